What follows belongs to an exercise in optimizing a design on an open flow for small area, a short achievable clock period and few clock cycles per item; a production flow would make more cautious choices.
At most, simulation tests tie the RTL to the original design; equivalence was not proved.
The runs stand in the order in which they began. Some may have run side by side, so a run need not build on the results above it, and the first need not be the original design.
Not every run is shown, and edits may drop behaviour that the tests do not exercise.
No functional check of the RTL was part of runs 2 to 7.
Power is estimated from default activity; no workload was simulated.

`flow/design.v`:
```
module hse_huff_rom (
    input  wire [4:0]  tab,    
    input  wire [3:0]  x,
    input  wire [3:0]  y,
    output reg  [18:0] code,   
    output reg  [4:0]  len     
);
    always @(*) begin
        code = 19'd0;
        len  = 5'd0;
        case ({tab, x, y})
            {5'd1, 4'd0, 4'd0}: begin code = 19'h00001; len = 5'd1; end
            {5'd1, 4'd0, 4'd1}: begin code = 19'h00001; len = 5'd3; end
            {5'd1, 4'd1, 4'd0}: begin code = 19'h00001; len = 5'd2; end
            {5'd1, 4'd1, 4'd1}: begin code = 19'h00000; len = 5'd3; end
            {5'd2, 4'd0, 4'd0}: begin code = 19'h00001; len = 5'd1; end
            {5'd2, 4'd0, 4'd1}: begin code = 19'h00002; len = 5'd3; end
            {5'd2, 4'd0, 4'd2}: begin code = 19'h00001; len = 5'd6; end
            {5'd2, 4'd1, 4'd0}: begin code = 19'h00003; len = 5'd3; end
            {5'd2, 4'd1, 4'd1}: begin code = 19'h00001; len = 5'd3; end
            {5'd2, 4'd1, 4'd2}: begin code = 19'h00001; len = 5'd5; end
            {5'd2, 4'd2, 4'd0}: begin code = 19'h00003; len = 5'd5; end
            {5'd2, 4'd2, 4'd1}: begin code = 19'h00002; len = 5'd5; end
            {5'd2, 4'd2, 4'd2}: begin code = 19'h00000; len = 5'd6; end
            {5'd3, 4'd0, 4'd0}: begin code = 19'h00003; len = 5'd2; end
            {5'd3, 4'd0, 4'd1}: begin code = 19'h00002; len = 5'd2; end
            {5'd3, 4'd0, 4'd2}: begin code = 19'h00001; len = 5'd6; end
            {5'd3, 4'd1, 4'd0}: begin code = 19'h00001; len = 5'd3; end
            {5'd3, 4'd1, 4'd1}: begin code = 19'h00001; len = 5'd2; end
            {5'd3, 4'd1, 4'd2}: begin code = 19'h00001; len = 5'd5; end
            {5'd3, 4'd2, 4'd0}: begin code = 19'h00003; len = 5'd5; end
            {5'd3, 4'd2, 4'd1}: begin code = 19'h00002; len = 5'd5; end
            {5'd3, 4'd2, 4'd2}: begin code = 19'h00000; len = 5'd6; end
            {5'd5, 4'd0, 4'd0}: begin code = 19'h00001; len = 5'd1; end
            {5'd5, 4'd0, 4'd1}: begin code = 19'h00002; len = 5'd3; end
            {5'd5, 4'd0, 4'd2}: begin code = 19'h00006; len = 5'd6; end
            {5'd5, 4'd0, 4'd3}: begin code = 19'h00005; len = 5'd7; end
            {5'd5, 4'd1, 4'd0}: begin code = 19'h00003; len = 5'd3; end
            {5'd5, 4'd1, 4'd1}: begin code = 19'h00001; len = 5'd3; end
            {5'd5, 4'd1, 4'd2}: begin code = 19'h00004; len = 5'd6; end
            {5'd5, 4'd1, 4'd3}: begin code = 19'h00004; len = 5'd7; end
            {5'd5, 4'd2, 4'd0}: begin code = 19'h00007; len = 5'd6; end
            {5'd5, 4'd2, 4'd1}: begin code = 19'h00005; len = 5'd6; end
            {5'd5, 4'd2, 4'd2}: begin code = 19'h00007; len = 5'd7; end
            {5'd5, 4'd2, 4'd3}: begin code = 19'h00001; len = 5'd8; end
            {5'd5, 4'd3, 4'd0}: begin code = 19'h00006; len = 5'd7; end
            {5'd5, 4'd3, 4'd1}: begin code = 19'h00001; len = 5'd6; end
            {5'd5, 4'd3, 4'd2}: begin code = 19'h00001; len = 5'd7; end
            {5'd5, 4'd3, 4'd3}: begin code = 19'h00000; len = 5'd8; end
            {5'd6, 4'd0, 4'd0}: begin code = 19'h00007; len = 5'd3; end
            {5'd6, 4'd0, 4'd1}: begin code = 19'h00003; len = 5'd3; end
            {5'd6, 4'd0, 4'd2}: begin code = 19'h00005; len = 5'd5; end
            {5'd6, 4'd0, 4'd3}: begin code = 19'h00001; len = 5'd7; end
            {5'd6, 4'd1, 4'd0}: begin code = 19'h00006; len = 5'd3; end
            {5'd6, 4'd1, 4'd1}: begin code = 19'h00002; len = 5'd2; end
            {5'd6, 4'd1, 4'd2}: begin code = 19'h00003; len = 5'd4; end
            {5'd6, 4'd1, 4'd3}: begin code = 19'h00002; len = 5'd5; end
            {5'd6, 4'd2, 4'd0}: begin code = 19'h00005; len = 5'd4; end
            {5'd6, 4'd2, 4'd1}: begin code = 19'h00004; len = 5'd4; end
            {5'd6, 4'd2, 4'd2}: begin code = 19'h00004; len = 5'd5; end
            {5'd6, 4'd2, 4'd3}: begin code = 19'h00001; len = 5'd6; end
            {5'd6, 4'd3, 4'd0}: begin code = 19'h00003; len = 5'd6; end
            {5'd6, 4'd3, 4'd1}: begin code = 19'h00003; len = 5'd5; end
            {5'd6, 4'd3, 4'd2}: begin code = 19'h00002; len = 5'd6; end
            {5'd6, 4'd3, 4'd3}: begin code = 19'h00000; len = 5'd7; end
            {5'd7, 4'd0, 4'd0}: begin code = 19'h00003; len = 5'd2; end
            {5'd7, 4'd0, 4'd1}: begin code = 19'h00005; len = 5'd3; end
            {5'd7, 4'd0, 4'd2}: begin code = 19'h00007; len = 5'd4; end
            {5'd7, 4'd0, 4'd3}: begin code = 19'h00009; len = 5'd5; end
            {5'd7, 4'd0, 4'd4}: begin code = 19'h0000b; len = 5'd6; end
            {5'd7, 4'd0, 4'd5}: begin code = 19'h00008; len = 5'd7; end
            {5'd7, 4'd1, 4'd0}: begin code = 19'h00004; len = 5'd3; end
            {5'd7, 4'd1, 4'd1}: begin code = 19'h00006; len = 5'd4; end
            {5'd7, 4'd1, 4'd2}: begin code = 19'h00008; len = 5'd5; end
            {5'd7, 4'd1, 4'd3}: begin code = 19'h0000a; len = 5'd6; end
            {5'd7, 4'd1, 4'd4}: begin code = 19'h00007; len = 5'd7; end
            {5'd7, 4'd1, 4'd5}: begin code = 19'h00006; len = 5'd7; end
            {5'd7, 4'd2, 4'd0}: begin code = 19'h00005; len = 5'd4; end
            {5'd7, 4'd2, 4'd1}: begin code = 19'h00007; len = 5'd5; end
            {5'd7, 4'd2, 4'd2}: begin code = 19'h00009; len = 5'd6; end
            {5'd7, 4'd2, 4'd3}: begin code = 19'h00005; len = 5'd7; end
            {5'd7, 4'd2, 4'd4}: begin code = 19'h00004; len = 5'd7; end
            {5'd7, 4'd2, 4'd5}: begin code = 19'h00004; len = 5'd9; end
            {5'd7, 4'd3, 4'd0}: begin code = 19'h00006; len = 5'd5; end
            {5'd7, 4'd3, 4'd1}: begin code = 19'h00008; len = 5'd6; end
            {5'd7, 4'd3, 4'd2}: begin code = 19'h00007; len = 5'd6; end
            {5'd7, 4'd3, 4'd3}: begin code = 19'h00005; len = 5'd8; end
            {5'd7, 4'd3, 4'd4}: begin code = 19'h00003; len = 5'd9; end
            {5'd7, 4'd3, 4'd5}: begin code = 19'h00002; len = 5'd9; end
            {5'd7, 4'd4, 4'd0}: begin code = 19'h00006; len = 5'd6; end
            {5'd7, 4'd4, 4'd1}: begin code = 19'h00005; len = 5'd6; end
            {5'd7, 4'd4, 4'd2}: begin code = 19'h00004; len = 5'd8; end
            {5'd7, 4'd4, 4'd3}: begin code = 19'h00003; len = 5'd8; end
            {5'd7, 4'd4, 4'd4}: begin code = 19'h00001; len = 5'd9; end
            {5'd7, 4'd4, 4'd5}: begin code = 19'h00001; len = 5'd11; end
            {5'd7, 4'd5, 4'd0}: begin code = 19'h00009; len = 5'd7; end
            {5'd7, 4'd5, 4'd1}: begin code = 19'h00007; len = 5'd8; end
            {5'd7, 4'd5, 4'd2}: begin code = 19'h00006; len = 5'd8; end
            {5'd7, 4'd5, 4'd3}: begin code = 19'h00005; len = 5'd9; end
            {5'd7, 4'd5, 4'd4}: begin code = 19'h00001; len = 5'd10; end
            {5'd7, 4'd5, 4'd5}: begin code = 19'h00000; len = 5'd11; end
            {5'd8, 4'd0, 4'd0}: begin code = 19'h00003; len = 5'd2; end
            {5'd8, 4'd0, 4'd1}: begin code = 19'h0000b; len = 5'd4; end
            {5'd8, 4'd0, 4'd2}: begin code = 19'h0000a; len = 5'd4; end
            {5'd8, 4'd0, 4'd3}: begin code = 19'h0000b; len = 5'd5; end
            {5'd8, 4'd0, 4'd4}: begin code = 19'h0000c; len = 5'd6; end
            {5'd8, 4'd0, 4'd5}: begin code = 19'h0000b; len = 5'd6; end
            {5'd8, 4'd1, 4'd0}: begin code = 19'h00009; len = 5'd4; end
            {5'd8, 4'd1, 4'd1}: begin code = 19'h00008; len = 5'd4; end
            {5'd8, 4'd1, 4'd2}: begin code = 19'h0000a; len = 5'd5; end
            {5'd8, 4'd1, 4'd3}: begin code = 19'h00009; len = 5'd5; end
            {5'd8, 4'd1, 4'd4}: begin code = 19'h0000a; len = 5'd6; end
            {5'd8, 4'd1, 4'd5}: begin code = 19'h00007; len = 5'd7; end
            {5'd8, 4'd2, 4'd0}: begin code = 19'h00007; len = 5'd4; end
            {5'd8, 4'd2, 4'd1}: begin code = 19'h00008; len = 5'd5; end
            {5'd8, 4'd2, 4'd2}: begin code = 19'h00007; len = 5'd5; end
            {5'd8, 4'd2, 4'd3}: begin code = 19'h00009; len = 5'd6; end
            {5'd8, 4'd2, 4'd4}: begin code = 19'h00006; len = 5'd7; end
            {5'd8, 4'd2, 4'd5}: begin code = 19'h00005; len = 5'd7; end
            {5'd8, 4'd3, 4'd0}: begin code = 19'h00006; len = 5'd4; end
            {5'd8, 4'd3, 4'd1}: begin code = 19'h00008; len = 5'd6; end
            {5'd8, 4'd3, 4'd2}: begin code = 19'h00007; len = 5'd6; end
            {5'd8, 4'd3, 4'd3}: begin code = 19'h00004; len = 5'd7; end
            {5'd8, 4'd3, 4'd4}: begin code = 19'h00003; len = 5'd8; end
            {5'd8, 4'd3, 4'd5}: begin code = 19'h00002; len = 5'd8; end
            {5'd8, 4'd4, 4'd0}: begin code = 19'h00006; len = 5'd6; end
            {5'd8, 4'd4, 4'd1}: begin code = 19'h00005; len = 5'd6; end
            {5'd8, 4'd4, 4'd2}: begin code = 19'h00003; len = 5'd7; end
            {5'd8, 4'd4, 4'd3}: begin code = 19'h00001; len = 5'd8; end
            {5'd8, 4'd4, 4'd4}: begin code = 19'h00005; len = 5'd8; end
            {5'd8, 4'd4, 4'd5}: begin code = 19'h00001; len = 5'd9; end
            {5'd8, 4'd5, 4'd0}: begin code = 19'h0000d; len = 5'd6; end
            {5'd8, 4'd5, 4'd1}: begin code = 19'h00009; len = 5'd7; end
            {5'd8, 4'd5, 4'd2}: begin code = 19'h00008; len = 5'd7; end
            {5'd8, 4'd5, 4'd3}: begin code = 19'h00004; len = 5'd8; end
            {5'd8, 4'd5, 4'd4}: begin code = 19'h00001; len = 5'd10; end
            {5'd8, 4'd5, 4'd5}: begin code = 19'h00000; len = 5'd10; end
            {5'd9, 4'd0, 4'd0}: begin code = 19'h00007; len = 5'd3; end
            {5'd9, 4'd0, 4'd1}: begin code = 19'h0000d; len = 5'd4; end
            {5'd9, 4'd0, 4'd2}: begin code = 19'h0000c; len = 5'd4; end
            {5'd9, 4'd0, 4'd3}: begin code = 19'h0000b; len = 5'd4; end
            {5'd9, 4'd0, 4'd4}: begin code = 19'h0000e; len = 5'd5; end
            {5'd9, 4'd0, 4'd5}: begin code = 19'h0000d; len = 5'd5; end
            {5'd9, 4'd1, 4'd0}: begin code = 19'h0000a; len = 5'd4; end
            {5'd9, 4'd1, 4'd1}: begin code = 19'h00009; len = 5'd4; end
            {5'd9, 4'd1, 4'd2}: begin code = 19'h0000c; len = 5'd5; end
            {5'd9, 4'd1, 4'd3}: begin code = 19'h0000c; len = 5'd6; end
            {5'd9, 4'd1, 4'd4}: begin code = 19'h0000b; len = 5'd6; end
            {5'd9, 4'd1, 4'd5}: begin code = 19'h0000a; len = 5'd6; end
            {5'd9, 4'd2, 4'd0}: begin code = 19'h00008; len = 5'd4; end
            {5'd9, 4'd2, 4'd1}: begin code = 19'h0000b; len = 5'd5; end
            {5'd9, 4'd2, 4'd2}: begin code = 19'h0000a; len = 5'd5; end
            {5'd9, 4'd2, 4'd3}: begin code = 19'h00009; len = 5'd6; end
            {5'd9, 4'd2, 4'd4}: begin code = 19'h00003; len = 5'd7; end
            {5'd9, 4'd2, 4'd5}: begin code = 19'h00008; len = 5'd6; end
            {5'd9, 4'd3, 4'd0}: begin code = 19'h00009; len = 5'd5; end
            {5'd9, 4'd3, 4'd1}: begin code = 19'h00008; len = 5'd5; end
            {5'd9, 4'd3, 4'd2}: begin code = 19'h00007; len = 5'd6; end
            {5'd9, 4'd3, 4'd3}: begin code = 19'h00006; len = 5'd6; end
            {5'd9, 4'd3, 4'd4}: begin code = 19'h00002; len = 5'd7; end
            {5'd9, 4'd3, 4'd5}: begin code = 19'h00000; len = 5'd8; end
            {5'd9, 4'd4, 4'd0}: begin code = 19'h00007; len = 5'd5; end
            {5'd9, 4'd4, 4'd1}: begin code = 19'h00005; len = 5'd6; end
            {5'd9, 4'd4, 4'd2}: begin code = 19'h00004; len = 5'd6; end
            {5'd9, 4'd4, 4'd3}: begin code = 19'h00007; len = 5'd7; end
            {5'd9, 4'd4, 4'd4}: begin code = 19'h00006; len = 5'd7; end
            {5'd9, 4'd4, 4'd5}: begin code = 19'h00003; len = 5'd8; end
            {5'd9, 4'd5, 4'd0}: begin code = 19'h0000f; len = 5'd5; end
            {5'd9, 4'd5, 4'd1}: begin code = 19'h0000d; len = 5'd6; end
            {5'd9, 4'd5, 4'd2}: begin code = 19'h00005; len = 5'd7; end
            {5'd9, 4'd5, 4'd3}: begin code = 19'h00004; len = 5'd7; end
            {5'd9, 4'd5, 4'd4}: begin code = 19'h00002; len = 5'd8; end
            {5'd9, 4'd5, 4'd5}: begin code = 19'h00001; len = 5'd8; end
            {5'd10, 4'd0, 4'd0}: begin code = 19'h00007; len = 5'd3; end
            {5'd10, 4'd0, 4'd1}: begin code = 19'h00006; len = 5'd3; end
            {5'd10, 4'd0, 4'd2}: begin code = 19'h00009; len = 5'd4; end
            {5'd10, 4'd0, 4'd3}: begin code = 19'h0000a; len = 5'd5; end
            {5'd10, 4'd0, 4'd4}: begin code = 19'h0000c; len = 5'd6; end
            {5'd10, 4'd0, 4'd5}: begin code = 19'h00013; len = 5'd7; end
            {5'd10, 4'd0, 4'd6}: begin code = 19'h0000e; len = 5'd7; end
            {5'd10, 4'd0, 4'd7}: begin code = 19'h0000d; len = 5'd8; end
            {5'd10, 4'd1, 4'd0}: begin code = 19'h00005; len = 5'd3; end
            {5'd10, 4'd1, 4'd1}: begin code = 19'h00008; len = 5'd4; end
            {5'd10, 4'd1, 4'd2}: begin code = 19'h00009; len = 5'd5; end
            {5'd10, 4'd1, 4'd3}: begin code = 19'h0000b; len = 5'd6; end
            {5'd10, 4'd1, 4'd4}: begin code = 19'h0000f; len = 5'd6; end
            {5'd10, 4'd1, 4'd5}: begin code = 19'h0000d; len = 5'd7; end
            {5'd10, 4'd1, 4'd6}: begin code = 19'h0000c; len = 5'd8; end
            {5'd10, 4'd1, 4'd7}: begin code = 19'h00007; len = 5'd8; end
            {5'd10, 4'd2, 4'd0}: begin code = 19'h00007; len = 5'd4; end
            {5'd10, 4'd2, 4'd1}: begin code = 19'h00008; len = 5'd5; end
            {5'd10, 4'd2, 4'd2}: begin code = 19'h0000a; len = 5'd6; end
            {5'd10, 4'd2, 4'd3}: begin code = 19'h0000e; len = 5'd6; end
            {5'd10, 4'd2, 4'd4}: begin code = 19'h0000c; len = 5'd7; end
            {5'd10, 4'd2, 4'd5}: begin code = 19'h00010; len = 5'd7; end
            {5'd10, 4'd2, 4'd6}: begin code = 19'h00008; len = 5'd9; end
            {5'd10, 4'd2, 4'd7}: begin code = 19'h00006; len = 5'd10; end
            {5'd10, 4'd3, 4'd0}: begin code = 19'h0000d; len = 5'd5; end
            {5'd10, 4'd3, 4'd1}: begin code = 19'h0000c; len = 5'd5; end
            {5'd10, 4'd3, 4'd2}: begin code = 19'h0000d; len = 5'd6; end
            {5'd10, 4'd3, 4'd3}: begin code = 19'h0000b; len = 5'd7; end
            {5'd10, 4'd3, 4'd4}: begin code = 19'h0000b; len = 5'd8; end
            {5'd10, 4'd3, 4'd5}: begin code = 19'h00007; len = 5'd9; end
            {5'd10, 4'd3, 4'd6}: begin code = 19'h0000c; len = 5'd9; end
            {5'd10, 4'd3, 4'd7}: begin code = 19'h0000b; len = 5'd10; end
            {5'd10, 4'd4, 4'd0}: begin code = 19'h0000b; len = 5'd5; end
            {5'd10, 4'd4, 4'd1}: begin code = 19'h00012; len = 5'd7; end
            {5'd10, 4'd4, 4'd2}: begin code = 19'h0000a; len = 5'd7; end
            {5'd10, 4'd4, 4'd3}: begin code = 19'h0000a; len = 5'd8; end
            {5'd10, 4'd4, 4'd4}: begin code = 19'h00006; len = 5'd9; end
            {5'd10, 4'd4, 4'd5}: begin code = 19'h0000b; len = 5'd9; end
            {5'd10, 4'd4, 4'd6}: begin code = 19'h0000a; len = 5'd10; end
            {5'd10, 4'd4, 4'd7}: begin code = 19'h00004; len = 5'd10; end
            {5'd10, 4'd5, 4'd0}: begin code = 19'h00011; len = 5'd7; end
            {5'd10, 4'd5, 4'd1}: begin code = 19'h00009; len = 5'd7; end
            {5'd10, 4'd5, 4'd2}: begin code = 19'h00009; len = 5'd8; end
            {5'd10, 4'd5, 4'd3}: begin code = 19'h0000f; len = 5'd8; end
            {5'd10, 4'd5, 4'd4}: begin code = 19'h0000a; len = 5'd9; end
            {5'd10, 4'd5, 4'd5}: begin code = 19'h00009; len = 5'd10; end
            {5'd10, 4'd5, 4'd6}: begin code = 19'h00003; len = 5'd10; end
            {5'd10, 4'd5, 4'd7}: begin code = 19'h00005; len = 5'd11; end
            {5'd10, 4'd6, 4'd0}: begin code = 19'h00008; len = 5'd7; end
            {5'd10, 4'd6, 4'd1}: begin code = 19'h00008; len = 5'd8; end
            {5'd10, 4'd6, 4'd2}: begin code = 19'h0000e; len = 5'd8; end
            {5'd10, 4'd6, 4'd3}: begin code = 19'h00009; len = 5'd9; end
            {5'd10, 4'd6, 4'd4}: begin code = 19'h00008; len = 5'd10; end
            {5'd10, 4'd6, 4'd5}: begin code = 19'h00003; len = 5'd11; end
            {5'd10, 4'd6, 4'd6}: begin code = 19'h00002; len = 5'd12; end
            {5'd10, 4'd6, 4'd7}: begin code = 19'h00000; len = 5'd12; end
            {5'd10, 4'd7, 4'd0}: begin code = 19'h0000f; len = 5'd7; end
            {5'd10, 4'd7, 4'd1}: begin code = 19'h0000d; len = 5'd9; end
            {5'd10, 4'd7, 4'd2}: begin code = 19'h00005; len = 5'd10; end
            {5'd10, 4'd7, 4'd3}: begin code = 19'h00007; len = 5'd10; end
            {5'd10, 4'd7, 4'd4}: begin code = 19'h00002; len = 5'd11; end
            {5'd10, 4'd7, 4'd5}: begin code = 19'h00004; len = 5'd11; end
            {5'd10, 4'd7, 4'd6}: begin code = 19'h00003; len = 5'd12; end
            {5'd10, 4'd7, 4'd7}: begin code = 19'h00001; len = 5'd12; end
            {5'd11, 4'd0, 4'd0}: begin code = 19'h00007; len = 5'd3; end
            {5'd11, 4'd0, 4'd1}: begin code = 19'h00006; len = 5'd3; end
            {5'd11, 4'd0, 4'd2}: begin code = 19'h0000b; len = 5'd4; end
            {5'd11, 4'd0, 4'd3}: begin code = 19'h0000b; len = 5'd5; end
            {5'd11, 4'd0, 4'd4}: begin code = 19'h0000e; len = 5'd5; end
            {5'd11, 4'd0, 4'd5}: begin code = 19'h00013; len = 5'd6; end
            {5'd11, 4'd0, 4'd6}: begin code = 19'h0000b; len = 5'd6; end
            {5'd11, 4'd0, 4'd7}: begin code = 19'h00013; len = 5'd7; end
            {5'd11, 4'd1, 4'd0}: begin code = 19'h00009; len = 5'd4; end
            {5'd11, 4'd1, 4'd1}: begin code = 19'h0000a; len = 5'd4; end
            {5'd11, 4'd1, 4'd2}: begin code = 19'h0000a; len = 5'd5; end
            {5'd11, 4'd1, 4'd3}: begin code = 19'h0000d; len = 5'd5; end
            {5'd11, 4'd1, 4'd4}: begin code = 19'h00012; len = 5'd6; end
            {5'd11, 4'd1, 4'd5}: begin code = 19'h0000d; len = 5'd7; end
            {5'd11, 4'd1, 4'd6}: begin code = 19'h00012; len = 5'd7; end
            {5'd11, 4'd1, 4'd7}: begin code = 19'h00009; len = 5'd8; end
            {5'd11, 4'd2, 4'd0}: begin code = 19'h0000f; len = 5'd5; end
            {5'd11, 4'd2, 4'd1}: begin code = 19'h00011; len = 5'd5; end
            {5'd11, 4'd2, 4'd2}: begin code = 19'h0000d; len = 5'd6; end
            {5'd11, 4'd2, 4'd3}: begin code = 19'h00011; len = 5'd6; end
            {5'd11, 4'd2, 4'd4}: begin code = 19'h0000c; len = 5'd7; end
            {5'd11, 4'd2, 4'd5}: begin code = 19'h0000e; len = 5'd8; end
            {5'd11, 4'd2, 4'd6}: begin code = 19'h00008; len = 5'd8; end
            {5'd11, 4'd2, 4'd7}: begin code = 19'h00007; len = 5'd9; end
            {5'd11, 4'd3, 4'd0}: begin code = 19'h00010; len = 5'd5; end
            {5'd11, 4'd3, 4'd1}: begin code = 19'h0000c; len = 5'd6; end
            {5'd11, 4'd3, 4'd2}: begin code = 19'h00010; len = 5'd6; end
            {5'd11, 4'd3, 4'd3}: begin code = 19'h0000b; len = 5'd7; end
            {5'd11, 4'd3, 4'd4}: begin code = 19'h00011; len = 5'd7; end
            {5'd11, 4'd3, 4'd5}: begin code = 19'h00007; len = 5'd8; end
            {5'd11, 4'd3, 4'd6}: begin code = 19'h00006; len = 5'd9; end
            {5'd11, 4'd3, 4'd7}: begin code = 19'h0000b; len = 5'd9; end
            {5'd11, 4'd4, 4'd0}: begin code = 19'h0000c; len = 5'd5; end
            {5'd11, 4'd4, 4'd1}: begin code = 19'h0000f; len = 5'd6; end
            {5'd11, 4'd4, 4'd2}: begin code = 19'h0000a; len = 5'd7; end
            {5'd11, 4'd4, 4'd3}: begin code = 19'h00010; len = 5'd7; end
            {5'd11, 4'd4, 4'd4}: begin code = 19'h00006; len = 5'd8; end
            {5'd11, 4'd4, 4'd5}: begin code = 19'h0000c; len = 5'd8; end
            {5'd11, 4'd4, 4'd6}: begin code = 19'h0000a; len = 5'd9; end
            {5'd11, 4'd4, 4'd7}: begin code = 19'h00004; len = 5'd10; end
            {5'd11, 4'd5, 4'd0}: begin code = 19'h0000e; len = 5'd6; end
            {5'd11, 4'd5, 4'd1}: begin code = 19'h0000a; len = 5'd6; end
            {5'd11, 4'd5, 4'd2}: begin code = 19'h0000f; len = 5'd7; end
            {5'd11, 4'd5, 4'd3}: begin code = 19'h00011; len = 5'd8; end
            {5'd11, 4'd5, 4'd4}: begin code = 19'h0000b; len = 5'd8; end
            {5'd11, 4'd5, 4'd5}: begin code = 19'h00009; len = 5'd9; end
            {5'd11, 4'd5, 4'd6}: begin code = 19'h00004; len = 5'd9; end
            {5'd11, 4'd5, 4'd7}: begin code = 19'h00006; len = 5'd10; end
            {5'd11, 4'd6, 4'd0}: begin code = 19'h00009; len = 5'd7; end
            {5'd11, 4'd6, 4'd1}: begin code = 19'h0000e; len = 5'd7; end
            {5'd11, 4'd6, 4'd2}: begin code = 19'h00010; len = 5'd8; end
            {5'd11, 4'd6, 4'd3}: begin code = 19'h0000a; len = 5'd8; end
            {5'd11, 4'd6, 4'd4}: begin code = 19'h00007; len = 5'd10; end
            {5'd11, 4'd6, 4'd5}: begin code = 19'h00003; len = 5'd10; end
            {5'd11, 4'd6, 4'd6}: begin code = 19'h00005; len = 5'd10; end
            {5'd11, 4'd6, 4'd7}: begin code = 19'h00000; len = 5'd11; end
            {5'd11, 4'd7, 4'd0}: begin code = 19'h0000d; len = 5'd8; end
            {5'd11, 4'd7, 4'd1}: begin code = 19'h0000f; len = 5'd8; end
            {5'd11, 4'd7, 4'd2}: begin code = 19'h00005; len = 5'd9; end
            {5'd11, 4'd7, 4'd3}: begin code = 19'h00008; len = 5'd9; end
            {5'd11, 4'd7, 4'd4}: begin code = 19'h00002; len = 5'd10; end
            {5'd11, 4'd7, 4'd5}: begin code = 19'h00002; len = 5'd11; end
            {5'd11, 4'd7, 4'd6}: begin code = 19'h00003; len = 5'd11; end
            {5'd11, 4'd7, 4'd7}: begin code = 19'h00001; len = 5'd11; end
            {5'd12, 4'd0, 4'd0}: begin code = 19'h0000f; len = 5'd4; end
            {5'd12, 4'd0, 4'd1}: begin code = 19'h0000c; len = 5'd4; end
            {5'd12, 4'd0, 4'd2}: begin code = 19'h0000e; len = 5'd4; end
            {5'd12, 4'd0, 4'd3}: begin code = 19'h0000e; len = 5'd5; end
            {5'd12, 4'd0, 4'd4}: begin code = 19'h00011; len = 5'd5; end
            {5'd12, 4'd0, 4'd5}: begin code = 19'h00019; len = 5'd6; end
            {5'd12, 4'd0, 4'd6}: begin code = 19'h0000d; len = 5'd7; end
            {5'd12, 4'd0, 4'd7}: begin code = 19'h00015; len = 5'd7; end
            {5'd12, 4'd1, 4'd0}: begin code = 19'h0000b; len = 5'd4; end
            {5'd12, 4'd1, 4'd1}: begin code = 19'h0000d; len = 5'd4; end
            {5'd12, 4'd1, 4'd2}: begin code = 19'h0000d; len = 5'd5; end
            {5'd12, 4'd1, 4'd3}: begin code = 19'h00010; len = 5'd5; end
            {5'd12, 4'd1, 4'd4}: begin code = 19'h00018; len = 5'd6; end
            {5'd12, 4'd1, 4'd5}: begin code = 19'h00011; len = 5'd6; end
            {5'd12, 4'd1, 4'd6}: begin code = 19'h00014; len = 5'd7; end
            {5'd12, 4'd1, 4'd7}: begin code = 19'h0000a; len = 5'd7; end
            {5'd12, 4'd2, 4'd0}: begin code = 19'h00012; len = 5'd5; end
            {5'd12, 4'd2, 4'd1}: begin code = 19'h00015; len = 5'd5; end
            {5'd12, 4'd2, 4'd2}: begin code = 19'h0000f; len = 5'd5; end
            {5'd12, 4'd2, 4'd3}: begin code = 19'h00017; len = 5'd6; end
            {5'd12, 4'd2, 4'd4}: begin code = 19'h00010; len = 5'd6; end
            {5'd12, 4'd2, 4'd5}: begin code = 19'h00013; len = 5'd7; end
            {5'd12, 4'd2, 4'd6}: begin code = 19'h00008; len = 5'd7; end
            {5'd12, 4'd2, 4'd7}: begin code = 19'h00008; len = 5'd8; end
            {5'd12, 4'd3, 4'd0}: begin code = 19'h00014; len = 5'd5; end
            {5'd12, 4'd3, 4'd1}: begin code = 19'h00013; len = 5'd6; end
            {5'd12, 4'd3, 4'd2}: begin code = 19'h00013; len = 5'd5; end
            {5'd12, 4'd3, 4'd3}: begin code = 19'h0000f; len = 5'd6; end
            {5'd12, 4'd3, 4'd4}: begin code = 19'h00012; len = 5'd7; end
            {5'd12, 4'd3, 4'd5}: begin code = 19'h00007; len = 5'd7; end
            {5'd12, 4'd3, 4'd6}: begin code = 19'h00007; len = 5'd8; end
            {5'd12, 4'd3, 4'd7}: begin code = 19'h0000d; len = 5'd8; end
            {5'd12, 4'd4, 4'd0}: begin code = 19'h00012; len = 5'd6; end
            {5'd12, 4'd4, 4'd1}: begin code = 19'h00016; len = 5'd6; end
            {5'd12, 4'd4, 4'd2}: begin code = 19'h0000e; len = 5'd6; end
            {5'd12, 4'd4, 4'd3}: begin code = 19'h00014; len = 5'd6; end
            {5'd12, 4'd4, 4'd4}: begin code = 19'h00019; len = 5'd7; end
            {5'd12, 4'd4, 4'd5}: begin code = 19'h00006; len = 5'd8; end
            {5'd12, 4'd4, 4'd6}: begin code = 19'h0000c; len = 5'd8; end
            {5'd12, 4'd4, 4'd7}: begin code = 19'h00005; len = 5'd8; end
            {5'd12, 4'd5, 4'd0}: begin code = 19'h00015; len = 5'd6; end
            {5'd12, 4'd5, 4'd1}: begin code = 19'h00009; len = 5'd7; end
            {5'd12, 4'd5, 4'd2}: begin code = 19'h00011; len = 5'd7; end
            {5'd12, 4'd5, 4'd3}: begin code = 19'h00018; len = 5'd7; end
            {5'd12, 4'd5, 4'd4}: begin code = 19'h0000e; len = 5'd7; end
            {5'd12, 4'd5, 4'd5}: begin code = 19'h0000b; len = 5'd8; end
            {5'd12, 4'd5, 4'd6}: begin code = 19'h00001; len = 5'd9; end
            {5'd12, 4'd5, 4'd7}: begin code = 19'h00004; len = 5'd9; end
            {5'd12, 4'd6, 4'd0}: begin code = 19'h0000d; len = 5'd6; end
            {5'd12, 4'd6, 4'd1}: begin code = 19'h00010; len = 5'd7; end
            {5'd12, 4'd6, 4'd2}: begin code = 19'h00017; len = 5'd7; end
            {5'd12, 4'd6, 4'd3}: begin code = 19'h0000c; len = 5'd7; end
            {5'd12, 4'd6, 4'd4}: begin code = 19'h0000a; len = 5'd8; end
            {5'd12, 4'd6, 4'd5}: begin code = 19'h00004; len = 5'd8; end
            {5'd12, 4'd6, 4'd6}: begin code = 19'h00003; len = 5'd9; end
            {5'd12, 4'd6, 4'd7}: begin code = 19'h00000; len = 5'd10; end
            {5'd12, 4'd7, 4'd0}: begin code = 19'h0000f; len = 5'd7; end
            {5'd12, 4'd7, 4'd1}: begin code = 19'h00016; len = 5'd7; end
            {5'd12, 4'd7, 4'd2}: begin code = 19'h0000b; len = 5'd7; end
            {5'd12, 4'd7, 4'd3}: begin code = 19'h00009; len = 5'd8; end
            {5'd12, 4'd7, 4'd4}: begin code = 19'h00003; len = 5'd8; end
            {5'd12, 4'd7, 4'd5}: begin code = 19'h00002; len = 5'd9; end
            {5'd12, 4'd7, 4'd6}: begin code = 19'h00005; len = 5'd9; end
            {5'd12, 4'd7, 4'd7}: begin code = 19'h00001; len = 5'd10; end
            {5'd13, 4'd0, 4'd0}: begin code = 19'h0000f; len = 5'd4; end
            {5'd13, 4'd0, 4'd1}: begin code = 19'h0000e; len = 5'd4; end
            {5'd13, 4'd0, 4'd2}: begin code = 19'h0000d; len = 5'd4; end
            {5'd13, 4'd0, 4'd3}: begin code = 19'h00016; len = 5'd5; end
            {5'd13, 4'd0, 4'd4}: begin code = 19'h00017; len = 5'd6; end
            {5'd13, 4'd0, 4'd5}: begin code = 19'h00016; len = 5'd6; end
            {5'd13, 4'd0, 4'd6}: begin code = 19'h00019; len = 5'd7; end
            {5'd13, 4'd0, 4'd7}: begin code = 19'h00028; len = 5'd7; end
            {5'd13, 4'd0, 4'd8}: begin code = 19'h00025; len = 5'd7; end
            {5'd13, 4'd0, 4'd9}: begin code = 19'h00028; len = 5'd8; end
            {5'd13, 4'd0, 4'd10}: begin code = 19'h00024; len = 5'd8; end
            {5'd13, 4'd0, 4'd11}: begin code = 19'h0002a; len = 5'd9; end
            {5'd13, 4'd0, 4'd12}: begin code = 19'h00027; len = 5'd9; end
            {5'd13, 4'd0, 4'd13}: begin code = 19'h00020; len = 5'd10; end
            {5'd13, 4'd0, 4'd14}: begin code = 19'h00036; len = 5'd11; end
            {5'd13, 4'd0, 4'd15}: begin code = 19'h00033; len = 5'd11; end
            {5'd13, 4'd1, 4'd0}: begin code = 19'h00017; len = 5'd5; end
            {5'd13, 4'd1, 4'd1}: begin code = 19'h0000c; len = 5'd4; end
            {5'd13, 4'd1, 4'd2}: begin code = 19'h00015; len = 5'd5; end
            {5'd13, 4'd1, 4'd3}: begin code = 19'h00013; len = 5'd5; end
            {5'd13, 4'd1, 4'd4}: begin code = 19'h00015; len = 5'd6; end
            {5'd13, 4'd1, 4'd5}: begin code = 19'h00026; len = 5'd7; end
            {5'd13, 4'd1, 4'd6}: begin code = 19'h00024; len = 5'd7; end
            {5'd13, 4'd1, 4'd7}: begin code = 19'h00026; len = 5'd8; end
            {5'd13, 4'd1, 4'd8}: begin code = 19'h00022; len = 5'd8; end
            {5'd13, 4'd1, 4'd9}: begin code = 19'h0001f; len = 5'd8; end
            {5'd13, 4'd1, 4'd10}: begin code = 19'h00024; len = 5'd9; end
            {5'd13, 4'd1, 4'd11}: begin code = 19'h00020; len = 5'd9; end
            {5'd13, 4'd1, 4'd12}: begin code = 19'h00037; len = 5'd10; end
            {5'd13, 4'd1, 4'd13}: begin code = 19'h00033; len = 5'd10; end
            {5'd13, 4'd1, 4'd14}: begin code = 19'h0002e; len = 5'd11; end
            {5'd13, 4'd1, 4'd15}: begin code = 19'h0001f; len = 5'd12; end
            {5'd13, 4'd2, 4'd0}: begin code = 19'h00014; len = 5'd5; end
            {5'd13, 4'd2, 4'd1}: begin code = 19'h00012; len = 5'd5; end
            {5'd13, 4'd2, 4'd2}: begin code = 19'h00011; len = 5'd5; end
            {5'd13, 4'd2, 4'd3}: begin code = 19'h0001f; len = 5'd6; end
            {5'd13, 4'd2, 4'd4}: begin code = 19'h0001d; len = 5'd6; end
            {5'd13, 4'd2, 4'd5}: begin code = 19'h00022; len = 5'd7; end
            {5'd13, 4'd2, 4'd6}: begin code = 19'h00020; len = 5'd8; end
            {5'd13, 4'd2, 4'd7}: begin code = 19'h0001e; len = 5'd8; end
            {5'd13, 4'd2, 4'd8}: begin code = 19'h00022; len = 5'd9; end
            {5'd13, 4'd2, 4'd9}: begin code = 19'h0001e; len = 5'd9; end
            {5'd13, 4'd2, 4'd10}: begin code = 19'h00034; len = 5'd9; end
            {5'd13, 4'd2, 4'd11}: begin code = 19'h00030; len = 5'd10; end
            {5'd13, 4'd2, 4'd12}: begin code = 19'h0002c; len = 5'd10; end
            {5'd13, 4'd2, 4'd13}: begin code = 19'h00028; len = 5'd11; end
            {5'd13, 4'd2, 4'd14}: begin code = 19'h00025; len = 5'd11; end
            {5'd13, 4'd2, 4'd15}: begin code = 19'h00017; len = 5'd12; end
            {5'd13, 4'd3, 4'd0}: begin code = 19'h00010; len = 5'd5; end
            {5'd13, 4'd3, 4'd1}: begin code = 19'h0001e; len = 5'd6; end
            {5'd13, 4'd3, 4'd2}: begin code = 19'h0001c; len = 5'd6; end
            {5'd13, 4'd3, 4'd3}: begin code = 19'h0001a; len = 5'd6; end
            {5'd13, 4'd3, 4'd4}: begin code = 19'h00020; len = 5'd7; end
            {5'd13, 4'd3, 4'd5}: begin code = 19'h0001e; len = 5'd7; end
            {5'd13, 4'd3, 4'd6}: begin code = 19'h0001c; len = 5'd8; end
            {5'd13, 4'd3, 4'd7}: begin code = 19'h00035; len = 5'd9; end
            {5'd13, 4'd3, 4'd8}: begin code = 19'h00033; len = 5'd9; end
            {5'd13, 4'd3, 4'd9}: begin code = 19'h0002e; len = 5'd10; end
            {5'd13, 4'd3, 4'd10}: begin code = 19'h0002a; len = 5'd10; end
            {5'd13, 4'd3, 4'd11}: begin code = 19'h00026; len = 5'd10; end
            {5'd13, 4'd3, 4'd12}: begin code = 19'h00022; len = 5'd11; end
            {5'd13, 4'd3, 4'd13}: begin code = 19'h0001d; len = 5'd11; end
            {5'd13, 4'd3, 4'd14}: begin code = 19'h0002e; len = 5'd12; end
            {5'd13, 4'd3, 4'd15}: begin code = 19'h0002c; len = 5'd12; end
            {5'd13, 4'd4, 4'd0}: begin code = 19'h0001b; len = 5'd6; end
            {5'd13, 4'd4, 4'd1}: begin code = 19'h00019; len = 5'd6; end
            {5'd13, 4'd4, 4'd2}: begin code = 19'h0001f; len = 5'd7; end
            {5'd13, 4'd4, 4'd3}: begin code = 19'h0001d; len = 5'd7; end
            {5'd13, 4'd4, 4'd4}: begin code = 19'h0001b; len = 5'd7; end
            {5'd13, 4'd4, 4'd5}: begin code = 19'h0002e; len = 5'd8; end
            {5'd13, 4'd4, 4'd6}: begin code = 19'h0002d; len = 5'd8; end
            {5'd13, 4'd4, 4'd7}: begin code = 19'h00031; len = 5'd9; end
            {5'd13, 4'd4, 4'd8}: begin code = 19'h00028; len = 5'd10; end
            {5'd13, 4'd4, 4'd9}: begin code = 19'h00025; len = 5'd10; end
            {5'd13, 4'd4, 4'd10}: begin code = 19'h0001f; len = 5'd11; end
            {5'd13, 4'd4, 4'd11}: begin code = 19'h0001a; len = 5'd11; end
            {5'd13, 4'd4, 4'd12}: begin code = 19'h0003a; len = 5'd11; end
            {5'd13, 4'd4, 4'd13}: begin code = 19'h00029; len = 5'd12; end
            {5'd13, 4'd4, 4'd14}: begin code = 19'h00027; len = 5'd12; end
            {5'd13, 4'd4, 4'd15}: begin code = 19'h0001b; len = 5'd13; end
            {5'd13, 4'd5, 4'd0}: begin code = 19'h00018; len = 5'd6; end
            {5'd13, 4'd5, 4'd1}: begin code = 19'h0001c; len = 5'd7; end
            {5'd13, 4'd5, 4'd2}: begin code = 19'h0001a; len = 5'd7; end
            {5'd13, 4'd5, 4'd3}: begin code = 19'h00029; len = 5'd7; end
            {5'd13, 4'd5, 4'd4}: begin code = 19'h0002b; len = 5'd8; end
            {5'd13, 4'd5, 4'd5}: begin code = 19'h00029; len = 5'd8; end
            {5'd13, 4'd5, 4'd6}: begin code = 19'h0002e; len = 5'd9; end
            {5'd13, 4'd5, 4'd7}: begin code = 19'h0002c; len = 5'd9; end
            {5'd13, 4'd5, 4'd8}: begin code = 19'h00023; len = 5'd10; end
            {5'd13, 4'd5, 4'd9}: begin code = 19'h00018; len = 5'd11; end
            {5'd13, 4'd5, 4'd10}: begin code = 19'h00038; len = 5'd11; end
            {5'd13, 4'd5, 4'd11}: begin code = 19'h00034; len = 5'd11; end
            {5'd13, 4'd5, 4'd12}: begin code = 19'h00030; len = 5'd11; end
            {5'd13, 4'd5, 4'd13}: begin code = 19'h00023; len = 5'd12; end
            {5'd13, 4'd5, 4'd14}: begin code = 19'h00018; len = 5'd13; end
            {5'd13, 4'd5, 4'd15}: begin code = 19'h00016; len = 5'd13; end
            {5'd13, 4'd6, 4'd0}: begin code = 19'h00018; len = 5'd7; end
            {5'd13, 4'd6, 4'd1}: begin code = 19'h00027; len = 5'd7; end
            {5'd13, 4'd6, 4'd2}: begin code = 19'h0002a; len = 5'd8; end
            {5'd13, 4'd6, 4'd3}: begin code = 19'h00027; len = 5'd8; end
            {5'd13, 4'd6, 4'd4}: begin code = 19'h00023; len = 5'd8; end
            {5'd13, 4'd6, 4'd5}: begin code = 19'h00029; len = 5'd9; end
            {5'd13, 4'd6, 4'd6}: begin code = 19'h00026; len = 5'd9; end
            {5'd13, 4'd6, 4'd7}: begin code = 19'h0001f; len = 5'd10; end
            {5'd13, 4'd6, 4'd8}: begin code = 19'h00039; len = 5'd10; end
            {5'd13, 4'd6, 4'd9}: begin code = 19'h00032; len = 5'd11; end
            {5'd13, 4'd6, 4'd10}: begin code = 19'h00024; len = 5'd12; end
            {5'd13, 4'd6, 4'd11}: begin code = 19'h00021; len = 5'd12; end
            {5'd13, 4'd6, 4'd12}: begin code = 19'h0001d; len = 5'd12; end
            {5'd13, 4'd6, 4'd13}: begin code = 19'h0001a; len = 5'd12; end
            {5'd13, 4'd6, 4'd14}: begin code = 19'h00013; len = 5'd13; end
            {5'd13, 4'd6, 4'd15}: begin code = 19'h0001e; len = 5'd14; end
            {5'd13, 4'd7, 4'd0}: begin code = 19'h00023; len = 5'd7; end
            {5'd13, 4'd7, 4'd1}: begin code = 19'h00025; len = 5'd8; end
            {5'd13, 4'd7, 4'd2}: begin code = 19'h00021; len = 5'd8; end
            {5'd13, 4'd7, 4'd3}: begin code = 19'h00028; len = 5'd9; end
            {5'd13, 4'd7, 4'd4}: begin code = 19'h00023; len = 5'd9; end
            {5'd13, 4'd7, 4'd5}: begin code = 19'h0001f; len = 5'd9; end
            {5'd13, 4'd7, 4'd6}: begin code = 19'h00036; len = 5'd10; end
            {5'd13, 4'd7, 4'd7}: begin code = 19'h00032; len = 5'd10; end
            {5'd13, 4'd7, 4'd8}: begin code = 19'h0002d; len = 5'd11; end
            {5'd13, 4'd7, 4'd9}: begin code = 19'h0002a; len = 5'd11; end
            {5'd13, 4'd7, 4'd10}: begin code = 19'h0001c; len = 5'd12; end
            {5'd13, 4'd7, 4'd11}: begin code = 19'h00014; len = 5'd13; end
            {5'd13, 4'd7, 4'd12}: begin code = 19'h00011; len = 5'd13; end
            {5'd13, 4'd7, 4'd13}: begin code = 19'h00026; len = 5'd13; end
            {5'd13, 4'd7, 4'd14}: begin code = 19'h00023; len = 5'd13; end
            {5'd13, 4'd7, 4'd15}: begin code = 19'h0001a; len = 5'd14; end
            {5'd13, 4'd8, 4'd0}: begin code = 19'h00021; len = 5'd7; end
            {5'd13, 4'd8, 4'd1}: begin code = 19'h0001d; len = 5'd8; end
            {5'd13, 4'd8, 4'd2}: begin code = 19'h00021; len = 5'd9; end
            {5'd13, 4'd8, 4'd3}: begin code = 19'h0001d; len = 5'd9; end
            {5'd13, 4'd8, 4'd4}: begin code = 19'h00034; len = 5'd10; end
            {5'd13, 4'd8, 4'd5}: begin code = 19'h0002f; len = 5'd10; end
            {5'd13, 4'd8, 4'd6}: begin code = 19'h0002b; len = 5'd10; end
            {5'd13, 4'd8, 4'd7}: begin code = 19'h00027; len = 5'd11; end
            {5'd13, 4'd8, 4'd8}: begin code = 19'h00024; len = 5'd11; end
            {5'd13, 4'd8, 4'd9}: begin code = 19'h00016; len = 5'd12; end
            {5'd13, 4'd8, 4'd10}: begin code = 19'h00014; len = 5'd12; end
            {5'd13, 4'd8, 4'd11}: begin code = 19'h00025; len = 5'd13; end
            {5'd13, 4'd8, 4'd12}: begin code = 19'h0001b; len = 5'd14; end
            {5'd13, 4'd8, 4'd13}: begin code = 19'h0001e; len = 5'd13; end
            {5'd13, 4'd8, 4'd14}: begin code = 19'h00016; len = 5'd14; end
            {5'd13, 4'd8, 4'd15}: begin code = 19'h00012; len = 5'd14; end
            {5'd13, 4'd9, 4'd0}: begin code = 19'h0001b; len = 5'd8; end
            {5'd13, 4'd9, 4'd1}: begin code = 19'h0002f; len = 5'd8; end
            {5'd13, 4'd9, 4'd2}: begin code = 19'h00032; len = 5'd9; end
            {5'd13, 4'd9, 4'd3}: begin code = 19'h0002d; len = 5'd10; end
            {5'd13, 4'd9, 4'd4}: begin code = 19'h00029; len = 5'd10; end
            {5'd13, 4'd9, 4'd5}: begin code = 19'h00026; len = 5'd11; end
            {5'd13, 4'd9, 4'd6}: begin code = 19'h00021; len = 5'd11; end
            {5'd13, 4'd9, 4'd7}: begin code = 19'h0001c; len = 5'd11; end
            {5'd13, 4'd9, 4'd8}: begin code = 19'h0002d; len = 5'd12; end
            {5'd13, 4'd9, 4'd9}: begin code = 19'h0002b; len = 5'd12; end
            {5'd13, 4'd9, 4'd10}: begin code = 19'h00020; len = 5'd13; end
            {5'd13, 4'd9, 4'd11}: begin code = 19'h0001d; len = 5'd13; end
            {5'd13, 4'd9, 4'd12}: begin code = 19'h00014; len = 5'd14; end
            {5'd13, 4'd9, 4'd13}: begin code = 19'h00010; len = 5'd14; end
            {5'd13, 4'd9, 4'd14}: begin code = 19'h0000d; len = 5'd14; end
            {5'd13, 4'd9, 4'd15}: begin code = 19'h00014; len = 5'd15; end
            {5'd13, 4'd10, 4'd0}: begin code = 19'h0002c; len = 5'd8; end
            {5'd13, 4'd10, 4'd1}: begin code = 19'h00030; len = 5'd9; end
            {5'd13, 4'd10, 4'd2}: begin code = 19'h0002f; len = 5'd9; end
            {5'd13, 4'd10, 4'd3}: begin code = 19'h00024; len = 5'd10; end
            {5'd13, 4'd10, 4'd4}: begin code = 19'h0001e; len = 5'd11; end
            {5'd13, 4'd10, 4'd5}: begin code = 19'h00019; len = 5'd11; end
            {5'd13, 4'd10, 4'd6}: begin code = 19'h00039; len = 5'd11; end
            {5'd13, 4'd10, 4'd7}: begin code = 19'h00035; len = 5'd11; end
            {5'd13, 4'd10, 4'd8}: begin code = 19'h00026; len = 5'd12; end
            {5'd13, 4'd10, 4'd9}: begin code = 19'h0001a; len = 5'd13; end
            {5'd13, 4'd10, 4'd10}: begin code = 19'h00019; len = 5'd13; end
            {5'd13, 4'd10, 4'd11}: begin code = 19'h0000e; len = 5'd14; end
            {5'd13, 4'd10, 4'd12}: begin code = 19'h0000c; len = 5'd14; end
            {5'd13, 4'd10, 4'd13}: begin code = 19'h00012; len = 5'd15; end
            {5'd13, 4'd10, 4'd14}: begin code = 19'h00010; len = 5'd15; end
            {5'd13, 4'd10, 4'd15}: begin code = 19'h0000e; len = 5'd15; end
            {5'd13, 4'd11, 4'd0}: begin code = 19'h0002d; len = 5'd9; end
            {5'd13, 4'd11, 4'd1}: begin code = 19'h0002b; len = 5'd9; end
            {5'd13, 4'd11, 4'd2}: begin code = 19'h00022; len = 5'd10; end
            {5'd13, 4'd11, 4'd3}: begin code = 19'h00021; len = 5'd10; end
            {5'd13, 4'd11, 4'd4}: begin code = 19'h00037; len = 5'd11; end
            {5'd13, 4'd11, 4'd5}: begin code = 19'h00028; len = 5'd12; end
            {5'd13, 4'd11, 4'd6}: begin code = 19'h00025; len = 5'd12; end
            {5'd13, 4'd11, 4'd7}: begin code = 19'h00022; len = 5'd12; end
            {5'd13, 4'd11, 4'd8}: begin code = 19'h0001e; len = 5'd12; end
            {5'd13, 4'd11, 4'd9}: begin code = 19'h00015; len = 5'd13; end
            {5'd13, 4'd11, 4'd10}: begin code = 19'h0000b; len = 5'd14; end
            {5'd13, 4'd11, 4'd11}: begin code = 19'h0001f; len = 5'd14; end
            {5'd13, 4'd11, 4'd12}: begin code = 19'h0000f; len = 5'd15; end
            {5'd13, 4'd11, 4'd13}: begin code = 19'h0000d; len = 5'd15; end
            {5'd13, 4'd11, 4'd14}: begin code = 19'h0000b; len = 5'd15; end
            {5'd13, 4'd11, 4'd15}: begin code = 19'h00008; len = 5'd16; end
            {5'd13, 4'd12, 4'd0}: begin code = 19'h00025; len = 5'd9; end
            {5'd13, 4'd12, 4'd1}: begin code = 19'h0001e; len = 5'd10; end
            {5'd13, 4'd12, 4'd2}: begin code = 19'h00038; len = 5'd10; end
            {5'd13, 4'd12, 4'd3}: begin code = 19'h00031; len = 5'd11; end
            {5'd13, 4'd12, 4'd4}: begin code = 19'h0002f; len = 5'd11; end
            {5'd13, 4'd12, 4'd5}: begin code = 19'h00020; len = 5'd12; end
            {5'd13, 4'd12, 4'd6}: begin code = 19'h00017; len = 5'd13; end
            {5'd13, 4'd12, 4'd7}: begin code = 19'h00019; len = 5'd12; end
            {5'd13, 4'd12, 4'd8}: begin code = 19'h00012; len = 5'd13; end
            {5'd13, 4'd12, 4'd9}: begin code = 19'h00027; len = 5'd13; end
            {5'd13, 4'd12, 4'd10}: begin code = 19'h0001c; len = 5'd14; end
            {5'd13, 4'd12, 4'd11}: begin code = 19'h0000c; len = 5'd15; end
            {5'd13, 4'd12, 4'd12}: begin code = 19'h0000a; len = 5'd15; end
            {5'd13, 4'd12, 4'd13}: begin code = 19'h00007; len = 5'd16; end
            {5'd13, 4'd12, 4'd14}: begin code = 19'h00006; len = 5'd16; end
            {5'd13, 4'd12, 4'd15}: begin code = 19'h00004; len = 5'd16; end
            {5'd13, 4'd13, 4'd0}: begin code = 19'h00035; len = 5'd10; end
            {5'd13, 4'd13, 4'd1}: begin code = 19'h00031; len = 5'd10; end
            {5'd13, 4'd13, 4'd2}: begin code = 19'h0002c; len = 5'd11; end
            {5'd13, 4'd13, 4'd3}: begin code = 19'h00029; len = 5'd11; end
            {5'd13, 4'd13, 4'd4}: begin code = 19'h0001b; len = 5'd12; end
            {5'd13, 4'd13, 4'd5}: begin code = 19'h00018; len = 5'd12; end
            {5'd13, 4'd13, 4'd6}: begin code = 19'h00010; len = 5'd13; end
            {5'd13, 4'd13, 4'd7}: begin code = 19'h0001d; len = 5'd14; end
            {5'd13, 4'd13, 4'd8}: begin code = 19'h00022; len = 5'd13; end
            {5'd13, 4'd13, 4'd9}: begin code = 19'h00019; len = 5'd14; end
            {5'd13, 4'd13, 4'd10}: begin code = 19'h00017; len = 5'd14; end
            {5'd13, 4'd13, 4'd11}: begin code = 19'h00009; len = 5'd15; end
            {5'd13, 4'd13, 4'd12}: begin code = 19'h00005; len = 5'd16; end
            {5'd13, 4'd13, 4'd13}: begin code = 19'h00003; len = 5'd16; end
            {5'd13, 4'd13, 4'd14}: begin code = 19'h0000d; len = 5'd16; end
            {5'd13, 4'd13, 4'd15}: begin code = 19'h0000b; len = 5'd16; end
            {5'd13, 4'd14, 4'd0}: begin code = 19'h0002b; len = 5'd11; end
            {5'd13, 4'd14, 4'd1}: begin code = 19'h00027; len = 5'd10; end
            {5'd13, 4'd14, 4'd2}: begin code = 19'h00023; len = 5'd11; end
            {5'd13, 4'd14, 4'd3}: begin code = 19'h00015; len = 5'd12; end
            {5'd13, 4'd14, 4'd4}: begin code = 19'h0002f; len = 5'd12; end
            {5'd13, 4'd14, 4'd5}: begin code = 19'h00024; len = 5'd13; end
            {5'd13, 4'd14, 4'd6}: begin code = 19'h00021; len = 5'd13; end
            {5'd13, 4'd14, 4'd7}: begin code = 19'h00018; len = 5'd14; end
            {5'd13, 4'd14, 4'd8}: begin code = 19'h00015; len = 5'd14; end
            {5'd13, 4'd14, 4'd9}: begin code = 19'h00011; len = 5'd14; end
            {5'd13, 4'd14, 4'd10}: begin code = 19'h00008; len = 5'd15; end
            {5'd13, 4'd14, 4'd11}: begin code = 19'h00015; len = 5'd15; end
            {5'd13, 4'd14, 4'd12}: begin code = 19'h0000c; len = 5'd16; end
            {5'd13, 4'd14, 4'd13}: begin code = 19'h00005; len = 5'd17; end
            {5'd13, 4'd14, 4'd14}: begin code = 19'h00004; len = 5'd17; end
            {5'd13, 4'd14, 4'd15}: begin code = 19'h00003; len = 5'd17; end
            {5'd13, 4'd15, 4'd0}: begin code = 19'h00020; len = 5'd11; end
            {5'd13, 4'd15, 4'd1}: begin code = 19'h0001b; len = 5'd11; end
            {5'd13, 4'd15, 4'd2}: begin code = 19'h0003b; len = 5'd11; end
            {5'd13, 4'd15, 4'd3}: begin code = 19'h0002a; len = 5'd12; end
            {5'd13, 4'd15, 4'd4}: begin code = 19'h0001f; len = 5'd13; end
            {5'd13, 4'd15, 4'd5}: begin code = 19'h0001c; len = 5'd13; end
            {5'd13, 4'd15, 4'd6}: begin code = 19'h00013; len = 5'd14; end
            {5'd13, 4'd15, 4'd7}: begin code = 19'h0000f; len = 5'd14; end
            {5'd13, 4'd15, 4'd8}: begin code = 19'h00007; len = 5'd15; end
            {5'd13, 4'd15, 4'd9}: begin code = 19'h00013; len = 5'd15; end
            {5'd13, 4'd15, 4'd10}: begin code = 19'h00011; len = 5'd15; end
            {5'd13, 4'd15, 4'd11}: begin code = 19'h0000a; len = 5'd16; end
            {5'd13, 4'd15, 4'd12}: begin code = 19'h00009; len = 5'd16; end
            {5'd13, 4'd15, 4'd13}: begin code = 19'h00002; len = 5'd17; end
            {5'd13, 4'd15, 4'd14}: begin code = 19'h00001; len = 5'd17; end
            {5'd13, 4'd15, 4'd15}: begin code = 19'h00000; len = 5'd17; end
            {5'd15, 4'd0, 4'd0}: begin code = 19'h0001f; len = 5'd5; end
            {5'd15, 4'd0, 4'd1}: begin code = 19'h0001e; len = 5'd5; end
            {5'd15, 4'd0, 4'd2}: begin code = 19'h0001d; len = 5'd5; end
            {5'd15, 4'd0, 4'd3}: begin code = 19'h0001b; len = 5'd5; end
            {5'd15, 4'd0, 4'd4}: begin code = 19'h00029; len = 5'd6; end
            {5'd15, 4'd0, 4'd5}: begin code = 19'h00029; len = 5'd7; end
            {5'd15, 4'd0, 4'd6}: begin code = 19'h00025; len = 5'd6; end
            {5'd15, 4'd0, 4'd7}: begin code = 19'h0003f; len = 5'd7; end
            {5'd15, 4'd0, 4'd8}: begin code = 19'h0003c; len = 5'd7; end
            {5'd15, 4'd0, 4'd9}: begin code = 19'h00037; len = 5'd7; end
            {5'd15, 4'd0, 4'd10}: begin code = 19'h0003a; len = 5'd8; end
            {5'd15, 4'd0, 4'd11}: begin code = 19'h00036; len = 5'd8; end
            {5'd15, 4'd0, 4'd12}: begin code = 19'h0002b; len = 5'd9; end
            {5'd15, 4'd0, 4'd13}: begin code = 19'h0002b; len = 5'd8; end
            {5'd15, 4'd0, 4'd14}: begin code = 19'h0004d; len = 5'd9; end
            {5'd15, 4'd0, 4'd15}: begin code = 19'h0003a; len = 5'd10; end
            {5'd15, 4'd1, 4'd0}: begin code = 19'h0001c; len = 5'd5; end
            {5'd15, 4'd1, 4'd1}: begin code = 19'h0002b; len = 5'd6; end
            {5'd15, 4'd1, 4'd2}: begin code = 19'h0001a; len = 5'd5; end
            {5'd15, 4'd1, 4'd3}: begin code = 19'h00027; len = 5'd6; end
            {5'd15, 4'd1, 4'd4}: begin code = 19'h00023; len = 5'd6; end
            {5'd15, 4'd1, 4'd5}: begin code = 19'h00031; len = 5'd6; end
            {5'd15, 4'd1, 4'd6}: begin code = 19'h0003a; len = 5'd7; end
            {5'd15, 4'd1, 4'd7}: begin code = 19'h00036; len = 5'd7; end
            {5'd15, 4'd1, 4'd8}: begin code = 19'h00039; len = 5'd8; end
            {5'd15, 4'd1, 4'd9}: begin code = 19'h0002d; len = 5'd7; end
            {5'd15, 4'd1, 4'd10}: begin code = 19'h00030; len = 5'd8; end
            {5'd15, 4'd1, 4'd11}: begin code = 19'h00024; len = 5'd9; end
            {5'd15, 4'd1, 4'd12}: begin code = 19'h0004a; len = 5'd9; end
            {5'd15, 4'd1, 4'd13}: begin code = 19'h00045; len = 5'd9; end
            {5'd15, 4'd1, 4'd14}: begin code = 19'h00040; len = 5'd9; end
            {5'd15, 4'd1, 4'd15}: begin code = 19'h0002e; len = 5'd10; end
            {5'd15, 4'd2, 4'd0}: begin code = 19'h00019; len = 5'd5; end
            {5'd15, 4'd2, 4'd1}: begin code = 19'h00026; len = 5'd6; end
            {5'd15, 4'd2, 4'd2}: begin code = 19'h00022; len = 5'd6; end
            {5'd15, 4'd2, 4'd3}: begin code = 19'h00030; len = 5'd6; end
            {5'd15, 4'd2, 4'd4}: begin code = 19'h00038; len = 5'd7; end
            {5'd15, 4'd2, 4'd5}: begin code = 19'h00034; len = 5'd7; end
            {5'd15, 4'd2, 4'd6}: begin code = 19'h00031; len = 5'd7; end
            {5'd15, 4'd2, 4'd7}: begin code = 19'h00033; len = 5'd8; end
            {5'd15, 4'd2, 4'd8}: begin code = 19'h0002e; len = 5'd8; end
            {5'd15, 4'd2, 4'd9}: begin code = 19'h00029; len = 5'd8; end
            {5'd15, 4'd2, 4'd10}: begin code = 19'h00049; len = 5'd8; end
            {5'd15, 4'd2, 4'd11}: begin code = 19'h00042; len = 5'd9; end
            {5'd15, 4'd2, 4'd12}: begin code = 19'h0003d; len = 5'd9; end
            {5'd15, 4'd2, 4'd13}: begin code = 19'h00037; len = 5'd9; end
            {5'd15, 4'd2, 4'd14}: begin code = 19'h00026; len = 5'd10; end
            {5'd15, 4'd2, 4'd15}: begin code = 19'h00020; len = 5'd10; end
            {5'd15, 4'd3, 4'd0}: begin code = 19'h00021; len = 5'd6; end
            {5'd15, 4'd3, 4'd1}: begin code = 19'h0002f; len = 5'd6; end
            {5'd15, 4'd3, 4'd2}: begin code = 19'h0002e; len = 5'd6; end
            {5'd15, 4'd3, 4'd3}: begin code = 19'h00033; len = 5'd7; end
            {5'd15, 4'd3, 4'd4}: begin code = 19'h0002f; len = 5'd7; end
            {5'd15, 4'd3, 4'd5}: begin code = 19'h0002b; len = 5'd7; end
            {5'd15, 4'd3, 4'd6}: begin code = 19'h00028; len = 5'd7; end
            {5'd15, 4'd3, 4'd7}: begin code = 19'h0004b; len = 5'd8; end
            {5'd15, 4'd3, 4'd8}: begin code = 19'h00047; len = 5'd8; end
            {5'd15, 4'd3, 4'd9}: begin code = 19'h00043; len = 5'd8; end
            {5'd15, 4'd3, 4'd10}: begin code = 19'h0003a; len = 5'd9; end
            {5'd15, 4'd3, 4'd11}: begin code = 19'h00035; len = 5'd9; end
            {5'd15, 4'd3, 4'd12}: begin code = 19'h0002f; len = 5'd9; end
            {5'd15, 4'd3, 4'd13}: begin code = 19'h0001d; len = 5'd10; end
            {5'd15, 4'd3, 4'd14}: begin code = 19'h00046; len = 5'd10; end
            {5'd15, 4'd3, 4'd15}: begin code = 19'h0002c; len = 5'd11; end
            {5'd15, 4'd4, 4'd0}: begin code = 19'h0002d; len = 5'd6; end
            {5'd15, 4'd4, 4'd1}: begin code = 19'h0002c; len = 5'd6; end
            {5'd15, 4'd4, 4'd2}: begin code = 19'h0002a; len = 5'd6; end
            {5'd15, 4'd4, 4'd3}: begin code = 19'h0002a; len = 5'd7; end
            {5'd15, 4'd4, 4'd4}: begin code = 19'h0002c; len = 5'd8; end
            {5'd15, 4'd4, 4'd5}: begin code = 19'h00041; len = 5'd7; end
            {5'd15, 4'd4, 4'd6}: begin code = 19'h00045; len = 5'd8; end
            {5'd15, 4'd4, 4'd7}: begin code = 19'h00041; len = 5'd8; end
            {5'd15, 4'd4, 4'd8}: begin code = 19'h0003d; len = 5'd8; end
            {5'd15, 4'd4, 4'd9}: begin code = 19'h00033; len = 5'd9; end
            {5'd15, 4'd4, 4'd10}: begin code = 19'h0002e; len = 5'd9; end
            {5'd15, 4'd4, 4'd11}: begin code = 19'h0001b; len = 5'd10; end
            {5'd15, 4'd4, 4'd12}: begin code = 19'h0004f; len = 5'd9; end
            {5'd15, 4'd4, 4'd13}: begin code = 19'h0003e; len = 5'd10; end
            {5'd15, 4'd4, 4'd14}: begin code = 19'h00025; len = 5'd11; end
            {5'd15, 4'd4, 4'd15}: begin code = 19'h00033; len = 5'd10; end
            {5'd15, 4'd5, 4'd0}: begin code = 19'h0002e; len = 5'd7; end
            {5'd15, 4'd5, 4'd1}: begin code = 19'h00028; len = 5'd6; end
            {5'd15, 4'd5, 4'd2}: begin code = 19'h00026; len = 5'd7; end
            {5'd15, 4'd5, 4'd3}: begin code = 19'h00040; len = 5'd7; end
            {5'd15, 4'd5, 4'd4}: begin code = 19'h0003d; len = 5'd7; end
            {5'd15, 4'd5, 4'd5}: begin code = 19'h0003f; len = 5'd8; end
            {5'd15, 4'd5, 4'd6}: begin code = 19'h0003c; len = 5'd8; end
            {5'd15, 4'd5, 4'd7}: begin code = 19'h00032; len = 5'd9; end
            {5'd15, 4'd5, 4'd8}: begin code = 19'h00032; len = 5'd8; end
            {5'd15, 4'd5, 4'd9}: begin code = 19'h00028; len = 5'd9; end
            {5'd15, 4'd5, 4'd10}: begin code = 19'h00042; len = 5'd10; end
            {5'd15, 4'd5, 4'd11}: begin code = 19'h0003c; len = 5'd10; end
            {5'd15, 4'd5, 4'd12}: begin code = 19'h00037; len = 5'd10; end
            {5'd15, 4'd5, 4'd13}: begin code = 19'h00032; len = 5'd10; end
            {5'd15, 4'd5, 4'd14}: begin code = 19'h0001a; len = 5'd11; end
            {5'd15, 4'd5, 4'd15}: begin code = 19'h00017; len = 5'd11; end
            {5'd15, 4'd6, 4'd0}: begin code = 19'h00024; len = 5'd6; end
            {5'd15, 4'd6, 4'd1}: begin code = 19'h0003e; len = 5'd7; end
            {5'd15, 4'd6, 4'd2}: begin code = 19'h0003b; len = 5'd7; end
            {5'd15, 4'd6, 4'd3}: begin code = 19'h0003e; len = 5'd8; end
            {5'd15, 4'd6, 4'd4}: begin code = 19'h00032; len = 5'd7; end
            {5'd15, 4'd6, 4'd5}: begin code = 19'h00035; len = 5'd8; end
            {5'd15, 4'd6, 4'd6}: begin code = 19'h0002a; len = 5'd9; end
            {5'd15, 4'd6, 4'd7}: begin code = 19'h00026; len = 5'd9; end
            {5'd15, 4'd6, 4'd8}: begin code = 19'h0004c; len = 5'd9; end
            {5'd15, 4'd6, 4'd9}: begin code = 19'h00047; len = 5'd9; end
            {5'd15, 4'd6, 4'd10}: begin code = 19'h00035; len = 5'd10; end
            {5'd15, 4'd6, 4'd11}: begin code = 19'h00030; len = 5'd10; end
            {5'd15, 4'd6, 4'd12}: begin code = 19'h0002a; len = 5'd10; end
            {5'd15, 4'd6, 4'd13}: begin code = 19'h00015; len = 5'd11; end
            {5'd15, 4'd6, 4'd14}: begin code = 19'h00012; len = 5'd11; end
            {5'd15, 4'd6, 4'd15}: begin code = 19'h00030; len = 5'd11; end
            {5'd15, 4'd7, 4'd0}: begin code = 19'h00039; len = 5'd7; end
            {5'd15, 4'd7, 4'd1}: begin code = 19'h00035; len = 5'd7; end
            {5'd15, 4'd7, 4'd2}: begin code = 19'h00038; len = 5'd8; end
            {5'd15, 4'd7, 4'd3}: begin code = 19'h00034; len = 5'd8; end
            {5'd15, 4'd7, 4'd4}: begin code = 19'h0002f; len = 5'd8; end
            {5'd15, 4'd7, 4'd5}: begin code = 19'h0002a; len = 5'd8; end
            {5'd15, 4'd7, 4'd6}: begin code = 19'h00049; len = 5'd9; end
            {5'd15, 4'd7, 4'd7}: begin code = 19'h00044; len = 5'd9; end
            {5'd15, 4'd7, 4'd8}: begin code = 19'h0003f; len = 5'd9; end
            {5'd15, 4'd7, 4'd9}: begin code = 19'h0002d; len = 5'd10; end
            {5'd15, 4'd7, 4'd10}: begin code = 19'h00028; len = 5'd10; end
            {5'd15, 4'd7, 4'd11}: begin code = 19'h00022; len = 5'd10; end
            {5'd15, 4'd7, 4'd12}: begin code = 19'h00010; len = 5'd11; end
            {5'd15, 4'd7, 4'd13}: begin code = 19'h0002e; len = 5'd11; end
            {5'd15, 4'd7, 4'd14}: begin code = 19'h00029; len = 5'd11; end
            {5'd15, 4'd7, 4'd15}: begin code = 19'h00024; len = 5'd11; end
            {5'd15, 4'd8, 4'd0}: begin code = 19'h00030; len = 5'd7; end
            {5'd15, 4'd8, 4'd1}: begin code = 19'h0002c; len = 5'd7; end
            {5'd15, 4'd8, 4'd2}: begin code = 19'h0002d; len = 5'd8; end
            {5'd15, 4'd8, 4'd3}: begin code = 19'h00028; len = 5'd8; end
            {5'd15, 4'd8, 4'd4}: begin code = 19'h00048; len = 5'd8; end
            {5'd15, 4'd8, 4'd5}: begin code = 19'h00041; len = 5'd9; end
            {5'd15, 4'd8, 4'd6}: begin code = 19'h0003c; len = 5'd9; end
            {5'd15, 4'd8, 4'd7}: begin code = 19'h00036; len = 5'd9; end
            {5'd15, 4'd8, 4'd8}: begin code = 19'h00025; len = 5'd10; end
            {5'd15, 4'd8, 4'd9}: begin code = 19'h0001f; len = 5'd10; end
            {5'd15, 4'd8, 4'd10}: begin code = 19'h00047; len = 5'd10; end
            {5'd15, 4'd8, 4'd11}: begin code = 19'h00041; len = 5'd10; end
            {5'd15, 4'd8, 4'd12}: begin code = 19'h00028; len = 5'd11; end
            {5'd15, 4'd8, 4'd13}: begin code = 19'h00016; len = 5'd12; end
            {5'd15, 4'd8, 4'd14}: begin code = 19'h0001e; len = 5'd11; end
            {5'd15, 4'd8, 4'd15}: begin code = 19'h00010; len = 5'd12; end
            {5'd15, 4'd9, 4'd0}: begin code = 19'h00027; len = 5'd7; end
            {5'd15, 4'd9, 4'd1}: begin code = 19'h0004a; len = 5'd8; end
            {5'd15, 4'd9, 4'd2}: begin code = 19'h00046; len = 5'd8; end
            {5'd15, 4'd9, 4'd3}: begin code = 19'h00042; len = 5'd8; end
            {5'd15, 4'd9, 4'd4}: begin code = 19'h00039; len = 5'd9; end
            {5'd15, 4'd9, 4'd5}: begin code = 19'h00034; len = 5'd9; end
            {5'd15, 4'd9, 4'd6}: begin code = 19'h00024; len = 5'd10; end
            {5'd15, 4'd9, 4'd7}: begin code = 19'h00029; len = 5'd9; end
            {5'd15, 4'd9, 4'd8}: begin code = 19'h00045; len = 5'd10; end
            {5'd15, 4'd9, 4'd9}: begin code = 19'h0002b; len = 5'd11; end
            {5'd15, 4'd9, 4'd10}: begin code = 19'h00039; len = 5'd10; end
            {5'd15, 4'd9, 4'd11}: begin code = 19'h00021; len = 5'd11; end
            {5'd15, 4'd9, 4'd12}: begin code = 19'h0001d; len = 5'd11; end
            {5'd15, 4'd9, 4'd13}: begin code = 19'h0000e; len = 5'd12; end
            {5'd15, 4'd9, 4'd14}: begin code = 19'h0000b; len = 5'd12; end
            {5'd15, 4'd9, 4'd15}: begin code = 19'h0001f; len = 5'd12; end
            {5'd15, 4'd10, 4'd0}: begin code = 19'h00044; len = 5'd8; end
            {5'd15, 4'd10, 4'd1}: begin code = 19'h00040; len = 5'd8; end
            {5'd15, 4'd10, 4'd2}: begin code = 19'h00038; len = 5'd9; end
            {5'd15, 4'd10, 4'd3}: begin code = 19'h00037; len = 5'd8; end
            {5'd15, 4'd10, 4'd4}: begin code = 19'h0002d; len = 5'd9; end
            {5'd15, 4'd10, 4'd5}: begin code = 19'h0001a; len = 5'd10; end
            {5'd15, 4'd10, 4'd6}: begin code = 19'h00043; len = 5'd10; end
            {5'd15, 4'd10, 4'd7}: begin code = 19'h0003d; len = 5'd10; end
            {5'd15, 4'd10, 4'd8}: begin code = 19'h00038; len = 5'd10; end
            {5'd15, 4'd10, 4'd9}: begin code = 19'h0001f; len = 5'd11; end
            {5'd15, 4'd10, 4'd10}: begin code = 19'h0001b; len = 5'd11; end
            {5'd15, 4'd10, 4'd11}: begin code = 19'h00018; len = 5'd11; end
            {5'd15, 4'd10, 4'd12}: begin code = 19'h00009; len = 5'd12; end
            {5'd15, 4'd10, 4'd13}: begin code = 19'h0001d; len = 5'd12; end
            {5'd15, 4'd10, 4'd14}: begin code = 19'h0001b; len = 5'd12; end
            {5'd15, 4'd10, 4'd15}: begin code = 19'h0000a; len = 5'd13; end
            {5'd15, 4'd11, 4'd0}: begin code = 19'h0003b; len = 5'd8; end
            {5'd15, 4'd11, 4'd1}: begin code = 19'h00031; len = 5'd9; end
            {5'd15, 4'd11, 4'd2}: begin code = 19'h0002c; len = 5'd9; end
            {5'd15, 4'd11, 4'd3}: begin code = 19'h00027; len = 5'd9; end
            {5'd15, 4'd11, 4'd4}: begin code = 19'h0004e; len = 5'd9; end
            {5'd15, 4'd11, 4'd5}: begin code = 19'h0003b; len = 5'd10; end
            {5'd15, 4'd11, 4'd6}: begin code = 19'h00036; len = 5'd10; end
            {5'd15, 4'd11, 4'd7}: begin code = 19'h00031; len = 5'd10; end
            {5'd15, 4'd11, 4'd8}: begin code = 19'h00019; len = 5'd11; end
            {5'd15, 4'd11, 4'd9}: begin code = 19'h00016; len = 5'd11; end
            {5'd15, 4'd11, 4'd10}: begin code = 19'h00013; len = 5'd11; end
            {5'd15, 4'd11, 4'd11}: begin code = 19'h0001c; len = 5'd12; end
            {5'd15, 4'd11, 4'd12}: begin code = 19'h0001a; len = 5'd12; end
            {5'd15, 4'd11, 4'd13}: begin code = 19'h00018; len = 5'd12; end
            {5'd15, 4'd11, 4'd14}: begin code = 19'h00015; len = 5'd12; end
            {5'd15, 4'd11, 4'd15}: begin code = 19'h00005; len = 5'd13; end
            {5'd15, 4'd12, 4'd0}: begin code = 19'h00031; len = 5'd8; end
            {5'd15, 4'd12, 4'd1}: begin code = 19'h00025; len = 5'd9; end
            {5'd15, 4'd12, 4'd2}: begin code = 19'h0004b; len = 5'd9; end
            {5'd15, 4'd12, 4'd3}: begin code = 19'h00046; len = 5'd9; end
            {5'd15, 4'd12, 4'd4}: begin code = 19'h00034; len = 5'd10; end
            {5'd15, 4'd12, 4'd5}: begin code = 19'h0002f; len = 5'd10; end
            {5'd15, 4'd12, 4'd6}: begin code = 19'h00029; len = 5'd10; end
            {5'd15, 4'd12, 4'd7}: begin code = 19'h00014; len = 5'd11; end
            {5'd15, 4'd12, 4'd8}: begin code = 19'h00011; len = 5'd11; end
            {5'd15, 4'd12, 4'd9}: begin code = 19'h0002f; len = 5'd11; end
            {5'd15, 4'd12, 4'd10}: begin code = 19'h0002a; len = 5'd11; end
            {5'd15, 4'd12, 4'd11}: begin code = 19'h00017; len = 5'd12; end
            {5'd15, 4'd12, 4'd12}: begin code = 19'h00008; len = 5'd13; end
            {5'd15, 4'd12, 4'd13}: begin code = 19'h00012; len = 5'd12; end
            {5'd15, 4'd12, 4'd14}: begin code = 19'h00004; len = 5'd13; end
            {5'd15, 4'd12, 4'd15}: begin code = 19'h00002; len = 5'd13; end
            {5'd15, 4'd13, 4'd0}: begin code = 19'h00048; len = 5'd9; end
            {5'd15, 4'd13, 4'd1}: begin code = 19'h00043; len = 5'd9; end
            {5'd15, 4'd13, 4'd2}: begin code = 19'h0003e; len = 5'd9; end
            {5'd15, 4'd13, 4'd3}: begin code = 19'h0002c; len = 5'd10; end
            {5'd15, 4'd13, 4'd4}: begin code = 19'h00027; len = 5'd10; end
            {5'd15, 4'd13, 4'd5}: begin code = 19'h00021; len = 5'd10; end
            {5'd15, 4'd13, 4'd6}: begin code = 19'h00019; len = 5'd10; end
            {5'd15, 4'd13, 4'd7}: begin code = 19'h0002d; len = 5'd11; end
            {5'd15, 4'd13, 4'd8}: begin code = 19'h00019; len = 5'd12; end
            {5'd15, 4'd13, 4'd9}: begin code = 19'h00023; len = 5'd11; end
            {5'd15, 4'd13, 4'd10}: begin code = 19'h00014; len = 5'd12; end
            {5'd15, 4'd13, 4'd11}: begin code = 19'h00011; len = 5'd12; end
            {5'd15, 4'd13, 4'd12}: begin code = 19'h00003; len = 5'd13; end
            {5'd15, 4'd13, 4'd13}: begin code = 19'h00011; len = 5'd13; end
            {5'd15, 4'd13, 4'd14}: begin code = 19'h0000f; len = 5'd13; end
            {5'd15, 4'd13, 4'd15}: begin code = 19'h00003; len = 5'd14; end
            {5'd15, 4'd14, 4'd0}: begin code = 19'h0003b; len = 5'd9; end
            {5'd15, 4'd14, 4'd1}: begin code = 19'h0002b; len = 5'd10; end
            {5'd15, 4'd14, 4'd2}: begin code = 19'h00030; len = 5'd9; end
            {5'd15, 4'd14, 4'd3}: begin code = 19'h0001e; len = 5'd10; end
            {5'd15, 4'd14, 4'd4}: begin code = 19'h00031; len = 5'd11; end
            {5'd15, 4'd14, 4'd5}: begin code = 19'h00040; len = 5'd10; end
            {5'd15, 4'd14, 4'd6}: begin code = 19'h00027; len = 5'd11; end
            {5'd15, 4'd14, 4'd7}: begin code = 19'h00022; len = 5'd11; end
            {5'd15, 4'd14, 4'd8}: begin code = 19'h00013; len = 5'd12; end
            {5'd15, 4'd14, 4'd9}: begin code = 19'h0000f; len = 5'd12; end
            {5'd15, 4'd14, 4'd10}: begin code = 19'h0000c; len = 5'd12; end
            {5'd15, 4'd14, 4'd11}: begin code = 19'h00010; len = 5'd13; end
            {5'd15, 4'd14, 4'd12}: begin code = 19'h0000e; len = 5'd13; end
            {5'd15, 4'd14, 4'd13}: begin code = 19'h0000c; len = 5'd13; end
            {5'd15, 4'd14, 4'd14}: begin code = 19'h00002; len = 5'd14; end
            {5'd15, 4'd14, 4'd15}: begin code = 19'h00007; len = 5'd13; end
            {5'd15, 4'd15, 4'd0}: begin code = 19'h00023; len = 5'd10; end
            {5'd15, 4'd15, 4'd1}: begin code = 19'h0001c; len = 5'd10; end
            {5'd15, 4'd15, 4'd2}: begin code = 19'h00044; len = 5'd10; end
            {5'd15, 4'd15, 4'd3}: begin code = 19'h0003f; len = 5'd10; end
            {5'd15, 4'd15, 4'd4}: begin code = 19'h00026; len = 5'd11; end
            {5'd15, 4'd15, 4'd5}: begin code = 19'h00020; len = 5'd11; end
            {5'd15, 4'd15, 4'd6}: begin code = 19'h0001c; len = 5'd11; end
            {5'd15, 4'd15, 4'd7}: begin code = 19'h0000d; len = 5'd12; end
            {5'd15, 4'd15, 4'd8}: begin code = 19'h0000a; len = 5'd12; end
            {5'd15, 4'd15, 4'd9}: begin code = 19'h0001e; len = 5'd12; end
            {5'd15, 4'd15, 4'd10}: begin code = 19'h0000d; len = 5'd13; end
            {5'd15, 4'd15, 4'd11}: begin code = 19'h0000b; len = 5'd13; end
            {5'd15, 4'd15, 4'd12}: begin code = 19'h00009; len = 5'd13; end
            {5'd15, 4'd15, 4'd13}: begin code = 19'h00006; len = 5'd13; end
            {5'd15, 4'd15, 4'd14}: begin code = 19'h00001; len = 5'd14; end
            {5'd15, 4'd15, 4'd15}: begin code = 19'h00000; len = 5'd14; end
            {5'd16, 4'd0, 4'd0}: begin code = 19'h0000f; len = 5'd4; end
            {5'd16, 4'd0, 4'd1}: begin code = 19'h0000e; len = 5'd4; end
            {5'd16, 4'd0, 4'd2}: begin code = 19'h0000d; len = 5'd4; end
            {5'd16, 4'd0, 4'd3}: begin code = 19'h00015; len = 5'd5; end
            {5'd16, 4'd0, 4'd4}: begin code = 19'h00013; len = 5'd5; end
            {5'd16, 4'd0, 4'd5}: begin code = 19'h00018; len = 5'd6; end
            {5'd16, 4'd0, 4'd6}: begin code = 19'h00016; len = 5'd6; end
            {5'd16, 4'd0, 4'd7}: begin code = 19'h00025; len = 5'd7; end
            {5'd16, 4'd0, 4'd8}: begin code = 19'h00029; len = 5'd8; end
            {5'd16, 4'd0, 4'd9}: begin code = 19'h00028; len = 5'd8; end
            {5'd16, 4'd0, 4'd10}: begin code = 19'h00028; len = 5'd9; end
            {5'd16, 4'd0, 4'd11}: begin code = 19'h00025; len = 5'd9; end
            {5'd16, 4'd0, 4'd12}: begin code = 19'h00024; len = 5'd10; end
            {5'd16, 4'd0, 4'd13}: begin code = 19'h00018; len = 5'd11; end
            {5'd16, 4'd0, 4'd14}: begin code = 19'h00037; len = 5'd11; end
            {5'd16, 4'd0, 4'd15}: begin code = 19'h00030; len = 5'd9; end
            {5'd16, 4'd1, 4'd0}: begin code = 19'h0000c; len = 5'd4; end
            {5'd16, 4'd1, 4'd1}: begin code = 19'h00014; len = 5'd5; end
            {5'd16, 4'd1, 4'd2}: begin code = 19'h00012; len = 5'd5; end
            {5'd16, 4'd1, 4'd3}: begin code = 19'h00017; len = 5'd6; end
            {5'd16, 4'd1, 4'd4}: begin code = 19'h00014; len = 5'd6; end
            {5'd16, 4'd1, 4'd5}: begin code = 19'h0001f; len = 5'd6; end
            {5'd16, 4'd1, 4'd6}: begin code = 19'h00022; len = 5'd7; end
            {5'd16, 4'd1, 4'd7}: begin code = 19'h0001f; len = 5'd7; end
            {5'd16, 4'd1, 4'd8}: begin code = 19'h00026; len = 5'd8; end
            {5'd16, 4'd1, 4'd9}: begin code = 19'h00023; len = 5'd9; end
            {5'd16, 4'd1, 4'd10}: begin code = 19'h00021; len = 5'd9; end
            {5'd16, 4'd1, 4'd11}: begin code = 19'h0001e; len = 5'd10; end
            {5'd16, 4'd1, 4'd12}: begin code = 19'h00038; len = 5'd10; end
            {5'd16, 4'd1, 4'd13}: begin code = 19'h00030; len = 5'd11; end
            {5'd16, 4'd1, 4'd14}: begin code = 19'h00023; len = 5'd12; end
            {5'd16, 4'd1, 4'd15}: begin code = 19'h00026; len = 5'd9; end
            {5'd16, 4'd2, 4'd0}: begin code = 19'h00011; len = 5'd5; end
            {5'd16, 4'd2, 4'd1}: begin code = 19'h00010; len = 5'd5; end
            {5'd16, 4'd2, 4'd2}: begin code = 19'h00013; len = 5'd6; end
            {5'd16, 4'd2, 4'd3}: begin code = 19'h0001e; len = 5'd6; end
            {5'd16, 4'd2, 4'd4}: begin code = 19'h00020; len = 5'd7; end
            {5'd16, 4'd2, 4'd5}: begin code = 19'h0001d; len = 5'd7; end
            {5'd16, 4'd2, 4'd6}: begin code = 19'h0001b; len = 5'd7; end
            {5'd16, 4'd2, 4'd7}: begin code = 19'h00022; len = 5'd8; end
            {5'd16, 4'd2, 4'd8}: begin code = 19'h0001f; len = 5'd8; end
            {5'd16, 4'd2, 4'd9}: begin code = 19'h0001e; len = 5'd9; end
            {5'd16, 4'd2, 4'd10}: begin code = 19'h00035; len = 5'd10; end
            {5'd16, 4'd2, 4'd11}: begin code = 19'h00032; len = 5'd10; end
            {5'd16, 4'd2, 4'd12}: begin code = 19'h0002a; len = 5'd11; end
            {5'd16, 4'd2, 4'd13}: begin code = 19'h00027; len = 5'd11; end
            {5'd16, 4'd2, 4'd14}: begin code = 19'h0001c; len = 5'd12; end
            {5'd16, 4'd2, 4'd15}: begin code = 19'h00021; len = 5'd10; end
            {5'd16, 4'd3, 4'd0}: begin code = 19'h00017; len = 5'd5; end
            {5'd16, 4'd3, 4'd1}: begin code = 19'h0001d; len = 5'd6; end
            {5'd16, 4'd3, 4'd2}: begin code = 19'h0001c; len = 5'd6; end
            {5'd16, 4'd3, 4'd3}: begin code = 19'h0001c; len = 5'd7; end
            {5'd16, 4'd3, 4'd4}: begin code = 19'h0001a; len = 5'd7; end
            {5'd16, 4'd3, 4'd5}: begin code = 19'h00020; len = 5'd8; end
            {5'd16, 4'd3, 4'd6}: begin code = 19'h0001d; len = 5'd8; end
            {5'd16, 4'd3, 4'd7}: begin code = 19'h0002d; len = 5'd8; end
            {5'd16, 4'd3, 4'd8}: begin code = 19'h00033; len = 5'd9; end
            {5'd16, 4'd3, 4'd9}: begin code = 19'h0002f; len = 5'd9; end
            {5'd16, 4'd3, 4'd10}: begin code = 19'h0002e; len = 5'd10; end
            {5'd16, 4'd3, 4'd11}: begin code = 19'h00024; len = 5'd11; end
            {5'd16, 4'd3, 4'd12}: begin code = 19'h00021; len = 5'd11; end
            {5'd16, 4'd3, 4'd13}: begin code = 19'h00016; len = 5'd12; end
            {5'd16, 4'd3, 4'd14}: begin code = 19'h0002f; len = 5'd12; end
            {5'd16, 4'd3, 4'd15}: begin code = 19'h00033; len = 5'd10; end
            {5'd16, 4'd4, 4'd0}: begin code = 19'h00016; len = 5'd5; end
            {5'd16, 4'd4, 4'd1}: begin code = 19'h0001b; len = 5'd6; end
            {5'd16, 4'd4, 4'd2}: begin code = 19'h00019; len = 5'd7; end
            {5'd16, 4'd4, 4'd3}: begin code = 19'h00018; len = 5'd7; end
            {5'd16, 4'd4, 4'd4}: begin code = 19'h0001b; len = 5'd8; end
            {5'd16, 4'd4, 4'd5}: begin code = 19'h0002c; len = 5'd8; end
            {5'd16, 4'd4, 4'd6}: begin code = 19'h00032; len = 5'd9; end
            {5'd16, 4'd4, 4'd7}: begin code = 19'h00030; len = 5'd10; end
            {5'd16, 4'd4, 4'd8}: begin code = 19'h0002b; len = 5'd9; end
            {5'd16, 4'd4, 4'd9}: begin code = 19'h00029; len = 5'd10; end
            {5'd16, 4'd4, 4'd10}: begin code = 19'h00026; len = 5'd10; end
            {5'd16, 4'd4, 4'd11}: begin code = 19'h0001c; len = 5'd11; end
            {5'd16, 4'd4, 4'd12}: begin code = 19'h0002d; len = 5'd12; end
            {5'd16, 4'd4, 4'd13}: begin code = 19'h0002b; len = 5'd12; end
            {5'd16, 4'd4, 4'd14}: begin code = 19'h00021; len = 5'd13; end
            {5'd16, 4'd4, 4'd15}: begin code = 19'h0002b; len = 5'd10; end
            {5'd16, 4'd5, 4'd0}: begin code = 19'h0001a; len = 5'd6; end
            {5'd16, 4'd5, 4'd1}: begin code = 19'h00019; len = 5'd6; end
            {5'd16, 4'd5, 4'd2}: begin code = 19'h00017; len = 5'd7; end
            {5'd16, 4'd5, 4'd3}: begin code = 19'h0002b; len = 5'd8; end
            {5'd16, 4'd5, 4'd4}: begin code = 19'h0002a; len = 5'd8; end
            {5'd16, 4'd5, 4'd5}: begin code = 19'h0002c; len = 5'd9; end
            {5'd16, 4'd5, 4'd6}: begin code = 19'h0002a; len = 5'd9; end
            {5'd16, 4'd5, 4'd7}: begin code = 19'h00028; len = 5'd10; end
            {5'd16, 4'd5, 4'd8}: begin code = 19'h0001e; len = 5'd11; end
            {5'd16, 4'd5, 4'd9}: begin code = 19'h0001a; len = 5'd11; end
            {5'd16, 4'd5, 4'd10}: begin code = 19'h00038; len = 5'd11; end
            {5'd16, 4'd5, 4'd11}: begin code = 19'h00032; len = 5'd11; end
            {5'd16, 4'd5, 4'd12}: begin code = 19'h00027; len = 5'd12; end
            {5'd16, 4'd5, 4'd13}: begin code = 19'h0001d; len = 5'd13; end
            {5'd16, 4'd5, 4'd14}: begin code = 19'h0001b; len = 5'd13; end
            {5'd16, 4'd5, 4'd15}: begin code = 19'h0001d; len = 5'd11; end
            {5'd16, 4'd6, 4'd0}: begin code = 19'h00015; len = 5'd6; end
            {5'd16, 4'd6, 4'd1}: begin code = 19'h00024; len = 5'd7; end
            {5'd16, 4'd6, 4'd2}: begin code = 19'h00023; len = 5'd7; end
            {5'd16, 4'd6, 4'd3}: begin code = 19'h00027; len = 5'd8; end
            {5'd16, 4'd6, 4'd4}: begin code = 19'h00027; len = 5'd9; end
            {5'd16, 4'd6, 4'd5}: begin code = 19'h00024; len = 5'd9; end
            {5'd16, 4'd6, 4'd6}: begin code = 19'h00023; len = 5'd10; end
            {5'd16, 4'd6, 4'd7}: begin code = 19'h00020; len = 5'd10; end
            {5'd16, 4'd6, 4'd8}: begin code = 19'h00036; len = 5'd11; end
            {5'd16, 4'd6, 4'd9}: begin code = 19'h00028; len = 5'd12; end
            {5'd16, 4'd6, 4'd10}: begin code = 19'h00025; len = 5'd12; end
            {5'd16, 4'd6, 4'd11}: begin code = 19'h00021; len = 5'd12; end
            {5'd16, 4'd6, 4'd12}: begin code = 19'h0001e; len = 5'd12; end
            {5'd16, 4'd6, 4'd13}: begin code = 19'h00016; len = 5'd13; end
            {5'd16, 4'd6, 4'd14}: begin code = 19'h0000d; len = 5'd14; end
            {5'd16, 4'd6, 4'd15}: begin code = 19'h00034; len = 5'd11; end
            {5'd16, 4'd7, 4'd0}: begin code = 19'h00021; len = 5'd7; end
            {5'd16, 4'd7, 4'd1}: begin code = 19'h0001e; len = 5'd7; end
            {5'd16, 4'd7, 4'd2}: begin code = 19'h00025; len = 5'd8; end
            {5'd16, 4'd7, 4'd3}: begin code = 19'h00023; len = 5'd8; end
            {5'd16, 4'd7, 4'd4}: begin code = 19'h00020; len = 5'd9; end
            {5'd16, 4'd7, 4'd5}: begin code = 19'h0001d; len = 5'd10; end
            {5'd16, 4'd7, 4'd6}: begin code = 19'h00037; len = 5'd10; end
            {5'd16, 4'd7, 4'd7}: begin code = 19'h0002f; len = 5'd11; end
            {5'd16, 4'd7, 4'd8}: begin code = 19'h0002c; len = 5'd11; end
            {5'd16, 4'd7, 4'd9}: begin code = 19'h00020; len = 5'd12; end
            {5'd16, 4'd7, 4'd10}: begin code = 19'h00018; len = 5'd13; end
            {5'd16, 4'd7, 4'd11}: begin code = 19'h00014; len = 5'd13; end
            {5'd16, 4'd7, 4'd12}: begin code = 19'h00010; len = 5'd13; end
            {5'd16, 4'd7, 4'd13}: begin code = 19'h00025; len = 5'd13; end
            {5'd16, 4'd7, 4'd14}: begin code = 19'h0001b; len = 5'd14; end
            {5'd16, 4'd7, 4'd15}: begin code = 19'h0001f; len = 5'd13; end
            {5'd16, 4'd8, 4'd0}: begin code = 19'h00024; len = 5'd8; end
            {5'd16, 4'd8, 4'd1}: begin code = 19'h00021; len = 5'd8; end
            {5'd16, 4'd8, 4'd2}: begin code = 19'h0001e; len = 5'd8; end
            {5'd16, 4'd8, 4'd3}: begin code = 19'h0001d; len = 5'd9; end
            {5'd16, 4'd8, 4'd4}: begin code = 19'h00034; len = 5'd9; end
            {5'd16, 4'd8, 4'd5}: begin code = 19'h00031; len = 5'd10; end
            {5'd16, 4'd8, 4'd6}: begin code = 19'h00029; len = 5'd11; end
            {5'd16, 4'd8, 4'd7}: begin code = 19'h00026; len = 5'd11; end
            {5'd16, 4'd8, 4'd8}: begin code = 19'h0001b; len = 5'd12; end
            {5'd16, 4'd8, 4'd9}: begin code = 19'h00018; len = 5'd12; end
            {5'd16, 4'd8, 4'd10}: begin code = 19'h00029; len = 5'd13; end
            {5'd16, 4'd8, 4'd11}: begin code = 19'h0001d; len = 5'd14; end
            {5'd16, 4'd8, 4'd12}: begin code = 19'h00019; len = 5'd14; end
            {5'd16, 4'd8, 4'd13}: begin code = 19'h00014; len = 5'd14; end
            {5'd16, 4'd8, 4'd14}: begin code = 19'h0000f; len = 5'd15; end
            {5'd16, 4'd8, 4'd15}: begin code = 19'h00017; len = 5'd13; end
            {5'd16, 4'd9, 4'd0}: begin code = 19'h0001c; len = 5'd8; end
            {5'd16, 4'd9, 4'd1}: begin code = 19'h00035; len = 5'd9; end
            {5'd16, 4'd9, 4'd2}: begin code = 19'h00034; len = 5'd10; end
            {5'd16, 4'd9, 4'd3}: begin code = 19'h0002e; len = 5'd9; end
            {5'd16, 4'd9, 4'd4}: begin code = 19'h0002d; len = 5'd10; end
            {5'd16, 4'd9, 4'd5}: begin code = 19'h0002a; len = 5'd10; end
            {5'd16, 4'd9, 4'd6}: begin code = 19'h00020; len = 5'd11; end
            {5'd16, 4'd9, 4'd7}: begin code = 19'h00015; len = 5'd12; end
            {5'd16, 4'd9, 4'd8}: begin code = 19'h0002e; len = 5'd12; end
            {5'd16, 4'd9, 4'd9}: begin code = 19'h00023; len = 5'd13; end
            {5'd16, 4'd9, 4'd10}: begin code = 19'h00022; len = 5'd13; end
            {5'd16, 4'd9, 4'd11}: begin code = 19'h00013; len = 5'd14; end
            {5'd16, 4'd9, 4'd12}: begin code = 19'h0000d; len = 5'd15; end
            {5'd16, 4'd9, 4'd13}: begin code = 19'h0000b; len = 5'd15; end
            {5'd16, 4'd9, 4'd14}: begin code = 19'h0000a; len = 5'd15; end
            {5'd16, 4'd9, 4'd15}: begin code = 19'h00027; len = 5'd13; end
            {5'd16, 4'd10, 4'd0}: begin code = 19'h00031; len = 5'd9; end
            {5'd16, 4'd10, 4'd1}: begin code = 19'h0002d; len = 5'd9; end
            {5'd16, 4'd10, 4'd2}: begin code = 19'h0002c; len = 5'd10; end
            {5'd16, 4'd10, 4'd3}: begin code = 19'h00022; len = 5'd11; end
            {5'd16, 4'd10, 4'd4}: begin code = 19'h0001f; len = 5'd11; end
            {5'd16, 4'd10, 4'd5}: begin code = 19'h0001b; len = 5'd11; end
            {5'd16, 4'd10, 4'd6}: begin code = 19'h00039; len = 5'd11; end
            {5'd16, 4'd10, 4'd7}: begin code = 19'h0002a; len = 5'd12; end
            {5'd16, 4'd10, 4'd8}: begin code = 19'h00020; len = 5'd13; end
            {5'd16, 4'd10, 4'd9}: begin code = 19'h0001e; len = 5'd13; end
            {5'd16, 4'd10, 4'd10}: begin code = 19'h00012; len = 5'd14; end
            {5'd16, 4'd10, 4'd11}: begin code = 19'h00010; len = 5'd14; end
            {5'd16, 4'd10, 4'd12}: begin code = 19'h00009; len = 5'd15; end
            {5'd16, 4'd10, 4'd13}: begin code = 19'h0000e; len = 5'd16; end
            {5'd16, 4'd10, 4'd14}: begin code = 19'h0000d; len = 5'd16; end
            {5'd16, 4'd10, 4'd15}: begin code = 19'h00016; len = 5'd14; end
            {5'd16, 4'd11, 4'd0}: begin code = 19'h00029; len = 5'd9; end
            {5'd16, 4'd11, 4'd1}: begin code = 19'h00027; len = 5'd10; end
            {5'd16, 4'd11, 4'd2}: begin code = 19'h00025; len = 5'd10; end
            {5'd16, 4'd11, 4'd3}: begin code = 19'h00019; len = 5'd11; end
            {5'd16, 4'd11, 4'd4}: begin code = 19'h0002c; len = 5'd12; end
            {5'd16, 4'd11, 4'd5}: begin code = 19'h00029; len = 5'd12; end
            {5'd16, 4'd11, 4'd6}: begin code = 19'h00026; len = 5'd12; end
            {5'd16, 4'd11, 4'd7}: begin code = 19'h00022; len = 5'd12; end
            {5'd16, 4'd11, 4'd8}: begin code = 19'h0001a; len = 5'd13; end
            {5'd16, 4'd11, 4'd9}: begin code = 19'h0000f; len = 5'd14; end
            {5'd16, 4'd11, 4'd10}: begin code = 19'h0000e; len = 5'd14; end
            {5'd16, 4'd11, 4'd11}: begin code = 19'h00017; len = 5'd15; end
            {5'd16, 4'd11, 4'd12}: begin code = 19'h00016; len = 5'd15; end
            {5'd16, 4'd11, 4'd13}: begin code = 19'h0000c; len = 5'd16; end
            {5'd16, 4'd11, 4'd14}: begin code = 19'h00002; len = 5'd17; end
            {5'd16, 4'd11, 4'd15}: begin code = 19'h00011; len = 5'd14; end
            {5'd16, 4'd12, 4'd0}: begin code = 19'h00022; len = 5'd10; end
            {5'd16, 4'd12, 4'd1}: begin code = 19'h0001f; len = 5'd10; end
            {5'd16, 4'd12, 4'd2}: begin code = 19'h00035; len = 5'd11; end
            {5'd16, 4'd12, 4'd3}: begin code = 19'h00031; len = 5'd11; end
            {5'd16, 4'd12, 4'd4}: begin code = 19'h00024; len = 5'd12; end
            {5'd16, 4'd12, 4'd5}: begin code = 19'h0001c; len = 5'd13; end
            {5'd16, 4'd12, 4'd6}: begin code = 19'h00019; len = 5'd13; end
            {5'd16, 4'd12, 4'd7}: begin code = 19'h00015; len = 5'd13; end
            {5'd16, 4'd12, 4'd8}: begin code = 19'h00011; len = 5'd13; end
            {5'd16, 4'd12, 4'd9}: begin code = 19'h0001f; len = 5'd14; end
            {5'd16, 4'd12, 4'd10}: begin code = 19'h00015; len = 5'd15; end
            {5'd16, 4'd12, 4'd11}: begin code = 19'h00013; len = 5'd15; end
            {5'd16, 4'd12, 4'd12}: begin code = 19'h0000b; len = 5'd16; end
            {5'd16, 4'd12, 4'd13}: begin code = 19'h00008; len = 5'd16; end
            {5'd16, 4'd12, 4'd14}: begin code = 19'h00001; len = 5'd17; end
            {5'd16, 4'd12, 4'd15}: begin code = 19'h00008; len = 5'd15; end
            {5'd16, 4'd13, 4'd0}: begin code = 19'h00036; len = 5'd10; end
            {5'd16, 4'd13, 4'd1}: begin code = 19'h0002e; len = 5'd11; end
            {5'd16, 4'd13, 4'd2}: begin code = 19'h0002b; len = 5'd11; end
            {5'd16, 4'd13, 4'd3}: begin code = 19'h0001f; len = 5'd12; end
            {5'd16, 4'd13, 4'd4}: begin code = 19'h0001d; len = 5'd12; end
            {5'd16, 4'd13, 4'd5}: begin code = 19'h00013; len = 5'd13; end
            {5'd16, 4'd13, 4'd6}: begin code = 19'h0000c; len = 5'd14; end
            {5'd16, 4'd13, 4'd7}: begin code = 19'h0001e; len = 5'd14; end
            {5'd16, 4'd13, 4'd8}: begin code = 19'h0001a; len = 5'd14; end
            {5'd16, 4'd13, 4'd9}: begin code = 19'h00015; len = 5'd14; end
            {5'd16, 4'd13, 4'd10}: begin code = 19'h00010; len = 5'd15; end
            {5'd16, 4'd13, 4'd11}: begin code = 19'h00007; len = 5'd16; end
            {5'd16, 4'd13, 4'd12}: begin code = 19'h00005; len = 5'd16; end
            {5'd16, 4'd13, 4'd13}: begin code = 19'h00007; len = 5'd17; end
            {5'd16, 4'd13, 4'd14}: begin code = 19'h00006; len = 5'd17; end
            {5'd16, 4'd13, 4'd15}: begin code = 19'h00014; len = 5'd15; end
            {5'd16, 4'd14, 4'd0}: begin code = 19'h0002f; len = 5'd10; end
            {5'd16, 4'd14, 4'd1}: begin code = 19'h00025; len = 5'd11; end
            {5'd16, 4'd14, 4'd2}: begin code = 19'h0001a; len = 5'd12; end
            {5'd16, 4'd14, 4'd3}: begin code = 19'h00017; len = 5'd12; end
            {5'd16, 4'd14, 4'd4}: begin code = 19'h00028; len = 5'd13; end
            {5'd16, 4'd14, 4'd5}: begin code = 19'h00024; len = 5'd13; end
            {5'd16, 4'd14, 4'd6}: begin code = 19'h00018; len = 5'd14; end
            {5'd16, 4'd14, 4'd7}: begin code = 19'h00012; len = 5'd15; end
            {5'd16, 4'd14, 4'd8}: begin code = 19'h0000e; len = 5'd15; end
            {5'd16, 4'd14, 4'd9}: begin code = 19'h0000c; len = 5'd15; end
            {5'd16, 4'd14, 4'd10}: begin code = 19'h00004; len = 5'd16; end
            {5'd16, 4'd14, 4'd11}: begin code = 19'h0000f; len = 5'd16; end
            {5'd16, 4'd14, 4'd12}: begin code = 19'h00005; len = 5'd17; end
            {5'd16, 4'd14, 4'd13}: begin code = 19'h00004; len = 5'd17; end
            {5'd16, 4'd14, 4'd14}: begin code = 19'h00003; len = 5'd17; end
            {5'd16, 4'd14, 4'd15}: begin code = 19'h0000a; len = 5'd16; end
            {5'd16, 4'd15, 4'd0}: begin code = 19'h00022; len = 5'd9; end
            {5'd16, 4'd15, 4'd1}: begin code = 19'h0001f; len = 5'd9; end
            {5'd16, 4'd15, 4'd2}: begin code = 19'h00039; len = 5'd10; end
            {5'd16, 4'd15, 4'd3}: begin code = 19'h00033; len = 5'd11; end
            {5'd16, 4'd15, 4'd4}: begin code = 19'h0002d; len = 5'd11; end
            {5'd16, 4'd15, 4'd5}: begin code = 19'h00028; len = 5'd11; end
            {5'd16, 4'd15, 4'd6}: begin code = 19'h00023; len = 5'd11; end
            {5'd16, 4'd15, 4'd7}: begin code = 19'h00019; len = 5'd12; end
            {5'd16, 4'd15, 4'd8}: begin code = 19'h00012; len = 5'd13; end
            {5'd16, 4'd15, 4'd9}: begin code = 19'h00026; len = 5'd13; end
            {5'd16, 4'd15, 4'd10}: begin code = 19'h0001c; len = 5'd14; end
            {5'd16, 4'd15, 4'd11}: begin code = 19'h00017; len = 5'd14; end
            {5'd16, 4'd15, 4'd12}: begin code = 19'h00011; len = 5'd15; end
            {5'd16, 4'd15, 4'd13}: begin code = 19'h00009; len = 5'd16; end
            {5'd16, 4'd15, 4'd14}: begin code = 19'h00006; len = 5'd16; end
            {5'd16, 4'd15, 4'd15}: begin code = 19'h00000; len = 5'd17; end
            {5'd24, 4'd0, 4'd0}: begin code = 19'h0001f; len = 5'd5; end
            {5'd24, 4'd0, 4'd1}: begin code = 19'h0001e; len = 5'd5; end
            {5'd24, 4'd0, 4'd2}: begin code = 19'h00030; len = 5'd6; end
            {5'd24, 4'd0, 4'd3}: begin code = 19'h0002e; len = 5'd6; end
            {5'd24, 4'd0, 4'd4}: begin code = 19'h0002b; len = 5'd6; end
            {5'd24, 4'd0, 4'd5}: begin code = 19'h00029; len = 5'd6; end
            {5'd24, 4'd0, 4'd6}: begin code = 19'h00030; len = 5'd7; end
            {5'd24, 4'd0, 4'd7}: begin code = 19'h0004a; len = 5'd7; end
            {5'd24, 4'd0, 4'd8}: begin code = 19'h00046; len = 5'd7; end
            {5'd24, 4'd0, 4'd9}: begin code = 19'h0004a; len = 5'd8; end
            {5'd24, 4'd0, 4'd10}: begin code = 19'h00043; len = 5'd8; end
            {5'd24, 4'd0, 4'd11}: begin code = 19'h0003b; len = 5'd8; end
            {5'd24, 4'd0, 4'd12}: begin code = 19'h0002c; len = 5'd9; end
            {5'd24, 4'd0, 4'd13}: begin code = 19'h00025; len = 5'd9; end
            {5'd24, 4'd0, 4'd14}: begin code = 19'h00054; len = 5'd9; end
            {5'd24, 4'd0, 4'd15}: begin code = 19'h00044; len = 5'd7; end
            {5'd24, 4'd1, 4'd0}: begin code = 19'h0001d; len = 5'd5; end
            {5'd24, 4'd1, 4'd1}: begin code = 19'h0001c; len = 5'd5; end
            {5'd24, 4'd1, 4'd2}: begin code = 19'h0002a; len = 5'd6; end
            {5'd24, 4'd1, 4'd3}: begin code = 19'h00028; len = 5'd6; end
            {5'd24, 4'd1, 4'd4}: begin code = 19'h00026; len = 5'd6; end
            {5'd24, 4'd1, 4'd5}: begin code = 19'h00048; len = 5'd7; end
            {5'd24, 4'd1, 4'd6}: begin code = 19'h00043; len = 5'd7; end
            {5'd24, 4'd1, 4'd7}: begin code = 19'h0003f; len = 5'd7; end
            {5'd24, 4'd1, 4'd8}: begin code = 19'h00041; len = 5'd8; end
            {5'd24, 4'd1, 4'd9}: begin code = 19'h00039; len = 5'd8; end
            {5'd24, 4'd1, 4'd10}: begin code = 19'h00033; len = 5'd8; end
            {5'd24, 4'd1, 4'd11}: begin code = 19'h0002c; len = 5'd8; end
            {5'd24, 4'd1, 4'd12}: begin code = 19'h00050; len = 5'd9; end
            {5'd24, 4'd1, 4'd13}: begin code = 19'h0004b; len = 5'd9; end
            {5'd24, 4'd1, 4'd14}: begin code = 19'h00044; len = 5'd9; end
            {5'd24, 4'd1, 4'd15}: begin code = 19'h00040; len = 5'd8; end
            {5'd24, 4'd2, 4'd0}: begin code = 19'h0001b; len = 5'd5; end
            {5'd24, 4'd2, 4'd1}: begin code = 19'h00027; len = 5'd6; end
            {5'd24, 4'd2, 4'd2}: begin code = 19'h00035; len = 5'd6; end
            {5'd24, 4'd2, 4'd3}: begin code = 19'h00033; len = 5'd6; end
            {5'd24, 4'd2, 4'd4}: begin code = 19'h00041; len = 5'd7; end
            {5'd24, 4'd2, 4'd5}: begin code = 19'h0003d; len = 5'd7; end
            {5'd24, 4'd2, 4'd6}: begin code = 19'h0003a; len = 5'd7; end
            {5'd24, 4'd2, 4'd7}: begin code = 19'h00038; len = 5'd7; end
            {5'd24, 4'd2, 4'd8}: begin code = 19'h00031; len = 5'd8; end
            {5'd24, 4'd2, 4'd9}: begin code = 19'h0005c; len = 5'd8; end
            {5'd24, 4'd2, 4'd10}: begin code = 19'h00056; len = 5'd8; end
            {5'd24, 4'd2, 4'd11}: begin code = 19'h00048; len = 5'd9; end
            {5'd24, 4'd2, 4'd12}: begin code = 19'h00040; len = 5'd9; end
            {5'd24, 4'd2, 4'd13}: begin code = 19'h00039; len = 5'd9; end
            {5'd24, 4'd2, 4'd14}: begin code = 19'h00020; len = 5'd10; end
            {5'd24, 4'd2, 4'd15}: begin code = 19'h0002f; len = 5'd8; end
            {5'd24, 4'd3, 4'd0}: begin code = 19'h00034; len = 5'd6; end
            {5'd24, 4'd3, 4'd1}: begin code = 19'h00032; len = 5'd6; end
            {5'd24, 4'd3, 4'd2}: begin code = 19'h00040; len = 5'd7; end
            {5'd24, 4'd3, 4'd3}: begin code = 19'h0002f; len = 5'd6; end
            {5'd24, 4'd3, 4'd4}: begin code = 19'h00039; len = 5'd7; end
            {5'd24, 4'd3, 4'd5}: begin code = 19'h00037; len = 5'd8; end
            {5'd24, 4'd3, 4'd6}: begin code = 19'h00033; len = 5'd7; end
            {5'd24, 4'd3, 4'd7}: begin code = 19'h0005a; len = 5'd8; end
            {5'd24, 4'd3, 4'd8}: begin code = 19'h00054; len = 5'd8; end
            {5'd24, 4'd3, 4'd9}: begin code = 19'h0004e; len = 5'd8; end
            {5'd24, 4'd3, 4'd10}: begin code = 19'h0003d; len = 5'd9; end
            {5'd24, 4'd3, 4'd11}: begin code = 19'h00037; len = 5'd9; end
            {5'd24, 4'd3, 4'd12}: begin code = 19'h00031; len = 5'd9; end
            {5'd24, 4'd3, 4'd13}: begin code = 19'h0002b; len = 5'd9; end
            {5'd24, 4'd3, 4'd14}: begin code = 19'h00041; len = 5'd10; end
            {5'd24, 4'd3, 4'd15}: begin code = 19'h00052; len = 5'd8; end
            {5'd24, 4'd4, 4'd0}: begin code = 19'h00031; len = 5'd6; end
            {5'd24, 4'd4, 4'd1}: begin code = 19'h0003c; len = 5'd7; end
            {5'd24, 4'd4, 4'd2}: begin code = 19'h0002d; len = 5'd6; end
            {5'd24, 4'd4, 4'd3}: begin code = 19'h00036; len = 5'd7; end
            {5'd24, 4'd4, 4'd4}: begin code = 19'h00032; len = 5'd7; end
            {5'd24, 4'd4, 4'd5}: begin code = 19'h00058; len = 5'd8; end
            {5'd24, 4'd4, 4'd6}: begin code = 19'h00051; len = 5'd8; end
            {5'd24, 4'd4, 4'd7}: begin code = 19'h0004d; len = 5'd8; end
            {5'd24, 4'd4, 4'd8}: begin code = 19'h0003c; len = 5'd9; end
            {5'd24, 4'd4, 4'd9}: begin code = 19'h0003e; len = 5'd8; end
            {5'd24, 4'd4, 4'd10}: begin code = 19'h00030; len = 5'd9; end
            {5'd24, 4'd4, 4'd11}: begin code = 19'h00017; len = 5'd10; end
            {5'd24, 4'd4, 4'd12}: begin code = 19'h00057; len = 5'd9; end
            {5'd24, 4'd4, 4'd13}: begin code = 19'h00039; len = 5'd10; end
            {5'd24, 4'd4, 4'd14}: begin code = 19'h00033; len = 5'd10; end
            {5'd24, 4'd4, 4'd15}: begin code = 19'h00046; len = 5'd8; end
            {5'd24, 4'd5, 4'd0}: begin code = 19'h0002c; len = 5'd6; end
            {5'd24, 4'd5, 4'd1}: begin code = 19'h00034; len = 5'd7; end
            {5'd24, 4'd5, 4'd2}: begin code = 19'h00031; len = 5'd7; end
            {5'd24, 4'd5, 4'd3}: begin code = 19'h0004b; len = 5'd7; end
            {5'd24, 4'd5, 4'd4}: begin code = 19'h0004f; len = 5'd8; end
            {5'd24, 4'd5, 4'd5}: begin code = 19'h0004b; len = 5'd8; end
            {5'd24, 4'd5, 4'd6}: begin code = 19'h00045; len = 5'd8; end
            {5'd24, 4'd5, 4'd7}: begin code = 19'h00034; len = 5'd9; end
            {5'd24, 4'd5, 4'd8}: begin code = 19'h0002e; len = 5'd9; end
            {5'd24, 4'd5, 4'd9}: begin code = 19'h00027; len = 5'd9; end
            {5'd24, 4'd5, 4'd10}: begin code = 19'h00056; len = 5'd9; end
            {5'd24, 4'd5, 4'd11}: begin code = 19'h00036; len = 5'd10; end
            {5'd24, 4'd5, 4'd12}: begin code = 19'h0002f; len = 5'd10; end
            {5'd24, 4'd5, 4'd13}: begin code = 19'h0002b; len = 5'd10; end
            {5'd24, 4'd5, 4'd14}: begin code = 19'h00014; len = 5'd11; end
            {5'd24, 4'd5, 4'd15}: begin code = 19'h00036; len = 5'd8; end
            {5'd24, 4'd6, 4'd0}: begin code = 19'h0002f; len = 5'd7; end
            {5'd24, 4'd6, 4'd1}: begin code = 19'h00049; len = 5'd7; end
            {5'd24, 4'd6, 4'd2}: begin code = 19'h00045; len = 5'd7; end
            {5'd24, 4'd6, 4'd3}: begin code = 19'h00049; len = 5'd8; end
            {5'd24, 4'd6, 4'd4}: begin code = 19'h00042; len = 5'd8; end
            {5'd24, 4'd6, 4'd5}: begin code = 19'h0003a; len = 5'd8; end
            {5'd24, 4'd6, 4'd6}: begin code = 19'h00035; len = 5'd8; end
            {5'd24, 4'd6, 4'd7}: begin code = 19'h00024; len = 5'd9; end
            {5'd24, 4'd6, 4'd8}: begin code = 19'h00053; len = 5'd9; end
            {5'd24, 4'd6, 4'd9}: begin code = 19'h0004d; len = 5'd9; end
            {5'd24, 4'd6, 4'd10}: begin code = 19'h0002d; len = 5'd10; end
            {5'd24, 4'd6, 4'd11}: begin code = 19'h00029; len = 5'd10; end
            {5'd24, 4'd6, 4'd12}: begin code = 19'h00024; len = 5'd10; end
            {5'd24, 4'd6, 4'd13}: begin code = 19'h0000c; len = 5'd11; end
            {5'd24, 4'd6, 4'd14}: begin code = 19'h00008; len = 5'd11; end
            {5'd24, 4'd6, 4'd15}: begin code = 19'h00051; len = 5'd9; end
            {5'd24, 4'd7, 4'd0}: begin code = 19'h00042; len = 5'd7; end
            {5'd24, 4'd7, 4'd1}: begin code = 19'h0003e; len = 5'd7; end
            {5'd24, 4'd7, 4'd2}: begin code = 19'h0003b; len = 5'd7; end
            {5'd24, 4'd7, 4'd3}: begin code = 19'h00038; len = 5'd8; end
            {5'd24, 4'd7, 4'd4}: begin code = 19'h00032; len = 5'd8; end
            {5'd24, 4'd7, 4'd5}: begin code = 19'h0005d; len = 5'd8; end
            {5'd24, 4'd7, 4'd6}: begin code = 19'h0004f; len = 5'd9; end
            {5'd24, 4'd7, 4'd7}: begin code = 19'h0004a; len = 5'd9; end
            {5'd24, 4'd7, 4'd8}: begin code = 19'h00043; len = 5'd9; end
            {5'd24, 4'd7, 4'd9}: begin code = 19'h00027; len = 5'd10; end
            {5'd24, 4'd7, 4'd10}: begin code = 19'h00022; len = 5'd10; end
            {5'd24, 4'd7, 4'd11}: begin code = 19'h0001b; len = 5'd10; end
            {5'd24, 4'd7, 4'd12}: begin code = 19'h00045; len = 5'd10; end
            {5'd24, 4'd7, 4'd13}: begin code = 19'h00028; len = 5'd11; end
            {5'd24, 4'd7, 4'd14}: begin code = 19'h00025; len = 5'd11; end
            {5'd24, 4'd7, 4'd15}: begin code = 19'h00041; len = 5'd9; end
            {5'd24, 4'd8, 4'd0}: begin code = 19'h0003f; len = 5'd8; end
            {5'd24, 4'd8, 4'd1}: begin code = 19'h00037; len = 5'd7; end
            {5'd24, 4'd8, 4'd2}: begin code = 19'h00030; len = 5'd8; end
            {5'd24, 4'd8, 4'd3}: begin code = 19'h0005b; len = 5'd8; end
            {5'd24, 4'd8, 4'd4}: begin code = 19'h00055; len = 5'd8; end
            {5'd24, 4'd8, 4'd5}: begin code = 19'h00047; len = 5'd9; end
            {5'd24, 4'd8, 4'd6}: begin code = 19'h0003f; len = 5'd9; end
            {5'd24, 4'd8, 4'd7}: begin code = 19'h00038; len = 5'd9; end
            {5'd24, 4'd8, 4'd8}: begin code = 19'h00033; len = 5'd9; end
            {5'd24, 4'd8, 4'd9}: begin code = 19'h00019; len = 5'd10; end
            {5'd24, 4'd8, 4'd10}: begin code = 19'h00043; len = 5'd10; end
            {5'd24, 4'd8, 4'd11}: begin code = 19'h0003c; len = 5'd10; end
            {5'd24, 4'd8, 4'd12}: begin code = 19'h00022; len = 5'd11; end
            {5'd24, 4'd8, 4'd13}: begin code = 19'h0001f; len = 5'd11; end
            {5'd24, 4'd8, 4'd14}: begin code = 19'h00019; len = 5'd11; end
            {5'd24, 4'd8, 4'd15}: begin code = 19'h0001f; len = 5'd10; end
            {5'd24, 4'd9, 4'd0}: begin code = 19'h0002e; len = 5'd8; end
            {5'd24, 4'd9, 4'd1}: begin code = 19'h00059; len = 5'd8; end
            {5'd24, 4'd9, 4'd2}: begin code = 19'h00053; len = 5'd8; end
            {5'd24, 4'd9, 4'd3}: begin code = 19'h00046; len = 5'd9; end
            {5'd24, 4'd9, 4'd4}: begin code = 19'h00048; len = 5'd8; end
            {5'd24, 4'd9, 4'd5}: begin code = 19'h00036; len = 5'd9; end
            {5'd24, 4'd9, 4'd6}: begin code = 19'h0001e; len = 5'd10; end
            {5'd24, 4'd9, 4'd7}: begin code = 19'h0002a; len = 5'd9; end
            {5'd24, 4'd9, 4'd8}: begin code = 19'h00040; len = 5'd10; end
            {5'd24, 4'd9, 4'd9}: begin code = 19'h0003a; len = 5'd10; end
            {5'd24, 4'd9, 4'd10}: begin code = 19'h00034; len = 5'd10; end
            {5'd24, 4'd9, 4'd11}: begin code = 19'h0001d; len = 5'd11; end
            {5'd24, 4'd9, 4'd12}: begin code = 19'h00016; len = 5'd11; end
            {5'd24, 4'd9, 4'd13}: begin code = 19'h00010; len = 5'd11; end
            {5'd24, 4'd9, 4'd14}: begin code = 19'h0000b; len = 5'd11; end
            {5'd24, 4'd9, 4'd15}: begin code = 19'h0003f; len = 5'd10; end
            {5'd24, 4'd10, 4'd0}: begin code = 19'h00047; len = 5'd7; end
            {5'd24, 4'd10, 4'd1}: begin code = 19'h0004c; len = 5'd8; end
            {5'd24, 4'd10, 4'd2}: begin code = 19'h0003b; len = 5'd9; end
            {5'd24, 4'd10, 4'd3}: begin code = 19'h0003d; len = 5'd8; end
            {5'd24, 4'd10, 4'd4}: begin code = 19'h0002f; len = 5'd9; end
            {5'd24, 4'd10, 4'd5}: begin code = 19'h00028; len = 5'd9; end
            {5'd24, 4'd10, 4'd6}: begin code = 19'h0003d; len = 5'd10; end
            {5'd24, 4'd10, 4'd7}: begin code = 19'h00037; len = 5'd10; end
            {5'd24, 4'd10, 4'd8}: begin code = 19'h00031; len = 5'd10; end
            {5'd24, 4'd10, 4'd9}: begin code = 19'h0001b; len = 5'd11; end
            {5'd24, 4'd10, 4'd10}: begin code = 19'h00025; len = 5'd10; end
            {5'd24, 4'd10, 4'd11}: begin code = 19'h0000e; len = 5'd11; end
            {5'd24, 4'd10, 4'd12}: begin code = 19'h00002; len = 5'd12; end
            {5'd24, 4'd10, 4'd13}: begin code = 19'h0002b; len = 5'd11; end
            {5'd24, 4'd10, 4'd14}: begin code = 19'h0000c; len = 5'd12; end
            {5'd24, 4'd10, 4'd15}: begin code = 19'h00030; len = 5'd10; end
            {5'd24, 4'd11, 4'd0}: begin code = 19'h00044; len = 5'd8; end
            {5'd24, 4'd11, 4'd1}: begin code = 19'h0003c; len = 5'd8; end
            {5'd24, 4'd11, 4'd2}: begin code = 19'h0002d; len = 5'd9; end
            {5'd24, 4'd11, 4'd3}: begin code = 19'h00026; len = 5'd9; end
            {5'd24, 4'd11, 4'd4}: begin code = 19'h00055; len = 5'd9; end
            {5'd24, 4'd11, 4'd5}: begin code = 19'h00035; len = 5'd10; end
            {5'd24, 4'd11, 4'd6}: begin code = 19'h0002e; len = 5'd10; end
            {5'd24, 4'd11, 4'd7}: begin code = 19'h0002a; len = 5'd10; end
            {5'd24, 4'd11, 4'd8}: begin code = 19'h00013; len = 5'd11; end
            {5'd24, 4'd11, 4'd9}: begin code = 19'h0000d; len = 5'd11; end
            {5'd24, 4'd11, 4'd10}: begin code = 19'h00009; len = 5'd11; end
            {5'd24, 4'd11, 4'd11}: begin code = 19'h0002a; len = 5'd11; end
            {5'd24, 4'd11, 4'd12}: begin code = 19'h0000b; len = 5'd12; end
            {5'd24, 4'd11, 4'd13}: begin code = 19'h0000a; len = 5'd12; end
            {5'd24, 4'd11, 4'd14}: begin code = 19'h00008; len = 5'd12; end
            {5'd24, 4'd11, 4'd15}: begin code = 19'h00012; len = 5'd11; end
            {5'd24, 4'd12, 4'd0}: begin code = 19'h00034; len = 5'd8; end
            {5'd24, 4'd12, 4'd1}: begin code = 19'h00023; len = 5'd9; end
            {5'd24, 4'd12, 4'd2}: begin code = 19'h00052; len = 5'd9; end
            {5'd24, 4'd12, 4'd3}: begin code = 19'h0004c; len = 5'd9; end
            {5'd24, 4'd12, 4'd4}: begin code = 19'h0002c; len = 5'd10; end
            {5'd24, 4'd12, 4'd5}: begin code = 19'h00028; len = 5'd10; end
            {5'd24, 4'd12, 4'd6}: begin code = 19'h00023; len = 5'd10; end
            {5'd24, 4'd12, 4'd7}: begin code = 19'h0001c; len = 5'd10; end
            {5'd24, 4'd12, 4'd8}: begin code = 19'h0002d; len = 5'd11; end
            {5'd24, 4'd12, 4'd9}: begin code = 19'h00029; len = 5'd11; end
            {5'd24, 4'd12, 4'd10}: begin code = 19'h00026; len = 5'd11; end
            {5'd24, 4'd12, 4'd11}: begin code = 19'h00009; len = 5'd12; end
            {5'd24, 4'd12, 4'd12}: begin code = 19'h0001a; len = 5'd11; end
            {5'd24, 4'd12, 4'd13}: begin code = 19'h00006; len = 5'd12; end
            {5'd24, 4'd12, 4'd14}: begin code = 19'h00000; len = 5'd13; end
            {5'd24, 4'd12, 4'd15}: begin code = 19'h0002c; len = 5'd11; end
            {5'd24, 4'd13, 4'd0}: begin code = 19'h0004e; len = 5'd9; end
            {5'd24, 4'd13, 4'd1}: begin code = 19'h00049; len = 5'd9; end
            {5'd24, 4'd13, 4'd2}: begin code = 19'h00042; len = 5'd9; end
            {5'd24, 4'd13, 4'd3}: begin code = 19'h0003a; len = 5'd9; end
            {5'd24, 4'd13, 4'd4}: begin code = 19'h00021; len = 5'd10; end
            {5'd24, 4'd13, 4'd5}: begin code = 19'h0001a; len = 5'd10; end
            {5'd24, 4'd13, 4'd6}: begin code = 19'h00044; len = 5'd10; end
            {5'd24, 4'd13, 4'd7}: begin code = 19'h00027; len = 5'd11; end
            {5'd24, 4'd13, 4'd8}: begin code = 19'h00024; len = 5'd11; end
            {5'd24, 4'd13, 4'd9}: begin code = 19'h00020; len = 5'd11; end
            {5'd24, 4'd13, 4'd10}: begin code = 19'h00007; len = 5'd12; end
            {5'd24, 4'd13, 4'd11}: begin code = 19'h00005; len = 5'd12; end
            {5'd24, 4'd13, 4'd12}: begin code = 19'h00004; len = 5'd12; end
            {5'd24, 4'd13, 4'd13}: begin code = 19'h0000f; len = 5'd12; end
            {5'd24, 4'd13, 4'd14}: begin code = 19'h00003; len = 5'd13; end
            {5'd24, 4'd13, 4'd15}: begin code = 19'h00023; len = 5'd11; end
            {5'd24, 4'd14, 4'd0}: begin code = 19'h0003e; len = 5'd9; end
            {5'd24, 4'd14, 4'd1}: begin code = 19'h00026; len = 5'd10; end
            {5'd24, 4'd14, 4'd2}: begin code = 19'h00032; len = 5'd9; end
            {5'd24, 4'd14, 4'd3}: begin code = 19'h00018; len = 5'd10; end
            {5'd24, 4'd14, 4'd4}: begin code = 19'h00042; len = 5'd10; end
            {5'd24, 4'd14, 4'd5}: begin code = 19'h0003b; len = 5'd10; end
            {5'd24, 4'd14, 4'd6}: begin code = 19'h00021; len = 5'd11; end
            {5'd24, 4'd14, 4'd7}: begin code = 19'h0001e; len = 5'd11; end
            {5'd24, 4'd14, 4'd8}: begin code = 19'h00018; len = 5'd11; end
            {5'd24, 4'd14, 4'd9}: begin code = 19'h00011; len = 5'd11; end
            {5'd24, 4'd14, 4'd10}: begin code = 19'h00003; len = 5'd12; end
            {5'd24, 4'd14, 4'd11}: begin code = 19'h0000e; len = 5'd12; end
            {5'd24, 4'd14, 4'd12}: begin code = 19'h0000d; len = 5'd12; end
            {5'd24, 4'd14, 4'd13}: begin code = 19'h00002; len = 5'd13; end
            {5'd24, 4'd14, 4'd14}: begin code = 19'h00001; len = 5'd13; end
            {5'd24, 4'd14, 4'd15}: begin code = 19'h00017; len = 5'd11; end
            {5'd24, 4'd15, 4'd0}: begin code = 19'h00035; len = 5'd7; end
            {5'd24, 4'd15, 4'd1}: begin code = 19'h0002d; len = 5'd8; end
            {5'd24, 4'd15, 4'd2}: begin code = 19'h00057; len = 5'd8; end
            {5'd24, 4'd15, 4'd3}: begin code = 19'h00050; len = 5'd8; end
            {5'd24, 4'd15, 4'd4}: begin code = 19'h00045; len = 5'd9; end
            {5'd24, 4'd15, 4'd5}: begin code = 19'h00047; len = 5'd8; end
            {5'd24, 4'd15, 4'd6}: begin code = 19'h00035; len = 5'd9; end
            {5'd24, 4'd15, 4'd7}: begin code = 19'h0001d; len = 5'd10; end
            {5'd24, 4'd15, 4'd8}: begin code = 19'h00029; len = 5'd9; end
            {5'd24, 4'd15, 4'd9}: begin code = 19'h0003e; len = 5'd10; end
            {5'd24, 4'd15, 4'd10}: begin code = 19'h00038; len = 5'd10; end
            {5'd24, 4'd15, 4'd11}: begin code = 19'h00032; len = 5'd10; end
            {5'd24, 4'd15, 4'd12}: begin code = 19'h0001c; len = 5'd11; end
            {5'd24, 4'd15, 4'd13}: begin code = 19'h00015; len = 5'd11; end
            {5'd24, 4'd15, 4'd14}: begin code = 19'h0000f; len = 5'd11; end
            {5'd24, 4'd15, 4'd15}: begin code = 19'h0000a; len = 5'd11; end
            default: begin code = 19'd0; len = 5'd0; end
        endcase
    end
endmodule
module hse_item_coder (
    input  wire [1:0]  op,       
    input  wire [5:0]  tbl,
    input  wire [13:0] a,
    input  wire [13:0] b,
    input  wire        sa,
    input  wire        sb,
    output reg  [47:0] word,
    output reg  [5:0]  nbits,
    output reg         bad
);
    localparam OP_PAIR  = 2'd0;
    localparam OP_QUAD  = 2'd1;
    localparam OP_FLUSH = 2'd2;
    wire [5:0] t = (tbl == 6'd14) ? 6'd16 : tbl;    
    wire       t_bad = (t == 6'd4) || (t > 6'd31);
    wire       esc = (t > 6'd15);
    reg [3:0] xmax;
    reg [3:0] linbits;
    always @(*) begin
        case (t)
            6'd1:                xmax = 4'd1;
            6'd2, 6'd3:          xmax = 4'd2;
            6'd5, 6'd6:          xmax = 4'd3;
            6'd7, 6'd8, 6'd9:    xmax = 4'd5;
            6'd10, 6'd11, 6'd12: xmax = 4'd7;
            default:             xmax = 4'd15;
        endcase
        case (t)
            6'd16: linbits = 4'd1;
            6'd17: linbits = 4'd2;
            6'd18: linbits = 4'd3;
            6'd19: linbits = 4'd4;
            6'd20: linbits = 4'd6;
            6'd21: linbits = 4'd8;
            6'd22: linbits = 4'd10;
            6'd23: linbits = 4'd13;
            6'd24: linbits = 4'd4;
            6'd25: linbits = 4'd5;
            6'd26: linbits = 4'd6;
            6'd27: linbits = 4'd7;
            6'd28: linbits = 4'd8;
            6'd29: linbits = 4'd9;
            6'd30: linbits = 4'd11;
            6'd31: linbits = 4'd13;
            default: linbits = 4'd0;
        endcase
    end
    wire [13:0] linmax = (14'd1 << linbits) - 14'd1;
    wire        a_esc = esc && (a >= 14'd15);
    wire        b_esc = esc && (b >= 14'd15);
    wire [13:0] a_exc = a - 14'd15;
    wire [13:0] b_exc = b - 14'd15;
    wire        a_bad = esc ? (a_esc && (a_exc > linmax)) : (a > {10'd0, xmax});
    wire        b_bad = esc ? (b_esc && (b_exc > linmax)) : (b > {10'd0, xmax});
    wire [3:0]  xs = a_esc ? 4'd15 : a[3:0];
    wire [3:0]  ys = b_esc ? 4'd15 : b[3:0];
    wire [4:0]  base = esc ? ((t < 6'd24) ? 5'd16 : 5'd24) : t[4:0];
    wire [18:0] pcode;
    wire [4:0]  plen;
    hse_huff_rom u_rom (
        .tab (base),
        .x   (xs),
        .y   (ys),
        .code(pcode),
        .len (plen)
    );
    reg [5:0] qcode;
    reg [2:0] qlen;
    always @(*) begin
        if (tbl[0]) begin                  
            qcode = {2'b00, ~a[3:0]};
            qlen  = 3'd4;
        end else begin                     
            case (a[3:0])
                4'd0:  begin qcode = 6'b000001; qlen = 3'd1; end
                4'd1:  begin qcode = 6'b000101; qlen = 3'd4; end
                4'd2:  begin qcode = 6'b000100; qlen = 3'd4; end
                4'd3:  begin qcode = 6'b000101; qlen = 3'd5; end
                4'd4:  begin qcode = 6'b000110; qlen = 3'd4; end
                4'd5:  begin qcode = 6'b000101; qlen = 3'd6; end
                4'd6:  begin qcode = 6'b000100; qlen = 3'd5; end
                4'd7:  begin qcode = 6'b000100; qlen = 3'd6; end
                4'd8:  begin qcode = 6'b000111; qlen = 3'd4; end
                4'd9:  begin qcode = 6'b000011; qlen = 3'd5; end
                4'd10: begin qcode = 6'b000110; qlen = 3'd5; end
                4'd11: begin qcode = 6'b000000; qlen = 3'd6; end
                4'd12: begin qcode = 6'b000111; qlen = 3'd5; end
                4'd13: begin qcode = 6'b000010; qlen = 3'd6; end
                4'd14: begin qcode = 6'b000011; qlen = 3'd6; end
                default: begin qcode = 6'b000001; qlen = 3'd6; end
            endcase
        end
    end
    reg [27:0] ext;
    reg [4:0]  xb;
    integer    m;
    always @(*) begin
        word  = 48'd0;
        nbits = 6'd0;
        bad   = 1'b0;
        ext   = 28'd0;
        xb    = 5'd0;
        case (op)
            OP_PAIR: begin
                if (t_bad) begin
                    bad = 1'b1;
                end else if (t != 6'd0) begin
                    if (a_bad || b_bad) begin
                        bad = 1'b1;
                    end else begin
                        if (a_esc) begin
                            ext = (ext << linbits) | {14'd0, a_exc};
                            xb  = xb + {1'b0, linbits};
                        end
                        if (a != 14'd0) begin
                            ext = (ext << 1) | {27'd0, sa};
                            xb  = xb + 5'd1;
                        end
                        if (b_esc) begin
                            ext = (ext << linbits) | {14'd0, b_exc};
                            xb  = xb + {1'b0, linbits};
                        end
                        if (b != 14'd0) begin
                            ext = (ext << 1) | {27'd0, sb};
                            xb  = xb + 5'd1;
                        end
                        word  = ({29'd0, pcode} << xb) | {20'd0, ext};
                        nbits = {1'b0, plen} + {1'b0, xb};
                    end
                end
            end
            OP_QUAD: begin
                for (m = 3; m >= 0; m = m - 1) begin
                    if (a[m]) begin
                        ext = (ext << 1) | {27'd0, b[m]};
                        xb  = xb + 5'd1;
                    end
                end
                word  = ({42'd0, qcode} << xb) | {20'd0, ext};
                nbits = {3'd0, qlen} + {1'b0, xb};
            end
            OP_FLUSH: begin
            end
            default: begin
                bad = 1'b1;
            end
        endcase
    end
endmodule
module hse_bv_enc (
    input  wire        clk,
    input  wire        rst,        
    input  wire        in_valid,
    output wire        in_ready,
    input  wire [1:0]  in_op,      
    input  wire [5:0]  in_tbl,
    input  wire [13:0] in_a,
    input  wire [13:0] in_b,
    input  wire        in_sa,
    input  wire        in_sb,
    output wire        out_valid,
    output wire [7:0]  out_byte,
    output wire        err
);
    wire [47:0] word;
    wire [5:0]  nbits;
    wire        bad;
    hse_item_coder u_coder (
        .op   (in_op),
        .tbl  (in_tbl),
        .a    (in_a),
        .b    (in_b),
        .sa   (in_sa),
        .sb   (in_sb),
        .word (word),
        .nbits(nbits),
        .bad  (bad)
    );
    reg [55:0] acc;
    reg [5:0]  cnt;
    reg        err_r;
    wire       is_flush = (in_op == 2'd2);
    wire [5:0] shamt = 6'd56 - cnt - nbits;
    assign out_valid = (cnt >= 6'd8);
    assign out_byte  = acc[55:48];
    assign in_ready  = !err_r && (cnt < 6'd8);
    assign err       = err_r;
    always @(posedge clk) begin
        if (rst) begin
            acc   <= 56'd0;
            cnt   <= 6'd0;
            err_r <= 1'b0;
        end else if (cnt >= 6'd8) begin
            acc <= acc << 8;
            cnt <= cnt - 6'd8;
        end else if (in_valid && !err_r) begin
            if (bad) begin
                err_r <= 1'b1;
            end else if (is_flush) begin
                if (cnt != 6'd0)
                    cnt <= 6'd8;
            end else begin
                acc <= acc | ({8'd0, word} << shamt);
                cnt <= cnt + nbits;
            end
        end
    end
endmodule
```
`flow/run.sh`:
```
#!/bin/bash
# synth_recipe.tcl (not shown) runs the flow's synth.tcl, then flattens the netlist and writes it again
# the make line also repeats each setting of config.mk as NAME=value (left out here)
make -C /OpenROAD-flow-scripts/flow DESIGN_CONFIG=/design/flow/config.mk WORK_HOME=/design/flow/orfs CLKGATE_MAP_FILE= SYNTH_SCRIPT=/design/flow/synth_recipe.tcl finish
```
`flow/config.mk`:
```
export PLATFORM = sky130hd
export DESIGN_NAME = hse_bv_enc
export DESIGN_NICKNAME = hse_bv_enc
export VERILOG_FILES = /design/flow/design.v
export SDC_FILE = /design/flow/constraint.sdc
export NUM_CORES = 4
export LEC_CHECK = 0
export CAP_MARGIN = 40
export CORE_MARGIN = 2
export CORE_UTILIZATION = 15
export PLACE_DENSITY = 0.3
export SLEW_MARGIN = 40
```
`flow/constraint.sdc`:
```
create_clock -name core_clock -period 14.0 [get_ports {clk}]
set_input_delay 2.8000 -clock core_clock [delete_from_list [all_inputs] [get_ports {clk}]]
set_output_delay 2.8000 -clock core_clock [all_outputs]
set_load 0.01 [all_outputs]
```
==> results of run 1 <==
-- power by group --
group | leakage (nW) | internal (mW) | switching, mW
clock network | 0.125 | 0.119 | 0.0989
logic | 13.5 | 0.597 | 1.26
registers | 0.508 | 0.183 | 0.00404
-- flip-flops by register name, indices dropped and copies added, names as in the netlist --
name   count
err_r      1
cnt        6
acc       56
-- cell families after synthesis --
| kind of cell | after synthesis |
|---|---|
| muxes | 63 |
| adders and majority gates | 89 |
| AOI/OAI and AO/OA | 1880 |
| DFF | 63 |
| and+or+nand+nor | 2023 |
| xor gates and xnor gates | 59 |
| buffers and inverters | 610 |
-- layer usage --
metal | part of all wire | up-vias | wire, µm
met2 | 0.40 | 6877 | 221000
met3 | 0.13 | 2845 | 69700
met5 | 0.0018 | - | 978
li1 | - | 20442 | -
met1 | 0.35 | 30358 | 193000
met4 | 0.13 | 42 | 70200
-- per-stage QoR --
stage,worst slack [ps],cells,hold WS (ps)
after global placement,758,7934,455
after floorplan,1610,4787,437
after CTS,1320,7964,463
final,883,8178,463
after global routing,493,8026,476
after detailed placement,986,7948,458
-- layout make-up --
type,instances,area [µm²],share of cell area
repair buffers,1106,9180,0.217
well taps,2624,3280,0.0776
diodes,190,475,0.0112
clock buffers,10,229,0.00541
flip-flops and latches,63,1260,0.0298
multi-input cells,4114,27600,0.652
clock inverters,6,37.5,0.000887
inverters,65,244,0.00577
-- worst max-delay path, delay by kind of cell --
| family | cells | cell delay [ps] |
|---|---|---|
| simple gates | 13 | 3020 |
| compound gates | 9 | 2680 |
| xor+xnor | 2 | 400 |
| buf+inv | 10 | 2170 |
| fa+ha+maj | 6 | 2010 |
-- layout by cell type (no fill, tap or decap), types with 51 or more instances in the layout --
cell type / count
o221ai_1: 57
nor2_1: 414
inv_1: 55
o21ai_0: 258
dfxtp_1: 63
a211oi_1: 73
a22oi_1: 64
a31oi_1: 85
or4_1: 51
o211ai_1: 67
nor3_1: 230
o32ai_1: 52
nand4_1: 123
diode_2: 190
o22ai_1: 207
a21oi_1: 366
ha_1: 80
nor4_1: 131
nand3_1: 215
buf_4: 981
nand2_1: 449
a32oi_1: 61
-- path summary, 6_finish.rpt --
path / from / to / slack, ps / cells after the start
worst max-delay path: in_a[3] / acc[24] / 880 / 40
worst min-delay path: acc[0] / acc[8] / 460 / 2
worst max register to register: cnt[1] / acc[24] / 10220 / 19
worst min register to register: acc[0] / acc[8] / 460 / 2
==> impl_metrics.prom, run 1 <==
# TYPE chip_impl_metric gauge
chip_impl_metric{name="clk_transition_reported_paths",unit="ps"} 60
chip_impl_metric{name="critPathMaxStageDelay",unit="ps"} 690
chip_impl_metric{name="number_of_global_route_vias_before_repair",unit=""} 52593
chip_impl_metric{name="holdBufCountCts",unit=""} 0
chip_impl_metric{name="p_leak",unit="nW"} 14.2
chip_impl_metric{name="part_of_the_yosys_area_used_for_sequential_elements",unit=""} 0.0429
chip_impl_metric{name="final_ant_viol_nets",unit=""} 0
chip_impl_metric{name="grt_pass1_wl",unit="µm"} 687000
chip_impl_info{name="synthTopCellsByCount",value="nand2_1 (470), nor2_1 (449), clkbuf_1 (414), a21oi_1 (385), o21ai_0 (290)"} 1
chip_impl_metric{name="core_area",unit="µm²"} 195000
chip_impl_metric{name="yosys_cell_types",unit=""} 105
chip_impl_metric{name="grt_max_degree",unit=""} 55
chip_impl_metric{name="netlist_area_before_placement",unit="µm²"} 29400
chip_impl_metric{name="port_buffers",unit=""} 51
chip_impl_metric{name="fillers",unit=""} 22425
chip_impl_metric{name="tightest_slew",unit="ps"} 1140
chip_impl_metric{name="grt_antenna_before_repair",unit=""} 152
chip_impl_info{name="outcome",value="timing/DRC/antenna clean"} 1
chip_impl_metric{name="synth-compound-area-share",unit=""} 0.439
chip_impl_info{name="synth_area_leaders",value="a21oi_1 (6.6%), nand2_1 (6.0%), nor2_1 (5.7%)"} 1
chip_impl_metric{name="worstPathArrival",unit="ps"} 13320
chip_impl_metric{name="postSynthRegisterBits",unit=""} 63
chip_impl_metric{name="postRouteWirelength",unit="µm"} 556000
chip_impl_metric{name="worstPathRequired",unit="ps"} 14210
chip_impl_metric{name="setup_tns",unit="ps"} 0
chip_impl_metric{name="floorplan.die.height",unit="µm"} 447
chip_impl_metric{name="initial_utilization",unit=""} 0.151
chip_impl_metric{name="drv_cap",unit=""} 0
chip_impl_metric{name="ys.warnings.count",unit=""} 3
chip_impl_metric{name="synth_enable_flop_cells",unit=""} 0
chip_impl_metric{name="post-route-drc-count",unit=""} 0
chip_impl_metric{name="synth_fp_nets",unit=""} 4917
chip_impl_metric{name="post_synth_mux_area_share",unit=""} 0.0253
chip_impl_metric{name="post_cts_buffers",unit=""} 0
chip_impl_metric{name="die_width",unit="µm"} 447
chip_impl_metric{name="fmax",unit="MHz"} 76.2
chip_impl_metric{name="cts.sinks",unit=""} 63
chip_impl_metric{name="global_routing_usage_summed_across_all_routing_layers",unit=""} 0.543
chip_impl_info{name="synthFlopType",value="dfxtp_1"} 1
chip_impl_metric{name="min_period",unit="ps"} 13120
chip_impl_info{name="yosys.cell_count.top_type",value="nand2_1"} 1
chip_impl_metric{name="power_density",unit="nW/µm²"} 53.5
chip_impl_metric{name="synth_top_cell_area_share",unit=""} 0.0656
chip_impl_metric{name="grt-ovfl-total",unit=""} 0
chip_impl_metric{name="wire_length_per_cell_after_detailed_routing",unit="µm"} 67.9
chip_impl_info{name="cpMostUsedCell",value="buf_4"} 1
chip_impl_metric{name="path_max_fanout",unit=""} 29
chip_impl_metric{name="post_cts_resize_count",unit=""} 0
chip_impl_metric{name="clock-skew-final",unit="ps"} 6.00
chip_impl_metric{name="timing_max_transition_violations_final",unit=""} 0
chip_impl_metric{name="post_route_cells_drive_above_1_share",unit=""} 0.271
chip_impl_info{name="cts.root.buffer_cell",value="clkbuf_16"} 1
chip_impl_metric{name="report.final.setup_viol",unit=""} 0
chip_impl_info{name="grt_setup_unrepaired",value="false"} 1
chip_impl_metric{name="final_wtd_congestion",unit=""} 1.16
chip_impl_metric{name="vias",unit=""} 60564
chip_impl_metric{name="grt_util_met1",unit=""} 0.551
chip_impl_metric{name="max-vdd-ir-drop",unit="mV"} 0.0595
chip_impl_metric{name="fin_total_pwr",unit="mW"} 2.26
chip_impl_metric{name="detail_route.vias_per_cell",unit=""} 7.41
chip_impl_metric{name="slew-limit-headroom",unit=""} 0.235
chip_impl_info{name="worst_hold_path_type",value="flip-flop to flip-flop"} 1
chip_impl_info{name="grt-busiest-layer",value="met2"} 1
chip_impl_metric{name="numCtsBuffers",unit=""} 9
chip_impl_metric{name="grtUsageMet3",unit=""} 0.321
chip_impl_metric{name="ios",unit=""} 52
chip_impl_info{name="largest_family_of_logic_cells_by_synthesized_area",value="compound AO/OA/AOI/OAI gates"} 1
chip_impl_metric{name="hpwl",unit="µm"} 426000
chip_impl_metric{name="post_synth_fa_ha_maj_area_fraction",unit=""} 0.0394
chip_impl_metric{name="final_core_utilization",unit=""} 0.217
chip_impl_info{name="tritoncts",value="done"} 1
chip_impl_info{name="crit_path_top_delay_cell",value="o21ai_0"} 1
chip_impl_metric{name="timing_hold_violations_final",unit=""} 0
chip_impl_metric{name="grtUsageMet2",unit=""} 0.743
chip_impl_metric{name="cts_buffer_depth",unit=""} 2
chip_impl_metric{name="floorplan.die_area",unit="µm²"} 199000
chip_impl_metric{name="drt_first_pass_iters",unit=""} 7
chip_impl_metric{name="synthToLayoutAreaGrowth",unit="%"} 44.1
chip_impl_metric{name="num-nets-final",unit=""} 5489
chip_impl_metric{name="area_share_of_and_or_nand_nor_cells_after_synthesis",unit=""} 0.352
chip_impl_metric{name="synthCells",unit=""} 4787
chip_impl_metric{name="asyncSetResetFlopFracSynth",unit=""} 0
chip_impl_info{name="worst_setup_path_end_kind",value="flip-flop"} 1
chip_impl_metric{name="clock_insertion_delay_worst_skew",unit="ps"} 350
chip_impl_metric{name="final_cell_area",unit="µm²"} 42300
chip_impl_info{name="worstSetupStartpointType",value="input pin"} 1
chip_impl_metric{name="synth-xor-area-share",unit=""} 0.0176
chip_impl_metric{name="drtIter0Drc",unit=""} 10138
chip_impl_metric{name="cts_max_level",unit=""} 3
chip_impl_metric{name="min_period_over_period",unit=""} 0.937
chip_impl_metric{name="place_area",unit="µm²"} 40900
chip_impl_metric{name="std_cell_rows",unit=""} 162
chip_impl_metric{name="syn_area_per_cell",unit="µm²"} 6.14
chip_impl_info{name="criticalPathCategory",value="input pin to flip-flop"} 1
chip_impl_info{name="synthDominantAreaCellType",value="a21oi_1"} 1
Testbench counts, summed over its fixed seeds: cycles 12,243, items 6,325.
==> run 2: changes to the inputs <==
--- a/flow/design.v
+++ b/flow/design.v
@@ -1556,47 +1556,90 @@
     output wire [7:0]  out_byte,
     output wire        err
 );
+    localparam C = 56;             
+    reg        r1v;
+    reg [1:0]  r1op;
+    reg [5:0]  r1tbl;
+    reg [13:0] r1a, r1b;
+    reg        r1sa, r1sb;
     wire [47:0] word;
     wire [5:0]  nbits;
     wire        bad;
     hse_item_coder u_coder (
-        .op   (in_op),
-        .tbl  (in_tbl),
-        .a    (in_a),
-        .b    (in_b),
-        .sa   (in_sa),
-        .sb   (in_sb),
+        .op   (r1op),
+        .tbl  (r1tbl),
+        .a    (r1a),
+        .b    (r1b),
+        .sa   (r1sa),
+        .sb   (r1sb),
         .word (word),
         .nbits(nbits),
         .bad  (bad)
     );
-    reg [55:0] acc;
-    reg [5:0]  cnt;
-    reg        err_r;
-    wire       is_flush = (in_op == 2'd2);
-    wire [5:0] shamt = 6'd56 - cnt - nbits;
-    assign out_valid = (cnt >= 6'd8);
-    assign out_byte  = acc[55:48];
-    assign in_ready  = !err_r && (cnt < 6'd8);
+    reg        r2v;
+    reg        r2f;                
+    reg [44:0] r2w;
+    reg [5:0]  r2n;
+    reg [C-1:0] acc;
+    reg [5:0]   q;
+    reg         ov;
+    reg         rdy;
+    reg         err_r;
+    assign in_ready  = rdy;
+    assign out_valid = ov;
+    assign out_byte  = acc[C-1:C-8];
     assign err       = err_r;
+    wire       o    = (q >= 6'd8);
+    wire [5:0] q1   = o ? q - 6'd8 : q;
+    wire [C-1:0] acc1 = o ? {acc[C-9:0], 8'd0} : acc;
+    wire [6:0] qs   = {1'b0, q1} + {1'b0, (r2f ? 6'd0 : r2n)};
+    wire       fits = (qs <= C);
+    wire       m2   = r2v && fits;                        
+    wire       m1   = r1v && !err_r && (!r2v || m2);      
+    wire       take = in_valid && rdy;
+    wire [5:0] q1up = (q1 + 6'd7) & 6'b111000;
+    wire [5:0] q_n  = !m2 ? q1 : (r2f ? q1up : qs[5:0]);
+    wire [5:0] sh   = C - q1 - r2n;
+    wire [C-1:0] acc_n = (m2 && !r2f) ? (acc1 | ({{(C-45){1'b0}}, r2w} << sh)) : acc1;
+    wire       err_n = err_r || (m1 && bad);
+    wire       r2v_n = (m1 && !bad) || (r2v && !m2);
+    wire [5:0] r2n_n = m1 ? nbits : r2n;
+    wire       r2f_n = m1 ? (r1op == 2'd2) : r2f;
+    wire       r1v_n = take || (r1v && !m1);
+    wire       q_no  = (q_n >= 6'd8);
+    wire [5:0] q_n1  = q_no ? q_n - 6'd8 : q_n;
+    wire [6:0] qs_n  = {1'b0, q_n1} + {1'b0, (r2f_n ? 6'd0 : r2n_n)};
+    wire       rdy_n = !err_n && (!r1v_n || !r2v_n || (qs_n <= C));
     always @(posedge clk) begin
         if (rst) begin
-            acc   <= 56'd0;
-            cnt   <= 6'd0;
+            r1v   <= 1'b0;
+            r2v   <= 1'b0;
+            q     <= 6'd0;
+            ov    <= 1'b0;
+            rdy   <= 1'b0;
             err_r <= 1'b0;
-        end else if (cnt >= 6'd8) begin
-            acc <= acc << 8;
-            cnt <= cnt - 6'd8;
-        end else if (in_valid && !err_r) begin
-            if (bad) begin
-                err_r <= 1'b1;
-            end else if (is_flush) begin
-                if (cnt != 6'd0)
-                    cnt <= 6'd8;
-            end else begin
-                acc <= acc | ({8'd0, word} << shamt);
-                cnt <= cnt + nbits;
-            end
+            acc   <= {C{1'b0}};
+        end else begin
+            r1v   <= r1v_n && !err_n;
+            r2v   <= r2v_n;
+            q     <= q_n;
+            ov    <= q_no;
+            rdy   <= rdy_n;
+            err_r <= err_n;
+            acc   <= acc_n;
+        end
+        if (take) begin
+            r1op  <= in_op;
+            r1tbl <= in_tbl;
+            r1a   <= in_a;
+            r1b   <= in_b;
+            r1sa  <= in_sa;
+            r1sb  <= in_sb;
+        end
+        if (m1) begin
+            r2w <= word[44:0];
+            r2n <= nbits;
+            r2f <= (r1op == 2'd2);
         end
     end
 endmodule
==> flow/config.mk (replaced) <==
export PLATFORM = sky130hd
export DESIGN_NAME = hse_bv_enc
export DESIGN_NICKNAME = hse_bv_enc
export VERILOG_FILES = /design/flow/design.v
export SDC_FILE = /design/flow/constraint.sdc
export NUM_CORES = 4
export LEC_CHECK = 0
export CAP_MARGIN = 10
export CORE_MARGIN = 2
export CORE_UTILIZATION = 55
export PLACE_DENSITY = 0.65
export SLEW_MARGIN = 10
==> run 2 against run 1 <==
Against the previous run:
- the flow now stops in 5_1_grt
- synthesized area grew 11%
- synthesized cell count grew 4.4%
==> impl_metrics.prom, run 2 <==
# TYPE chip_impl_metric gauge
chip_impl_metric{name="hpwl",unit="µm"} 217000
chip_impl_info{name="stop_stage",value="5_1_grt"} 1
chip_impl_metric{name="grt-ovfl-total",unit=""} 7635
chip_impl_metric{name="grt_pass1_wl",unit="µm"} 477000
chip_impl_metric{name="syn_area_per_cell",unit="µm²"} 6.52
chip_impl_metric{name="postSynthRegisterBits",unit=""} 156
chip_impl_metric{name="std_cell_rows",unit=""} 89
chip_impl_metric{name="cts_buffer_depth",unit=""} 2
chip_impl_metric{name="floorplan.die.height",unit="µm"} 247
chip_impl_metric{name="holdBufCountCts",unit=""} 0
chip_impl_metric{name="synthCells",unit=""} 4998
chip_impl_metric{name="grt_max_degree",unit=""} 67
chip_impl_metric{name="synth_enable_flop_cells",unit=""} 76
chip_impl_metric{name="port_buffers",unit=""} 51
chip_impl_info{name="synthTopCellsByCount",value="nand2_1 (611), clkbuf_1 (461), nor2_1 (415), a21oi_1 (355), o21ai_0 (293)"} 1
chip_impl_metric{name="global_routing_usage_summed_across_all_routing_layers",unit=""} 1.10
chip_impl_metric{name="yosys_cell_types",unit=""} 95
chip_impl_metric{name="cts_max_level",unit=""} 4
chip_impl_metric{name="part_of_the_yosys_area_used_for_sequential_elements",unit=""} 0.119
chip_impl_info{name="synthDominantAreaCellType",value="nand2_1"} 1
chip_impl_metric{name="post_cts_buffers",unit=""} 0
chip_impl_metric{name="netlist_area_before_placement",unit="µm²"} 32600
chip_impl_info{name="outcome",value="did not finish"} 1
chip_impl_metric{name="detailedPlace.worstSlack",unit="ps"} 4620
chip_impl_metric{name="synth_fp_nets",unit=""} 5140
chip_impl_info{name="yosys.cell_count.top_type",value="nand2_1"} 1
chip_impl_info{name="cts.root.buffer_cell",value="clkbuf_16"} 1
chip_impl_info{name="error_line",value="[ERROR GRT-0116] Global routing finished with congestion. Check the congestion regions in the DRC Viewer."} 1
chip_impl_metric{name="ys.warnings.count",unit=""} 3
chip_impl_metric{name="post_cts_resize_count",unit=""} 0
chip_impl_metric{name="die_width",unit="µm"} 247
chip_impl_metric{name="final_wtd_congestion",unit=""} 1.77
chip_impl_metric{name="initial_utilization",unit=""} 0.554
chip_impl_metric{name="asyncSetResetFlopFracSynth",unit=""} 0
chip_impl_metric{name="cts.sinks",unit=""} 156
chip_impl_metric{name="ios",unit=""} 52
chip_impl_metric{name="numCtsBuffers",unit=""} 17
chip_impl_metric{name="number_of_global_route_vias_before_repair",unit=""} 58151
chip_impl_metric{name="synth_top_cell_area_share",unit=""} 0.0704
chip_impl_info{name="synth_area_leaders",value="nand2_1 (7.0%), edfxtp_1 (7.0%), a21oi_1 (5.5%)"} 1
chip_impl_info{name="synthFlopType",value="dfxtp_1"} 1
run 2: cell count changes after synthesis, sizes merged, moves of 20 or more:
cell    before  now
nand2      470  612
edfxtp       0   76
nand3      226  172
nor3       271  217
clkbuf     414  461
o22ai      222  258
nor2       449  415
a21oi      387  356
buf        131  102
a31oi       85  112
a22oi       66   90
a32oi       62   40
mux2i       44   64
run 2: power groups by stage:
stage | Clock, mW | Sequential [mW] | Combinational, mW
4_1_cts | 0.510 | 0.570 | 3.61
3_3_place_gp | 0 | 0.576 | 3.50
2_1_floorplan | 0 | 0.560 | 2.43
3_5_place_dp | 0 | 0.581 | 3.59
run 2: worst max-delay path by stage:
stage / to / slack (ps) / depth (start not counted)
after global placement: rdy / 4880 / 40
after detailed placement: rdy / 4620 / 40
after CTS: rdy / 4570 / 40
after floorplan: rdy / 5950 / 46
run 2: logic make-up after synthesis:
family                   count (synthesis)  share of synthesized area
AO/OA/AOI/OAI                         1921                      0.399
XOR/XNOR                                56                     0.0150
adder cells (fa/ha/maj)                101                     0.0402
buffers and inverters                  632                     0.0747
flip-flops                             156                      0.119
multiplexers                           107                     0.0419
AND/OR/NAND/NOR                       2025                      0.310
run 2: per-stage QoR:
stage	instances	instance area (µm²)	hold slack, ps	utilization	power, mW
global placement	5602	35200	463	0.598	4.07
detailed placement	5602	35200	470	0.598	4.17
CTS	5634	35800	481	0.609	4.69
floorplan	4998	32600	446	-	2.99
run 2: routing by layer:
metal,global-route usage,overflow
met5,0.938,178
met4,1.13,1212
met3,0.970,1018
met2,1.28,3648
met1,1.03,1579
==> run 3: changes to the inputs <==
--- a/flow/config.mk
+++ b/flow/config.mk
@@ -7,6 +7,6 @@
 export LEC_CHECK = 0
 export CAP_MARGIN = 10
 export CORE_MARGIN = 2
-export CORE_UTILIZATION = 55
-export PLACE_DENSITY = 0.65
+export CORE_UTILIZATION = 40
+export PLACE_DENSITY = 0.5
 export SLEW_MARGIN = 10
==> run 3 against run 2 <==
Against the previous run:
- the flow again stops in 5_1_grt
- synthesized cell count did not move
- synthesized area did not move
==> impl_metrics.prom, run 3 <==
# TYPE chip_impl_metric gauge
chip_impl_info{name="stop_stage",value="5_1_grt"} 1
chip_impl_metric{name="floorplan.die.height",unit="µm"} 289
chip_impl_metric{name="ios",unit=""} 52
chip_impl_metric{name="yosys_cell_types",unit=""} 95
chip_impl_info{name="synthDominantAreaCellType",value="nand2_1"} 1
chip_impl_metric{name="std_cell_rows",unit=""} 104
chip_impl_metric{name="synth_enable_flop_cells",unit=""} 76
chip_impl_metric{name="asyncSetResetFlopFracSynth",unit=""} 0
chip_impl_info{name="synth_area_leaders",value="nand2_1 (7.0%), edfxtp_1 (7.0%), a21oi_1 (5.5%)"} 1
chip_impl_metric{name="number_of_global_route_vias_before_repair",unit=""} 62901
chip_impl_metric{name="holdBufCountCts",unit=""} 0
chip_impl_metric{name="cts_max_level",unit=""} 4
chip_impl_metric{name="netlist_area_before_placement",unit="µm²"} 32600
chip_impl_info{name="yosys.cell_count.top_type",value="nand2_1"} 1
chip_impl_info{name="synthTopCellsByCount",value="nand2_1 (611), clkbuf_1 (461), nor2_1 (415), a21oi_1 (355), o21ai_0 (293)"} 1
chip_impl_metric{name="die_width",unit="µm"} 289
chip_impl_metric{name="grt-ovfl-total",unit=""} 5191
chip_impl_metric{name="hpwl",unit="µm"} 259000
chip_impl_metric{name="ys.warnings.count",unit=""} 3
chip_impl_metric{name="synth_fp_nets",unit=""} 5140
chip_impl_metric{name="initial_utilization",unit=""} 0.405
chip_impl_metric{name="cts.sinks",unit=""} 156
chip_impl_info{name="outcome",value="did not finish"} 1
chip_impl_metric{name="syn_area_per_cell",unit="µm²"} 6.52
chip_impl_metric{name="numCtsBuffers",unit=""} 17
chip_impl_metric{name="grt_max_degree",unit=""} 67
chip_impl_metric{name="synthCells",unit=""} 4998
chip_impl_info{name="cts.root.buffer_cell",value="clkbuf_16"} 1
chip_impl_metric{name="postSynthRegisterBits",unit=""} 156
chip_impl_metric{name="port_buffers",unit=""} 51
chip_impl_info{name="synthFlopType",value="dfxtp_1"} 1
chip_impl_metric{name="part_of_the_yosys_area_used_for_sequential_elements",unit=""} 0.119
chip_impl_metric{name="synth_top_cell_area_share",unit=""} 0.0704
chip_impl_metric{name="post_cts_buffers",unit=""} 0
chip_impl_metric{name="post_cts_resize_count",unit=""} 0
chip_impl_metric{name="global_routing_usage_summed_across_all_routing_layers",unit=""} 0.992
chip_impl_metric{name="final_wtd_congestion",unit=""} 1.61
chip_impl_metric{name="grt_pass1_wl",unit="µm"} 594000
chip_impl_metric{name="cts_buffer_depth",unit=""} 2
chip_impl_info{name="error_line",value="[ERROR GRT-0116] Global routing finished with congestion. Check the congestion regions in the DRC Viewer."} 1
-- run 3: worst max path at each step --
stage / depth (start not counted) / end / startpoint / slack (ps)
floorplan: 46 / rdy / r1tbl[2] / 5950
global placement: 42 / rdy / r1tbl[3] / 4130
detailed placement: 42 / rdy / r1tbl[3] / 4010
CTS: 42 / rdy / r1tbl[3] / 3940
-- run 3: layer usage --
| layer | GRT overflow | GRT usage |
|---|---|---|
| met5 | 111 | 0.806 |
| met4 | 1172 | 1.02 |
| met1 | 651 | 0.947 |
| met3 | 748 | 0.928 |
| met2 | 2509 | 1.10 |
-- run 3: kinds of logic after synthesis --
| kind of cell | count (synthesis) | share of synthesized area |
|---|---|---|
| buffers and inverters | 632 | 0.0747 |
| adder cells (fa/ha/maj) | 101 | 0.0402 |
| flip-flops | 156 | 0.119 |
| XOR/XNOR | 56 | 0.0150 |
| multiplexers | 107 | 0.0419 |
| AND/OR/NAND/NOR | 2025 | 0.310 |
| AO/OA/AOI/OAI | 1921 | 0.399 |
-- run 3: power groups by stage --
stage,registers [mW],logic [mW],clock network (mW)
after detailed placement,0.590,3.38,0
after global placement,0.586,3.33,0
after CTS,0.580,3.42,0.508
after floorplan,0.560,2.43,0
-- run 3: stage by stage --
stage          utilization  std cells  instance area (µm²)  power, mW  setup slack [ps]
2_1_floorplan            -       4998                32600       2.99              5950
3_3_place_gp         0.449       5957                36200       3.92              4130
3_5_place_dp         0.449       5958                36200       3.97              4010
4_1_cts              0.457       5990                36800       4.51              3940
==> run 4: changes to the inputs <==
--- a/flow/config.mk
+++ b/flow/config.mk
@@ -7,6 +7,6 @@
 export LEC_CHECK = 0
 export CAP_MARGIN = 10
 export CORE_MARGIN = 2
-export CORE_UTILIZATION = 40
-export PLACE_DENSITY = 0.5
+export CORE_UTILIZATION = 25
+export PLACE_DENSITY = 0.4
 export SLEW_MARGIN = 10
==> run 4 against run 3 <==
Against the previous run:
- the flow again stops in 5_1_grt
- synthesized area unchanged
- synthesized cell count unchanged
==> impl_metrics.prom, run 4 <==
# TYPE chip_impl_metric gauge
chip_impl_metric{name="place_area",unit="µm²"} 38300
chip_impl_metric{name="cts.sinks",unit=""} 156
chip_impl_info{name="cts.root.buffer_cell",value="clkbuf_16"} 1
chip_impl_metric{name="initial_utilization",unit=""} 0.252
chip_impl_info{name="largest_family_of_logic_cells_by_synthesized_area",value="compound AO/OA/AOI/OAI gates"} 1
chip_impl_metric{name="synth-xor-area-share",unit=""} 0.0150
chip_impl_metric{name="die_width",unit="µm"} 365
chip_impl_metric{name="grt-ovfl-total",unit=""} 1054
chip_impl_metric{name="synth_fp_nets",unit=""} 5140
chip_impl_metric{name="cts_max_level",unit=""} 4
chip_impl_metric{name="post_synth_fa_ha_maj_area_fraction",unit=""} 0.0402
chip_impl_metric{name="syn_area_per_cell",unit="µm²"} 6.52
chip_impl_info{name="synthDominantAreaCellType",value="nand2_1"} 1
chip_impl_metric{name="holdBufCountCts",unit=""} 0
chip_impl_info{name="synthFlopType",value="dfxtp_1"} 1
chip_impl_metric{name="post_cts_resize_count",unit=""} 0
chip_impl_info{name="outcome",value="did not finish"} 1
chip_impl_info{name="synthTopCellsByCount",value="nand2_1 (611), clkbuf_1 (461), nor2_1 (415), a21oi_1 (355), o21ai_0 (293)"} 1
chip_impl_metric{name="ys.warnings.count",unit=""} 3
chip_impl_metric{name="yosys_cell_types",unit=""} 95
chip_impl_metric{name="grt_max_degree",unit=""} 67
chip_impl_metric{name="ios",unit=""} 52
chip_impl_metric{name="final_wtd_congestion",unit=""} 1.40
chip_impl_metric{name="grt_pass1_wl",unit="µm"} 759000
chip_impl_metric{name="netlist_area_before_placement",unit="µm²"} 32600
chip_impl_metric{name="numCtsBuffers",unit=""} 17
chip_impl_metric{name="number_of_global_route_vias_before_repair",unit=""} 66487
chip_impl_metric{name="detailedPlace.worstSlack",unit="ps"} 3840
chip_impl_metric{name="postSynthRegisterBits",unit=""} 156
chip_impl_metric{name="hpwl",unit="µm"} 357000
chip_impl_metric{name="synthCells",unit=""} 4998
chip_impl_metric{name="area_share_of_and_or_nand_nor_cells_after_synthesis",unit=""} 0.310
chip_impl_info{name="error_line",value="[ERROR GRT-0116] Global routing finished with congestion. Check the congestion regions in the DRC Viewer."} 1
chip_impl_metric{name="std_cell_rows",unit=""} 132
chip_impl_metric{name="cts_buffer_depth",unit=""} 2
chip_impl_metric{name="synth_top_cell_area_share",unit=""} 0.0704
chip_impl_metric{name="floorplan.die.height",unit="µm"} 365
chip_impl_metric{name="asyncSetResetFlopFracSynth",unit=""} 0
chip_impl_info{name="stop_stage",value="5_1_grt"} 1
chip_impl_metric{name="post_synth_mux_area_share",unit=""} 0.0419
chip_impl_info{name="yosys.cell_count.top_type",value="nand2_1"} 1
chip_impl_metric{name="synth_enable_flop_cells",unit=""} 76
chip_impl_metric{name="dp_cells",unit=""} 6759
chip_impl_info{name="synth_area_leaders",value="nand2_1 (7.0%), edfxtp_1 (7.0%), a21oi_1 (5.5%)"} 1
chip_impl_metric{name="part_of_the_yosys_area_used_for_sequential_elements",unit=""} 0.119
chip_impl_metric{name="port_buffers",unit=""} 51
chip_impl_metric{name="global_routing_usage_summed_across_all_routing_layers",unit=""} 0.827
chip_impl_metric{name="post_cts_buffers",unit=""} 0
chip_impl_metric{name="synth-compound-area-share",unit=""} 0.399
## run 4: cell counts after synthesis
No cell type changed its count.
## run 4: cells by family after synthesis
group	after synthesis
adder cells (fa/ha/maj)	101
flip-flops	156
buffers and inverters	632
XOR/XNOR	56
AND/OR/NAND/NOR	2025
AO/OA/AOI/OAI	1921
multiplexers	107
## run 4: how the worst min path moves through the flow
stage | from | to | slack (ps) | cells after the start
after floorplan | r2n[2] | r2n[2] | 450 | 2
after global placement | acc[47] | acc[47] | 470 | 2
after detailed placement | acc[18] | acc[18] | 470 | 2
after CTS | acc[45] | acc[53] | 480 | 2
## run 4: power by group through the flow
stage / combinational (mW) / sequential (mW) / clock, mW
2_1_floorplan: 2.43 / 0.560 / 0
3_3_place_gp: 3.50 / 0.585 / 0
3_5_place_dp: 3.49 / 0.586 / 0
4_1_cts: 3.51 / 0.576 / 0.503
## run 4: routing by layer
layer,global-route usage,GRT overflow
met1,0.836,63
met2,0.912,488
met3,0.758,104
met4,0.791,377
met5,0.560,22
--- run 5: outline of the changes from run 4 ---
flow/design.v: 1645 -> 1637 lines; modules unchanged: 0
  hse_huff_rom: edited, 1393 -> 1391 lines, shown in part
  hse_item_coder: edited, 150 -> 132 lines
  hse_bv_enc: edited, 102 -> 114 lines
==> module hse_huff_rom, changes in run 5, first 35 of 2779 lines <==
@@ -1,1393 +1,1391 @@
 module hse_huff_rom (
-    input  wire [4:0]  tab,    
-    input  wire [3:0]  x,
-    input  wire [3:0]  y,
-    output reg  [18:0] code,   
-    output reg  [4:0]  len     
+    input  wire [3:0] ti,
+    input  wire [3:0] x,
+    input  wire [3:0] y,
+    output reg  [6:0] code,
+    output reg  [4:0] len
 );
     always @(*) begin
-        code = 19'd0;
-        len  = 5'd0;
-        case ({tab, x, y})
-            {5'd1, 4'd0, 4'd0}: begin code = 19'h00001; len = 5'd1; end
-            {5'd1, 4'd0, 4'd1}: begin code = 19'h00001; len = 5'd3; end
-            {5'd1, 4'd1, 4'd0}: begin code = 19'h00001; len = 5'd2; end
-            {5'd1, 4'd1, 4'd1}: begin code = 19'h00000; len = 5'd3; end
-            {5'd2, 4'd0, 4'd0}: begin code = 19'h00001; len = 5'd1; end
-            {5'd2, 4'd0, 4'd1}: begin code = 19'h00002; len = 5'd3; end
-            {5'd2, 4'd0, 4'd2}: begin code = 19'h00001; len = 5'd6; end
-            {5'd2, 4'd1, 4'd0}: begin code = 19'h00003; len = 5'd3; end
-            {5'd2, 4'd1, 4'd1}: begin code = 19'h00001; len = 5'd3; end
-            {5'd2, 4'd1, 4'd2}: begin code = 19'h00001; len = 5'd5; end
-            {5'd2, 4'd2, 4'd0}: begin code = 19'h00003; len = 5'd5; end
-            {5'd2, 4'd2, 4'd1}: begin code = 19'h00002; len = 5'd5; end
-            {5'd2, 4'd2, 4'd2}: begin code = 19'h00000; len = 5'd6; end
-            {5'd3, 4'd0, 4'd0}: begin code = 19'h00003; len = 5'd2; end
-            {5'd3, 4'd0, 4'd1}: begin code = 19'h00002; len = 5'd2; end
-            {5'd3, 4'd0, 4'd2}: begin code = 19'h00001; len = 5'd6; end
-            {5'd3, 4'd1, 4'd0}: begin code = 19'h00001; len = 5'd3; end
-            {5'd3, 4'd1, 4'd1}: begin code = 19'h00001; len = 5'd2; end
==> module hse_item_coder as of run 5 <==
module hse_item_coder (
    input  wire [1:0]  op,       
    input  wire [5:0]  tbl,
    input  wire [3:0]  ti,       
    input  wire [13:0] a,
    input  wire [13:0] b,
    input  wire        a_big,    
    input  wire        b_big,    
    input  wire        sa,
    input  wire        sb,
    input  wire [5:0]  room,
    output wire [44:0] word,
    output wire [5:0]  nbits,
    output wire        bad,
    output wire        fits
);
    wire is_pair = (op == 2'd0);
    wire is_quad = (op == 2'd1);
    wire t_zero = (tbl == 6'd0);
    wire t_bad  = (tbl == 6'd4) || tbl[5];
    wire esc    = tbl[4] || (tbl == 6'd14);
    reg [3:0]  xmax;
    reg [3:0]  lb;                  
    reg [12:0] lmask;               
    always @(*) begin
        case (tbl[3:0])
            4'd1:                xmax = 4'd1;
            4'd2, 4'd3:          xmax = 4'd2;
            4'd5, 4'd6:          xmax = 4'd3;
            4'd7, 4'd8, 4'd9:    xmax = 4'd5;
            4'd10, 4'd11, 4'd12: xmax = 4'd7;
            default:             xmax = 4'd15;
        endcase
        case ({tbl[4], tbl[3:0]})
            5'd14, 5'd16: lb = 4'd1;
            5'd17: lb = 4'd2;
            5'd18: lb = 4'd3;
            5'd19: lb = 4'd4;
            5'd20: lb = 4'd6;
            5'd21: lb = 4'd8;
            5'd22: lb = 4'd10;
            5'd23: lb = 4'd13;
            5'd24: lb = 4'd4;
            5'd25: lb = 4'd5;
            5'd26: lb = 4'd6;
            5'd27: lb = 4'd7;
            5'd28: lb = 4'd8;
            5'd29: lb = 4'd9;
            5'd30: lb = 4'd11;
            5'd31: lb = 4'd13;
            default: lb = 4'd0;
        endcase
        lmask = ~((13'd1 << lb) - 13'd1);
    end
    wire        a_esc = esc && a_big;
    wire        b_esc = esc && b_big;
    wire [13:0] a_exc = a - 14'd15;
    wire [13:0] b_exc = b - 14'd15;
    wire        a_nz  = (a != 14'd0);
    wire        b_nz  = (b != 14'd0);
    wire        a_bad = esc ? (a_esc && (a_exc[13] || (a_exc[12:0] & lmask) != 13'd0))
                            : ((a[13:4] != 10'd0) || (a[3:0] > xmax));
    wire        b_bad = esc ? (b_esc && (b_exc[13] || (b_exc[12:0] & lmask) != 13'd0))
                            : ((b[13:4] != 10'd0) || (b[3:0] > xmax));
    wire [3:0]  xs = a_esc ? 4'd15 : a[3:0];
    wire [3:0]  ys = b_esc ? 4'd15 : b[3:0];
    wire [6:0] pcode;
    wire [4:0] plen;
    hse_huff_rom u_rom (
        .ti  (ti),
        .x   (xs),
        .y   (ys),
        .code(pcode),
        .len (plen)
    );
    wire [13:0] xv   = a_esc ? {a_exc[12:0], sa} : {13'd0, sa && a_nz};
    wire [13:0] yv   = b_esc ? {b_exc[12:0], sb} : {13'd0, sb && b_nz};
    wire [3:0]  xl   = a_esc ? lb + 4'd1 : {3'd0, a_nz};
    wire [3:0]  yl   = b_esc ? lb + 4'd1 : {3'd0, b_nz};
    wire [27:0] pext = ({14'd0, xv} << yl) | {14'd0, yv};
    wire [4:0]  pxb  = {1'b0, xl} + {1'b0, yl};
    wire        pair_on = !t_zero && !t_bad;
    reg [5:0] qcode;
    reg [2:0] qlen;
    always @(*) begin
        if (tbl[0]) begin                  
            qcode = {2'b00, ~a[3:0]};
            qlen  = 3'd4;
        end else begin                     
            case (a[3:0])
                4'd0:  begin qcode = 6'b000001; qlen = 3'd1; end
                4'd1:  begin qcode = 6'b000101; qlen = 3'd4; end
                4'd2:  begin qcode = 6'b000100; qlen = 3'd4; end
                4'd3:  begin qcode = 6'b000101; qlen = 3'd5; end
                4'd4:  begin qcode = 6'b000110; qlen = 3'd4; end
                4'd5:  begin qcode = 6'b000101; qlen = 3'd6; end
                4'd6:  begin qcode = 6'b000100; qlen = 3'd5; end
                4'd7:  begin qcode = 6'b000100; qlen = 3'd6; end
                4'd8:  begin qcode = 6'b000111; qlen = 3'd4; end
                4'd9:  begin qcode = 6'b000011; qlen = 3'd5; end
                4'd10: begin qcode = 6'b000110; qlen = 3'd5; end
                4'd11: begin qcode = 6'b000000; qlen = 3'd6; end
                4'd12: begin qcode = 6'b000111; qlen = 3'd5; end
                4'd13: begin qcode = 6'b000010; qlen = 3'd6; end
                4'd14: begin qcode = 6'b000011; qlen = 3'd6; end
                default: begin qcode = 6'b000001; qlen = 3'd6; end
            endcase
        end
    end
    reg [3:0] qext;
    reg [2:0] qxb;
    integer   m;
    always @(*) begin
        qext = 4'd0;
        qxb  = 3'd0;
        for (m = 3; m >= 0; m = m - 1) begin
            if (a[m]) begin
                qext = {qext[2:0], b[m]};
                qxb  = qxb + 3'd1;
            end
        end
    end
    wire [4:0]  xb   = is_pair ? (pair_on ? pxb : 5'd0) : (is_quad ? {2'd0, qxb} : 5'd0);
    wire [27:0] ext  = is_pair ? (pair_on ? pext : 28'd0) : (is_quad ? {24'd0, qext} : 28'd0);
    wire [6:0]  cv   = is_pair ? (pair_on ? pcode : 7'd0) : (is_quad ? {1'b0, qcode} : 7'd0);
    wire [4:0]  cl   = is_pair ? (pair_on ? plen : 5'd0) : (is_quad ? {2'd0, qlen} : 5'd0);
    assign word  = ({38'd0, cv} << xb) | {17'd0, ext};
    assign nbits = {1'b0, cl} + {1'b0, xb};
    assign bad   = (op == 2'd3) || (is_pair && (t_bad || (!t_zero && (a_bad || b_bad))));
    wire [6:0] left = {1'b0, room} - {2'd0, xb};
    assign fits  = !left[6] && ({2'd0, cl} <= left[5:0]);
endmodule
==> module hse_bv_enc as of run 5 <==
module hse_bv_enc (
    input  wire        clk,
    input  wire        rst,        
    input  wire        in_valid,
    output wire        in_ready,
    input  wire [1:0]  in_op,      
    input  wire [5:0]  in_tbl,
    input  wire [13:0] in_a,
    input  wire [13:0] in_b,
    input  wire        in_sa,
    input  wire        in_sb,
    output wire        out_valid,
    output wire [7:0]  out_byte,
    output wire        err
);
    localparam C = 56;             
    reg        r1v;
    reg [1:0]  r1op;
    reg [5:0]  r1tbl;
    reg [3:0]  r1ti;
    reg [13:0] r1a, r1b;
    reg        r1ab, r1bb;
    reg        r1sa, r1sb;
    wire [3:0] in_ti = (in_tbl[5:4] != 2'd0) ? (in_tbl[3] ? 4'd0 : 4'd14) : in_tbl[3:0];
    reg [C-1:0] acc;
    reg [5:0]   q;                 
    reg         ov;                
    reg [5:0]   fr;                
    reg         rdy;
    reg         err_r;
    reg        r2v;
    reg        r2f;                
    reg [44:0] r2w;
    reg [5:0]  r2n;
    wire [44:0] word;
    wire [5:0]  nbits;
    wire        bad;
    wire        c_fits;
    assign in_ready  = rdy;
    assign out_valid = ov;
    assign out_byte  = acc[C-1:C-8];
    assign err       = err_r;
    wire         take = in_valid && rdy;
    wire [5:0]   q1   = ov ? q - 6'd8 : q;              
    wire [C-1:0] acc1 = ov ? {acc[C-9:0], 8'd0} : acc;
    wire         fits = r2f || (r2n <= fr);
    wire         m2   = r2v && fits;                    
    wire         m1   = r1v && !err_r && (!r2v || m2);  
    wire [5:0]   q1up = (q1 + 6'd7) & 6'b111000;
    wire [5:0]   q_n  = !m2 ? q1 : (r2f ? q1up : q1 + r2n);
    wire [5:0]   sh   = fr - r2n;
    wire [C-1:0] ins  = {{(C-45){1'b0}}, r2w} << sh;
    wire [C-1:0] acc_n = (m2 && !r2f) ? (acc1 | ins) : acc1;
    wire         ov_n = (q_n >= 6'd8);
    wire [5:0]   fr_n = (C - q_n) + (ov_n ? 6'd8 : 6'd0);
    hse_item_coder u_coder (
        .op   (r1op),
        .tbl  (r1tbl),
        .ti   (r1ti),
        .a    (r1a),
        .b    (r1b),
        .a_big(r1ab),
        .b_big(r1bb),
        .sa   (r1sa),
        .sb   (r1sb),
        .room (fr_n),
        .word (word),
        .nbits(nbits),
        .bad  (bad),
        .fits (c_fits)
    );
    wire       err_n = err_r || (m1 && bad);
    wire       r2v_n = (m1 && !bad) || (r2v && !m2);
    wire       r1v_n = take || (r1v && !m1);
    wire       fits_n = m1 ? ((r1op == 2'd2) || c_fits) : (r2f || (r2n <= fr_n));
    wire       rdy_n = !err_n && (!r1v_n || !r2v_n || fits_n);
    always @(posedge clk) begin
        if (rst) begin
            r1v   <= 1'b0;
            r2v   <= 1'b0;
            q     <= 6'd0;
            ov    <= 1'b0;
            fr    <= C;
            rdy   <= 1'b0;
            err_r <= 1'b0;
            acc   <= {C{1'b0}};
        end else begin
            r1v   <= r1v_n && !err_n;
            r2v   <= r2v_n;
            q     <= q_n;
            ov    <= ov_n;
            fr    <= fr_n;
            rdy   <= rdy_n;
            err_r <= err_n;
            acc   <= acc_n;
        end
        if (take) begin
            r1op  <= in_op;
            r1tbl <= in_tbl;
            r1ti  <= in_ti;
            r1a   <= in_a;
            r1b   <= in_b;
            r1ab  <= (in_a >= 14'd15);
            r1bb  <= (in_b >= 14'd15);
            r1sa  <= in_sa;
            r1sb  <= in_sb;
        end
        if (m1) begin
            r2w <= word;
            r2n <= nbits;
            r2f <= (r1op == 2'd2);
        end
    end
endmodule
==> run 5 against run 4 <==
Against the previous run:
- the run fails in 1_2_yosys
==> impl_metrics.prom, run 5 <==
# TYPE chip_impl_metric gauge
chip_impl_info{name="outcome",value="did not finish"} 1
chip_impl_metric{name="ys.warnings.count",unit=""} 3
chip_impl_info{name="error_line",value="ERROR: TCL interpreter returned an error: Source files actually used in the design:"} 1
chip_impl_info{name="stop_stage",value="1_2_yosys"} 1
==> run 6: changes to the inputs <==
--- a/flow/config.mk
+++ b/flow/config.mk
@@ -7,6 +7,6 @@
 export LEC_CHECK = 0
 export CAP_MARGIN = 10
 export CORE_MARGIN = 2
-export CORE_UTILIZATION = 25
-export PLACE_DENSITY = 0.4
+export CORE_UTILIZATION = 15
+export PLACE_DENSITY = 0.3
 export SLEW_MARGIN = 10
==> run 6 against run 5 <==
Against the previous run:
- the run again fails in 1_2_yosys
==> impl_metrics.prom, run 6 <==
# TYPE chip_impl_metric gauge
chip_impl_info{name="stop_stage",value="1_2_yosys"} 1
chip_impl_info{name="error_line",value="ERROR: TCL interpreter returned an error: Source files actually used in the design:"} 1
chip_impl_metric{name="ys.warnings.count",unit=""} 3
chip_impl_info{name="outcome",value="did not finish"} 1
==> run 7: changes to the inputs <==
--- a/flow/config.mk
+++ b/flow/config.mk
@@ -7,6 +7,6 @@
 export LEC_CHECK = 0
 export CAP_MARGIN = 10
 export CORE_MARGIN = 2
-export CORE_UTILIZATION = 15
-export PLACE_DENSITY = 0.3
+export CORE_UTILIZATION = 20
+export PLACE_DENSITY = 0.35
 export SLEW_MARGIN = 10
==> run 7 against run 6 <==
Against the previous run:
- the run again fails in 1_2_yosys
==> impl_metrics.prom, run 7 <==
# TYPE chip_impl_metric gauge
chip_impl_metric{name="ys.warnings.count",unit=""} 3
chip_impl_info{name="error_line",value="ERROR: TCL interpreter returned an error: Source files actually used in the design:"} 1
chip_impl_info{name="stop_stage",value="1_2_yosys"} 1
chip_impl_info{name="outcome",value="did not finish"} 1
==> run 8: changes to the inputs <==
--- a/flow/design.v
+++ b/flow/design.v
@@ -1393,26 +1393,32 @@
     input  wire [1:0]  op,       
     input  wire [5:0]  tbl,
     input  wire [3:0]  ti,       
+    input  wire        esc,      
     input  wire [13:0] a,
     input  wire [13:0] b,
-    input  wire        a_big,    
-    input  wire        b_big,    
+    input  wire        a_esc,    
+    input  wire        b_esc,    
+    input  wire        a_nz,     
+    input  wire        b_nz,     
+    input  wire [3:0]  xl,       
+    input  wire [3:0]  yl,       
     input  wire        sa,
     input  wire        sb,
-    input  wire [5:0]  room,
-    output wire [44:0] word,
-    output wire [5:0]  nbits,
-    output wire        bad,
-    output wire        fits
+    output wire [6:0]  cv,
+    output wire [4:0]  cl,
+    output wire [27:0] ext,
+    output wire [4:0]  xb,
+    output wire [4:0]  cmax,
+    output wire        bad
 );
     wire is_pair = (op == 2'd0);
     wire is_quad = (op == 2'd1);
     wire t_zero = (tbl == 6'd0);
     wire t_bad  = (tbl == 6'd4) || tbl[5];
-    wire esc    = tbl[4] || (tbl == 6'd14);
     reg [3:0]  xmax;
     reg [3:0]  lb;                  
     reg [12:0] lmask;               
+    reg [4:0]  maxl;                
     always @(*) begin
         case (tbl[3:0])
             4'd1:                xmax = 4'd1;
@@ -1442,19 +1448,30 @@
             default: lb = 4'd0;
         endcase
         lmask = ~((13'd1 << lb) - 13'd1);
+        case (ti)
+            4'd1:         maxl = 5'd3;
+            4'd2, 4'd3:   maxl = 5'd6;
+            4'd5:         maxl = 5'd8;
+            4'd6:         maxl = 5'd7;
+            4'd7:         maxl = 5'd11;
+            4'd8:         maxl = 5'd10;
+            4'd9:         maxl = 5'd8;
+            4'd10:        maxl = 5'd12;
+            4'd11:        maxl = 5'd11;
+            4'd12:        maxl = 5'd10;
+            4'd15:        maxl = 5'd14;
+            4'd0:         maxl = 5'd13;
+            default:      maxl = 5'd17;
+        endcase
     end
-    wire        a_esc = esc && a_big;
-    wire        b_esc = esc && b_big;
     wire [13:0] a_exc = a - 14'd15;
     wire [13:0] b_exc = b - 14'd15;
-    wire        a_nz  = (a != 14'd0);
-    wire        b_nz  = (b != 14'd0);
     wire        a_bad = esc ? (a_esc && (a_exc[13] || (a_exc[12:0] & lmask) != 13'd0))
                             : ((a[13:4] != 10'd0) || (a[3:0] > xmax));
     wire        b_bad = esc ? (b_esc && (b_exc[13] || (b_exc[12:0] & lmask) != 13'd0))
                             : ((b[13:4] != 10'd0) || (b[3:0] > xmax));
-    wire [3:0]  xs = a_esc ? 4'd15 : a[3:0];
-    wire [3:0]  ys = b_esc ? 4'd15 : b[3:0];
+    wire [3:0]  xs = a[3:0] | {4{a_esc}};
+    wire [3:0]  ys = b[3:0] | {4{b_esc}};
     wire [6:0] pcode;
     wire [4:0] plen;
     hse_huff_rom u_rom (
@@ -1466,11 +1483,9 @@
     );
     wire [13:0] xv   = a_esc ? {a_exc[12:0], sa} : {13'd0, sa && a_nz};
     wire [13:0] yv   = b_esc ? {b_exc[12:0], sb} : {13'd0, sb && b_nz};
-    wire [3:0]  xl   = a_esc ? lb + 4'd1 : {3'd0, a_nz};
-    wire [3:0]  yl   = b_esc ? lb + 4'd1 : {3'd0, b_nz};
     wire [27:0] pext = ({14'd0, xv} << yl) | {14'd0, yv};
     wire [4:0]  pxb  = {1'b0, xl} + {1'b0, yl};
-    wire        pair_on = !t_zero && !t_bad;
+    wire        pair_on = is_pair && !t_zero && !t_bad;
     reg [5:0] qcode;
     reg [2:0] qlen;
     always @(*) begin
@@ -1511,15 +1526,12 @@
             end
         end
     end
-    wire [4:0]  xb   = is_pair ? (pair_on ? pxb : 5'd0) : (is_quad ? {2'd0, qxb} : 5'd0);
-    wire [27:0] ext  = is_pair ? (pair_on ? pext : 28'd0) : (is_quad ? {24'd0, qext} : 28'd0);
-    wire [6:0]  cv   = is_pair ? (pair_on ? pcode : 7'd0) : (is_quad ? {1'b0, qcode} : 7'd0);
-    wire [4:0]  cl   = is_pair ? (pair_on ? plen : 5'd0) : (is_quad ? {2'd0, qlen} : 5'd0);
-    assign word  = ({38'd0, cv} << xb) | {17'd0, ext};
-    assign nbits = {1'b0, cl} + {1'b0, xb};
-    assign bad   = (op == 2'd3) || (is_pair && (t_bad || (!t_zero && (a_bad || b_bad))));
-    wire [6:0] left = {1'b0, room} - {2'd0, xb};
-    assign fits  = !left[6] && ({2'd0, cl} <= left[5:0]);
+    assign cv   = pair_on ? pcode : (is_quad ? {1'b0, qcode} : 7'd0);
+    assign cl   = pair_on ? plen  : (is_quad ? {2'd0, qlen} : 5'd0);
+    assign cmax = pair_on ? maxl  : (is_quad ? {2'd0, qlen} : 5'd0);
+    assign ext  = pair_on ? pext  : (is_quad ? {24'd0, qext} : 28'd0);
+    assign xb   = pair_on ? pxb   : (is_quad ? {2'd0, qxb} : 5'd0);
+    assign bad  = (op == 2'd3) || (is_pair && (t_bad || (!t_zero && (a_bad || b_bad))));
 endmodule
 module hse_bv_enc (
     input  wire        clk,
@@ -1541,67 +1553,105 @@
     reg [1:0]  r1op;
     reg [5:0]  r1tbl;
     reg [3:0]  r1ti;
+    reg        r1esc;
     reg [13:0] r1a, r1b;
-    reg        r1ab, r1bb;
+    reg        r1ae, r1be;         
+    reg        r1az, r1bz;         
+    reg [3:0]  r1xl, r1yl;         
     reg        r1sa, r1sb;
-    wire [3:0] in_ti = (in_tbl[5:4] != 2'd0) ? (in_tbl[3] ? 4'd0 : 4'd14) : in_tbl[3:0];
+    wire [3:0] in_ti  = (in_tbl[5:4] != 2'd0) ? (in_tbl[3] ? 4'd0 : 4'd14) : in_tbl[3:0];
+    wire       in_esc = in_tbl[4] || (in_tbl == 6'd14);
+    reg  [3:0] in_lb1;             
+    always @(*) begin
+        case (in_tbl[4:0])
+            5'd14, 5'd16: in_lb1 = 4'd2;
+            5'd17: in_lb1 = 4'd3;
+            5'd18: in_lb1 = 4'd4;
+            5'd19: in_lb1 = 4'd5;
+            5'd20: in_lb1 = 4'd7;
+            5'd21: in_lb1 = 4'd9;
+            5'd22: in_lb1 = 4'd11;
+            5'd23: in_lb1 = 4'd14;
+            5'd24: in_lb1 = 4'd5;
+            5'd25: in_lb1 = 4'd6;
+            5'd26: in_lb1 = 4'd7;
+            5'd27: in_lb1 = 4'd8;
+            5'd28: in_lb1 = 4'd9;
+            5'd29: in_lb1 = 4'd10;
+            5'd30: in_lb1 = 4'd12;
+            5'd31: in_lb1 = 4'd14;
+            default: in_lb1 = 4'd1;
+        endcase
+    end
+    wire       in_ae = in_esc && (in_a >= 14'd15);
+    wire       in_be = in_esc && (in_b >= 14'd15);
+    reg        r2v;
+    reg        r2ok;               
+    reg        r2f;                
+    reg [6:0]  r2c;                
+    reg [4:0]  r2cl;               
+    reg [27:0] r2e;                
+    reg [4:0]  r2xb;               
     reg [C-1:0] acc;
-    reg [5:0]   q;                 
     reg         ov;                
-    reg [5:0]   fr;                
+    reg [5:0]   fr;
     reg         rdy;
     reg         err_r;
-    reg        r2v;
-    reg        r2f;                
-    reg [44:0] r2w;
-    reg [5:0]  r2n;
-    wire [44:0] word;
-    wire [5:0]  nbits;
-    wire        bad;
-    wire        c_fits;
     assign in_ready  = rdy;
     assign out_valid = ov;
     assign out_byte  = acc[C-1:C-8];
     assign err       = err_r;
-    wire         take = in_valid && rdy;
-    wire [5:0]   q1   = ov ? q - 6'd8 : q;              
-    wire [C-1:0] acc1 = ov ? {acc[C-9:0], 8'd0} : acc;
-    wire         fits = r2f || (r2n <= fr);
-    wire         m2   = r2v && fits;                    
-    wire         m1   = r1v && !err_r && (!r2v || m2);  
-    wire [5:0]   q1up = (q1 + 6'd7) & 6'b111000;
-    wire [5:0]   q_n  = !m2 ? q1 : (r2f ? q1up : q1 + r2n);
-    wire [5:0]   sh   = fr - r2n;
-    wire [C-1:0] ins  = {{(C-45){1'b0}}, r2w} << sh;
-    wire [C-1:0] acc_n = (m2 && !r2f) ? (acc1 | ins) : acc1;
-    wire         ov_n = (q_n >= 6'd8);
-    wire [5:0]   fr_n = (C - q_n) + (ov_n ? 6'd8 : 6'd0);
+    wire [6:0]  cv;
+    wire [4:0]  cl;
+    wire [27:0] ext;
+    wire [4:0]  xb;
+    wire [4:0]  cmax;
+    wire        bad;
     hse_item_coder u_coder (
         .op   (r1op),
         .tbl  (r1tbl),
         .ti   (r1ti),
+        .esc  (r1esc),
         .a    (r1a),
         .b    (r1b),
-        .a_big(r1ab),
-        .b_big(r1bb),
+        .a_esc(r1ae),
+        .b_esc(r1be),
+        .a_nz (r1az),
+        .b_nz (r1bz),
+        .xl   (r1xl),
+        .yl   (r1yl),
         .sa   (r1sa),
         .sb   (r1sb),
-        .room (fr_n),
-        .word (word),
-        .nbits(nbits),
-        .bad  (bad),
-        .fits (c_fits)
+        .cv   (cv),
+        .cl   (cl),
+        .ext  (ext),
+        .xb   (xb),
+        .cmax (cmax),
+        .bad  (bad)
     );
+    wire         take = in_valid && rdy;
+    wire [C-1:0] acc1 = ov ? {acc[C-9:0], 8'd0} : acc;
+    wire [6:0]   d    = {1'b0, fr} - {2'd0, r2xb} - {2'd0, r2cl};    
+    wire         m2   = r2v && r2ok;                    
+    wire         m1   = r1v && !err_r && (!r2v || m2);  
+    wire [5:0]   shc  = fr - {1'b0, r2cl};
+    wire [C-1:0] ins  = ({{(C-28){1'b0}}, r2e} << d[5:0]) | ({{(C-7){1'b0}}, r2c} << shc);
+    wire [C-1:0] acc_n = (m2 && !r2f) ? (acc1 | ins) : acc1;
+    wire [5:0]   base = !m2 ? fr : (r2f ? {fr[5:3], 3'd0} : d[5:0]);
+    wire         ov_n = (base <= C - 8);
+    wire [5:0]   fr_n = base + (ov_n ? 6'd8 : 6'd0);
     wire       err_n = err_r || (m1 && bad);
     wire       r2v_n = (m1 && !bad) || (r2v && !m2);
     wire       r1v_n = take || (r1v && !m1);
-    wire       fits_n = m1 ? ((r1op == 2'd2) || c_fits) : (r2f || (r2n <= fr_n));
+    wire [5:0] k      = m1 ? ((r1op == 2'd2) ? 6'd0 : {1'b0, xb} + {1'b0, cmax})
+                           : (r2f ? 6'd0 : {1'b0, r2xb} + {1'b0, r2cl});
+    wire       fits_n = (fr_n >= k);
     wire       rdy_n = !err_n && (!r1v_n || !r2v_n || fits_n);
     always @(posedge clk) begin
         if (rst) begin
             r1v   <= 1'b0;
             r2v   <= 1'b0;
-            q     <= 6'd0;
+            r2ok  <= 1'b0;
             ov    <= 1'b0;
             fr    <= C;
             rdy   <= 1'b0;
@@ -1610,28 +1660,35 @@
         end else begin
             r1v   <= r1v_n && !err_n;
             r2v   <= r2v_n;
-            q     <= q_n;
+            r2ok  <= fits_n;
             ov    <= ov_n;
             fr    <= fr_n;
             rdy   <= rdy_n;
             err_r <= err_n;
             acc   <= acc_n;
         end
-        if (take) begin
+        if (rdy) begin
             r1op  <= in_op;
             r1tbl <= in_tbl;
             r1ti  <= in_ti;
+            r1esc <= in_esc;
             r1a   <= in_a;
             r1b   <= in_b;
-            r1ab  <= (in_a >= 14'd15);
-            r1bb  <= (in_b >= 14'd15);
+            r1ae  <= in_ae;
+            r1be  <= in_be;
+            r1az  <= (in_a != 14'd0);
+            r1bz  <= (in_b != 14'd0);
+            r1xl  <= in_ae ? in_lb1 : {3'd0, in_a != 14'd0};
+            r1yl  <= in_be ? in_lb1 : {3'd0, in_b != 14'd0};
             r1sa  <= in_sa;
             r1sb  <= in_sb;
         end
         if (m1) begin
-            r2w <= word;
-            r2n <= nbits;
-            r2f <= (r1op == 2'd2);
+            r2c  <= cv;
+            r2cl <= cl;
+            r2e  <= ext;
+            r2xb <= xb;
+            r2f  <= (r1op == 2'd2);
         end
     end
 endmodule
==> flow/flow/run.sh (new file) <==
#!/bin/bash
# Layout flow: the standard flow, with its synthesis unchanged
# (standard.sh synth), then the rest of the standard flow with two changes:
#  - repair_timing aims at a larger setup slack (SETUP_SLACK_MARGIN, from
#    flow/margin.txt), so that the timing repair keeps shortening paths the
#    14 ns clock alone would accept;
#  - the buffer that the flow puts on every input and output port is a
#    sky130_fd_sc_hd__buf_4 instead of the delay buffer buffer_ports picks.
# The clock, the constraints and every other step are the standard ones.
# Each step's log is written next to this script's work folder.
set -euo pipefail
MARGIN=$(tr -d ' \n' < flow/margin.txt)
bash standard.sh synth > flow_synth.log 2>&1
sed "s|\"\${@:-finish}\"|SETUP_SLACK_MARGIN=$MARGIN 'BUFFER_PORTS_ARGS=-buffer_cell sky130_fd_sc_hd__buf_4' \"\${@:-finish}\"|" standard.sh > standard_margin.sh
bash standard_margin.sh > flow_layout.log 2>&1
==> flow/flow/margin.txt (new file) <==
9.8
==> flow/standard.sh (new file) <==
#!/bin/bash
# synth_recipe.tcl (not shown) runs the flow's synth.tcl, then flattens the netlist and writes it again
# the make line also repeats each setting of config.mk as NAME=value (left out here)
make -C /OpenROAD-flow-scripts/flow DESIGN_CONFIG=/design/flow/config.mk WORK_HOME=/design/flow/orfs CLKGATE_MAP_FILE= SYNTH_SCRIPT=/design/flow/synth_recipe.tcl "${@:-finish}"
--- a/flow/config.mk
+++ b/flow/config.mk
@@ -10,3 +10,5 @@
 export CORE_UTILIZATION = 20
 export PLACE_DENSITY = 0.35
 export SLEW_MARGIN = 10
+export SYNTH_MEMORY_MAX_BITS = 65536
+export TNS_END_PERCENT = 0
removed: flow/run.sh
==> run 8 against run 7 <==
Against the previous run:
- the run now finishes clean
==> impl_metrics.prom, run 8 <==
# TYPE chip_impl_metric gauge
chip_impl_metric{name="post-route-drc-count",unit=""} 0
chip_impl_metric{name="synthToLayoutAreaGrowth",unit="%"} 18.7
chip_impl_metric{name="ios",unit=""} 52
chip_impl_metric{name="final_ant_viol_nets",unit=""} 0
chip_impl_info{name="synthFlopType",value="edfxtp_1"} 1
chip_impl_metric{name="post_synth_mux_area_share",unit=""} 0.0751
chip_impl_metric{name="postSynthRegisterBits",unit=""} 188
chip_impl_metric{name="report.final.setup_viol",unit=""} 0
chip_impl_metric{name="p_leak",unit="nW"} 11.8
chip_impl_info{name="tritoncts",value="done"} 1
chip_impl_metric{name="asyncSetResetFlopFracSynth",unit=""} 0
chip_impl_metric{name="drv_cap",unit=""} 0
chip_impl_metric{name="grt_max_degree",unit=""} 111
chip_impl_metric{name="clk_transition_reported_paths",unit="ps"} 80
chip_impl_metric{name="part_of_the_yosys_area_used_for_sequential_elements",unit=""} 0.159
chip_impl_metric{name="area_share_of_and_or_nand_nor_cells_after_synthesis",unit=""} 0.222
chip_impl_metric{name="drt_first_pass_iters",unit=""} 9
chip_impl_metric{name="finalHoldWorstSlack",unit="ps"} 470
chip_impl_metric{name="cts.sinks",unit=""} 188
chip_impl_metric{name="synth-xor-area-share",unit=""} 0.0166
chip_impl_metric{name="final_cell_area",unit="µm²"} 35700
chip_impl_info{name="outcome",value="timing/DRC/antenna clean"} 1
chip_impl_metric{name="post_route_cells_drive_above_1_share",unit=""} 0.186
chip_impl_info{name="grt_setup_unrepaired",value="true"} 1
chip_impl_metric{name="r2r_cells",unit=""} 9
chip_impl_metric{name="min_period",unit="ps"} 4790
chip_impl_metric{name="core_area",unit="µm²"} 150000
chip_impl_metric{name="syn_area_per_cell",unit="µm²"} 7.22
chip_impl_metric{name="initial_utilization",unit=""} 0.201
chip_impl_metric{name="synth_top_cell_area_share",unit=""} 0.101
chip_impl_metric{name="cts_buffer_depth",unit=""} 2
chip_impl_metric{name="path_max_fanout",unit=""} 61
chip_impl_metric{name="wire_length_per_cell_after_detailed_routing",unit="µm"} 47.1
chip_impl_metric{name="cts_max_level",unit=""} 4
chip_impl_metric{name="number_of_global_route_vias_before_repair",unit=""} 38179
chip_impl_info{name="biggestRegsByFlops",value="acc (56), r2e (28)"} 1
chip_impl_metric{name="ys.warnings.count",unit=""} 3
chip_impl_metric{name="yosys_cell_types",unit=""} 122
chip_impl_info{name="cts.root.buffer_cell",value="clkbuf_16"} 1
chip_impl_info{name="layout_commonest_cell",value="a21oi_1"} 1
chip_impl_metric{name="setup_tns",unit="ps"} 0
chip_impl_metric{name="power_density",unit="nW/µm²"} 123
chip_impl_metric{name="port_buffers",unit=""} 51
chip_impl_metric{name="worstPathRequired",unit="ps"} 14230
chip_impl_metric{name="floorplan.die_area",unit="µm²"} 154000
chip_impl_info{name="criticalPathCategory",value="flip-flop to flip-flop"} 1
chip_impl_metric{name="numCtsBuffers",unit=""} 17
chip_impl_metric{name="synthCells",unit=""} 4172
chip_impl_metric{name="final_core_utilization",unit=""} 0.239
chip_impl_metric{name="final_wtd_congestion",unit=""} 1.12
chip_impl_info{name="reg2reg_to",value="r2c[3]"} 1
chip_impl_metric{name="largest_reg_flops",unit=""} 56
chip_impl_metric{name="synth_fp_nets",unit=""} 4327
chip_impl_metric{name="vias",unit=""} 42885
chip_impl_metric{name="min_period_over_period",unit=""} 0.342
chip_impl_metric{name="netlist_area_before_placement",unit="µm²"} 30100
chip_impl_info{name="crit_start",value="r1ae"} 1
chip_impl_metric{name="fmax",unit="MHz"} 209
chip_impl_metric{name="place_area",unit="µm²"} 32800
chip_impl_metric{name="regToRegSetupSlack",unit="ps"} 9210
chip_impl_metric{name="grt_antenna_before_repair",unit=""} 50
chip_impl_metric{name="die_width",unit="µm"} 392
chip_impl_metric{name="hpwl",unit="µm"} 197000
chip_impl_metric{name="worstPathArrival",unit="ps"} 5030
chip_impl_metric{name="tightest_slew",unit="ps"} 1440
chip_impl_metric{name="fin_total_pwr",unit="mW"} 4.41
chip_impl_info{name="most-common-layout-cells",value="a21oi_1 (386), o21ai_0 (338), nand2_1 (309)"} 1
chip_impl_metric{name="floorplan.die.height",unit="µm"} 392
chip_impl_info{name="worst_setup_path_end_kind",value="flip-flop"} 1
chip_impl_metric{name="grt-ovfl-total",unit=""} 0
chip_impl_metric{name="grt_pass1_wl",unit="µm"} 374000
chip_impl_metric{name="timing_hold_violations_final",unit=""} 0
chip_impl_info{name="largest_family_of_logic_cells_by_synthesized_area",value="compound AO/OA/AOI/OAI gates"} 1
chip_impl_info{name="synth_area_leaders",value="edfxtp_1 (10%), a21oi_1 (6.7%), o21ai_0 (6.0%)"} 1
chip_impl_info{name="worstSetupStartpointType",value="flip-flop"} 1
chip_impl_metric{name="synth_enable_flop_cells",unit=""} 101
chip_impl_info{name="yosys.cell_count.top_type",value="a21oi_1"} 1
chip_impl_metric{name="synth-compound-area-share",unit=""} 0.389
chip_impl_metric{name="detail_route.vias_per_cell",unit=""} 7.00
chip_impl_metric{name="clock-skew-final",unit="ps"} 16.6
chip_impl_metric{name="clock_insertion_delay_worst_skew",unit="ps"} 520
chip_impl_metric{name="slew-limit-headroom",unit=""} 0.0342
chip_impl_metric{name="postRouteWirelength",unit="µm"} 288000
chip_impl_metric{name="fillers",unit=""} 16818
chip_impl_info{name="worstSetupEndpoint",value="r2c[3]"} 1
chip_impl_metric{name="num-nets-final",unit=""} 4209
chip_impl_metric{name="max-vdd-ir-drop",unit="mV"} 0.115
chip_impl_metric{name="timing_max_transition_violations_final",unit=""} 0
chip_impl_info{name="reg2reg_from",value="r1ae"} 1
chip_impl_info{name="top_register",value="acc"} 1
chip_impl_metric{name="post_synth_fa_ha_maj_area_fraction",unit=""} 0.0501
chip_impl_info{name="synthTopCellsByCount",value="a21oi_1 (401), o21ai_0 (358), nor2_1 (326), nand2_1 (322), clkbuf_1 (218)"} 1
chip_impl_metric{name="drtIter0Drc",unit=""} 7602
chip_impl_info{name="worst_hold_path_type",value="flip-flop to flip-flop"} 1
chip_impl_metric{name="global_routing_usage_summed_across_all_routing_layers",unit=""} 0.360
chip_impl_info{name="synthDominantAreaCellType",value="edfxtp_1"} 1
chip_impl_metric{name="std_cell_rows",unit=""} 142
-- run 8: metal layers --
layer,track usage,vias up,routed length [µm]
met4,0.254,32,26300
met5,0.00319,-,338
met3,0.196,1397,42600
met2,0.466,4206,107000
met1,0.442,21234,112000
li1,-,16016,-
-- run 8: area by class of cell --
cell class | instances | area [µm²] | share of cell area
Antenna cell | 43 | 108 | 0.00301
Inverter | 78 | 330 | 0.00925
Clock buffer | 17 | 425 | 0.0119
Tap cell | 2016 | 2520 | 0.0706
Timing Repair Buffer | 343 | 3350 | 0.0937
Sequential cell | 188 | 4780 | 0.134
Multi-Input combinational cell | 3426 | 24100 | 0.674
Clock inverter | 15 | 134 | 0.00375
-- run 8: how the worst min path moves through the flow --
stage          slack, ps   start  depth (start not counted)      to
6_report             470  acc[2]                          2  acc[2]
3_5_place_dp         460  acc[1]                          2  acc[1]
2_1_floorplan        440  acc[1]                          2  acc[1]
5_1_grt              500  acc[2]                          2  acc[2]
3_3_place_gp         450  acc[2]                          2  acc[2]
4_1_cts              470  acc[2]                          2  acc[2]
-- run 8: what timing repair did --
action,in CTS,in global routing
endpoints found under the setup margin,81,76
hold buffers,0,0
pin swaps,26,32
gates cloned,8,3
setup buffers,25,21
gates resized for setup,231,132
-- run 8: where the power goes --
group          switching [mW]  internal, mW  total [mW]
Combinational            2.31         0.907        3.21
Sequential             0.0611         0.632       0.693
Clock                   0.270         0.234       0.504
-- run 8: logic make-up after synthesis --
group	after synthesis
buf+inv	561
simple gates	1330
fa+ha+maj	114
mux	179
xor+xnor	54
flops	188
compound gates	1746
-- run 8: metrics by stage --
step / worst slack (ps) / cells
after global placement: 7230 / 5989
final: 9210 / 6126
after global routing: 9520 / 6087
after CTS: 9600 / 6056
after floorplan: 9640 / 4172
after detailed placement: 7360 / 5991
-- run 8: critical path, stage by stage, from the launching register on --
cell and delay, ps:
edfxtp_1 450, buf_12 440, or3b_1 1100, buf_4 660
a21oi_1 180, nand2_1 130, o21ai_2 150, o211ai_1 530
o211ai_1 400, a21o_1 380
Testbench counts for the RTL of run 8, summed over its fixed seeds: cycles 6,951, items 6,325.
==> run 9: changes to the inputs <==
--- a/flow/design.v
+++ b/flow/design.v
@@ -1385,6 +1385,39 @@
             {4'd0, 4'd15, 4'd13}: begin code = 7'd21; len = 5'd11; end
             {4'd0, 4'd15, 4'd14}: begin code = 7'd15; len = 5'd11; end
             {4'd0, 4'd15, 4'd15}: begin code = 7'd10; len = 5'd11; end
+            {4'd4, 4'd0, 4'd0}: begin code = 7'd1; len = 5'd1; end
+            {4'd4, 4'd0, 4'd1}: begin code = 7'd15; len = 5'd4; end
+            {4'd4, 4'd0, 4'd15}: begin code = 7'd0; len = 5'd0; end
+            {4'd4, 4'd1, 4'd0}: begin code = 7'd5; len = 5'd4; end
+            {4'd4, 4'd1, 4'd1}: begin code = 7'd14; len = 5'd4; end
+            {4'd4, 4'd2, 4'd0}: begin code = 7'd4; len = 5'd4; end
+            {4'd4, 4'd2, 4'd1}: begin code = 7'd13; len = 5'd4; end
+            {4'd4, 4'd3, 4'd0}: begin code = 7'd5; len = 5'd5; end
+            {4'd4, 4'd3, 4'd1}: begin code = 7'd12; len = 5'd4; end
+            {4'd4, 4'd4, 4'd0}: begin code = 7'd6; len = 5'd4; end
+            {4'd4, 4'd4, 4'd1}: begin code = 7'd11; len = 5'd4; end
+            {4'd4, 4'd5, 4'd0}: begin code = 7'd5; len = 5'd6; end
+            {4'd4, 4'd5, 4'd1}: begin code = 7'd10; len = 5'd4; end
+            {4'd4, 4'd6, 4'd0}: begin code = 7'd4; len = 5'd5; end
+            {4'd4, 4'd6, 4'd1}: begin code = 7'd9; len = 5'd4; end
+            {4'd4, 4'd7, 4'd0}: begin code = 7'd4; len = 5'd6; end
+            {4'd4, 4'd7, 4'd1}: begin code = 7'd8; len = 5'd4; end
+            {4'd4, 4'd8, 4'd0}: begin code = 7'd7; len = 5'd4; end
+            {4'd4, 4'd8, 4'd1}: begin code = 7'd7; len = 5'd4; end
+            {4'd4, 4'd9, 4'd0}: begin code = 7'd3; len = 5'd5; end
+            {4'd4, 4'd9, 4'd1}: begin code = 7'd6; len = 5'd4; end
+            {4'd4, 4'd10, 4'd0}: begin code = 7'd6; len = 5'd5; end
+            {4'd4, 4'd10, 4'd1}: begin code = 7'd5; len = 5'd4; end
+            {4'd4, 4'd11, 4'd0}: begin code = 7'd0; len = 5'd6; end
+            {4'd4, 4'd11, 4'd1}: begin code = 7'd4; len = 5'd4; end
+            {4'd4, 4'd12, 4'd0}: begin code = 7'd7; len = 5'd5; end
+            {4'd4, 4'd12, 4'd1}: begin code = 7'd3; len = 5'd4; end
+            {4'd4, 4'd13, 4'd0}: begin code = 7'd2; len = 5'd6; end
+            {4'd4, 4'd13, 4'd1}: begin code = 7'd2; len = 5'd4; end
+            {4'd4, 4'd14, 4'd0}: begin code = 7'd3; len = 5'd6; end
+            {4'd4, 4'd14, 4'd1}: begin code = 7'd1; len = 5'd4; end
+            {4'd4, 4'd15, 4'd0}: begin code = 7'd1; len = 5'd6; end
+            {4'd4, 4'd15, 4'd1}: begin code = 7'd0; len = 5'd4; end
             default: begin code = 7'bx; len = 5'bx; end
         endcase
     end
@@ -1393,6 +1426,9 @@
     input  wire [1:0]  op,       
     input  wire [5:0]  tbl,
     input  wire [3:0]  ti,       
+    input  wire [3:0]  rx,       
+    input  wire [3:0]  ry,       
+    input  wire        emp,      
     input  wire        esc,      
     input  wire [13:0] a,
     input  wire [13:0] b,
@@ -1448,20 +1484,21 @@
             default: lb = 4'd0;
         endcase
         lmask = ~((13'd1 << lb) - 13'd1);
-        case (ti)
-            4'd1:         maxl = 5'd3;
-            4'd2, 4'd3:   maxl = 5'd6;
-            4'd5:         maxl = 5'd8;
-            4'd6:         maxl = 5'd7;
-            4'd7:         maxl = 5'd11;
-            4'd8:         maxl = 5'd10;
-            4'd9:         maxl = 5'd8;
-            4'd10:        maxl = 5'd12;
-            4'd11:        maxl = 5'd11;
-            4'd12:        maxl = 5'd10;
-            4'd15:        maxl = 5'd14;
-            4'd0:         maxl = 5'd13;
-            default:      maxl = 5'd17;
+        case (tbl[4:0])
+            5'd1:                 maxl = 5'd3;
+            5'd2, 5'd3:           maxl = 5'd6;
+            5'd5:                 maxl = 5'd8;
+            5'd6:                 maxl = 5'd7;
+            5'd7:                 maxl = 5'd11;
+            5'd8:                 maxl = 5'd10;
+            5'd9:                 maxl = 5'd8;
+            5'd10:                maxl = 5'd12;
+            5'd11:                maxl = 5'd11;
+            5'd12:                maxl = 5'd10;
+            5'd15:                maxl = 5'd14;
+            5'd24, 5'd25, 5'd26, 5'd27,
+            5'd28, 5'd29, 5'd30, 5'd31: maxl = 5'd13;
+            default:              maxl = 5'd17;
         endcase
     end
     wire [13:0] a_exc = a - 14'd15;
@@ -1470,14 +1507,12 @@
                             : ((a[13:4] != 10'd0) || (a[3:0] > xmax));
     wire        b_bad = esc ? (b_esc && (b_exc[13] || (b_exc[12:0] & lmask) != 13'd0))
                             : ((b[13:4] != 10'd0) || (b[3:0] > xmax));
-    wire [3:0]  xs = a[3:0] | {4{a_esc}};
-    wire [3:0]  ys = b[3:0] | {4{b_esc}};
     wire [6:0] pcode;
     wire [4:0] plen;
     hse_huff_rom u_rom (
-        .ti  (ti),
-        .x   (xs),
-        .y   (ys),
+        .ti  (emp ? 4'd4 : ti),
+        .x   (emp ? 4'd0 : rx),
+        .y   (emp ? 4'd15 : ry),
         .code(pcode),
         .len (plen)
     );
@@ -1526,8 +1561,8 @@
             end
         end
     end
-    assign cv   = pair_on ? pcode : (is_quad ? {1'b0, qcode} : 7'd0);
-    assign cl   = pair_on ? plen  : (is_quad ? {2'd0, qlen} : 5'd0);
+    assign cv   = pcode;
+    assign cl   = plen;
     assign cmax = pair_on ? maxl  : (is_quad ? {2'd0, qlen} : 5'd0);
     assign ext  = pair_on ? pext  : (is_quad ? {24'd0, qext} : 28'd0);
     assign xb   = pair_on ? pxb   : (is_quad ? {2'd0, qxb} : 5'd0);
@@ -1553,14 +1588,20 @@
     reg [1:0]  r1op;
     reg [5:0]  r1tbl;
     reg [3:0]  r1ti;
+    reg [3:0]  r1rx, r1ry;         
+    reg        r1emp;              
     reg        r1esc;
     reg [13:0] r1a, r1b;
     reg        r1ae, r1be;         
     reg        r1az, r1bz;         
     reg [3:0]  r1xl, r1yl;         
     reg        r1sa, r1sb;
-    wire [3:0] in_ti  = (in_tbl[5:4] != 2'd0) ? (in_tbl[3] ? 4'd0 : 4'd14) : in_tbl[3:0];
+    wire       in_pair = (in_op == 2'd0);
+    wire       in_quad = (in_op == 2'd1);
+    wire [3:0] in_ti  = in_quad ? 4'd4 :
+                        (in_tbl[5:4] != 2'd0) ? (in_tbl[3] ? 4'd0 : 4'd14) : in_tbl[3:0];
     wire       in_esc = in_tbl[4] || (in_tbl == 6'd14);
+    wire       in_emp = !in_quad && !(in_pair && (in_tbl != 6'd0) && (in_tbl != 6'd4) && !in_tbl[5]);
     reg  [3:0] in_lb1;             
     always @(*) begin
         case (in_tbl[4:0])
@@ -1583,8 +1624,8 @@
             default: in_lb1 = 4'd1;
         endcase
     end
-    wire       in_ae = in_esc && (in_a >= 14'd15);
-    wire       in_be = in_esc && (in_b >= 14'd15);
+    wire       in_ae = in_pair && in_esc && (in_a >= 14'd15);
+    wire       in_be = in_pair && in_esc && (in_b >= 14'd15);
     reg        r2v;
     reg        r2ok;               
     reg        r2f;                
@@ -1611,6 +1652,9 @@
         .op   (r1op),
         .tbl  (r1tbl),
         .ti   (r1ti),
+        .rx   (r1rx),
+        .ry   (r1ry),
+        .emp  (r1emp),
         .esc  (r1esc),
         .a    (r1a),
         .b    (r1b),
@@ -1671,6 +1715,9 @@
             r1op  <= in_op;
             r1tbl <= in_tbl;
             r1ti  <= in_ti;
+            r1rx  <= in_a[3:0] | {4{in_ae}};
+            r1ry  <= in_quad ? {3'd0, in_tbl[0]} : (in_b[3:0] | {4{in_be}});
+            r1emp <= in_emp;
             r1esc <= in_esc;
             r1a   <= in_a;
             r1b   <= in_b;
==> run 9 against run 8 <==
Against the previous run:
- still clean on timing, DRC and antenna
- critical path depth up 6
- combinational power up about 30%
- cell count rose by 0.29%
- synthesized area is 2.0% lower
- total power increased by 25%
- worst setup slack better by 160 ps
- utilization grew 0.83 points
- clock skew is 19 ps higher
- first-iteration DRC count fell by 0.64%
- routed wire length rose by 16%
- maximum frequency increased by 3.5%
==> impl_metrics.prom, run 9 <==
# TYPE chip_impl_metric gauge
chip_impl_metric{name="path_max_fanout",unit=""} 13
chip_impl_metric{name="power.share.sequential",unit=""} 0.141
chip_impl_metric{name="part_of_the_yosys_area_used_for_sequential_elements",unit=""} 0.169
chip_impl_metric{name="post_route_cells_drive_above_1_share",unit=""} 0.200
chip_impl_metric{name="sw_frac_of_total",unit=""} 0.626
chip_impl_info{name="cts.root.buffer_cell",value="clkbuf_16"} 1
chip_impl_info{name="crit_path_top_delay_cell",value="nor2b_4"} 1
chip_impl_metric{name="drtIter0Drc",unit=""} 7553
chip_impl_metric{name="ys.warnings.count",unit=""} 3
chip_impl_metric{name="grt-ovfl-total",unit=""} 0
chip_impl_metric{name="timing_max_transition_violations_final",unit=""} 0
chip_impl_metric{name="netlist_area_before_placement",unit="µm²"} 29500
chip_impl_metric{name="synth_top_cell_area_share",unit=""} 0.112
chip_impl_metric{name="asyncSetResetFlopFracSynth",unit=""} 0
chip_impl_metric{name="r2r_cells",unit=""} 15
chip_impl_metric{name="fmax",unit="MHz"} 216
chip_impl_info{name="criticalPathCategory",value="flip-flop to flip-flop"} 1
chip_impl_metric{name="worstPathArrival",unit="ps"} 4990
chip_impl_metric{name="cts_max_level",unit=""} 4
chip_impl_info{name="timing.critical_path.cells",value="buf_12, inv_2, nand2_1, buf_4, clkinvlp_4, buf_4, ha_2, buf_12, nor2b_4, o21ai_0, nand3_2, nand4_1, a21oi_2, o31ai_2, o31ai_1"} 1
chip_impl_metric{name="initial_utilization",unit=""} 0.202
chip_impl_metric{name="number_of_global_route_vias_before_repair",unit=""} 39778
chip_impl_metric{name="min_period_over_period",unit=""} 0.331
chip_impl_metric{name="drv_cap",unit=""} 0
chip_impl_info{name="worstSetupStartpointType",value="flip-flop"} 1
chip_impl_metric{name="grt_antenna_before_repair",unit=""} 62
chip_impl_metric{name="postRouteWirelength",unit="µm"} 335000
chip_impl_metric{name="cts.sinks",unit=""} 194
chip_impl_metric{name="slew-limit-headroom",unit=""} 0.0650
chip_impl_metric{name="vias",unit=""} 43851
chip_impl_metric{name="clock_insertion_delay_worst_skew",unit="ps"} 550
chip_impl_metric{name="seq_area",unit="µm²"} 4990
chip_impl_metric{name="clock-skew-final",unit="ps"} 35.8
chip_impl_metric{name="numCtsBuffers",unit=""} 17
chip_impl_metric{name="cts_buffer_depth",unit=""} 2
chip_impl_info{name="worst_setup_path_end_kind",value="flip-flop"} 1
chip_impl_metric{name="dp_cells",unit=""} 5969
chip_impl_metric{name="num-nets-final",unit=""} 4308
chip_impl_metric{name="worstPathRequired",unit="ps"} 14350
chip_impl_metric{name="p_leak",unit="nW"} 12.1
chip_impl_metric{name="clk_transition_reported_paths",unit="ps"} 120
chip_impl_metric{name="clock_power_share",unit=""} 0.102
chip_impl_metric{name="synth_enable_flop_cells",unit=""} 110
chip_impl_metric{name="setup_tns",unit="ps"} 0
chip_impl_metric{name="combinationalPowerShare",unit=""} 0.757
chip_impl_metric{name="post_layout_nonfiller_instances",unit=""} 6144
chip_impl_metric{name="fin_total_pwr",unit="mW"} 5.49
chip_impl_metric{name="critPathMaxStageDelay",unit="ps"} 760
chip_impl_metric{name="min_period",unit="ps"} 4630
chip_impl_metric{name="worst_hold_path.num_cells",unit=""} 2
chip_impl_metric{name="timing_hold_violations_final",unit=""} 0
chip_impl_metric{name="largest_reg_flops",unit=""} 56
chip_impl_metric{name="floorplan.die_area",unit="µm²"} 151000
chip_impl_metric{name="die_width",unit="µm"} 388
chip_impl_metric{name="port_buffers",unit=""} 51
chip_impl_metric{name="max-vdd-ir-drop",unit="mV"} 0.114
chip_impl_info{name="synthDominantAreaCellType",value="edfxtp_1"} 1
chip_impl_metric{name="power_density",unit="nW/µm²"} 152
chip_impl_metric{name="final_ant_viol_nets",unit=""} 0
chip_impl_metric{name="hpwl",unit="µm"} 231000
chip_impl_metric{name="report.final.setup_viol",unit=""} 0
chip_impl_info{name="worst_hold_path_type",value="flip-flop to flip-flop"} 1
chip_impl_info{name="tritoncts",value="done"} 1
chip_impl_metric{name="detail_route.vias_per_cell",unit=""} 7.14
chip_impl_metric{name="fillers",unit=""} 16496
chip_impl_metric{name="synthCells",unit=""} 4195
chip_impl_metric{name="global_routing_usage_summed_across_all_routing_layers",unit=""} 0.431
chip_impl_metric{name="core_area",unit="µm²"} 146000
chip_impl_metric{name="yosys_cell_types",unit=""} 100
chip_impl_metric{name="power.switching",unit="mW"} 3.44
chip_impl_metric{name="postSynthRegisterBits",unit=""} 194
chip_impl_metric{name="multi_input_gate_area_in_the_final_layout",unit="µm²"} 23700
chip_impl_info{name="worst_path_dominant_cell_family",value="simple AND/OR/NAND/NOR gates"} 1
chip_impl_metric{name="tightest_slew",unit="ps"} 1400
chip_impl_metric{name="synth_fp_nets",unit=""} 4347
chip_impl_metric{name="grt_pass1_wl",unit="µm"} 429000
chip_impl_info{name="outcome",value="timing/DRC/antenna clean"} 1
chip_impl_info{name="biggestRegsByFlops",value="acc (56), r2e (28)"} 1
chip_impl_info{name="synthFlopType",value="edfxtp_1"} 1
chip_impl_info{name="grt_setup_unrepaired",value="true"} 1
chip_impl_metric{name="grt_max_degree",unit=""} 88
chip_impl_metric{name="p_int",unit="mW"} 2.05
chip_impl_info{name="layout_commonest_cell",value="a21oi_1"} 1
chip_impl_metric{name="holdBufCountCts",unit=""} 0
chip_impl_metric{name="syn_area_per_cell",unit="µm²"} 7.04
chip_impl_info{name="most-common-layout-cells",value="a21oi_1 (392), o21ai_0 (353), nand2_1 (335)"} 1
chip_impl_metric{name="wire_length_per_cell_after_detailed_routing",unit="µm"} 54.6
chip_impl_info{name="synthTopCellsByCount",value="a21oi_1 (424), o21ai_0 (387), nor2_1 (361), nand2_1 (358), clkbuf_1 (243)"} 1
chip_impl_metric{name="worstSetupPathDepth",unit=""} 15
chip_impl_metric{name="finalHoldWorstSlack",unit="ps"} 487
chip_impl_metric{name="final_wtd_congestion",unit=""} 1.15
chip_impl_metric{name="std_cell_rows",unit=""} 140
chip_impl_info{name="top_register",value="acc"} 1
chip_impl_metric{name="drt_first_pass_iters",unit=""} 8
chip_impl_metric{name="ios",unit=""} 52
chip_impl_metric{name="floorplan.die.height",unit="µm"} 388
chip_impl_metric{name="synthToLayoutAreaGrowth",unit="%"} 22.3
chip_impl_info{name="synth_area_leaders",value="edfxtp_1 (11%), a21oi_1 (7.2%), o21ai_0 (6.6%)"} 1
chip_impl_metric{name="post-route-drc-count",unit=""} 0
chip_impl_info{name="yosys.cell_count.top_type",value="a21oi_1"} 1
chip_impl_metric{name="critical_path.n_buffers_inverters",unit=""} 6
chip_impl_metric{name="final_core_utilization",unit=""} 0.247
## run 9: cell families (layout without fill, tap and decap cells)
family,after synthesis,count (layout),synth area share
AO/OA/AOI/OAI,1758,1758,0.391
AND/OR/NAND/NOR,1366,1366,0.223
buffers and inverters,546,520,0.0816
flip-flops,194,194,0.169
multiplexers,169,169,0.0701
adder cells (fa/ha/maj),111,111,0.0499
XOR/XNOR,51,51,0.0156
other,0,58,0
## run 9: power by group through the flow
stage	sequential [mW]	combinational (mW)	clock, mW
2_1_floorplan	0.728	1.86	0
3_3_place_gp	0.790	3.60	0
3_5_place_dp	0.789	3.53	0
4_1_cts	0.773	3.71	0.573
5_1_grt	0.782	4.13	0.589
6_report	0.774	4.16	0.561
## run 9: timing repair
action | in CTS | in global routing
gates cloned | 6 | 4
setup buffers | 37 | 30
endpoints found under the setup margin | 75 | 68
pin swaps | 20 | 26
gates resized for setup | 261 | 169
## run 9: cell type report
type	instances	area share
clock inverter	14	0.00451
timing repair buffer	408	0.108
antenna	58	0.00402
multi-input combinational	3455	0.656
sequential	194	0.138
tap	1917	0.0665
clock buffer	18	0.0119
inverter	80	0.0102
## run 9: final timing paths
path              slack (ps)  startpoint     end
setup / recovery        9370       r1emp  r2c[3]
hold / removal           490      acc[2]  acc[2]
setup reg to reg        9370       r1emp  r2c[3]
hold reg to reg          490      acc[2]  acc[2]
## run 9: per-layer routing
layer / vias to the layer above / GRT usage / wire length [µm]
met4: 32 / 0.401 / 38600
met1: 21693 / 0.477 / 119000
met2: 4314 / 0.596 / 134000
met3: 1642 / 0.214 / 43000
li1: 16170 / - / -
met5: - / 0 / 514
## run 9: through the flow
step           instance area, µm²  worst slack (ps)
2_1_floorplan               29500              9650
3_3_place_gp                32600              7620
3_5_place_dp                32600              7710
4_1_cts                     34800              9610
5_1_grt                     36000              9600
6_report                    36100              9370
## run 9: worst min-delay path: cells and delay by family, from the launching register on
kind	cells	cell delay, ps
AND/OR/NAND/NOR	1	60
flip-flops	1	320
AO/OA/AOI/OAI	1	60
Testbench counts for the RTL of run 9, summed over its fixed seeds: cycles 6,951, items 6,325.

## re-timing with driven ports
The flow's constraints put no driver on any port. The routed layouts listed below were extracted and timed again, unchanged, in two steps. Step 1 (the two cells are an assumption about what drives the block):
set clk [get_ports {clk}]
set_driving_cell -lib_cell sky130_fd_sc_hd__clkbuf_16 $clk
set_driving_cell -lib_cell sky130_fd_sc_hd__buf_2 [delete_from_list [all_inputs] $clk]
Step 2, shift: input delay + t, output delay - t, t = (earliest + latest rising clock arrival at the registers) / 2. This alone moves slack from input paths to output paths. Slacks: no drivers / after step 1 / after step 2; pairs: no drivers / after step 1.
| run | shift t [ns] | setup slack, ns | worst hold slack (ns) | pins driven straight from the clock port |
|---|---|---|---|---|
| run 1 | 0.390 | 0.883 / 0.906 / 0.516 | 0.463 / 0.463 / 0.463 | 1 |
| run 8 | 0.565 | 9.205 / 9.205 / 9.199 | 0.470 / 0.470 / 0.470 | 1 |
| run 9 | 0.621 | 9.365 / 9.365 / 9.204 | 0.487 / 0.487 / 0.487 | 1 |
After both steps setup and hold are still met in every run listed. The setup slack of run 1, which loses most, moves by +0.023 ns with the drivers and by -0.367 ns with both steps.
